Context: an optimization exercise on an open-source flow, tuned for small area. The choices shown serve that exercise and are no tape-out recipe.
Where RTL was checked, it was by simulation tests only, not by an equivalence proof against the original.
Runs are listed by start time; runs that overlapped did not see each other's results, and the first one shown may already differ from the original design.
The series may have gaps, and a smaller design here may also do less where the tests do not look.
For runs 1, 7, 8, 11 and 12, only the layout was checked, not whether the RTL still works.
No activity file was given, so power comes from the tool's default toggle rates.

$ cat flow/constraint.sdc
create_clock -name core_clock -period 6.0 [get_ports {clk}]
set_input_delay 1.2000 -clock core_clock [delete_from_list [all_inputs] [get_ports {clk}]]
set_output_delay 1.2000 -clock core_clock [all_outputs]
set_load 0.01 [all_outputs]
$ cat flow/run.sh
#!/bin/bash
# synth_recipe.tcl (not shown) runs the flow's synth.tcl, then flattens the netlist and writes it again
# the make line also repeats each setting of config.mk as NAME=value (left out here)
make -C /OpenROAD-flow-scripts/flow DESIGN_CONFIG=/design/flow/config.mk WORK_HOME=/design/flow/orfs CLKGATE_MAP_FILE= SYNTH_SCRIPT=/design/flow/synth_recipe.tcl finish
$ cat flow/config.mk
export PLATFORM = sky130hd
export DESIGN_NAME = segblk
export DESIGN_NICKNAME = segblk
export VERILOG_FILES = /design/flow/design.v
export SDC_FILE = /design/flow/constraint.sdc
export NUM_CORES = 4
export LEC_CHECK = 0
export CAP_MARGIN = 20
export CORE_MARGIN = 2
export CORE_UTILIZATION = 40
export SLEW_MARGIN = 20
$ cat flow/design.v
module segblk_encoder (
    input  wire [3:0]  digit,
    output reg  [15:0] code,
    output reg         valid
);
    always @* begin
        valid = 1'b1;
        case (digit)
            4'd0:    code = 16'h5559;
            4'd1:    code = 16'h0118;
            4'd2:    code = 16'h1E11;
            4'd3:    code = 16'h1B11;
            4'd4:    code = 16'h0B50;
            4'd5:    code = 16'h1B41;
            4'd6:    code = 16'h1F41;
            4'd7:    code = 16'h0111;
            4'd8:    code = 16'h1F51;
            4'd9:    code = 16'h1B51;
            4'd15:   code = 16'h0000;
            default: begin
                code  = 16'h0000;
                valid = 1'b0;
            end
        endcase
    end
endmodule
module segblk_decode (
    input  wire [31:0] cmd,
    output reg  [1:0]  cause
);
    localparam [3:0] OP_NOP = 4'h0, OP_WRDIG = 4'h1, OP_WRCODE = 4'h2,
                     OP_CLRDIG = 4'h3, OP_BLINK = 4'h4, OP_BTN = 4'h5;
    wire [3:0] op  = cmd[31:28];
    wire [3:0] dig = cmd[19:16];
    reg  [27:0] must_be_zero;
    always @* begin
        case (op)
            OP_WRDIG:  must_be_zero = 28'h8F0FFFF;
            OP_WRCODE: must_be_zero = 28'h8FF0000;
            OP_CLRDIG: must_be_zero = 28'h8FFFFFF;
            default:   must_be_zero = 28'hFFFFFFF;   
        endcase
        if (op > OP_BTN)
            cause = 2'd1;
        else if ((cmd[27:0] & must_be_zero) != 28'd0)
            cause = 2'd2;
        else if (op == OP_WRDIG && dig >= 4'd10 && dig <= 4'd14)
            cause = 2'd3;
        else
            cause = 2'd0;
    end
endmodule
module segblk (
    input  wire         clk,
    input  wire         rst,           
    input  wire         cmd_valid,
    input  wire [31:0]  cmd,
    input  wire [15:0]  cnt_i,         
    input  wire         btn_i,         
    input  wire [3:0]   enc_digit_i,   
    input  wire [5:0]   obs_addr_i,    
    output wire [159:0] bank_o,        
    output wire         cmd_ready_o,
    output wire         blink_evt_o,
    output wire         btn_evt_o,
    output wire         ill_o,
    output wire [15:0]  enc_code_o,
    output wire         enc_valid_o,
    output reg  [7:0]   obs_data_o
);
    localparam [31:0] FREQ       = 32'd100;
    localparam integer BLINK_BYTE = 3;
    localparam integer BLINK_BIT  = 0;
    localparam integer BTN_BYTE   = 8;
    localparam integer BTN_BIT    = 0;
    localparam        BTN_ACTIVE = 1'b0;
    localparam [3:0] OP_NOP = 4'h0, OP_WRDIG = 4'h1, OP_WRCODE = 4'h2,
                     OP_CLRDIG = 4'h3, OP_BLINK = 4'h4, OP_BTN = 4'h5;
    reg [159:0] bank_q;
    reg [15:0]  tick_last_q;
    reg [31:0]  tick_acc_q;
    reg         btn_held_q;
    reg         blink_evt_q;
    reg         btn_evt_q;
    reg         ill_q;
    reg [1:0]   ill_cause_q;
    segblk_encoder u_enc_port (
        .digit (enc_digit_i),
        .code  (enc_code_o),
        .valid (enc_valid_o)
    );
    wire [3:0]  op   = cmd[31:28];
    wire [2:0]  pos  = cmd[26:24];
    wire [3:0]  dig  = cmd[19:16];
    wire [15:0] code = cmd[15:0];
    wire [1:0] cause;
    segblk_decode u_decode (
        .cmd   (cmd),
        .cause (cause)
    );
    wire accept = cmd_valid;
    wire legal  = accept && (cause == 2'd0);
    wire illegal = accept && (cause != 2'd0);
    wire do_wrdig  = legal && (op == OP_WRDIG);
    wire do_wrcode = legal && (op == OP_WRCODE);
    wire do_clrdig = legal && (op == OP_CLRDIG);
    wire do_blink  = legal && (op == OP_BLINK);
    wire do_btn    = legal && (op == OP_BTN);
    wire [15:0] dig_code;
    wire        dig_valid_unused;
    segblk_encoder u_enc_cmd (
        .digit (dig),
        .code  (dig_code),
        .valid (dig_valid_unused)
    );
    reg [15:0] wr_code;
    always @* begin
        if (do_wrdig)
            wr_code = dig_code;
        else if (do_wrcode)
            wr_code = code;
        else
            wr_code = 16'h0000;   
    end
    wire do_display = do_wrdig || do_wrcode || do_clrdig;
    wire [15:0] diff       = cnt_i - tick_last_q;
    wire [31:0] acc_sum    = tick_acc_q + {16'd0, diff};
    wire        blink_fire = (acc_sum >= FREQ);
    wire [31:0] acc_next   = blink_fire ? (acc_sum - FREQ) : acc_sum;
    wire pressed  = (btn_i == BTN_ACTIVE);
    wire btn_fire = !pressed && btn_held_q;
    reg [159:0] bank_d;
    integer p, i;
    always @* begin
        bank_d = bank_q;
        if (do_display) begin
            for (p = 0; p < 6; p = p + 1) begin
                if ({29'd0, pos} == p) begin
                    for (i = 0; i < 4; i = i + 1) begin
                        if (p % 2 == 0)
                            bank_d[8*(p/2 + 5*i) +: 4] = wr_code[4*i +: 4];
                        else
                            bank_d[8*(p/2 + 5*i) + 4 +: 4] = wr_code[4*i +: 4];
                    end
                end
            end
        end
        if (do_blink && blink_fire)
            bank_d[8*BLINK_BYTE + BLINK_BIT] = ~bank_q[8*BLINK_BYTE + BLINK_BIT];
        if (do_btn && btn_fire)
            bank_d[8*BTN_BYTE + BTN_BIT] = ~bank_q[8*BTN_BYTE + BTN_BIT];
    end
    always @(posedge clk) begin
        if (rst) begin
            bank_q      <= 160'd0;
            tick_last_q <= 16'd0;
            tick_acc_q  <= 32'd0;
            btn_held_q  <= 1'b0;
            blink_evt_q <= 1'b0;
            btn_evt_q   <= 1'b0;
            ill_q       <= 1'b0;
            ill_cause_q <= 2'd0;
        end else begin
            bank_q      <= bank_d;
            blink_evt_q <= 1'b0;
            btn_evt_q   <= 1'b0;
            if (illegal) begin
                if (!ill_q)
                    ill_cause_q <= cause;
                ill_q <= 1'b1;
            end
            if (do_blink) begin
                tick_last_q <= cnt_i;
                tick_acc_q  <= acc_next;
                blink_evt_q <= blink_fire;
            end
            if (do_btn) begin
                btn_held_q <= pressed;
                btn_evt_q  <= btn_fire;
            end
        end
    end
    assign bank_o      = bank_q;
    assign cmd_ready_o = 1'b1;
    assign blink_evt_o = blink_evt_q;
    assign btn_evt_o   = btn_evt_q;
    assign ill_o       = ill_q;
    wire [7:0] status = {2'b00, btn_evt_q, blink_evt_q, btn_held_q, ill_cause_q, ill_q};
    always @* begin
        if (obs_addr_i < 6'd20)
            obs_data_o = bank_q[8*obs_addr_i +: 8];
        else begin
            case (obs_addr_i)
                6'h14:   obs_data_o = tick_last_q[7:0];
                6'h15:   obs_data_o = tick_last_q[15:8];
                6'h18:   obs_data_o = tick_acc_q[7:0];
                6'h19:   obs_data_o = tick_acc_q[15:8];
                6'h1A:   obs_data_o = tick_acc_q[23:16];
                6'h1B:   obs_data_o = tick_acc_q[31:24];
                6'h1C:   obs_data_o = status;
                default: obs_data_o = 8'h00;
            endcase
        end
    end
endmodule
==> out/results.txt, run 1 <==
Main flop type after synthesis - dfxtp_1
Worst Hold End - bank_o[134]
DR WL/cell - 19.31 um
Detailed-route via count - 12500
Multiplexer area fraction after synthesis - 0.07456
Worst Path Max Fanout - 5
Fin. Hold Viols - 0
Worst r2r dst - tick_acc_q[31]
Largest net degree at the start of global routing - 72
Layout cell share with drive strength beyond 1 - 0.2002
Initial core utilization - 0.4033
Routed Wire Length - 43.46 mm
Max Clock Freq - 172.3 MHz
Final core utilization - 0.5518
Worst Skew - 8.524 ps
Fin Hold WS - 473.9 ps
TritonCTS Buffers - 17
Yosys warns - 3
XOR/XNOR Fraction of Synth Area - 0.03043
Worst VDD drop - 0.1460 mV
Clock sinks - 152
Period utilisation layout - 0.9671
Crit Path Category - in -> reg
First-pass GRT wire length - 66.54 mm
H-tree depth - 4
Required time worst endpoint - 6330 ps
Simple-Gate Fraction of Synth Area - 0.2675
Root buffer cell - clkbuf_16
Commonest non-fill, non-tap cell in the layout - nor2_1
Setup crit end kind - flip-flop
Post-synth EDFFs - 0
TritonCTS clock tree - done
HP Start - bank_o[134]
Initial antenna violation count - 4
Share of synthesized registers carrying an async set or reset - 0
Placed instance count - 2192
Total gr overflow - 0
Vias in the first global route - 11590
Row cnt - 62
IO buf count - 181
DRC violations left - 0
Area Growth Syn to Fin - 36.82%
WHS Path Cells - 2
Post-synthesis cell area - 11510 um2
Final #Nets - 1963
Layout filler cell count - 2732
Die Span Y - 173.7 um
Final setup viols - 0
Clk buf depth - 2
Main combinational cell family by area after synthesis - simple AND/OR/NAND/NOR gates
R2r setup slk - 630 ps
RSZ-0062 raised after global routing - yes
Leak Pwr - 6.191 nW
CORE AREA - 28550 um2
Die area - 30150 um2
GP Congestion - 0.9690
Post-Synthesis Cells - 1539
Seq/Total Area, Yosys - 0.2643
Final Max Tran Viols - 0
Final WS setup - 197.5 ps
Final min period - 5802 ps
RR Startpoint - tick_last_q[1]
Rel. slew slack - 0.5087
Status - finished clean
Tot Pwr - 2.645 mW
Synthesized flop and latch total - 152
Post-route insts no fill - 2250
DRC marker count from the first detailed-route iteration - 1247
Compound-Gate Fraction of Synth Area - 0.2091
Slew @ Worst Pin - 730.3 ps
CTS clk-pin slew, worst paths - 70 ps
Dpl hpwl - 33.43 mm
Hold WC Path Type - reg -> reg
First-pass DRT Iterations - 6
Yosys top cell by area - dfxtp_1
Critical path data arrival time - 6130 ps
Adder-cell share of the synthesized area - 0.05456
Place WS - -959.3 ps
Post-Syn Area per Cell - 7.480 um2
Count of cell types in the netlist - 89
Pwr dens - 167.9 nW/um2
Total GRT Usage - 0.2811
IO Pins - 251
Startpoint types - input port
Top post-synthesis cells by area - dfxtp_1 (26%), nor2_1 (8.9%), ha_1 (5.1%), buf_4 (4.7%), a21oi_1 (4.6%)
Commonest non-fill, non-tap cells in the layout - nor2_1 (272), buf_4 (210), clkdlybuf4s50_1 (174)
Via density - 5.554
Clock Latency Late Sink - 430 ps
Width of the die - 173.7 um
Reg2Reg Depth - 24
Top cell type's share of synthesized area - 0.2643
Routed Antenna Nets - 0
Max cap viols - 0
## layer usage
layer  share of wire  vias up  GRT usage
li1                -     5937          -
met1            0.44     5916     0.3823
met2            0.45      568     0.4502
met3           0.077       75    0.04276
met4           0.032        0     0.1061
met5               0        -          0
## what timing repair did
action,in CTS,in global routing
setup buffers,14,11
hold buffers,0,0
setup endpoints to repair,32,32
gates resized for setup,39,50
pin swaps,33,35
## kinds of logic after synthesis
group | Yosys count
xor gates and xnor gates | 40
and+or+nand+nor | 651
DFF | 152
muxes | 72
adders and majority gates | 49
other | 2
AOI/OAI and AO/OA | 351
buffers and inverters | 222
## worst max-delay path by stage
stage          slack [ps]             end      from  cells past startpoint
6_report              200  tick_acc_q[31]  cnt_i[2]                     23
5_1_grt               -60  tick_acc_q[31]  cnt_i[1]                     28
4_1_cts              -120  tick_acc_q[31]  cnt_i[0]                     28
3_5_place_dp         -960  tick_acc_q[18]  cnt_i[0]                     27
3_3_place_gp         -900  tick_acc_q[18]  cnt_i[0]                     27
2_1_floorplan           4  tick_acc_q[26]  cnt_i[1]                     23
## synthesized netlist by cell type (8+ instances only)
cell,n
nor2_1,273
dfxtp_1,152
nand2_1,134
a21oi_1,106
nor3_1,73
buf_4,72
clkbuf_1,67
inv_1,54
o21ai_0,48
ha_1,47
mux2i_1,43
a211oi_1,34
nand3_1,25
nor2b_1,25
xnor2_1,23
a22oi_1,18
xor2_1,17
buf_2,16
nand2b_1,16
and3_1,15
mux2_2,15
o22ai_1,15
buf_1,11
nand3b_1,11
nand4_1,11
a21o_1,10
nor4_1,10
a31oi_1,9
mux4_2,9
o211ai_1,8
o21a_1,8
## sequential cells by signal (all words and copies together), names as in the netlist
name	count
bank_o	98
tick_acc_q	32
tick_last_q	16
ill_cause_q	2
blink_evt_q	1
btn_evt_q	1
btn_held_q	1
ill_q	1
## critical path, stage by stage
cell and delay (ps):
dlygate4sd2_1 270, ha_4 280, o21ai_1 90, a21boi_2 190
o21ai_2 100, a21boi_2 170, o21ai_2 90, a21oi_2 160
o211ai_1 130, and3_1 170, a311o_1 380, ha_4 260
a21o_1 190, a311o_1 370, a2111oi_4 330, a22o_1 270
xnor2_2 140, and3_4 250, nand3b_4 100, buf_6 140
a2111oi_4 290, mux2i_1 230, mux2_1 330
## area by class of cell
class,instances,area [um2],share of cell area
inverters,54,205.2,0.01303
well taps,384,480.5,0.03050
clock inverters,11,161.4,0.01025
flip-flops and latches,152,3043,0.1932
multi-input cells,1232,7973,0.5062
repair buffers,395,3438,0.2183
clock buffers,19,442.9,0.02812
diodes,3,7.507,0.0004766
## metrics by stage
step	setup TNS, ps	area (um2)
after global routing	-92.86	15750
after global placement	-24930	14590
after detailed placement	-26070	14590
after CTS	-141.4	15430
final	0	15750
after floorplan	0	11810
## report_power, final
part	internal (mW)	leakage [nW]	switching [mW]
registers	1.01	1.22	0.00125
clock network	0.673	0.294	0.483
logic	0.216	4.67	0.261
==> run 2, diff against run 1 <==
==> flow/design.v (replaced) <==
module segblk (
    input  wire         clk,
    input  wire         rst,           
    input  wire         cmd_valid,
    input  wire [31:0]  cmd,
    input  wire [15:0]  cnt_i,         
    input  wire         btn_i,         
    input  wire [3:0]   enc_digit_i,   
    input  wire [5:0]   obs_addr_i,    
    output wire [159:0] bank_o,        
    output wire         cmd_ready_o,
    output wire         blink_evt_o,
    output wire         btn_evt_o,
    output wire         ill_o,
    output wire [15:0]  enc_code_o,
    output wire         enc_valid_o,
    output reg  [7:0]   obs_data_o
);
    reg [95:0]  disp_q;        
    reg         blink_bit_q;   
    reg         btn_bit_q;     
    reg [15:0]  tick_last_q;
    reg [31:0]  tick_acc_q;
    reg         btn_held_q;
    reg         blink_evt_q;
    reg         btn_evt_q;
    reg [1:0]   ill_cause_q;
    wire ill_q = ill_cause_q[1] | ill_cause_q[0];
    reg [15:0] enc_code;
    reg        enc_valid;
    always @* begin
        enc_valid = 1'b1;
        case (enc_digit_i)
            4'd0:    enc_code = 16'h5559;
            4'd1:    enc_code = 16'h0118;
            4'd2:    enc_code = 16'h1E11;
            4'd3:    enc_code = 16'h1B11;
            4'd4:    enc_code = 16'h0B50;
            4'd5:    enc_code = 16'h1B41;
            4'd6:    enc_code = 16'h1F41;
            4'd7:    enc_code = 16'h0111;
            4'd8:    enc_code = 16'h1F51;
            4'd9:    enc_code = 16'h1B51;
            4'd15:   enc_code = 16'h0000;
            default: begin
                enc_code  = 16'h0000;
                enc_valid = 1'b0;
            end
        endcase
    end
    assign enc_code_o  = enc_code;
    assign enc_valid_o = enc_valid;
    wire [3:0] op  = cmd[31:28];
    wire [2:0] pos = cmd[26:24];
    wire [3:0] dig = cmd[19:16];
    wire nz_ra   = cmd[27];
    wire nz_pos  = |cmd[26:24];
    wire nz_rb   = |cmd[23:20];
    wire nz_dig  = |cmd[19:16];
    wire nz_code = |cmd[15:0];
    wire op_res  = op[3] | (op[2] & op[1]);            
    wire op_dsp  = ~op[3] & ~op[2] & (op[1] | op[0]);  
    wire op_wrd  = ~op[3] & ~op[2] & ~op[1] &  op[0];
    wire op_wrc  = ~op[3] & ~op[2] &  op[1] & ~op[0];
    wire op_clr  = ~op[3] & ~op[2] &  op[1] &  op[0];
    wire op_blk  = ~op[3] &  op[2] & ~op[1] & ~op[0];
    wire op_btn  = ~op[3] &  op[2] & ~op[1] &  op[0];
    wire bad_fld = nz_ra | nz_rb |
                   (op_wrd ? nz_code :
                    op_wrc ? nz_dig :
                    op_clr ? (nz_dig | nz_code) :
                             (nz_pos | nz_dig | nz_code));
    wire bad_dig = op_wrd & dig[3] & (dig[2] | dig[1]) & ~(dig[2] & dig[1] & dig[0]);
    wire [1:0] cause = op_res  ? 2'd1 :
                       bad_fld ? 2'd2 :
                       bad_dig ? 2'd3 : 2'd0;
    wire legal = cmd_valid & ~op_res & ~bad_fld & ~bad_dig;
    wire do_disp  = legal & op_dsp;
    wire do_blink = legal & op_blk;
    wire do_btn   = legal & op_btn;
    reg [15:0] seg;
    always @* begin
        case (dig)
            4'd0:    seg = 16'h5559;
            4'd1:    seg = 16'h0118;
            4'd2:    seg = 16'h1E11;
            4'd3:    seg = 16'h1B11;
            4'd4:    seg = 16'h0B50;
            4'd5:    seg = 16'h1B41;
            4'd6:    seg = 16'h1F41;
            4'd7:    seg = 16'h0111;
            4'd8:    seg = 16'h1F51;
            4'd9:    seg = 16'h1B51;
            default: seg = 16'h0000;
        endcase
    end
    wire [15:0] wr_code = (op_wrd ? seg : 16'h0000) | cmd[15:0];
    wire [15:0] wr_data = wr_code & {16{~rst}};
    wire [5:0] wr_p, hold_p;
    genvar gp, gi;
    generate
        for (gp = 0; gp < 6; gp = gp + 1) begin : g_pos
            wire sel = do_disp & (pos == gp);
            assign wr_p[gp]   = rst | sel;
            assign hold_p[gp] = ~rst & ~sel;
            for (gi = 0; gi < 4; gi = gi + 1) begin : g_nib
                always @(posedge clk)
                    disp_q[4*(6*gi+gp) +: 4] <=
                        ({4{wr_p[gp] & ~rst}} & wr_data[4*gi +: 4]) |
                        ({4{hold_p[gp]}} & disp_q[4*(6*gi+gp) +: 4]);
            end
        end
    endgenerate
    wire [15:0] ta = tick_acc_q[15:0];
    wire [15:0] tc = cnt_i;
    wire [15:0] tl = ~tick_last_q;
    wire [15:0] u  = ta ^ tc ^ tl;
    wire [16:0] w  = {(ta & tc) | (ta & tl) | (tc & tl), 1'b1};
    wire [15:0] pg = u & w[15:0];
    wire [15:0] pp = u ^ w[15:0];
    wire g10 = pg[1]  | (pp[1]  & pg[0]);
    wire g32 = pg[3]  | (pp[3]  & pg[2]);   wire p32 = pp[3]  & pp[2];
    wire g54 = pg[5]  | (pp[5]  & pg[4]);   wire p54 = pp[5]  & pp[4];
    wire g76 = pg[7]  | (pp[7]  & pg[6]);   wire p76 = pp[7]  & pp[6];
    wire g98 = pg[9]  | (pp[9]  & pg[8]);   wire p98 = pp[9]  & pp[8];
    wire gba = pg[11] | (pp[11] & pg[10]);  wire pba = pp[11] & pp[10];
    wire gdc = pg[13] | (pp[13] & pg[12]);  wire pdc = pp[13] & pp[12];
    wire gfe = pg[15] | (pp[15] & pg[14]);  wire pfe = pp[15] & pp[14];
    wire g30 = g32 | (p32 & g10);
    wire g74 = g76 | (p76 & g54);           wire p74 = p76 & p54;
    wire gb8 = gba | (pba & g98);           wire pb8 = pba & p98;
    wire gfc = gfe | (pfe & gdc);           wire pfc = pfe & pdc;
    wire g70 = g74 | (p74 & g30);
    wire gf8 = gfc | (pfc & gb8);           wire pf8 = pfc & pb8;
    wire gf0 = gf8 | (pf8 & g70);
    wire gb0 = gb8 | (pb8 & g70);
    wire g50 = g54 | (p54 & g30);
    wire g90 = g98 | (p98 & g70);
    wire gd0 = gdc | (pdc & gb0);
    wire g20 = pg[2]  | (pp[2]  & g10);
    wire g40 = pg[4]  | (pp[4]  & g30);
    wire g60 = pg[6]  | (pp[6]  & g50);
    wire g80 = pg[8]  | (pp[8]  & g70);
    wire ga0 = pg[10] | (pp[10] & g90);
    wire gc0 = pg[12] | (pp[12] & gb0);
    wire ge0 = pg[14] | (pp[14] & gd0);
    wire [15:0] cy = {ge0, gd0, gc0, gb0, ga0, g90, g80, g70,
                      g60, g50, g40, g30, g20, g10, pg[0], 1'b0};
    wire [15:0] a = pp ^ cy;
    wire k16 = gf0;
    wire [15:0] eg = tc & tl;
    wire [15:0] ep = tc | tl;
    wire [7:0] eg1, ep1;
    wire [3:0] eg2, ep2;
    wire [1:0] eg3, ep3;
    genvar gk;
    generate
        for (gk = 0; gk < 8; gk = gk + 1) begin : g_ge1
            assign eg1[gk] = eg[2*gk+1] | (ep[2*gk+1] & eg[2*gk]);
            assign ep1[gk] = ep[2*gk+1] & ep[2*gk];
        end
        for (gk = 0; gk < 4; gk = gk + 1) begin : g_ge2
            assign eg2[gk] = eg1[2*gk+1] | (ep1[2*gk+1] & eg1[2*gk]);
            assign ep2[gk] = ep1[2*gk+1] & ep1[2*gk];
        end
        for (gk = 0; gk < 2; gk = gk + 1) begin : g_ge3
            assign eg3[gk] = eg2[2*gk+1] | (ep2[2*gk+1] & eg2[2*gk]);
            assign ep3[gk] = ep2[2*gk+1] & ep2[2*gk];
        end
    endgenerate
    wire ge = eg3[1] | (ep3[1] & (eg3[0] | ep3[0]));
    wire c16 = k16 ^ w[16] ^ ge;
    wire [16:0] ones, zeros;
    assign ones[0]  = 1'b1;
    assign zeros[0] = 1'b1;
    generate
        for (gi = 0; gi < 16; gi = gi + 1) begin : g_pre
            assign ones[gi+1]  = ones[gi]  &  tick_acc_q[16+gi];
            assign zeros[gi+1] = zeros[gi] & ~tick_acc_q[16+gi];
        end
    endgenerate
    wire hi_nz = c16 ? ~ones[16] : ~zeros[16];
    wire [16:7] zp;
    assign zp[7] = 1'b1;
    generate
        for (gi = 7; gi < 16; gi = gi + 1) begin : g_zp
            assign zp[gi+1] = ~|a[gi:7];
        end
    endgenerate
    wire lo_ge    = a[6] & a[5] & (a[4] | a[3] | a[2]);
    wire fire_raw = hi_nz | ~zp[16] | lo_ge;
    wire fire     = do_blink & fire_raw;
    wire t1 = ~a[2];
    wire t2 = ~a[2] & ~a[3];
    wire b3 = t2 & ~a[4];
    wire t3 = ~b3;
    wire t4 = a[5] & ~b3;
    wire gb = fire_raw & ~lo_ge;
    wire [15:0] lo_next;
    assign lo_next[1:0] = a[1:0];
    assign lo_next[2]   = a[2] ^ fire_raw;
    assign lo_next[3]   = a[3] ^ (fire_raw & t1);
    assign lo_next[4]   = a[4] ^ (fire_raw & t2);
    assign lo_next[5]   = a[5] ^ (fire_raw & t3);
    assign lo_next[6]   = a[6] ^ (fire_raw & t4);
    generate
        for (gi = 7; gi < 16; gi = gi + 1) begin : g_dec
            assign lo_next[gi] = a[gi] ^ (gb & zp[gi]);
        end
    endgenerate
    wire g16 = gb & zp[16];
    wire blk_wr   = do_blink & ~rst;
    wire blk_hold = ~do_blink & ~rst;
    wire inc = blk_wr & c16 & ~g16;
    wire dec = blk_wr & g16 & ~c16;
    wire [15:0] hi_next;
    generate
        for (gi = 0; gi < 16; gi = gi + 1) begin : g_hi
            assign hi_next[gi] = tick_acc_q[16+gi] ^ ((inc & ones[gi]) | (dec & zeros[gi]));
        end
    endgenerate
    wire btn_fire = do_btn & btn_i & btn_held_q;
    always @(posedge clk) begin
        tick_last_q <= ({16{blk_wr}} & cnt_i) | ({16{blk_hold}} & tick_last_q);
        tick_acc_q  <= {hi_next & {16{~rst}},
                        ({16{blk_wr}} & lo_next) | ({16{blk_hold}} & tick_acc_q[15:0])};
        blink_bit_q <= ~rst & (blink_bit_q ^ fire);
        btn_bit_q   <= ~rst & (btn_bit_q ^ btn_fire);
        blink_evt_q <= ~rst & fire;
        btn_evt_q   <= ~rst & btn_fire;
        btn_held_q  <= ~rst & (do_btn ? ~btn_i : btn_held_q);
        if (rst)
            ill_cause_q <= 2'd0;
        else if (cmd_valid & ~ill_q)
            ill_cause_q <= cause;
    end
    wire [7:0] bank [0:19];
    generate
        for (gi = 0; gi < 4; gi = gi + 1) begin : g_bank
            assign bank[5*gi+0] = {disp_q[4*(6*gi+1) +: 4], disp_q[4*(6*gi+0) +: 4]};
            assign bank[5*gi+1] = {disp_q[4*(6*gi+3) +: 4], disp_q[4*(6*gi+2) +: 4]};
            assign bank[5*gi+2] = {disp_q[4*(6*gi+5) +: 4], disp_q[4*(6*gi+4) +: 4]};
            assign bank[5*gi+3] = (gi == 0) ? {7'd0, blink_bit_q} : 8'd0;
            assign bank[5*gi+4] = 8'd0;
        end
        for (gi = 0; gi < 20; gi = gi + 1) begin : g_bo
            assign bank_o[8*gi +: 8] = (gi == 8) ? {7'd0, btn_bit_q} : bank[gi];
        end
    endgenerate
    assign cmd_ready_o = 1'b1;
    assign blink_evt_o = blink_evt_q;
    assign btn_evt_o   = btn_evt_q;
    assign ill_o       = ill_q;
    wire [7:0] status = {2'b00, btn_evt_q, blink_evt_q, btn_held_q, ill_cause_q, ill_q};
    always @* begin
        case (obs_addr_i)
            6'h00: obs_data_o = bank_o[  7:  0];
            6'h01: obs_data_o = bank_o[ 15:  8];
            6'h02: obs_data_o = bank_o[ 23: 16];
            6'h03: obs_data_o = bank_o[ 31: 24];
            6'h05: obs_data_o = bank_o[ 47: 40];
            6'h06: obs_data_o = bank_o[ 55: 48];
            6'h07: obs_data_o = bank_o[ 63: 56];
            6'h08: obs_data_o = bank_o[ 71: 64];
            6'h0A: obs_data_o = bank_o[ 87: 80];
            6'h0B: obs_data_o = bank_o[ 95: 88];
            6'h0C: obs_data_o = bank_o[103: 96];
            6'h0F: obs_data_o = bank_o[127:120];
            6'h10: obs_data_o = bank_o[135:128];
            6'h11: obs_data_o = bank_o[143:136];
            6'h14: obs_data_o = tick_last_q[7:0];
            6'h15: obs_data_o = tick_last_q[15:8];
            6'h18: obs_data_o = tick_acc_q[7:0];
            6'h19: obs_data_o = tick_acc_q[15:8];
            6'h1A: obs_data_o = tick_acc_q[23:16];
            6'h1B: obs_data_o = tick_acc_q[31:24];
            6'h1C: obs_data_o = status;
            default: obs_data_o = 8'h00;
        endcase
    end
endmodule
--- a/flow/config.mk
+++ b/flow/config.mk
@@ -6,6 +6,8 @@
 export NUM_CORES = 4
 export LEC_CHECK = 0
+export ABC_AREA = 1
 export CAP_MARGIN = 20
 export CORE_MARGIN = 2
 export CORE_UTILIZATION = 40
+export GPL_TIMING_DRIVEN = 0
 export SLEW_MARGIN = 20
==> out/results.txt, run 2 <==
Post-Syn Area per Cell - 7.114 um2 (-4.9%)
Total internal power - 1.728 mW (-9.0%)
Worst Path Max Fanout - 10 (+5)
Yosys top cell by area - dfxtp_1
Period utilisation layout - 0.9129 (-0.05417)
Max cap viols - 0 (unchanged)
Routed Wire Length - 34.49 mm (-21%)
Width of the die - 159.2 um (-8.3%)
Initial antenna violation count - 0 (-4)
Rel. slew slack - 0.3539 (-0.1548)
RSZ-0062 raised after global routing - no
Number of diodes - 0 (-3)
Count leader, synth - inv_1
Reg power frac - 0.400 (+0.018)
Footprint of the multi-input gates - 5107 um2 (-36%)
Detailed-route via count - 10050 (-20%)
CTS clk-pin slew, worst paths - 80 ps (about the same)
Share of synthesized registers carrying an async set or reset - 0 (unchanged)
Fin area - 12710 um2 (-19%)
DRC marker count from the first detailed-route iteration - 877 (-30%)
Storage cell area - 3023 um2 (-0.66%)
Final Max Tran Viols - 0 (unchanged)
Fin Setup TNS - 0 ps (unchanged)
Startpoint types - input port
Required time worst endpoint - 6390 ps (+60 ps)
Post-synthesis cell area - 9632 um2 (-16%)
TritonCTS clock tree - done
Tot Pwr - 2.510 mW (-5.1%)
Largest net degree at the start of global routing - 20 (-72%)
Clk buf depth - 2 (unchanged)
DP Area - 12070 um2 (-17%)
Fin. Hold Viols - 0 (unchanged)
First-pass DRT Iterations - 5 (-1)
Root buffer cell - clkbuf_16
CORE AREA - 23540 um2 (-18%)
Top cell type's share of synthesized area - 0.3138 (+0.04953)
Post-Synthesis Cells - 1354 (-12%)
Total GRT Usage - 0.2650 (-0.01612)
Vias in the first global route - 9370 (-19%)
IO buf count - 179 (-1.1%)
Area Growth Syn to Fin - 31.97%
Via density - 5.147 (-7.3%)
DR WL/cell - 17.66 um (-8.6%)
Setup crit end kind - flip-flop
Clock sinks - 151 (-0.66%)
Routed Antenna Nets - 0 (unchanged)
Post-synth EDFFs - 0 (unchanged)
Final #Nets - 1736 (-12%)
Die Span Y - 159.2 um (-8.3%)
Sw Ratio - 0.3115 (+0.02959)
Slew @ Worst Pin - 944.7 ps (+214.4 ps)
Clock Latency Late Sink - 450 ps (+20 ps)
Final min period - 5477 ps (-325.0 ps)
Commonest non-fill, non-tap cells in the layout - inv_1 (271), clkdlybuf4s50_1 (179), nand2_1 (167)
Final setup viols - 0 (unchanged)
Layout filler cell count - 2331 (-15%)
Row cnt - 56 (-9.7%)
Postcts setup bufs - 0 (-14)
Worst VDD drop - 0.1846 mV (+26%)
Commonest non-fill, non-tap cell in the layout - inv_1
Seq/Total Area, Yosys - 0.3138 (+0.04953)
Main flop type after synthesis - dfxtp_1
Worst Skew - 16.50 ps (+7.975 ps)
Total gr overflow - 0 (unchanged)
IO Pins - 251 (unchanged)
Synthesized flop and latch total - 151 (-0.66%)
Max Clock Freq - 182.6 MHz (+5.9%)
Critical path data arrival time - 5870 ps (-260 ps)
Pwr dens - 197.5 nW/um2 (+18%)
CTS Hold Bufs - 0 (unchanged)
Clock power share - 0.447 (+0.010)
Post-cts sizing count - 0 (-100%)
H-tree depth - 4 (unchanged)
Yosys warns - 1 (-2)
Max reg flops - 96 (-2.0%)
Crit Path Category - in -> reg
Die area - 25340 um2 (-16%)
GP Congestion - 0.9543 (-1.5%)
Layout cell share with drive strength beyond 1 - 0.09914 (-0.1011)
Status - finished clean
Initial core utilization - 0.4091 (+0.005850)
DRC violations left - 0 (unchanged)
Comb pwr share - 0.153 (-0.028)
Dpl hpwl - 27.77 mm (-17%)
First-pass GRT wire length - 52.63 mm (-21%)
Switching pwr - 781.9 uW (+4.9%)
Hold WC Path Type - reg -> reg
TritonCTS Buffers - 17 (unchanged)
Count of cell types in the netlist - 51 (-43%)
Synth top cells by count - inv_1 (271), nand2_1 (167), dfxtp_1 (151)
Top post-synthesis cells by area - dfxtp_1 (31%), inv_1 (11%), o22ai_1 (8.6%), nand2_1 (6.5%), nand3_1 (5.8%)
Fin Hold WS - 463.8 ps (-10.08 ps)
Leak Pwr - 5.227 nW (-16%)
-- run 2: changes by cell type after synthesis, sizes merged, moves of 43 or more --
cell and change:
o22ai +118, a21oi -60, inv +228, mux2i -43
clkbuf -49, nor3 -51, nand3 +91, nor2 -157
-- run 2: final timing paths --
check                                     from  slack, ps        endpoint  depth (start not counted)
worst max-delay path                  cnt_i[0]        520  tick_acc_q[26]                         24
worst min-delay path            tick_acc_q[10]        460  tick_acc_q[10]                          2
worst max register to register   tick_acc_q[7]       1480   tick_acc_q[8]                         21
worst min register to register  tick_acc_q[10]        460  tick_acc_q[10]                          2
-- run 2: area by class of cell --
cell class / instances / area share
Tap cell: 319 / 0.03140
Clock buffer: 17 / 0.03347
Inverter: 282 / 0.08328
Timing Repair Buffer: 181 / 0.1421
Clock inverter: 15 / 0.01545
Multi-Input combinational cell: 884 / 0.4018
Buffer: 104 / 0.05463
Sequential cell: 151 / 0.2378
-- run 2: cell families after synthesis --
family / after synthesis / share of synthesized area
adder cells (fa/ha/maj): 53 / 0.08756
flip-flops: 151 / 0.3138
AND/OR/NAND/NOR: 464 / 0.2249
AO/OA/AOI/OAI: 288 / 0.1819
XOR/XNOR: 10 / 0.009093
buffers and inverters: 386 / 0.1820
other: 2 / 0.0007797
-- run 2: worst max-delay path: stages --
cell	delay (ps)
clkdlybuf4s50_1	490
inv_1	90
fa_1	540
fa_1	420
inv_1	110
nand2_1	60
nand2_1	80
nand3_1	80
nand2_1	190
a31oi_1	170
fa_1	570
inv_1	70
nor3_2	320
inv_2	100
nor4_2	260
inv_2	80
nor2_2	140
nand3_4	150
nor2_4	180
buf_4	200
nand3_1	110
nand3_1	110
nand2_1	60
nor2_1	90
-- run 2: per-layer routing --
layer	global-route usage	vias up	share of wire
met4	0.1128	0	0.039
met5	0	-	0
met2	0.4439	457	0.47
met1	0.3343	4622	0.42
met3	0.05001	63	0.076
li1	-	4910	-
-- run 2: power by group through the flow --
stage	Clock (mW)	Sequential [mW]	Combinational, mW
CTS	1.12	1.00	0.382
floorplan	0	1.03	0.256
global placement	0	1.03	0.376
global route	1.16	1.00	0.428
detailed placement	0	1.03	0.379
finish	1.12	1.00	0.385
-- run 2: stage by stage --
stage	util	std cells	setup slack (ps)
after floorplan	-	1421	1092
final	0.5399	1953	522.6
after CTS	0.5393	1951	252.5
after global routing	0.5399	1953	193.1
after global placement	0.5129	1919	-115.4
after detailed placement	0.5129	1919	-170.2
==> run 3, diff against run 2 <==
==> flow/flow/run.sh (new file) <==
#!/bin/bash
# Standard layout with three changes that only affect buffering:
#  - port buffers use the smallest buffer cell instead of the resizer's
#    default pick (a delay cell);
#  - buffers left by synthesis are removed at floorplan, as the default
#    timing-driven placement would do;
#  - the clock tree is built from fewer, larger sink clusters.
set -euo pipefail
export BUFFER_PORTS_ARGS="-buffer_cell sky130_fd_sc_hd__buf_1"
export REMOVE_ABC_BUFFERS=1
export CTS_ARGS="-sink_clustering_enable -repair_clock_nets -buf_list sky130_fd_sc_hd__clkbuf_8 -sink_clustering_size 30 -sink_clustering_max_diameter 120 -dont_use_dummy_load"
bash standard.sh > standard_flow.log 2>&1
==> flow/standard.sh (new file) <==
#!/bin/bash
# synth_recipe.tcl (not shown) runs the flow's synth.tcl, then flattens the netlist and writes it again
# the make line also repeats each setting of config.mk as NAME=value (left out here)
make -C /OpenROAD-flow-scripts/flow DESIGN_CONFIG=/design/flow/config.mk WORK_HOME=/design/flow/orfs CLKGATE_MAP_FILE= SYNTH_SCRIPT=/design/flow/synth_recipe.tcl "${@:-finish}"
removed: flow/run.sh
==> out/results.txt, run 3 <==
Setup crit end kind - flip-flop
Root buffer cell - clkbuf_8
Initial antenna violation count - 3 (+3)
Clk buf depth - 2 (unchanged)
Post-synthesis cell area - 9632 um2 (unchanged)
Final setup viols - 0 (unchanged)
Fin Hold WS - 464.9 ps (+1.100 ps)
Routed Antenna Nets - 0 (unchanged)
Fin area - 10530 um2 (-17%)
Synthesized flop and latch total - 151 (unchanged)
Width of the die - 159.2 um (unchanged)
Postcts setup bufs - 0 (unchanged)
Max Clock Freq - 190.7 MHz (+4.5%)
Die area - 25340 um2 (unchanged)
Yosys warns - 1 (unchanged)
Largest net degree at the start of global routing - 39 (+95%)
DP Area - 10290 um2 (-15%)
Worst VDD drop - 0.1177 mV (-36%)
Post-cts sizing count - 0 (unchanged)
Leak Pwr - 4.153 nW (-21%)
GP Congestion - 0.9558 (+0.16%)
Required time worst endpoint - 6340 ps (-50 ps)
Max cap viols - 0 (unchanged)
Fin. Hold Viols - 0 (unchanged)
Hold WC Path Type - reg -> reg
HP Start - tick_acc_q[10]
H-tree depth - 4 (unchanged)
Total GRT Usage - 0.2549 (-0.01007)
Pwr dens - 181.6 nW/um2 (-8.0%)
Vias in the first global route - 9066 (-3.2%)
DRC marker count from the first detailed-route iteration - 814 (-7.2%)
CTS Hold Bufs - 0 (unchanged)
DRC violations left - 0 (unchanged)
Commonest non-fill, non-tap cells in the layout - inv_1 (270), buf_1 (181), nand2_1 (167)
Top cell type's share of synthesized area - 0.3138 (unchanged)
Fin Setup TNS - 0 ps (unchanged)
Rel. slew slack - 0.3123 (-0.04163)
Reg2Reg Depth - 20 (-4.8%)
CORE AREA - 23540 um2 (unchanged)
Area Growth Syn to Fin - 9.327%
Post-synth EDFFs - 0 (unchanged)
TritonCTS Buffers - 17 (unchanged)
Worst Hold End - tick_acc_q[10]
DR WL/cell - 17.87 um (+1.2%)
Clock Latency Late Sink - 460 ps (about the same)
CTS clk-pin slew, worst paths - 60 ps (-20 ps)
Tot Pwr - 1.912 mW (-24%)
Initial core utilization - 0.4091 (unchanged)
TritonCTS clock tree - done
First-pass GRT wire length - 50.41 mm (-4.2%)
Synth top cells by count - inv_1 (271), nand2_1 (167), dfxtp_1 (151)
Worst Path Max Fanout - 16 (+6)
First-pass DRT Iterations - 5 (unchanged)
Worst r2r dst - tick_acc_q[27]
RSZ-0062 raised after global routing - no
Commonest non-fill, non-tap cell in the layout - inv_1
Top post-synthesis cells by area - dfxtp_1 (31%), inv_1 (11%), o22ai_1 (8.6%), nand2_1 (6.5%), nand3_1 (5.8%)
Count leader, synth - inv_1
Critical path data arrival time - 5580 ps (-290 ps)
Count of cell types in the netlist - 51 (unchanged)
Share of synthesized registers carrying an async set or reset - 0 (unchanged)
IO buf count - 181 (+1.1%)
Post-Synthesis Cells - 1354 (unchanged)
Seq/Total Area, Yosys - 0.3138 (unchanged)
Final Max Tran Viols - 0 (unchanged)
Row cnt - 56 (unchanged)
RR Startpoint - tick_acc_q[0]
Worst Skew - 17.36 ps (+0.8586 ps)
Status - finished clean
Detailed-route via count - 9706 (-3.4%)
Dpl hpwl - 25.71 mm (-7.4%)
Main flop type after synthesis - dfxtp_1
Routed Wire Length - 32.80 mm (-4.9%)
Clock sinks - 151 (unchanged)
Total gr overflow - 0 (unchanged)
Startpoint types - input port
Layout cell share with drive strength beyond 1 - 0.04354 (-0.05561)
IO Pins - 251 (unchanged)
WHS Path Cells - 2 (unchanged)
Crit Path Category - in -> reg
Post-Syn Area per Cell - 7.114 um2 (unchanged)
Max reg flops - 96 (unchanged)
Slew @ Worst Pin - 1028 ps (+83.07 ps)
Final #Nets - 1633 (-5.9%)
R2r setup slk - 1350 ps (-130 ps)
Via density - 5.286 (+2.7%)
Yosys top cell by area - dfxtp_1
Period utilisation layout - 0.8739 (-0.03900)
Final min period - 5243 ps (-234.0 ps)
Die Span Y - 159.2 um (unchanged)
[run 3: worst max-delay path, stage by stage]
cell	delay [ps]
buf_1	110
inv_1	100
fa_1	530
fa_1	430
inv_1	110
nand2_1	60
nand2_1	80
nand2_1	100
o21bai_1	140
inv_1	70
fa_1	430
xor2_1	290
nand2_1	120
nor3_2	270
inv_2	110
nor3_2	400
nand3_4	300
nor2_4	400
nand2_1	90
a21oi_1	160
nor2_1	70
[run 3: final cells by class]
cell class / instances / area [um2]
sequential: 151 / 3023
fill: 2510 / 13010
antenna: 1 / 2.502
multi-input combinational: 884 / 5114
timing repair buffer: 182 / 699.4
tap: 319 / 399.1
clock buffer: 17 / 234.0
inverter: 282 / 1059
[run 3: worst max path at each step]
| stage | startpoint | end | slack [ps] | depth (start not counted) |
|---|---|---|---|---|
| floorplan | cnt_i[3] | tick_acc_q[8] | 1080 | 21 |
| global placement | cnt_i[0] | tick_acc_q[3] | 350 | 20 |
| detailed placement | cnt_i[0] | tick_acc_q[3] | 280 | 20 |
| CTS | cnt_i[0] | tick_acc_q[3] | 770 | 20 |
| global route | cnt_i[0] | tick_acc_q[27] | 460 | 21 |
| finish | cnt_i[0] | tick_acc_q[27] | 760 | 21 |
[run 3: stage by stage]
step | setup slack [ps] | instances | utilization
floorplan | 1077 | 1317 | -
global placement | 351.4 | 1817 | 0.4361
detailed placement | 276.8 | 1818 | 0.4372
CTS | 771.8 | 1835 | 0.4471
global route | 457.6 | 1836 | 0.4473
finish | 756.6 | 1836 | 0.4473
[run 3: where the power goes]
part	total, mW	internal [mW]	switching [mW]
logic	0.310	0.0898	0.220
registers	1.00	1.00	0.000532
clock network	0.599	0.250	0.349
total	1.91	1.34	0.570
[run 3: cells by family (layout without fill, tap and decap cells)]
kind of cell / count (synthesis) / after routing / share of synthesized area
xor+xnor: 10 / 10 / 0.009093
flops: 151 / 151 / 0.3138
buf+inv: 386 / 481 / 0.1820
compound gates: 288 / 288 / 0.1819
fa+ha+maj: 53 / 53 / 0.08756
simple gates: 464 / 464 / 0.2249
other cells: 2 / 70 / 0.0007797
[run 3: metal layers]
| metal | routed length, um | track usage |
|---|---|---|
| met2 | 15110 | 0.4170 |
| met3 | 2697 | 0.05548 |
| met1 | 13960 | 0.3294 |
| met4 | 1004 | 0.09793 |
| met5 | 29 | 0 |
==> run 4, diff against run 3 <==
==> flow/flow/run.sh (replaced) <==
#!/bin/bash
# Standard layout (standard.sh) with these changes:
#  - synthesis maps the logic with an area-oriented ABC script
#    (flow/synth.tcl, flow/area.abc); everything else in synthesis is
#    synth_recipe.tcl's;
#  - port buffers use the smallest buffer cell instead of the resizer's
#    default pick (a delay cell);
#  - buffers left by synthesis are removed at floorplan, as the default
#    timing-driven placement would do;
#  - the clock tree uses clkbuf_8 cells and no dummy loads.
set -euo pipefail
here=$(pwd)
export FLOW_ABC_SCRIPT=$here/flow/area.abc
export BUFFER_PORTS_ARGS="-buffer_cell sky130_fd_sc_hd__buf_1"
export REMOVE_ABC_BUFFERS=1
export CTS_ARGS="-sink_clustering_enable -repair_clock_nets -buf_list sky130_fd_sc_hd__clkbuf_8 -sink_clustering_size 30 -sink_clustering_max_diameter 120 -dont_use_dummy_load"
sed "s#SYNTH_SCRIPT=[^ ]*#SYNTH_SCRIPT=$here/flow/synth.tcl#" standard.sh > own_standard.sh
bash own_standard.sh > standard_flow.log 2>&1
==> flow/flow/area.abc (new file) <==
strash
&get -n
&st
&dch -f
&nf -R 1000
&put
topo
==> flow/flow/synth.tcl (new file) <==
# The standard synthesis script (synth_recipe.tcl), with the ABC script
# replaced by flow/area.abc: the same Yosys steps, register mapping,
# flattening and renaming; only the combinational cell mapping differs.
proc synth {args} { yosys synth -nofsm -noshare {*}$args }
proc abc {args} {
  set i [lsearch -exact $args -script]
  if {$i >= 0} { set args [lreplace $args [expr {$i+1}] [expr {$i+1}] $::env(FLOW_ABC_SCRIPT)] }
  yosys abc {*}$args
}
source $::env(SCRIPTS_DIR)/synth.tcl
# left out here: clear keep_hierarchy, flatten, clean up, hide names made inside functions, write 1_2_yosys.v
==> out/results.txt, run 4 <==
Status - finished clean
Clk buf depth - 2 (unchanged)
Final min period - 5560 ps (+316.2 ps)
Synthesized flop and latch total - 151 (unchanged)
DRC marker count from the first detailed-route iteration - 744 (-8.6%)
Worst path cell trace - buf_1 > clkinv_1 > fa_1 > fa_1 > clkinv_1 > a31oi_1 > o21a_1 > o21ai_2 > clkinv_1 > o31ai_4 > nand3_1 > nand2_1 > fa_1 > nor2_1 > nand4_1 > a211o_1 > nand2_2 > nor4b_4 > buf_2 > nor3b_1 > a41oi_1 > xor2_1 > nor2_1
Yosys warns - 1 (unchanged)
Total gr overflow - 0 (unchanged)
RSZ-0062 raised after global routing - no
Clock Latency Late Sink - 440 ps (-20 ps)
Post-synth EDFFs - 0 (unchanged)
Top cell type's share of synthesized area - 0.3535 (+0.03968)
Post-Syn Area per Cell - 8.270 um2 (+16%)
Clock power share - 0.314 (about the same)
Final #Nets - 1357 (-17%)
Vias in the first global route - 7535 (-17%)
Fin Hold WS - 463.2 ps (-1.638 ps)
Met1 Use GR - 0.3471 (+0.01768)
Count of cell types in the netlist - 47 (-7.8%)
Worst VDD drop - 0.1276 mV (+8.5%)
DR WL/cell - 19.58 um (+9.6%)
Main flop type after synthesis - dfxtp_1
Rel. slew slack - 0.2154 (-0.09689)
CTS Hold Bufs - 0 (unchanged)
Total GRT Usage - 0.2616 (+0.006635)
Leak Pwr - 3.551 nW (-14%)
Reg power frac - 0.534 (+0.009)
Routed Wire Length - 29.66 mm (-9.6%)
Met3 GRT Util - 0.05788 (+0.002396)
Critical path data arrival time - 5890 ps (+310 ps)
Crit Path Category - in -> reg
Share of synthesized registers carrying an async set or reset - 0 (unchanged)
Top post-synthesis cells by area - dfxtp_1 (35%), nand2_1 (6.4%), buf_4 (6.3%), o21ai_0 (6.0%), fa_1 (5.6%)
Final setup viols - 0 (unchanged)
CTS clk-pin slew, worst paths - 70 ps (about the same)
Die area - 22560 um2 (-11%)
Synth top cells by count - dfxtp_1 (151), nand2_1 (145), o21ai_0 (103)
Final Max Tran Viols - 0 (unchanged)
Final WS setup - 440.4 ps (-316.2 ps)
Worst Path Max Fanout - 9 (-7)
Pwr dens - 191.8 nW/um2 (+5.6%)
TritonCTS clock tree - done
Total internal power - 1.343 mW (about the same)
Slew @ Worst Pin - 1168 ps (+140.1 ps)
First-pass GRT wire length - 44.26 mm (-12%)
Commonest non-fill, non-tap cell in the layout - buf_1
Clock sinks - 151 (unchanged)
Largest net degree at the start of global routing - 33 (-15%)
Via density - 5.505 (+4.1%)
Max reg flops - 96 (unchanged)
Fin. Hold Viols - 0 (unchanged)
Initial antenna violation count - 0 (-3)
Post-synthesis cell area - 8551 um2 (-11%)
Place WS - -808.7 ps (-1085 ps)
Root buffer cell - clkbuf_8
Hold WC Path Type - reg -> reg
Max cap viols - 0 (unchanged)
Initial core utilization - 0.4068 (-0.002358)
Width of the die - 150.2 um (-5.6%)
CORE AREA - 21020 um2 (-11%)
DRC violations left - 0 (unchanged)
Layout cell share with drive strength beyond 1 - 0.04516 (+0.001626)
Seq/Total Area, Yosys - 0.3535 (+0.03968)
Dpl hpwl - 22.61 mm (-12%)
Number of diodes - 0 (-1)
GP Congestion - 0.9059 (-5.2%)
Worst Skew - 16.22 ps (-1.133 ps)
RR Startpoint - tick_acc_q[1]
Detailed-route via count - 8340 (-14%)
Routed Antenna Nets - 0 (unchanged)
HP Start - tick_acc_q[15]
Slowest stage delay, CP - 540 ps (about the same)
Post-Synthesis Cells - 1034 (-24%)
IO buf count - 181 (unchanged)
Commonest non-fill, non-tap cells in the layout - buf_1 (180), dfxtp_1 (151), nand2_1 (144)
H-tree depth - 4 (unchanged)
Met2 usage - 0.4370 (+0.01999)
Switching pwr - 536.4 uW (-5.9%)
Count leader, synth - dfxtp_1
Startpoint types - input port
Die Span Y - 150.2 um (-5.6%)
Period utilisation layout - 0.9266 (+0.05270)
Setup crit end kind - flip-flop
First-pass DRT Iterations - 7 (+2)
Critical path startpoint - cnt_i[0]
Required time worst endpoint - 6330 ps (about the same)
GRT busiest layer - met2
IO Pins - 251 (unchanged)
Area Growth Syn to Fin - 14.54%
Tot Pwr - 1.879 mW (-1.8%)
Max Clock Freq - 179.9 MHz (-5.7%)
Comb pwr share - 0.152 (-0.010)
TritonCTS Buffers - 17 (unchanged)
Sw Ratio - 0.2855 (-0.01267)
Row cnt - 53 (-5.4%)
Slowest CP cell - fa_1
Yosys top cell by area - dfxtp_1
run 4: cell types whose count changed after synthesis, sizes merged, moves of 46 or more:
cell    before  now
a22oi        1   49
clkinv       0   79
inv        282    0
nand3      116   15
a22o         1   47
o22ai      133    6
run 4: area by class of cell:
type,instances,area [um2]
timing repair buffer,194,817.0
multi-input combinational,799,5080
sequential,151,3023
fill,2117,11230
clock buffer,17,234.0
inverter,79,296.5
tap,275,344.1
run 4: worst max-delay path: cells and delay by family:
| kind | cells | cell delay, ps |
|---|---|---|
| AO/OA/AOI/OAI | 6 | 1400 |
| XOR/XNOR | 1 | 190 |
| buffers and inverters | 5 | 670 |
| adder cells (fa/ha/maj) | 3 | 1390 |
| AND/OR/NAND/NOR | 8 | 1030 |
run 4: what timing repair did:
item,4_1_cts,5_1_grt
setup endpoints to repair,16,20
setup buffers,0,2
gates resized for setup,5,3
pin swaps,0,2
run 4: worst paths after layout:
path,slack (ps),depth (start not counted),endpoint
hold reg to reg,460,2,tick_acc_q[15]
hold / removal,460,2,tick_acc_q[15]
setup reg to reg,1010,22,tick_acc_q[26]
setup / recovery,440,23,tick_acc_q[26]
run 4: logic make-up (layout without fill, tap and decap cells):
logic type | after synthesis | in the layout | share of synthesized area
mux | 1 | 1 | 0.001171
fa+ha+maj | 54 | 54 | 0.09980
buf+inv | 151 | 290 | 0.09789
compound gates | 286 | 286 | 0.2208
xor+xnor | 34 | 34 | 0.03483
other cells | 2 | 69 | 0.0008783
flops | 151 | 151 | 0.3535
simple gates | 355 | 355 | 0.1911
run 4: per-layer routing:
layer / vias up / wire length, um
li1: 3931 / -
met1: 4002 / 12540
met4: 0 / 403
met2: 378 / 14220
met5: - / 0
met3: 29 / 2488
run 4: power by group through the flow:
stage               registers, mW  logic (mW)  clock network [mW]
finish                       1.00       0.285               0.590
global route                 1.00       0.321               0.638
CTS                          1.00       0.281               0.596
detailed placement           1.03       0.274                   0
global placement             1.03       0.261                   0
floorplan                    1.03       0.177                   0
run 4: per-stage QoR:
stage | instances | instance area (um2) | TNS (ps) | util
after global placement | 1485 | 9285 | -30220 | 0.4417
after floorplan | 1029 | 8262 | -4262 | -
after detailed placement | 1496 | 9503 | -13500 | 0.4521
after global routing | 1515 | 9794 | 0 | 0.4659
final | 1515 | 9794 | 0 | 0.4659
after CTS | 1513 | 9758 | 0 | 0.4642
==> run 5, diff against run 4 <==
==> flow/flow/area.abc (replaced) <==
strash
&get -n
&st
&dch -f
&nf -R 1000
&put
buffer -c
topo
stime -c
upsize -c
dnsize -c
==> out/results.txt, run 5 <==
Total GRT Usage - 0.2523 (-0.009299)
Post-route insts no fill - 1513 (-0.13%)
HP Start - tick_acc_q[6]
RR Startpoint - tick_acc_q[0]
Place WS - -79.54 ps (+729.1 ps)
Dpl hpwl - 22.84 mm (+0.99%)
Crit path to - tick_acc_q[29]
Commonest non-fill, non-tap cell in the layout - buf_1
Startpoint types - input port
Synth top cells by count - dfxtp_1 (151), nand2_1 (144), o21ai_0 (102)
Yosys warns - 1 (unchanged)
Status - finished clean
Slew @ Worst Pin - 1137 ps (-31.36 ps)
Pwr dens - 193.1 nW/um2 (+0.66%)
Post-Synthesis Cells - 1066 (+3.1%)
CTS clk-pin slew, worst paths - 70 ps (about the same)
Detailed-route via count - 8362 (+0.26%)
Fin Hold WS - 468.2 ps (+4.928 ps)
Worst VDD drop - 0.1246 mV (-2.3%)
IO Pins - 251 (unchanged)
H-tree depth - 4 (unchanged)
Max cap viols - 0 (unchanged)
Final Max Tran Viols - 0 (unchanged)
Post-synthesis cell area - 8771 um2 (+2.6%)
Top post-synthesis cells by area - dfxtp_1 (34%), buf_4 (6.2%), nand2_1 (6.2%), o21ai_0 (5.8%), fa_1 (5.5%)
Vias in the first global route - 7659 (+1.6%)
Seq/Total Area, Yosys - 0.3447 (-0.008876)
Leak Pwr - 3.735 nW (+5.2%)
DR WL/cell - 19.54 um (-0.19%)
Final WS setup - 384.9 ps (-55.51 ps)
Hold WC Path Type - reg -> reg
DRC marker count from the first detailed-route iteration - 784 (+5.4%)
Post-synth EDFFs - 0 (unchanged)
Total gr overflow - 0 (unchanged)
R2r setup slk - 900 ps (-110 ps)
Critical path data arrival time - 5970 ps (+80 ps)
TritonCTS clock tree - done
Switching pwr - 541.4 uW (+0.94%)
RSZ-0062 raised after global routing - no
Row cnt - 54 (+1.9%)
Postcts setup bufs - 0 (unchanged)
Final setup viols - 0 (unchanged)
Number of diodes - 0 (unchanged)
Count of cell types in the netlist - 57 (+21%)
Total internal power - 1.342 mW (about the same)
Reg power frac - 0.533 (about the same)
Clock Latency Late Sink - 460 ps (+20 ps)
Clock sinks - 151 (unchanged)
GP Congestion - 0.9096 (+0.41%)
Critical path startpoint - cnt_i[0]
Post-Syn Area per Cell - 8.228 um2 (-0.50%)
Crit Path Category - in -> reg
Commonest non-fill, non-tap cells in the layout - buf_1 (180), dfxtp_1 (151), nand2_1 (144)
Clk buf depth - 2 (unchanged)
Max Clock Freq - 178.1 MHz (-0.99%)
Top cell type's share of synthesized area - 0.3447 (-0.008876)
First-pass DRT Iterations - 6 (-1)
First-pass GRT wire length - 45.29 mm (+2.3%)
WHS Path Cells - 2 (unchanged)
TritonCTS Buffers - 17 (unchanged)
Fin Setup TNS - 0 ps (unchanged)
Initial antenna violation count - 0 (unchanged)
Layout cell share with drive strength beyond 1 - 0.04704 (+0.001878)
Final min period - 5615 ps (+55.51 ps)
Required time worst endpoint - 6350 ps (+20 ps)
Rel. slew slack - 0.2364 (+0.02107)
Worst Skew - 13.72 ps (-2.509 ps)
Initial core utilization - 0.4044 (-0.002354)
Comb pwr share - 0.151 (about the same)
CORE AREA - 21690 um2 (+3.2%)
Placed instance count - 1496 (unchanged)
Clock power share - 0.315 (about the same)
Area Growth Syn to Fin - 11.20%
Reg2Reg Depth - 19 (-14%)
Tot Pwr - 1.883 mW (+0.23%)
Period utilisation layout - 0.9359 (+0.009251)
Max reg flops - 96 (unchanged)
Root buffer cell - clkbuf_8
Worst r2r dst - tick_acc_q[29]
Via density - 5.527 (+0.40%)
Share of synthesized registers carrying an async set or reset - 0 (unchanged)
Main flop type after synthesis - dfxtp_1
Worst Path Max Fanout - 16 (+7)
Routed Antenna Nets - 0 (unchanged)
Routed Wire Length - 29.57 mm (-0.32%)
CTS Hold Bufs - 0 (unchanged)
DRC violations left - 0 (unchanged)
Setup crit end kind - flip-flop
Final #Nets - 1350 (-0.52%)
Fin. Hold Viols - 0 (unchanged)
Sw Ratio - 0.2875 (+0.002009)
Die Span Y - 152.1 um (+1.2%)
Synthesized flop and latch total - 151 (unchanged)
Largest net degree at the start of global routing - 38 (+15%)
Yosys top cell by area - dfxtp_1
Post-cts sizing count - 0 (-5)
IO buf count - 181 (unchanged)
Width of the die - 152.1 um (+1.2%)
Count leader, synth - dfxtp_1
Die area - 23130 um2 (+2.5%)
## run 5: power by group through the flow
stage                     sequential [mW]  combinational, mW  clock (mW)
after global placement               1.03              0.269           0
after floorplan                      1.03              0.185           0
after detailed placement             1.03              0.279           0
final                                1.00              0.285       0.594
after global routing                 1.00              0.317       0.639
after CTS                            1.00              0.282       0.601
## run 5: cell type report
cell class | count | area, um2
multi-input combinational | 799 | 5096
inverter | 79 | 296.5
sequential | 151 | 3023
clock buffer | 17 | 234.0
timing repair buffer | 187 | 753.2
fill | 2273 | 11940
tap | 280 | 350.3
## run 5: metrics by stage
step | util | cell area [um2]
6_report | 0.4497 | 9753
5_1_grt | 0.4497 | 9753
4_1_cts | 0.4497 | 9753
3_5_place_dp | 0.4389 | 9519
3_3_place_gp | 0.4319 | 9366
2_1_floorplan | - | 8337
## run 5: cells by family after synthesis
family	synth area share
buffers and inverters	0.1120
AO/OA/AOI/OAI	0.2187
adder cells (fa/ha/maj)	0.09729
multiplexers	0.001141
flip-flops	0.3447
XOR/XNOR	0.03566
other	0.0008562
AND/OR/NAND/NOR	0.1897
## run 5: worst min-delay path by stage
stage                          end  slack (ps)
floorplan            tick_acc_q[6]         430
global placement     tick_acc_q[5]         450
detailed placement   tick_acc_q[6]         460
CTS                  tick_acc_q[6]         470
global route        tick_acc_q[15]         480
finish               tick_acc_q[6]         470
## run 5: metal layers
metal / part of all wire / up-vias / global-route usage
met2: 0.45 / 397 / 0.4013
met1: 0.44 / 3986 / 0.3453
li1: - / 3923 / -
met5: 0 / - / 0
met3: 0.077 / 56 / 0.04678
met4: 0.029 / 0 / 0.08634
## run 5: worst max-delay path, cell delays in order
cell	delay [ps]
buf_1	100
inv_1	80
fa_1	550
fa_1	450
inv_1	110
a31oi_1	150
o21a_1	270
o21ai_2	230
inv_2	80
o31ai_4	330
nand3_1	110
nand2_1	110
fa_1	430
nor2_1	200
nand4_1	220
nor4b_4	760
nor3b_1	270
a41oi_1	80
xor2_1	170
nor2_1	60
==> run 6, diff against run 5 <==
--- a/flow/flow/run.sh
+++ b/flow/flow/run.sh
@@ -2,5 +2,6 @@
 # Standard layout (standard.sh) with these changes:
 #  - synthesis maps the logic with an area-oriented ABC script
-#    (flow/synth.tcl, flow/area.abc); everything else in synthesis is
+#    (flow/synth.tcl, flow/area.abc) and without the full-adder cell
+#    extraction (ADDER_MAP_FILE empty); everything else in synthesis is
 #    synth_recipe.tcl's;
 #  - port buffers use the smallest buffer cell instead of the resizer's
@@ -14,4 +15,5 @@
 export BUFFER_PORTS_ARGS="-buffer_cell sky130_fd_sc_hd__buf_1"
 export REMOVE_ABC_BUFFERS=1
+export ADDER_MAP_FILE=
 export CTS_ARGS="-sink_clustering_enable -repair_clock_nets -buf_list sky130_fd_sc_hd__clkbuf_8 -sink_clustering_size 30 -sink_clustering_max_diameter 120 -dont_use_dummy_load"
 sed "s#SYNTH_SCRIPT=[^ ]*#SYNTH_SCRIPT=$here/flow/synth.tcl#" standard.sh > own_standard.sh
==> flow/flow/area.abc (replaced) <==
strash
&get -n
&st
&dch -f
&nf -R 1000
&put
strash
&get -n
&st
&dch -f
&nf -R 1000
&put
topo
==> out/results.txt, run 6 <==
DRC marker count from the first detailed-route iteration - 747 (-4.7%)
Commonest non-fill, non-tap cells in the layout - buf_1 (180), dfxtp_1 (151), nand2_1 (140)
CTS Hold Bufs - 0 (unchanged)
Root buffer cell - clkbuf_8
Leak Pwr - 3.432 nW (-8.1%)
Post-synth EDFFs - 0 (unchanged)
Fin Hold WS - 482.1 ps (+13.96 ps)
Final setup viols - 0 (unchanged)
Count leader, synth - dfxtp_1
Final Max Tran Viols - 0 (unchanged)
Top post-synthesis cells by area - dfxtp_1 (37%), buf_4 (6.6%), a22o_1 (6.4%), nand2_1 (6.4%), o21ai_0 (5.5%)
Worst VDD drop - 0.1276 mV (+2.4%)
Largest net degree at the start of global routing - 31 (-18%)
TritonCTS clock tree - done
Worst Path Max Fanout - 12 (-4)
DR WL/cell - 19.59 um (+0.25%)
Final WS setup - 496.9 ps (+112.0 ps)
Clock sinks - 151 (unchanged)
Share of synthesized registers carrying an async set or reset - 0 (unchanged)
Yosys top cell by area - dfxtp_1
Critical path data arrival time - 5820 ps (-150 ps)
Clk buf depth - 2 (unchanged)
IO buf count - 181 (unchanged)
Initial core utilization - 0.4061 (+0.001741)
Period utilisation layout - 0.9172 (-0.01867)
Layout cell share with drive strength beyond 1 - 0.03859 (-0.008452)
Cell family with most CP delay - simple AND/OR/NAND/NOR gates
Setup crit end kind - flip-flop
Slew @ Worst Pin - 1096 ps (-40.25 ps)
Storage cell area - 3023 um2 (unchanged)
Final min period - 5503 ps (-112.0 ps)
Commonest non-fill, non-tap cell in the layout - buf_1
First-pass DRT Iterations - 6 (unchanged)
Die area - 21570 um2 (-6.7%)
First-pass GRT wire length - 43.37 mm (-4.3%)
Rel. slew slack - 0.2664 (+0.02996)
Max Clock Freq - 181.7 MHz (+2.0%)
CORE AREA - 20100 um2 (-7.3%)
Most frequent CP cell - nand2_1
Post-Synthesis Cells - 1015 (-4.8%)
Routed Antenna Nets - 0 (unchanged)
Fin. Hold Viols - 0 (unchanged)
Initial antenna violation count - 0 (unchanged)
Total gr overflow - 0 (unchanged)
Crit path buf inv count - 2 (-2)
TritonCTS Buffers - 17 (unchanged)
Top cell type's share of synthesized area - 0.3702 (+0.02556)
Synth top cells by count - dfxtp_1 (151), nand2_1 (140), nor2_1 (118)
Final #Nets - 1282 (-5.0%)
Detailed-route via count - 8250 (-1.3%)
Total GRT Usage - 0.2642 (+0.01192)
RSZ-0062 raised after global routing - no
Slowest stage delay, CP - 360 ps (-400 ps)
Max cap viols - 0 (unchanged)
Clock Latency Late Sink - 460 ps (about the same)
Crit Path Category - in -> reg
Routed Wire Length - 29.15 mm (-1.4%)
Layout filler cell count - 2074 (-8.8%)
Row cnt - 52 (-3.7%)
Tot Pwr - 1.854 mW (-1.6%)
Max reg flops - 96 (unchanged)
Count of cell types in the netlist - 49 (-14%)
Vias in the first global route - 7272 (-5.1%)
Worst Skew - 20.27 ps (+6.550 ps)
DRC violations left - 0 (unchanged)
Post-synthesis cell area - 8165 um2 (-6.9%)
Startpoint types - input port
Seq/Total Area, Yosys - 0.3702 (+0.02556)
Hold WC Path Type - reg -> reg
IO Pins - 251 (unchanged)
Footprint of the multi-input gates - 4916 um2 (-3.5%)
Synthesized flop and latch total - 151 (unchanged)
H-tree depth - 4 (unchanged)
Yosys warns - 1 (unchanged)
Die Span Y - 146.9 um (-3.4%)
Post-Syn Area per Cell - 8.045 um2 (-2.2%)
Area Growth Syn to Fin - 14.37%
Status - finished clean
Dpl hpwl - 22.25 mm (-2.6%)
Main flop type after synthesis - dfxtp_1
Place WS - -577.9 ps (-498.3 ps)
Pwr dens - 198.5 nW/um2 (+2.8%)
Slowest CP cell - a311oi_2
Via density - 5.544 (+0.32%)
Width of the die - 146.9 um (-3.4%)
Required time worst endpoint - 6320 ps (-30 ps)
GP Congestion - 0.8968 (-1.4%)
Number of diodes - 0 (unchanged)
CTS clk-pin slew, worst paths - 60 ps (about the same)
Final core utilization - 0.4645 (+0.01483)
run 6: per-stage QoR:
step	instance area (um2)	setup TNS, ps	instances
finish	9339	0	1488
global route	9339	0	1488
CTS	9303	0	1486
detailed placement	9066	-6387	1469
global placement	8894	-16040	1461
floorplan	7876	0	1010
run 6: timing repair:
action                                  4_1_cts  5_1_grt
setup buffers                                 0        2
endpoints found under the setup margin        2       16
pin swaps                                     0        1
endpoints found under the hold margin         0        0
resized for setup                             1        6
run 6: worst register-to-register path, stage by stage, from the launching register on:
cell and delay (ps):
dfxtp_1 430, xor2_1 190, xnor2_1 180, xnor2_1 180, nand2b_1 150, nand3_1 70
o21ai_0 130, clkinv_1 140, a31oi_1 300, o32ai_1 190, nand2_1 110, nor2_1 60
nand2_1 70, nand3_1 130, and3_1 210, a311oi_2 360, o211ai_1 180, o21ai_2 150
o21ai_1 180, nand2_1 170, and3_1 300, nand2_1 130, nor2_4 290, nor2b_1 200
nor2b_1 150, a41oi_1 60, xor2_1 150, nor2_1 50
run 6: logic make-up after synthesis:
logic type / after synthesis / synth area share
adders and majority gates: 3 / 0.003678
buffers and inverters: 82 / 0.07079
xor gates and xnor gates: 68 / 0.07294
muxes: 1 / 0.001226
other: 2 / 0.0009197
and+or+nand+nor: 436 / 0.2504
AOI/OAI and AO/OA: 272 / 0.2299
DFF: 151 / 0.3702
run 6: cell type report:
class | instances | area share
Clock buffer | 17 | 0.02505
Sequential cell | 151 | 0.3237
Inverter | 10 | 0.004019
Tap cell | 270 | 0.03617
Multi-Input combinational cell | 849 | 0.5264
Timing Repair Buffer | 191 | 0.08467
run 6: path summary, 6_finish.rpt:
path | depth (start not counted) | slack (ps) | end | from
worst min register to register | 2 | 480 | disp_q[60] | disp_q[60]
worst max-delay path | 28 | 500 | tick_acc_q[29] | cnt_i[1]
worst max register to register | 27 | 970 | tick_acc_q[29] | tick_last_q[2]
worst min-delay path | 2 | 480 | disp_q[60] | disp_q[60]
run 6: power breakdown:
group / internal [mW] / switching [mW] / total, mW
registers: 1.00 / 0.00166 / 1.00
clock network: 0.250 / 0.346 / 0.596
logic: 0.0780 / 0.175 / 0.253
run 6: metal layers:
| layer | track usage | share of wire | vias up |
|---|---|---|---|
| li1 | - | - | 3945 |
| met1 | 0.3577 | 0.43 | 3823 |
| met2 | 0.4127 | 0.45 | 427 |
| met3 | 0.06118 | 0.096 | 55 |
| met4 | 0.09612 | 0.031 | 0 |
| met5 | 0 | 0 | - |
==> run 7, diff against run 6 <==
--- a/flow/design.v
+++ b/flow/design.v
@@ -96,5 +96,4 @@
     end
     wire [15:0] wr_code = (op_wrd ? seg : 16'h0000) | cmd[15:0];
-    wire [15:0] wr_data = wr_code & {16{~rst}};
     wire [5:0] wr_p, hold_p;
     genvar gp, gi;
@@ -102,73 +101,55 @@
         for (gp = 0; gp < 6; gp = gp + 1) begin : g_pos
             wire sel = do_disp & (pos == gp);
-            assign wr_p[gp]   = rst | sel;
+            assign wr_p[gp]   = ~rst & sel;
             assign hold_p[gp] = ~rst & ~sel;
             for (gi = 0; gi < 4; gi = gi + 1) begin : g_nib
                 always @(posedge clk)
                     disp_q[4*(6*gi+gp) +: 4] <=
-                        ({4{wr_p[gp] & ~rst}} & wr_data[4*gi +: 4]) |
+                        ({4{wr_p[gp]}} & wr_code[4*gi +: 4]) |
                         ({4{hold_p[gp]}} & disp_q[4*(6*gi+gp) +: 4]);
             end
         end
     endgenerate
-    wire [15:0] ta = tick_acc_q[15:0];
-    wire [15:0] tc = cnt_i;
-    wire [15:0] tl = ~tick_last_q;
-    wire [15:0] u  = ta ^ tc ^ tl;
-    wire [16:0] w  = {(ta & tc) | (ta & tl) | (tc & tl), 1'b1};
-    wire [15:0] pg = u & w[15:0];
-    wire [15:0] pp = u ^ w[15:0];
-    wire g10 = pg[1]  | (pp[1]  & pg[0]);
-    wire g32 = pg[3]  | (pp[3]  & pg[2]);   wire p32 = pp[3]  & pp[2];
-    wire g54 = pg[5]  | (pp[5]  & pg[4]);   wire p54 = pp[5]  & pp[4];
-    wire g76 = pg[7]  | (pp[7]  & pg[6]);   wire p76 = pp[7]  & pp[6];
-    wire g98 = pg[9]  | (pp[9]  & pg[8]);   wire p98 = pp[9]  & pp[8];
-    wire gba = pg[11] | (pp[11] & pg[10]);  wire pba = pp[11] & pp[10];
-    wire gdc = pg[13] | (pp[13] & pg[12]);  wire pdc = pp[13] & pp[12];
-    wire gfe = pg[15] | (pp[15] & pg[14]);  wire pfe = pp[15] & pp[14];
-    wire g30 = g32 | (p32 & g10);
-    wire g74 = g76 | (p76 & g54);           wire p74 = p76 & p54;
-    wire gb8 = gba | (pba & g98);           wire pb8 = pba & p98;
-    wire gfc = gfe | (pfe & gdc);           wire pfc = pfe & pdc;
-    wire g70 = g74 | (p74 & g30);
-    wire gf8 = gfc | (pfc & gb8);           wire pf8 = pfc & pb8;
-    wire gf0 = gf8 | (pf8 & g70);
-    wire gb0 = gb8 | (pb8 & g70);
-    wire g50 = g54 | (p54 & g30);
-    wire g90 = g98 | (p98 & g70);
-    wire gd0 = gdc | (pdc & gb0);
-    wire g20 = pg[2]  | (pp[2]  & g10);
-    wire g40 = pg[4]  | (pp[4]  & g30);
-    wire g60 = pg[6]  | (pp[6]  & g50);
-    wire g80 = pg[8]  | (pp[8]  & g70);
-    wire ga0 = pg[10] | (pp[10] & g90);
-    wire gc0 = pg[12] | (pp[12] & gb0);
-    wire ge0 = pg[14] | (pp[14] & gd0);
-    wire [15:0] cy = {ge0, gd0, gc0, gb0, ga0, g90, g80, g70,
-                      g60, g50, g40, g30, g20, g10, pg[0], 1'b0};
-    wire [15:0] a = pp ^ cy;
-    wire k16 = gf0;
-    wire [15:0] eg = tc & tl;
-    wire [15:0] ep = tc | tl;
-    wire [7:0] eg1, ep1;
-    wire [3:0] eg2, ep2;
-    wire [1:0] eg3, ep3;
-    genvar gk;
-    generate
-        for (gk = 0; gk < 8; gk = gk + 1) begin : g_ge1
-            assign eg1[gk] = eg[2*gk+1] | (ep[2*gk+1] & eg[2*gk]);
-            assign ep1[gk] = ep[2*gk+1] & ep[2*gk];
-        end
-        for (gk = 0; gk < 4; gk = gk + 1) begin : g_ge2
-            assign eg2[gk] = eg1[2*gk+1] | (ep1[2*gk+1] & eg1[2*gk]);
-            assign ep2[gk] = ep1[2*gk+1] & ep1[2*gk];
-        end
-        for (gk = 0; gk < 2; gk = gk + 1) begin : g_ge3
-            assign eg3[gk] = eg2[2*gk+1] | (ep2[2*gk+1] & eg2[2*gk]);
-            assign ep3[gk] = ep2[2*gk+1] & ep2[2*gk];
-        end
-    endgenerate
-    wire ge = eg3[1] | (ep3[1] & (eg3[0] | ep3[0]));
-    wire c16 = k16 ^ w[16] ^ ge;
+    function [16:0] pfx16;
+        input [15:0] x, y;
+        input ci;
+        input sk;
+        reg [15:0] g, p, G, P;
+        reg [16:0] c;
+        integer k, d, m;
+        begin
+            g = x & y; p = x ^ y;
+            G = g; P = p;
+            G[0] = g[0] | (p[0] & ci);
+            P[0] = 1'b0;
+            if (sk) begin
+                for (d = 1; d < 16; d = d * 2)
+                    for (k = 0; k < 16; k = k + 1)
+                        if ((k / d) % 2 == 1) begin
+                            m = (k / d) * d - 1;
+                            G[k] = G[k] | (P[k] & G[m]);
+                            P[k] = P[k] & P[m];
+                        end
+            end else begin
+                for (d = 1; d < 16; d = d * 2)
+                    for (k = 2*d - 1; k < 16; k = k + 2*d) begin
+                        G[k] = G[k] | (P[k] & G[k-d]);
+                        P[k] = P[k] & P[k-d];
+                    end
+                for (d = 4; d >= 1; d = d / 2)
+                    for (k = 3*d - 1; k < 16; k = k + 2*d) begin
+                        G[k] = G[k] | (P[k] & G[k-d]);
+                        P[k] = P[k] & P[k-d];
+                    end
+            end
+            c[0] = ci;
+            for (k = 0; k < 16; k = k + 1) c[k+1] = G[k];
+            pfx16 = {c[16], p ^ c[15:0]};
+        end
+    endfunction
+    wire [16:0] d17 = pfx16(cnt_i, ~tick_last_q, 1'b1, 1'b1);
+    wire [16:0] s17 = pfx16(tick_acc_q[15:0], d17[15:0], 1'b0, 1'b1);
+    wire [15:0] a = s17[15:0];
+    wire c16 = s17[16];
     wire [16:0] ones, zeros;
     assign ones[0]  = 1'b1;
==> out/results.txt, run 7 <==
Max cap viols - 0 (unchanged)
Width of the die - 145.6 um (-0.89%)
First-pass GRT wire length - 43.54 mm (+0.40%)
Total GRT Usage - 0.2669 (+0.002677)
Slew @ Worst Pin - 1052 ps (-44.14 ps)
Routed Wire Length - 29.69 mm (+1.8%)
Post-Synthesis Cells - 974 (-4.0%)
Via density - 5.591 (+0.85%)
Highest routed layer - met4
Count leader, synth - dfxtp_1
Worst Path Max Fanout - 5 (-7)
Pwr dens - 188.8 nW/um2 (-4.9%)
Post-synthesis cell area - 8016 um2 (-1.8%)
Worst Skew - 31.10 ps (+10.83 ps)
GP Congestion - 0.9279 (+3.5%)
Root buffer cell - clkbuf_8
Final setup viols - 0 (unchanged)
Storage cell area - 3023 um2 (unchanged)
Crit Path Category - in -> reg
Status - finished clean
Leak Pwr - 3.565 nW (+3.9%)
Required time worst endpoint - 6320 ps (about the same)
Fin Hold WS - 488.3 ps (+6.185 ps)
CORE AREA - 19590 um2 (-2.6%)
Yosys warns - 1 (unchanged)
Yosys top cell by area - dfxtp_1
Slowest CP cell - or3_4
Die Span Y - 145.6 um (-0.89%)
Seq/Total Area, Yosys - 0.3771 (+0.006876)
Post-synth EDFFs - 0 (unchanged)
Count of cell types in the netlist - 41 (-16%)
M1 WL - 12.69 mm (+2.0%)
Slowest stage delay, CP - 450 ps (+90 ps)
TritonCTS Buffers - 17 (unchanged)
DRC violations left - 0 (unchanged)
Fin. Hold Viols - 0 (unchanged)
Hold WC Path Type - reg -> reg
Final Max Tran Viols - 0 (unchanged)
Place WS - -1662 ps (-1084 ps)
Clock Latency Late Sink - 470 ps (about the same)
Fin Setup TNS - 0 ps (unchanged)
First-pass DRT Iterations - 5 (-1)
Die area - 21190 um2 (-1.8%)
Worst VDD drop - 0.1359 mV (+6.5%)
H-tree depth - 4 (unchanged)
CTS clk-pin slew, worst paths - 80 ps (+20 ps)
Dpl hpwl - 21.91 mm (-1.5%)
Final #Nets - 1260 (-1.7%)
DRC marker count from the first detailed-route iteration - 770 (+3.1%)
IO buf count - 181 (unchanged)
Footprint of the multi-input gates - 5170 um2 (+5.2%)
Layout filler cell count - 1985 (-4.3%)
Vias in the first global route - 7310 (+0.52%)
Final min period - 5868 ps (+365.3 ps)
Final WS setup - 131.6 ps (-365.3 ps)
Row cnt - 51 (-1.9%)
Post-Syn Area per Cell - 8.230 um2 (+2.3%)
WL met2 - 13.57 mm (+4.3%)
DR WL/cell - 20.32 um (+3.7%)
Synthesized flop and latch total - 151 (unchanged)
Clk buf depth - 2 (unchanged)
CTS Hold Bufs - 0 (unchanged)
Critical path data arrival time - 6180 ps (+360 ps)
TritonCTS clock tree - done
Largest net degree at the start of global routing - 33 (+6.5%)
Area Growth Syn to Fin - 21.82%
Layout cell share with drive strength beyond 1 - 0.1045 (+0.06593)
Main flop type after synthesis - dfxtp_1
Max Clock Freq - 170.4 MHz (-6.2%)
Met3 WL - 2.430 mm (-13%)
Top post-synthesis cells by area - dfxtp_1 (38%), a22o_1 (7.6%), buf_4 (6.7%), xnor2_1 (6.2%), nand2_1 (5.9%)
IO Pins - 251 (unchanged)
Routed Antenna Nets - 0 (unchanged)
Share of synthesized registers carrying an async set or reset - 0 (unchanged)
Tot Pwr - 1.843 mW (-0.55%)
Initial core utilization - 0.4092 (+0.003061)
Setup crit end kind - flip-flop
Rel. slew slack - 0.2959 (+0.02954)
Max reg flops - 96 (unchanged)
Detailed-route via count - 8169 (-0.98%)
Total gr overflow - 0 (unchanged)
Clock sinks - 151 (unchanged)
Startpoint types - input port
Commonest non-fill, non-tap cell in the layout - buf_1
Top cell type's share of synthesized area - 0.3771 (+0.006876)
Initial antenna violation count - 0 (unchanged)
Synth top cells by count - dfxtp_1 (151), nand2_1 (126), nor2_1 (97)
Number of diodes - 0 (unchanged)
Period utilisation layout - 0.9781 (+0.06088)
Commonest non-fill, non-tap cells in the layout - buf_1 (176), dfxtp_1 (151), nand2_1 (125)
[run 7: cell types whose count changed after synthesis, moves of 5 or more]
cell      delta
xnor2_1     +23
nor2_1      -21
nor2b_1     -15
nand2_1     -14
a21oi_1     -10
a222oi_1    -10
a22o_1      +10
xor2_1       -8
a22oi_1      +6
clkinv_1     +6
a221oi_1     +5
and3_1       -5
[run 7: kinds of logic after synthesis]
| kind of cell | Yosys count | synth area share |
|---|---|---|
| simple gates | 381 | 0.2216 |
| buf+inv | 88 | 0.07492 |
| mux | 1 | 0.001249 |
| flops | 151 | 0.3771 |
| compound gates | 262 | 0.2260 |
| xor+xnor | 83 | 0.09068 |
| other cells | 2 | 0.0009368 |
| fa+ha+maj | 6 | 0.007492 |
[run 7: critical path, delay by kind of cell]
family,cells,cell delay [ps]
buffers and inverters,1,110
AO/OA/AOI/OAI,9,1190
adder cells (fa/ha/maj),2,610
AND/OR/NAND/NOR,14,2250
XOR/XNOR,4,800
[run 7: path summary, 6_finish.rpt]
| kind | startpoint | end | slack, ps | cells after the start |
|---|---|---|---|---|
| hold reg to reg | disp_q[61] | disp_q[61] | 490 | 2 |
| hold / removal | disp_q[61] | disp_q[61] | 490 | 2 |
| setup / recovery | cnt_i[3] | tick_acc_q[29] | 130 | 30 |
| setup reg to reg | tick_last_q[2] | tick_acc_q[29] | 460 | 29 |
[run 7: area by class of cell]
type	count	share of cell area
flip-flops and latches	151	0.3095
clock buffers	17	0.02396
well taps	265	0.03395
multi-input cells	803	0.5294
inverters	16	0.006150
repair buffers	209	0.09699
[run 7: layer usage]
metal / vias to the layer above / track usage
li1: 3833 / -
met1: 3895 / 0.3650
met2: 383 / 0.4166
met3: 58 / 0.05987
met4: 0 / 0.09118
met5: - / 0
[run 7: power by group]
part           leakage [nW]  switching [mW]  internal (mW)
Sequential             1.22         0.00154           1.00
Clock                 0.122           0.348          0.250
Combinational          2.23           0.165         0.0766
Total                  3.57           0.514           1.33
[run 7: repair_timing]
item | 4_1_cts | 5_1_grt
hold endpoints to repair | 0 | 0
pin swaps | 12 | 37
cloned | 0 | 1
resized for setup | 29 | 77
setup buffers | 5 | 18
setup endpoints to repair | 31 | 26
[run 7: per-stage QoR]
stage            util  area [um2]  cells
2_1_floorplan       -        7727    969
6_report       0.4985        9766   1461
3_3_place_gp   0.4461        8738   1415
4_1_cts        0.4722        9250   1442
5_1_grt        0.4985        9766   1461
3_5_place_dp   0.4530        8874   1420
==> run 8, diff against run 7 <==
--- a/flow/flow/area.abc
+++ b/flow/flow/area.abc
@@ -1,2 +1,8 @@
+strash
+&get -n
+&st
+&dch -f
+&nf -R 1000
+&put
 strash
 &get -n
==> out/results.txt, run 8 <==
Root buffer cell - clkbuf_8
Cell family with most CP delay - simple AND/OR/NAND/NOR gates
Initial antenna violation count - 0 (unchanged)
IO buf count - 181 (unchanged)
Vias in the first global route - 7344 (+0.47%)
H-tree depth - 4 (unchanged)
TritonCTS clock tree - done
Most frequent CP cell - buf_4
Clock Latency Late Sink - 480 ps (about the same)
Width of the die - 144.8 um (-0.55%)
Final #Nets - 1256 (-0.32%)
RSZ-0062 raised after global routing - yes
Fin area - 9932 um2 (+1.7%)
Worst Path Max Fanout - 6 (+1)
Layout cell share with drive strength beyond 1 - 0.1468 (+0.04230)
Total gr overflow - 0 (unchanged)
Placed instance count - 1391 (-2.0%)
Row cnt - 51 (unchanged)
Detailed-route via count - 8255 (+1.1%)
Largest net degree at the start of global routing - 25 (-24%)
CTS Hold Bufs - 0 (unchanged)
Pwr dens - 184.5 nW/um2 (-2.3%)
Max reg flops - 96 (unchanged)
Routed Antenna Nets - 0 (unchanged)
Synthesized flop and latch total - 151 (unchanged)
Comb pwr share - 0.125 (-0.006)
CORE AREA - 19460 um2 (-0.65%)
Yosys top cell by area - dfxtp_1
Seq/Total Area, Yosys - 0.3814 (+0.004286)
Clock power share - 0.327 (+0.003)
Max cap viols - 0 (unchanged)
Post-route insts no fill - 1457 (-0.27%)
First-pass GRT wire length - 43.83 mm (+0.66%)
CTS clk-pin slew, worst paths - 80 ps (about the same)
Fin Hold WS - 493.6 ps (+5.291 ps)
IO Pins - 251 (unchanged)
Via density - 5.666 (+1.3%)
DRC violations left - 0 (unchanged)
Post-Syn Area per Cell - 8.423 um2 (+2.3%)
Slew @ Worst Pin - 1151 ps (+99.18 ps)
Sw Ratio - 0.2740 (-0.004885)
DRC marker count from the first detailed-route iteration - 997 (+29%)
Startpoint types - input port
DR WL/cell - 20.99 um (+3.3%)
Fail Reasons - negative setup slack
Synth top cells by count - dfxtp_1 (151), nand2_1 (118), nor2_1 (91)
Share of synthesized registers carrying an async set or reset - 0 (unchanged)
Leak Pwr - 3.673 nW (+3.0%)
Total GRT Usage - 0.2835 (+0.01670)
Critical path data arrival time - 6700 ps (+520 ps)
Required time worst endpoint - 6330 ps (about the same)
Post-Synthesis Cells - 941 (-3.4%)
Die area - 20960 um2 (-1.1%)
Commonest non-fill, non-tap cells in the layout - buf_1 (178), dfxtp_1 (151), nand2_1 (112)
Final Max Tran Viols - 0 (unchanged)
Status - complete, but fails checks
First-pass DRT Iterations - 7 (+2)
Worst VDD drop - 0.1441 mV (+6.1%)
Clk buf depth - 2 (unchanged)
Yosys warns - 1 (unchanged)
Hold WC Path Type - reg -> reg
Layout filler cell count - 1918 (-3.4%)
Number of diodes - 0 (unchanged)
Reg power frac - 0.548 (+0.003)
Count of cell types in the netlist - 46 (+12%)
TritonCTS Buffers - 17 (unchanged)
Worst Skew - 34.02 ps (+2.923 ps)
Final setup viols - 25 (+25)
Top post-synthesis cells by area - dfxtp_1 (38%), buf_4 (6.8%), a22o_1 (6.7%), xnor2_1 (6.2%), o21ai_0 (5.7%)
Dpl hpwl - 22.42 mm (+2.3%)
Commonest non-fill, non-tap cell in the layout - buf_1
Clock sinks - 151 (unchanged)
Crit Path Category - in -> reg
R2r setup slk - -40 ps (-500 ps)
Period utilisation layout - 1.063 (+0.08490)
Routed Wire Length - 30.58 mm (+3.0%)
Max Clock Freq - 156.8 MHz (-8.0%)
Setup crit end kind - flip-flop
Die Span Y - 144.8 um (-0.55%)
Post-synthesis cell area - 7926 um2 (-1.1%)
Top cell type's share of synthesized area - 0.3814 (+0.004286)
Initial core utilization - 0.4073 (-0.001945)
GP Congestion - 0.9671 (+4.2%)
Slowest CP cell - or3b_4
Fin Setup TNS - -5904 ps (-5904 ps)
Post-synth EDFFs - 0 (unchanged)
Fin. Hold Viols - 0 (unchanged)
Rel. slew slack - 0.2308 (-0.06519)
Crit path buf inv count - 9 (+8)
Area Growth Syn to Fin - 25.30%
Final min period - 6378 ps (+509.4 ps)
Main flop type after synthesis - dfxtp_1
Final WS setup - -377.8 ps (-509.4 ps)
DP Area - 8818 um2 (-0.62%)
Count leader, synth - dfxtp_1
Slowest stage delay, CP - 430 ps (-20 ps)
Switching pwr - 502.1 uW (-2.3%)
Total internal power - 1.331 mW (about the same)
[run 8: cell types whose count changed after synthesis, moves of 4 or more]
cell	delta
a22oi_1	-14
a22o_1	-9
nand2_1	-8
nor2_1	-6
nor3_1	-11
maj3_1	+5
or2_0	+5
nand2b_1	-5
a21oi_1	+4
nor2b_1	-6
a221oi_1	-9
a222oi_1	+19
[run 8: metal layers]
layer,share of wire,track usage
met5,0,0
met3,0.10,0.06482
met1,0.41,0.3811
met2,0.46,0.4494
met4,0.032,0.09555
[run 8: cell type report]
cell class,instances,area (um2),share of cell area
Clock buffer,17,234.0,0.02356
Inverter,18,75.07,0.007559
Multi-Input combinational cell,767,5064,0.5098
Sequential cell,151,3023,0.3044
Tap cell,265,331.6,0.03338
Timing Repair Buffer,239,1205,0.1213
[run 8: what timing repair did]
action	in CTS	in global routing
setup buffers	37	13
pin swaps	51	35
setup endpoints to repair	32	32
gates resized for setup	86	41
endpoints found under the hold margin	0	0
[run 8: worst paths after layout]
kind                   from        endpoint  cells past startpoint
max reg2reg  tick_last_q[0]  tick_acc_q[27]                     33
min reg2reg      disp_q[70]      disp_q[70]                      2
max                cnt_i[0]  tick_acc_q[27]                     34
min              disp_q[70]      disp_q[70]                      2
[run 8: power by group through the flow]
stage,clock (mW),combinational [mW],sequential (mW)
floorplan,0,0.114,1.03
global placement,0,0.183,1.03
detailed placement,0,0.193,1.03
CTS,0.601,0.212,1.00
global route,0.640,0.250,1.00
finish,0.599,0.230,1.00
[run 8: worst register-to-register path, delay by kind of cell (launching register included)]
kind            cells  cell delay [ps]
flops               1              520
compound gates      7              870
xor+xnor            3              520
simple gates       12             1810
fa+ha+maj           3             1050
buf+inv             8             1110
[run 8: logic make-up (layout without fill, tap and decap cells)]
logic type / after synthesis / after routing / share of synthesized area
AOI/OAI and AO/OA: 259 / 259 / 0.2273
xor gates and xnor gates: 82 / 82 / 0.09597
adders and majority gates: 11 / 11 / 0.01389
buffers and inverters: 90 / 274 / 0.07672
DFF: 151 / 151 / 0.3814
muxes: 2 / 2 / 0.002526
other: 2 / 69 / 0.0009475
and+or+nand+nor: 344 / 344 / 0.2013
[run 8: per-stage QoR]
stage / worst slack, ps / util / power (mW)
finish: -377.8 / 0.5103 / 1.833
global route: -615.3 / 0.5103 / 1.893
CTS: -183.4 / 0.4968 / 1.818
detailed placement: -2611 / 0.4531 / 1.221
global placement: -2642 / 0.4444 / 1.210
floorplan: -1353 / - / 1.140
==> run 9, diff against run 8 <==
--- a/flow/design.v
+++ b/flow/design.v
@@ -111,45 +111,63 @@
         end
     endgenerate
-    function [16:0] pfx16;
-        input [15:0] x, y;
-        input ci;
-        input sk;
-        reg [15:0] g, p, G, P;
-        reg [16:0] c;
-        integer k, d, m;
-        begin
-            g = x & y; p = x ^ y;
-            G = g; P = p;
-            G[0] = g[0] | (p[0] & ci);
-            P[0] = 1'b0;
-            if (sk) begin
-                for (d = 1; d < 16; d = d * 2)
-                    for (k = 0; k < 16; k = k + 1)
-                        if ((k / d) % 2 == 1) begin
-                            m = (k / d) * d - 1;
-                            G[k] = G[k] | (P[k] & G[m]);
-                            P[k] = P[k] & P[m];
-                        end
-            end else begin
-                for (d = 1; d < 16; d = d * 2)
-                    for (k = 2*d - 1; k < 16; k = k + 2*d) begin
-                        G[k] = G[k] | (P[k] & G[k-d]);
-                        P[k] = P[k] & P[k-d];
-                    end
-                for (d = 4; d >= 1; d = d / 2)
-                    for (k = 3*d - 1; k < 16; k = k + 2*d) begin
-                        G[k] = G[k] | (P[k] & G[k-d]);
-                        P[k] = P[k] & P[k-d];
-                    end
-            end
-            c[0] = ci;
-            for (k = 0; k < 16; k = k + 1) c[k+1] = G[k];
-            pfx16 = {c[16], p ^ c[15:0]};
-        end
-    endfunction
-    wire [16:0] d17 = pfx16(cnt_i, ~tick_last_q, 1'b1, 1'b1);
-    wire [16:0] s17 = pfx16(tick_acc_q[15:0], d17[15:0], 1'b0, 1'b1);
-    wire [15:0] a = s17[15:0];
-    wire c16 = s17[16];
+    wire [15:0] ta = tick_acc_q[15:0];
+    wire [15:0] tc = cnt_i;
+    wire [15:0] tl = ~tick_last_q;
+    wire [15:0] u  = ta ^ tc ^ tl;
+    wire [16:0] w  = {(ta & tc) | (ta & tl) | (tc & tl), 1'b1};
+    wire [15:0] pg = u & w[15:0];
+    wire [15:0] pp = u ^ w[15:0];
+    wire g10 = pg[1]  | (pp[1]  & pg[0]);
+    wire g32 = pg[3]  | (pp[3]  & pg[2]);   wire p32 = pp[3]  & pp[2];
+    wire g54 = pg[5]  | (pp[5]  & pg[4]);   wire p54 = pp[5]  & pp[4];
+    wire g76 = pg[7]  | (pp[7]  & pg[6]);   wire p76 = pp[7]  & pp[6];
+    wire g98 = pg[9]  | (pp[9]  & pg[8]);   wire p98 = pp[9]  & pp[8];
+    wire gba = pg[11] | (pp[11] & pg[10]);  wire pba = pp[11] & pp[10];
+    wire gdc = pg[13] | (pp[13] & pg[12]);  wire pdc = pp[13] & pp[12];
+    wire gfe = pg[15] | (pp[15] & pg[14]);  wire pfe = pp[15] & pp[14];
+    wire g30 = g32 | (p32 & g10);
+    wire g74 = g76 | (p76 & g54);           wire p74 = p76 & p54;
+    wire gb8 = gba | (pba & g98);           wire pb8 = pba & p98;
+    wire gfc = gfe | (pfe & gdc);           wire pfc = pfe & pdc;
+    wire g70 = g74 | (p74 & g30);
+    wire gf8 = gfc | (pfc & gb8);           wire pf8 = pfc & pb8;
+    wire gf0 = gf8 | (pf8 & g70);
+    wire gb0 = gb8 | (pb8 & g70);
+    wire g50 = g54 | (p54 & g30);
+    wire g90 = g98 | (p98 & g70);
+    wire gd0 = gdc | (pdc & gb0);
+    wire g20 = pg[2]  | (pp[2]  & g10);
+    wire g40 = pg[4]  | (pp[4]  & g30);
+    wire g60 = pg[6]  | (pp[6]  & g50);
+    wire g80 = pg[8]  | (pp[8]  & g70);
+    wire ga0 = pg[10] | (pp[10] & g90);
+    wire gc0 = pg[12] | (pp[12] & gb0);
+    wire ge0 = pg[14] | (pp[14] & gd0);
+    wire [15:0] cy = {ge0, gd0, gc0, gb0, ga0, g90, g80, g70,
+                      g60, g50, g40, g30, g20, g10, pg[0], 1'b0};
+    wire [15:0] a = pp ^ cy;
+    wire k16 = gf0;
+    wire [15:0] eg = tc & tl;
+    wire [15:0] ep = tc | tl;
+    wire [7:0] eg1, ep1;
+    wire [3:0] eg2, ep2;
+    wire [1:0] eg3, ep3;
+    genvar gk;
+    generate
+        for (gk = 0; gk < 8; gk = gk + 1) begin : g_ge1
+            assign eg1[gk] = eg[2*gk+1] | (ep[2*gk+1] & eg[2*gk]);
+            assign ep1[gk] = ep[2*gk+1] & ep[2*gk];
+        end
+        for (gk = 0; gk < 4; gk = gk + 1) begin : g_ge2
+            assign eg2[gk] = eg1[2*gk+1] | (ep1[2*gk+1] & eg1[2*gk]);
+            assign ep2[gk] = ep1[2*gk+1] & ep1[2*gk];
+        end
+        for (gk = 0; gk < 2; gk = gk + 1) begin : g_ge3
+            assign eg3[gk] = eg2[2*gk+1] | (ep2[2*gk+1] & eg2[2*gk]);
+            assign ep3[gk] = ep2[2*gk+1] & ep2[2*gk];
+        end
+    endgenerate
+    wire ge = eg3[1] | (ep3[1] & (eg3[0] | ep3[0]));
+    wire c16 = k16 ^ w[16] ^ ge;
     wire [16:0] ones, zeros;
     assign ones[0]  = 1'b1;
==> out/results.txt, run 9 <==
First-pass DRT Iterations - 9 (+2)
TritonCTS clock tree - done
Yosys top cell by area - dfxtp_1
Number of diodes - 0 (unchanged)
Max reg flops - 96 (unchanged)
Clk buf depth - 2 (unchanged)
Layout cell share with drive strength beyond 1 - 0.04300 (-0.1038)
DR WL/cell - 20.24 um (-3.6%)
R2r setup slk - 860 ps (+900 ps)
GP Congestion - 0.9499 (-1.8%)
Max Clock Freq - 178.0 MHz (+13%)
TritonCTS Buffers - 17 (unchanged)
Post-synthesis cell area - 8099 um2 (+2.2%)
Met3 WL - 3.072 mm (+0.92%)
H-tree depth - 4 (unchanged)
Switching pwr - 522.3 uW (+4.0%)
DRC violations left - 0 (unchanged)
Slew @ Worst Pin - 1048 ps (-103.9 ps)
Most frequent CP cell - nor2_1
Pwr dens - 200.2 nW/um2 (+8.5%)
HP Start - disp_q[52]
Routed Wire Length - 29.47 mm (-3.6%)
Max cap viols - 0 (unchanged)
WL met2 - 13.25 mm (-6.0%)
Final min period - 5620 ps (-758.3 ps)
Top cell type's share of synthesized area - 0.3732 (-0.008131)
Tot Pwr - 1.854 mW (+1.2%)
Period utilisation layout - 0.9366 (-0.1264)
M1 WL - 12.30 mm (-1.2%)
Synthesized flop and latch total - 151 (unchanged)
Top post-synthesis cells by area - dfxtp_1 (37%), a22o_1 (7.4%), buf_4 (6.7%), nand2_1 (6.0%), nor2_1 (5.2%)
Share of synthesized registers carrying an async set or reset - 0 (unchanged)
Die area - 21400 um2 (+2.1%)
Largest net degree at the start of global routing - 32 (+28%)
Seq/Total Area, Yosys - 0.3732 (-0.008131)
Clock Latency Late Sink - 450 ps (-30 ps)
Setup crit end kind - flip-flop
Critical path data arrival time - 5950 ps (-750 ps)
Required time worst endpoint - 6330 ps (about the same)
Slowest stage delay, CP - 400 ps (-30 ps)
Worst VDD drop - 0.1298 mV (-9.9%)
Count of cell types in the netlist - 47 (+2.2%)
CTS clk-pin slew, worst paths - 90 ps (about the same)
Startpoint types - input port
Fin area - 9263 um2 (-6.7%)
Final WS setup - 380.5 ps (+758.3 ps)
Worst Path Max Fanout - 8 (+2)
Worst Hold End - disp_q[52]
Total gr overflow - 0 (unchanged)
Post-Syn Area per Cell - 8.197 um2 (-2.7%)
Final setup viols - 0 (-100%)
CTS Hold Bufs - 0 (unchanged)
Final #Nets - 1250 (-0.48%)
Place WS - -1348 ps (+1263 ps)
CORE AREA - 20040 um2 (+3.0%)
DRC marker count from the first detailed-route iteration - 898 (-9.9%)
First-pass GRT wire length - 43.37 mm (-1.1%)
Final core utilization - 0.4622 (-0.04809)
Placed instance count - 1437 (+3.3%)
Slowest CP cell - maj3_1
Post-Synthesis Cells - 988 (+5.0%)
Clock sinks - 151 (unchanged)
Fin. Hold Viols - 0 (unchanged)
Row cnt - 52 (+2.0%)
Commonest non-fill, non-tap cell in the layout - buf_1
Detailed-route via count - 8241 (-0.17%)
Commonest non-fill, non-tap cells in the layout - buf_1 (180), dfxtp_1 (151), nand2_1 (129)
Root buffer cell - clkbuf_8
Main flop type after synthesis - dfxtp_1
Reg2Reg Depth - 27 (-18%)
Total GRT Usage - 0.2654 (-0.01820)
Vias in the first global route - 7329 (-0.20%)
Synth top cells by count - dfxtp_1 (151), nand2_1 (129), nor2_1 (113)
Count leader, synth - dfxtp_1
DP Area - 8935 um2 (+1.3%)
Post-synth EDFFs - 0 (unchanged)
Crit Path Category - in -> reg
Comb pwr share - 0.138 (+0.013)
Leak Pwr - 3.313 nW (-9.8%)
Routed Antenna Nets - 0 (unchanged)
Initial antenna violation count - 0 (unchanged)
Total internal power - 1.332 mW (+0.12%)
Via density - 5.660 (-0.10%)
Cell family with most CP delay - simple AND/OR/NAND/NOR gates
Final Max Tran Viols - 0 (unchanged)
Clock power share - 0.321 (-0.006)
Yosys warns - 1 (unchanged)
Area Growth Syn to Fin - 14.37%
Initial core utilization - 0.4042 (-0.003106)
Worst r2r dst - tick_acc_q[24]
Width of the die - 146.3 um (+1.1%)
Reg power frac - 0.541 (-0.007)
Worst Skew - 20.22 ps (-13.81 ps)
RR Startpoint - tick_last_q[1]
Dpl hpwl - 22.48 mm (+0.30%)
Rel. slew slack - 0.2991 (+0.06832)
Hold WC Path Type - reg -> reg
IO buf count - 181 (unchanged)
WHS Path Cells - 2 (unchanged)
Sw Ratio - 0.2816 (+0.007680)
Die Span Y - 146.3 um (+1.1%)
Post-route insts no fill - 1456 (-0.069%)
IO Pins - 251 (unchanged)
Crit path buf inv count - 2 (-7)
Highest routed layer - met4
Status - finished clean
## run 9: cell count changes in the layout (fill, tap and decap cells not counted), moves of 8 or more
cell,previous run,this run
buf_4,45,4
nor2_1,78,106
nand2b_1,12,30
nand2_1,112,129
nor2b_1,13,28
xnor2_2,14,0
maj3_2,11,0
a21oi_1,14,23
a21oi_2,9,1
o21ai_0,73,81
o21ai_2,9,1
xor2_1,20,28
## run 9: worst register-to-register path, delay by kind of cell (launching register included)
family | cells | cell delay [ps]
and+or+nand+nor | 15 | 2180
AOI/OAI and AO/OA | 7 | 1080
adders and majority gates | 2 | 790
DFF | 1 | 410
xor gates and xnor gates | 2 | 380
buffers and inverters | 1 | 170
## run 9: what timing repair did
item | CTS | global route
setup buffers | 2 | 0
gates resized for setup | 6 | 11
endpoints found under the setup margin | 18 | 28
pin swaps | 1 | 0
## run 9: power groups by stage
stage | registers (mW) | logic, mW | clock network, mW
after floorplan | 1.03 | 0.161 | 0
after global placement | 1.03 | 0.237 | 0
after detailed placement | 1.03 | 0.244 | 0
after CTS | 1.00 | 0.247 | 0.600
after global routing | 1.00 | 0.282 | 0.638
final | 1.00 | 0.255 | 0.595
## run 9: how the worst max path moves through the flow
stage,start,end,slack (ps),cells after the start
2_1_floorplan,cnt_i[1],tick_acc_q[24],-0.9,28
3_3_place_gp,cnt_i[1],tick_acc_q[24],-1330,29
3_5_place_dp,cnt_i[1],tick_acc_q[24],-1350,29
4_1_cts,cnt_i[1],tick_acc_q[24],50,29
5_1_grt,cnt_i[1],tick_acc_q[24],-50,27
6_report,cnt_i[1],tick_acc_q[24],380,28
## run 9: through the flow
stage | hold slack [ps] | setup TNS (ps)
after global placement | 460.8 | -22620
after floorplan | 454.9 | -0.8695
after CTS | 488.0 | 0
after detailed placement | 469.9 | -18870
final | 488.9 | 0
after global routing | 508.4 | -86.05
## run 9: logic make-up after synthesis
group / after synthesis / share of synthesized area
other: 2 / 0.0009273
AO/OA/AOI/OAI: 266 / 0.2328
buffers and inverters: 86 / 0.07323
flip-flops: 151 / 0.3732
XOR/XNOR: 66 / 0.07137
adder cells (fa/ha/maj): 5 / 0.006180
AND/OR/NAND/NOR: 412 / 0.2422
## run 9: area by class of cell
class                      count  area, um2
sequential                   151       3023
inverter                      14      53.80
multi-input combinational    818       4876
fill                        2095      10780
clock buffer                  17      234.0
tap                          270      337.8
timing repair buffer         186      738.2
## run 9: per-layer routing
metal | GRT usage | up-vias
li1 | - | 3865
met1 | 0.3543 | 3834
met2 | 0.4210 | 480
met3 | 0.06344 | 62
met4 | 0.09272 | 0
met5 | 0 | -
==> run 10, diff against run 9 <==
--- a/flow/design.v
+++ b/flow/design.v
@@ -111,4 +111,86 @@
         end
     endgenerate
+    wire [31:0] acc_d;
+    wire        fire;
+    segblk_tick u_tick (
+        .rst         (rst),
+        .do_blink    (do_blink),
+        .cnt_i       (cnt_i),
+        .tick_last_q (tick_last_q),
+        .tick_acc_q  (tick_acc_q),
+        .acc_d       (acc_d),
+        .fire        (fire)
+    );
+    wire blk_wr   = do_blink & ~rst;
+    wire blk_hold = ~do_blink & ~rst;
+    wire btn_fire = do_btn & btn_i & btn_held_q;
+    always @(posedge clk) begin
+        tick_last_q <= ({16{blk_wr}} & cnt_i) | ({16{blk_hold}} & tick_last_q);
+        tick_acc_q  <= acc_d;
+        blink_bit_q <= ~rst & (blink_bit_q ^ fire);
+        btn_bit_q   <= ~rst & (btn_bit_q ^ btn_fire);
+        blink_evt_q <= ~rst & fire;
+        btn_evt_q   <= ~rst & btn_fire;
+        btn_held_q  <= ~rst & (do_btn ? ~btn_i : btn_held_q);
+        if (rst)
+            ill_cause_q <= 2'd0;
+        else if (cmd_valid & ~ill_q)
+            ill_cause_q <= cause;
+    end
+    wire [7:0] bank [0:19];
+    generate
+        for (gi = 0; gi < 4; gi = gi + 1) begin : g_bank
+            assign bank[5*gi+0] = {disp_q[4*(6*gi+1) +: 4], disp_q[4*(6*gi+0) +: 4]};
+            assign bank[5*gi+1] = {disp_q[4*(6*gi+3) +: 4], disp_q[4*(6*gi+2) +: 4]};
+            assign bank[5*gi+2] = {disp_q[4*(6*gi+5) +: 4], disp_q[4*(6*gi+4) +: 4]};
+            assign bank[5*gi+3] = (gi == 0) ? {7'd0, blink_bit_q} : 8'd0;
+            assign bank[5*gi+4] = 8'd0;
+        end
+        for (gi = 0; gi < 20; gi = gi + 1) begin : g_bo
+            assign bank_o[8*gi +: 8] = (gi == 8) ? {7'd0, btn_bit_q} : bank[gi];
+        end
+    endgenerate
+    assign cmd_ready_o = 1'b1;
+    assign blink_evt_o = blink_evt_q;
+    assign btn_evt_o   = btn_evt_q;
+    assign ill_o       = ill_q;
+    wire [7:0] status = {2'b00, btn_evt_q, blink_evt_q, btn_held_q, ill_cause_q, ill_q};
+    always @* begin
+        case (obs_addr_i)
+            6'h00: obs_data_o = bank_o[  7:  0];
+            6'h01: obs_data_o = bank_o[ 15:  8];
+            6'h02: obs_data_o = bank_o[ 23: 16];
+            6'h03: obs_data_o = bank_o[ 31: 24];
+            6'h05: obs_data_o = bank_o[ 47: 40];
+            6'h06: obs_data_o = bank_o[ 55: 48];
+            6'h07: obs_data_o = bank_o[ 63: 56];
+            6'h08: obs_data_o = bank_o[ 71: 64];
+            6'h0A: obs_data_o = bank_o[ 87: 80];
+            6'h0B: obs_data_o = bank_o[ 95: 88];
+            6'h0C: obs_data_o = bank_o[103: 96];
+            6'h0F: obs_data_o = bank_o[127:120];
+            6'h10: obs_data_o = bank_o[135:128];
+            6'h11: obs_data_o = bank_o[143:136];
+            6'h14: obs_data_o = tick_last_q[7:0];
+            6'h15: obs_data_o = tick_last_q[15:8];
+            6'h18: obs_data_o = tick_acc_q[7:0];
+            6'h19: obs_data_o = tick_acc_q[15:8];
+            6'h1A: obs_data_o = tick_acc_q[23:16];
+            6'h1B: obs_data_o = tick_acc_q[31:24];
+            6'h1C: obs_data_o = status;
+            default: obs_data_o = 8'h00;
+        endcase
+    end
+endmodule
+module segblk_tick (
+    input  wire        rst,
+    input  wire        do_blink,
+    input  wire [15:0] cnt_i,
+    input  wire [15:0] tick_last_q,
+    input  wire [31:0] tick_acc_q,
+    output wire [31:0] acc_d,
+    output wire        fire
+);
+    genvar gi;
     wire [15:0] ta = tick_acc_q[15:0];
     wire [15:0] tc = cnt_i;
@@ -189,5 +271,5 @@
     wire lo_ge    = a[6] & a[5] & (a[4] | a[3] | a[2]);
     wire fire_raw = hi_nz | ~zp[16] | lo_ge;
-    wire fire     = do_blink & fire_raw;
+    assign fire   = do_blink & fire_raw;
     wire t1 = ~a[2];
     wire t2 = ~a[2] & ~a[3];
@@ -219,62 +301,5 @@
         end
     endgenerate
-    wire btn_fire = do_btn & btn_i & btn_held_q;
-    always @(posedge clk) begin
-        tick_last_q <= ({16{blk_wr}} & cnt_i) | ({16{blk_hold}} & tick_last_q);
-        tick_acc_q  <= {hi_next & {16{~rst}},
-                        ({16{blk_wr}} & lo_next) | ({16{blk_hold}} & tick_acc_q[15:0])};
-        blink_bit_q <= ~rst & (blink_bit_q ^ fire);
-        btn_bit_q   <= ~rst & (btn_bit_q ^ btn_fire);
-        blink_evt_q <= ~rst & fire;
-        btn_evt_q   <= ~rst & btn_fire;
-        btn_held_q  <= ~rst & (do_btn ? ~btn_i : btn_held_q);
-        if (rst)
-            ill_cause_q <= 2'd0;
-        else if (cmd_valid & ~ill_q)
-            ill_cause_q <= cause;
-    end
-    wire [7:0] bank [0:19];
-    generate
-        for (gi = 0; gi < 4; gi = gi + 1) begin : g_bank
-            assign bank[5*gi+0] = {disp_q[4*(6*gi+1) +: 4], disp_q[4*(6*gi+0) +: 4]};
-            assign bank[5*gi+1] = {disp_q[4*(6*gi+3) +: 4], disp_q[4*(6*gi+2) +: 4]};
-            assign bank[5*gi+2] = {disp_q[4*(6*gi+5) +: 4], disp_q[4*(6*gi+4) +: 4]};
-            assign bank[5*gi+3] = (gi == 0) ? {7'd0, blink_bit_q} : 8'd0;
-            assign bank[5*gi+4] = 8'd0;
-        end
-        for (gi = 0; gi < 20; gi = gi + 1) begin : g_bo
-            assign bank_o[8*gi +: 8] = (gi == 8) ? {7'd0, btn_bit_q} : bank[gi];
-        end
-    endgenerate
-    assign cmd_ready_o = 1'b1;
-    assign blink_evt_o = blink_evt_q;
-    assign btn_evt_o   = btn_evt_q;
-    assign ill_o       = ill_q;
-    wire [7:0] status = {2'b00, btn_evt_q, blink_evt_q, btn_held_q, ill_cause_q, ill_q};
-    always @* begin
-        case (obs_addr_i)
-            6'h00: obs_data_o = bank_o[  7:  0];
-            6'h01: obs_data_o = bank_o[ 15:  8];
-            6'h02: obs_data_o = bank_o[ 23: 16];
-            6'h03: obs_data_o = bank_o[ 31: 24];
-            6'h05: obs_data_o = bank_o[ 47: 40];
-            6'h06: obs_data_o = bank_o[ 55: 48];
-            6'h07: obs_data_o = bank_o[ 63: 56];
-            6'h08: obs_data_o = bank_o[ 71: 64];
-            6'h0A: obs_data_o = bank_o[ 87: 80];
-            6'h0B: obs_data_o = bank_o[ 95: 88];
-            6'h0C: obs_data_o = bank_o[103: 96];
-            6'h0F: obs_data_o = bank_o[127:120];
-            6'h10: obs_data_o = bank_o[135:128];
-            6'h11: obs_data_o = bank_o[143:136];
-            6'h14: obs_data_o = tick_last_q[7:0];
-            6'h15: obs_data_o = tick_last_q[15:8];
-            6'h18: obs_data_o = tick_acc_q[7:0];
-            6'h19: obs_data_o = tick_acc_q[15:8];
-            6'h1A: obs_data_o = tick_acc_q[23:16];
-            6'h1B: obs_data_o = tick_acc_q[31:24];
-            6'h1C: obs_data_o = status;
-            default: obs_data_o = 8'h00;
-        endcase
-    end
+    assign acc_d = {hi_next & {16{~rst}},
+                    ({16{blk_wr}} & lo_next) | ({16{blk_hold}} & tick_acc_q[15:0])};
 endmodule
==> flow/flow/run.sh (replaced) <==
#!/bin/bash
# Standard layout (standard.sh) with these changes:
#  - synthesis keeps the combinational ticker module (segblk_tick) apart
#    while mapping, and maps each module with its own area-oriented ABC
#    script (flow/synth.tcl, flow/tick.abc, flow/rest.abc), without the
#    full-adder cell extraction (ADDER_MAP_FILE empty); the result is
#    flattened as in synth_recipe.tcl, so the registers and their names are
#    the standard synthesis's;
#  - port buffers use the smallest buffer cell instead of the resizer's
#    default pick (a delay cell);
#  - buffers left by synthesis are removed at floorplan, as the default
#    timing-driven placement would do;
#  - the clock tree uses clkbuf_8 cells and no dummy loads.
set -euo pipefail
here=$(pwd)
export FLOW_ABC_TICK=$here/flow/tick.abc
export FLOW_ABC_REST=$here/flow/rest.abc
export SYNTH_HIERARCHICAL=1
export ADDER_MAP_FILE=
export BUFFER_PORTS_ARGS="-buffer_cell sky130_fd_sc_hd__buf_1"
export REMOVE_ABC_BUFFERS=1
export CTS_ARGS="-sink_clustering_enable -repair_clock_nets -buf_list sky130_fd_sc_hd__clkbuf_8 -sink_clustering_size 30 -sink_clustering_max_diameter 120 -dont_use_dummy_load"
sed "s#SYNTH_SCRIPT=[^ ]*#SYNTH_SCRIPT=$here/flow/synth.tcl#" standard.sh > own_standard.sh
bash own_standard.sh > standard_flow.log 2>&1
==> flow/flow/rest.abc (new file) <==
strash
&get -n
&deepsyn -T 0 -J 20
&put
strash
&get -n
&st
&dch -f
&nf -R 1000
&put
strash
&get -n
&st
&dch -f
&nf -R 1000
&put
topo
==> flow/flow/synth.tcl (replaced) <==
# The standard synthesis script (synth_recipe.tcl), with the ABC script
# chosen per module: flow/tick.abc for the ticker arithmetic (segblk_tick,
# timing-critical) and flow/rest.abc for the top module. The same Yosys
# steps, register mapping, flattening and renaming as synth_recipe.tcl; only
# the combinational cell mapping differs.
proc synth {args} { yosys synth -nofsm -noshare {*}$args }
proc abc {args} {
  set i [lsearch -exact $args -script]
  set at [lreplace $args [expr {$i+1}] [expr {$i+1}] $::env(FLOW_ABC_TICK)]
  set ar [lreplace $args [expr {$i+1}] [expr {$i+1}] $::env(FLOW_ABC_REST)]
  yosys abc {*}$at segblk_tick
  yosys abc {*}$ar segblk
}
source $::env(SCRIPTS_DIR)/synth.tcl
# left out here: clear keep_hierarchy, flatten, clean up, hide names made inside functions, write 1_2_yosys.v
==> flow/flow/tick.abc (new file) <==
strash
&get -n
&st
&dch -f
&nf -R 1000
&put
strash
&get -n
&st
&dch -f
&nf -R 1000
&put
strash
&get -n
&st
&dch -f
&nf -R 1000
&put
topo
removed: flow/flow/area.abc
==> out/results.txt, run 10 <==
Final min period - 5578 ps (-41.39 ps)
Post-synth EDFFs - 0 (unchanged)
TritonCTS Buffers - 17 (unchanged)
Routed Antenna Nets - 0 (unchanged)
Sw Ratio - 0.2835 (+0.001859)
Tot Pwr - 1.874 mW (+1.0%)
Period utilisation layout - 0.9297 (-0.006898)
Main flop type after synthesis - dfxtp_1
DRC marker count from the first detailed-route iteration - 966 (+7.6%)
Required time worst endpoint - 6300 ps (-30 ps)
Rel. slew slack - 0.2215 (-0.07758)
Post-Syn Area per Cell - 8.040 um2 (-1.9%)
Max Clock Freq - 179.3 MHz (+0.74%)
RSZ-0062 raised after global routing - no
Setup crit end kind - flip-flop
Vias in the first global route - 7413 (+1.1%)
Clock Latency Late Sink - 460 ps (about the same)
Comb pwr share - 0.146 (+0.008)
IO Pins - 251 (unchanged)
Root buffer cell - clkbuf_8
Placed instance count - 1437 (unchanged)
Synth top cells by count - dfxtp_1 (151), nand2_1 (137), nor2_1 (123)
Share of synthesized registers carrying an async set or reset - 0 (unchanged)
Largest net degree at the start of global routing - 36 (+13%)
Fin. Hold Viols - 0 (unchanged)
Max reg flops - 96 (unchanged)
Worst VDD drop - 0.1202 mV (-7.4%)
Status - finished clean
HP Start - disp_q[65]
Worst Skew - 27.09 ps (+6.875 ps)
Final #Nets - 1259 (+0.72%)
Initial antenna violation count - 0 (unchanged)
DRC violations left - 0 (unchanged)
Worst Path Max Fanout - 13 (+5)
Pwr dens - 204.8 nW/um2 (+2.3%)
Layout cell share with drive strength beyond 1 - 0.04519 (+0.002187)
Total GRT Usage - 0.2688 (+0.003438)
Crit Path Category - in -> reg
Fin Setup TNS - 0 ps (unchanged)
Startpoint types - input port
Seq/Total Area, Yosys - 0.3786 (+0.005381)
Clock sinks - 151 (unchanged)
GP Congestion - 0.8987 (-5.4%)
Critical path startpoint - cnt_i[1]
Commonest non-fill, non-tap cells in the layout - buf_1 (180), dfxtp_1 (151), nand2_1 (137)
Commonest non-fill, non-tap cell in the layout - buf_1
Detailed-route via count - 8234 (-0.085%)
Critical path data arrival time - 5880 ps (-70 ps)
Dpl hpwl - 22.39 mm (-0.41%)
Initial core utilization - 0.4089 (+0.004723)
Top post-synthesis cells by area - dfxtp_1 (38%), buf_4 (6.8%), nand2_1 (6.4%), a22o_1 (6.3%), o21ai_0 (6.0%)
First-pass DRT Iterations - 5 (-4)
Number of diodes - 0 (unchanged)
Row cnt - 51 (-1.9%)
WHS Path Cells - 2 (unchanged)
Yosys warns - 7 (+6)
Final setup viols - 0 (unchanged)
Die area - 21110 um2 (-1.4%)
Count of cell types in the netlist - 45 (-4.3%)
Clk buf depth - 2 (unchanged)
DR WL/cell - 20.43 um (+0.95%)
Switching pwr - 531.2 uW (+1.7%)
Post-route insts no fill - 1460 (+0.27%)
Total gr overflow - 0 (unchanged)
CTS clk-pin slew, worst paths - 80 ps (about the same)
Routed Wire Length - 29.83 mm (+1.2%)
Max cap viols - 0 (unchanged)
Yosys top cell by area - dfxtp_1
Post-Synthesis Cells - 993 (+0.51%)
H-tree depth - 4 (unchanged)
RR Startpoint - tick_last_q[2]
IO buf count - 181 (unchanged)
CTS Hold Bufs - 0 (unchanged)
Reg2Reg Depth - 26 (-3.7%)
Reg power frac - 0.536 (-0.005)
Slew @ Worst Pin - 1168 ps (+120.2 ps)
Width of the die - 145.3 um (-0.69%)
Synthesized flop and latch total - 151 (unchanged)
Via density - 5.640 (-0.36%)
Clock power share - 0.318 (-0.003)
Hold WC Path Type - reg -> reg
CORE AREA - 19530 um2 (-2.6%)
Top cell type's share of synthesized area - 0.3786 (+0.005381)
First-pass GRT wire length - 43.41 mm (+0.11%)
Area Growth Syn to Fin - 14.62%
Die Span Y - 145.3 um (-0.69%)
Count leader, synth - dfxtp_1
Final Max Tran Viols - 0 (unchanged)
Leak Pwr - 3.362 nW (+1.5%)
Post-synthesis cell area - 7984 um2 (-1.4%)
TritonCTS clock tree - done
Total internal power - 1.343 mW (+0.79%)
run 10: changes by cell type in the layout (fill, tap and decap cells not counted), moves of 6 or more:
| cell | previous run | this run |
|---|---|---|
| nand2b_1 | 30 | 15 |
| o21ai_0 | 81 | 94 |
| a21oi_1 | 23 | 34 |
| a22o_1 | 68 | 57 |
| nor2b_1 | 28 | 38 |
| nor2_1 | 106 | 115 |
| nand2_1 | 129 | 137 |
| a31oi_1 | 9 | 3 |
run 10: per-module statistics from Yosys, one instance, submodules excluded:
module / cell area [um2] / cells / flip-flops and latches
segblk: 5967 / 636 / 151
segblk_tick: 2017 / 357 / 0
run 10: final timing paths:
| path | slack [ps] | end |
|---|---|---|
| max reg2reg | 820 | tick_acc_q[29] |
| max | 420 | tick_acc_q[29] |
| min reg2reg | 490 | disp_q[65] |
| min | 490 | disp_q[65] |
run 10: repair_timing:
item	4_1_cts	5_1_grt
pin swaps	2	2
gates resized for setup	9	14
setup endpoints to repair	16	17
setup buffers	3	3
run 10: area by class of cell:
| class | count | area [um2] |
|---|---|---|
| sequential | 151 | 3023 |
| fill | 2039 | 10380 |
| clock buffer | 17 | 234.0 |
| tap | 265 | 331.6 |
| multi-input combinational | 822 | 4760 |
| inverter | 15 | 56.30 |
| timing repair buffer | 190 | 747.0 |
run 10: kinds of logic (layout without fill, tap and decap cells):
| kind of cell | count (synthesis) | in the layout | synth area share |
|---|---|---|---|
| simple gates | 416 | 416 | 0.2409 |
| mux | 1 | 1 | 0.001254 |
| compound gates | 269 | 269 | 0.2301 |
| other cells | 2 | 69 | 0.0009406 |
| flops | 151 | 151 | 0.3786 |
| xor+xnor | 67 | 67 | 0.07350 |
| buf+inv | 87 | 222 | 0.07475 |
run 10: stage by stage:
step | setup slack, ps | area, um2 | util | hold WS [ps]
6_report | 421.9 | 9151 | 0.4687 | 493.4
5_1_grt | 6.736 | 9151 | 0.4687 | 502.1
4_1_cts | 52.61 | 9061 | 0.4641 | 488.9
3_5_place_dp | -1319 | 8766 | 0.4489 | 476.3
3_3_place_gp | -1281 | 8706 | 0.4459 | 460.0
2_1_floorplan | -84.98 | 7695 | - | 460.2
run 10: power by group through the flow:
stage / logic (mW) / registers (mW) / clock network [mW]
2_1_floorplan: 0.170 / 1.03 / 0
3_3_place_gp: 0.248 / 1.03 / 0
3_5_place_dp: 0.252 / 1.03 / 0
4_1_cts: 0.258 / 1.00 / 0.594
5_1_grt: 0.299 / 1.00 / 0.634
6_report: 0.273 / 1.00 / 0.597
run 10: critical path, cell delays in order:
cell	delay [ps]
buf_1	100
nor2b_2	170
nor2_1	120
xor2_1	230
xnor2_1	110
nor2_1	150
a21o_1	160
nand3_1	90
o31ai_1	100
a21oi_2	90
o31ai_4	270
nand3_1	100
o31ai_1	110
a21oi_2	100
nor3_2	230
o22ai_2	130
nand2b_1	180
o21ai_2	190
xor2_1	170
clkinv_1	130
or3_4	440
nor2b_4	200
nand3_4	190
or2_0	300
or3_1	310
o21ai_0	100
xnor2_1	150
nor2_1	50
run 10: routing by layer:
layer  vias up  part of all wire  track usage
met5         -                 0            0
met4         0             0.044       0.1181
met3        75             0.090      0.06855
met2       472              0.45       0.4294
met1      3855              0.41       0.3428
li1       3832                 -            -
==> run 11, diff against run 10 <==
--- a/flow/design.v
+++ b/flow/design.v
@@ -193,63 +193,45 @@
 );
     genvar gi;
-    wire [15:0] ta = tick_acc_q[15:0];
-    wire [15:0] tc = cnt_i;
-    wire [15:0] tl = ~tick_last_q;
-    wire [15:0] u  = ta ^ tc ^ tl;
-    wire [16:0] w  = {(ta & tc) | (ta & tl) | (tc & tl), 1'b1};
-    wire [15:0] pg = u & w[15:0];
-    wire [15:0] pp = u ^ w[15:0];
-    wire g10 = pg[1]  | (pp[1]  & pg[0]);
-    wire g32 = pg[3]  | (pp[3]  & pg[2]);   wire p32 = pp[3]  & pp[2];
-    wire g54 = pg[5]  | (pp[5]  & pg[4]);   wire p54 = pp[5]  & pp[4];
-    wire g76 = pg[7]  | (pp[7]  & pg[6]);   wire p76 = pp[7]  & pp[6];
-    wire g98 = pg[9]  | (pp[9]  & pg[8]);   wire p98 = pp[9]  & pp[8];
-    wire gba = pg[11] | (pp[11] & pg[10]);  wire pba = pp[11] & pp[10];
-    wire gdc = pg[13] | (pp[13] & pg[12]);  wire pdc = pp[13] & pp[12];
-    wire gfe = pg[15] | (pp[15] & pg[14]);  wire pfe = pp[15] & pp[14];
-    wire g30 = g32 | (p32 & g10);
-    wire g74 = g76 | (p76 & g54);           wire p74 = p76 & p54;
-    wire gb8 = gba | (pba & g98);           wire pb8 = pba & p98;
-    wire gfc = gfe | (pfe & gdc);           wire pfc = pfe & pdc;
-    wire g70 = g74 | (p74 & g30);
-    wire gf8 = gfc | (pfc & gb8);           wire pf8 = pfc & pb8;
-    wire gf0 = gf8 | (pf8 & g70);
-    wire gb0 = gb8 | (pb8 & g70);
-    wire g50 = g54 | (p54 & g30);
-    wire g90 = g98 | (p98 & g70);
-    wire gd0 = gdc | (pdc & gb0);
-    wire g20 = pg[2]  | (pp[2]  & g10);
-    wire g40 = pg[4]  | (pp[4]  & g30);
-    wire g60 = pg[6]  | (pp[6]  & g50);
-    wire g80 = pg[8]  | (pp[8]  & g70);
-    wire ga0 = pg[10] | (pp[10] & g90);
-    wire gc0 = pg[12] | (pp[12] & gb0);
-    wire ge0 = pg[14] | (pp[14] & gd0);
-    wire [15:0] cy = {ge0, gd0, gc0, gb0, ga0, g90, g80, g70,
-                      g60, g50, g40, g30, g20, g10, pg[0], 1'b0};
-    wire [15:0] a = pp ^ cy;
-    wire k16 = gf0;
-    wire [15:0] eg = tc & tl;
-    wire [15:0] ep = tc | tl;
-    wire [7:0] eg1, ep1;
-    wire [3:0] eg2, ep2;
-    wire [1:0] eg3, ep3;
-    genvar gk;
-    generate
-        for (gk = 0; gk < 8; gk = gk + 1) begin : g_ge1
-            assign eg1[gk] = eg[2*gk+1] | (ep[2*gk+1] & eg[2*gk]);
-            assign ep1[gk] = ep[2*gk+1] & ep[2*gk];
-        end
-        for (gk = 0; gk < 4; gk = gk + 1) begin : g_ge2
-            assign eg2[gk] = eg1[2*gk+1] | (ep1[2*gk+1] & eg1[2*gk]);
-            assign ep2[gk] = ep1[2*gk+1] & ep1[2*gk];
-        end
-        for (gk = 0; gk < 2; gk = gk + 1) begin : g_ge3
-            assign eg3[gk] = eg2[2*gk+1] | (ep2[2*gk+1] & eg2[2*gk]);
-            assign ep3[gk] = ep2[2*gk+1] & ep2[2*gk];
-        end
-    endgenerate
-    wire ge = eg3[1] | (ep3[1] & (eg3[0] | ep3[0]));
-    wire c16 = k16 ^ w[16] ^ ge;
+    function [16:0] pfx16;
+        input [15:0] x, y;
+        input ci;
+        input sk;
+        reg [15:0] g, p, G, P;
+        reg [16:0] c;
+        integer k, d, m;
+        begin
+            g = x & y; p = x ^ y;
+            G = g; P = p;
+            G[0] = g[0] | (p[0] & ci);
+            P[0] = 1'b0;
+            if (sk) begin
+                for (d = 1; d < 16; d = d * 2)
+                    for (k = 0; k < 16; k = k + 1)
+                        if ((k / d) % 2 == 1) begin
+                            m = (k / d) * d - 1;
+                            G[k] = G[k] | (P[k] & G[m]);
+                            P[k] = P[k] & P[m];
+                        end
+            end else begin
+                for (d = 1; d < 16; d = d * 2)
+                    for (k = 2*d - 1; k < 16; k = k + 2*d) begin
+                        G[k] = G[k] | (P[k] & G[k-d]);
+                        P[k] = P[k] & P[k-d];
+                    end
+                for (d = 4; d >= 1; d = d / 2)
+                    for (k = 3*d - 1; k < 16; k = k + 2*d) begin
+                        G[k] = G[k] | (P[k] & G[k-d]);
+                        P[k] = P[k] & P[k-d];
+                    end
+            end
+            c[0] = ci;
+            for (k = 0; k < 16; k = k + 1) c[k+1] = G[k];
+            pfx16 = {c[16], p ^ c[15:0]};
+        end
+    endfunction
+    wire [16:0] d17 = pfx16(cnt_i, ~tick_last_q, 1'b1, 1'b0);
+    wire [16:0] s17 = pfx16(tick_acc_q[15:0], d17[15:0], 1'b0, 1'b0);
+    wire [15:0] a = s17[15:0];
+    wire c16 = s17[16];
     wire [16:0] ones, zeros;
     assign ones[0]  = 1'b1;
==> flow/flow/tick.abc (replaced) <==
strash
&get -n
&st
&dch -f
&nf -R 30
&put
strash
&get -n
&st
&dch -f
&nf -R 30
&put
topo
==> out/results.txt, run 11 <==
Status - finished clean
Routed Antenna Nets - 0 (unchanged)
Largest net degree at the start of global routing - 36 (unchanged)
R2r setup slk - 650 ps (-170 ps)
First-pass GRT wire length - 42.03 mm (-3.2%)
RR Startpoint - tick_last_q[0]
Post-Syn Area per Cell - 8.377 um2 (+4.2%)
Clock sinks - 151 (unchanged)
WHS Path Cells - 2 (unchanged)
Period utilisation layout - 0.9609 (+0.03122)
Crit Path Category - in -> reg
Layout filler cell count - 2001 (-1.9%)
Root buffer cell - clkbuf_8
Synthesized flop and latch total - 151 (unchanged)
GP Congestion - 0.8900 (-0.97%)
Top post-synthesis cells by area - dfxtp_1 (38%), buf_4 (6.9%), a22o_1 (6.6%), nand2_1 (5.9%), o21ai_0 (5.3%)
Commonest non-fill, non-tap cell in the layout - buf_1
Required time worst endpoint - 6340 ps (+40 ps)
Setup crit end kind - flip-flop
Clock Latency Late Sink - 460 ps (about the same)
Yosys warns - 8 (+1)
Die Span Y - 144.4 um (-0.62%)
Seq/Total Area, Yosys - 0.3835 (+0.004868)
Main flop type after synthesis - dfxtp_1
CORE AREA - 19400 um2 (-0.65%)
Area Growth Syn to Fin - 16.27%
Initial core utilization - 0.4063 (-0.002534)
Worst r2r dst - tick_acc_q[17]
First-pass DRT Iterations - 5 (unchanged)
Width of the die - 144.4 um (-0.62%)
Yosys top cell by area - dfxtp_1
Commonest non-fill, non-tap cells in the layout - buf_1 (178), dfxtp_1 (151), nand2_1 (124)
RSZ-0062 raised after global routing - yes
Crit path to - tick_acc_q[17]
Detailed-route via count - 8104 (-1.6%)
Number of diodes - 0 (unchanged)
Fin. Hold Viols - 0 (unchanged)
DRC violations left - 0 (unchanged)
Initial antenna violation count - 0 (unchanged)
IO Pins - 251 (unchanged)
Slew @ Worst Pin - 1136 ps (-31.76 ps)
Startpoint types - input port
Critical path startpoint - cnt_i[0]
Worst VDD drop - 0.1348 mV (+12%)
Total gr overflow - 0 (unchanged)
Synth top cells by count - dfxtp_1 (151), nand2_1 (124), o21ai_0 (84)
Fin Setup TNS - 0 ps (unchanged)
Die area - 20850 um2 (-1.2%)
DR WL/cell - 20.40 um (-0.14%)
Rel. slew slack - 0.2399 (+0.01837)
Critical path data arrival time - 6110 ps (+230 ps)
Max cap viols - 0 (unchanged)
Max Clock Freq - 173.4 MHz (-3.2%)
Post-route insts no fill - 1412 (-3.3%)
IO buf count - 181 (unchanged)
Row cnt - 51 (unchanged)
Final #Nets - 1211 (-3.8%)
H-tree depth - 4 (unchanged)
Count of cell types in the netlist - 48 (+6.7%)
Leak Pwr - 3.343 nW (-0.59%)
Via density - 5.739 (+1.8%)
Pwr dens - 198.0 nW/um2 (-3.3%)
CTS clk-pin slew, worst paths - 100 ps (+20 ps)
Reg2Reg Depth - 22 (-15%)
Clk buf depth - 2 (unchanged)
Layout cell share with drive strength beyond 1 - 0.06277 (+0.01758)
Post-Synthesis Cells - 941 (-5.2%)
Count leader, synth - dfxtp_1
Final setup viols - 0 (unchanged)
Post-synth EDFFs - 0 (unchanged)
Dpl hpwl - 21.71 mm (-3.0%)
Vias in the first global route - 7232 (-2.4%)
Share of synthesized registers carrying an async set or reset - 0 (unchanged)
Placed instance count - 1388 (-3.4%)
Worst Path Max Fanout - 6 (-7)
Final min period - 5765 ps (+187.3 ps)
Top cell type's share of synthesized area - 0.3835 (+0.004868)
Max reg flops - 96 (unchanged)
DRC marker count from the first detailed-route iteration - 828 (-14%)
Total GRT Usage - 0.2718 (+0.003008)
TritonCTS Buffers - 17 (unchanged)
Post-synthesis cell area - 7883 um2 (-1.3%)
Routed Wire Length - 28.81 mm (-3.4%)
CTS Hold Bufs - 0 (unchanged)
Hold WC Path Type - reg -> reg
TritonCTS clock tree - done
Worst Skew - 20.02 ps (-7.078 ps)
Final Max Tran Viols - 0 (unchanged)
## run 11: cell types whose count changed after synthesis, moves of 5 or more
cell and change:
o21bai_1 +8, maj3_1 +8, xor2_1 +6, o21ai_0 -12, o22ai_1 +6, nand2_1 -13
a22oi_1 +6, nor2b_1 -23, nor3_1 -6, clkinv_1 +5, xnor2_1 -6, nor2_1 -44
## run 11: area by class of cell
| type | count | area [um2] | share of cell area |
|---|---|---|---|
| Multi-Input combinational cell | 766 | 4715 | 0.5144 |
| Sequential cell | 151 | 3023 | 0.3298 |
| Timing Repair Buffer | 193 | 787.0 | 0.08587 |
| Tap cell | 265 | 331.6 | 0.03618 |
| Clock buffer | 17 | 234.0 | 0.02553 |
| Inverter | 20 | 75.07 | 0.008191 |
## run 11: worst min-delay path by stage
stage	from	endpoint	slack, ps
2_1_floorplan	tick_acc_q[4]	tick_acc_q[4]	450
3_3_place_gp	disp_q[65]	disp_q[65]	470
3_5_place_dp	disp_q[46]	disp_q[46]	470
4_1_cts	disp_q[69]	disp_q[69]	490
5_1_grt	disp_q[56]	disp_q[56]	520
6_report	disp_q[46]	disp_q[46]	490
## run 11: logic make-up after synthesis
group	Yosys count	synth area share
buffers and inverters	92	0.07810
AO/OA/AOI/OAI	285	0.2527
adder cells (fa/ha/maj)	8	0.01016
multiplexers	1	0.001270
XOR/XNOR	67	0.07444
other	2	0.0009527
flip-flops	151	0.3835
AND/OR/NAND/NOR	335	0.1989
## run 11: timing repair
action | 4_1_cts | 5_1_grt
pin swaps | 1 | 8
setup endpoints to repair | 30 | 23
gates cloned | 0 | 1
setup buffers | 2 | 4
gates resized for setup | 11 | 25
## run 11: worst max-delay path, cell delays in order
cell	delay [ps]
clkbuf_2	130
nor2b_2	70
maj3_2	360
xnor2_2	180
maj3_2	330
maj3_1	390
a21o_1	220
maj3_1	400
a22oi_2	190
nor2_1	70
nor2_2	190
inv_2	80
a21o_1	170
xor2_1	170
nand3b_1	220
or3_4	370
nor3_4	190
o211ai_1	150
and3_4	210
or3_4	450
mux2i_1	190
xnor2_1	140
nor2_1	50
## run 11: power breakdown
group	internal [mW]	switching, mW
combinational	0.0600	0.148
clock	0.250	0.353
sequential	1.00	0.00127
## run 11: routing by layer
metal | share of wire | up-vias | global-route usage
li1 | - | 3725 | -
met1 | 0.44 | 3914 | 0.3686
met3 | 0.082 | 55 | 0.04669
met5 | 0 | - | 0
met4 | 0.025 | 0 | 0.09504
met2 | 0.46 | 410 | 0.4368
## run 11: per-module statistics from Yosys (local to each module, per instance)
module | times used | area (um2) | cells | flops+latches
segblk | 1 | 5967 | 635 | 151
segblk_tick | 1 | 1916 | 306 | 0
## run 11: through the flow
stage / hold WS (ps) / power, mW / util / instance area, um2 / setup slack, ps
6_report: 487.2 / 1.815 / 0.4725 / 9165 / 234.6
5_1_grt: 518.1 / 1.877 / 0.4725 / 9165 / -45.19
4_1_cts: 488.6 / 1.809 / 0.4648 / 9017 / 7.697
3_5_place_dp: 471.6 / 1.223 / 0.4497 / 8723 / -1102
3_3_place_gp: 465.5 / 1.217 / 0.4436 / 8605 / -1047
2_1_floorplan: 453.7 / 1.145 / - / 7594 / 30.74
==> run 12, diff against run 11 <==
--- a/flow/config.mk
+++ b/flow/config.mk
@@ -9,5 +9,5 @@
 export CAP_MARGIN = 20
 export CORE_MARGIN = 2
-export CORE_UTILIZATION = 40
+export CORE_UTILIZATION = 55
 export GPL_TIMING_DRIVEN = 0
 export SLEW_MARGIN = 20
==> out/results.txt, run 12 <==
Total GRT Usage - 0.3485 (+0.07673)
Post-route insts no fill - 1330 (-5.8%)
Initial antenna violation count - 0 (unchanged)
Root buffer cell - clkbuf_8
WHS Path Cells - 2 (unchanged)
Share of synthesized registers carrying an async set or reset - 0 (unchanged)
Post-synthesis cell area - 7883 um2 (unchanged)
Post-synth EDFFs - 0 (unchanged)
IO buf count - 181 (unchanged)
Top cell type's share of synthesized area - 0.3835 (unchanged)
Via density - 6.128 (+6.8%)
Reg2Reg Depth - 22 (unchanged)
RR Startpoint - tick_last_q[0]
Layout filler cell count - 1305 (-35%)
Startpoint types - input port
Final #Nets - 1214 (+0.25%)
Worst Path Max Fanout - 6 (unchanged)
Clk buf depth - 2 (unchanged)
Row cnt - 43 (-16%)
Post-Syn Area per Cell - 8.377 um2 (unchanged)
Clock sinks - 151 (unchanged)
Area Growth Syn to Fin - 14.95%
Largest net degree at the start of global routing - 36 (unchanged)
Slew @ Worst Pin - 1117 ps (-19.38 ps)
Routed Wire Length - 27.16 mm (-5.7%)
CORE AREA - 13930 um2 (-28%)
H-tree depth - 4 (unchanged)
Die area - 15310 um2 (-27%)
Hold WC Path Type - reg -> reg
Worst VDD drop - 0.1388 mV (+3.0%)
Final setup viols - 0 (unchanged)
Cell family with most CP delay - simple AND/OR/NAND/NOR gates
Synth top cells by count - dfxtp_1 (151), nand2_1 (124), o21ai_0 (84)
Slowest CP cell - or3_4
CTS clk-pin slew, worst paths - 80 ps (-20 ps)
DR WL/cell - 20.42 um (about the same)
Yosys top cell by area - dfxtp_1
Count leader, synth - dfxtp_1
Total gr overflow - 0 (unchanged)
Status - finished clean
Crit Path Category - in -> reg
Count of cell types in the netlist - 48 (unchanged)
Final min period - 5777 ps (+11.89 ps)
Max cap viols - 0 (unchanged)
First-pass DRT Iterations - 7 (+2)
Main flop type after synthesis - dfxtp_1
Detailed-route via count - 8150 (+0.57%)
Required time worst endpoint - 6310 ps (-30 ps)
Slowest stage delay, CP - 450 ps (about the same)
GP Congestion - 0.9199 (+3.4%)
Fin area - 9061 um2 (-1.1%)
Critical path data arrival time - 6090 ps (-20 ps)
Fin Hold WS - 484.7 ps (-2.481 ps)
Worst r2r dst - tick_acc_q[17]
Place WS - -939.0 ps (+163.4 ps)
Final Max Tran Viols - 0 (unchanged)
Crit path buf inv count - 3 (+1)
TritonCTS Buffers - 17 (unchanged)
Routed Antenna Nets - 0 (unchanged)
HP Start - disp_q[46]
Placed instance count - 1300 (-6.3%)
Footprint of the multi-input gates - 4712 um2 (about the same)
Worst Skew - 30.47 ps (+10.45 ps)
Yosys warns - 8 (unchanged)
Pwr dens - 198.9 nW/um2 (+0.48%)
Seq/Total Area, Yosys - 0.3835 (unchanged)
Period utilisation layout - 0.9629 (+0.001982)
Most frequent CP cell - maj3_2
Vias in the first global route - 7026 (-2.8%)
Final WS setup - 222.7 ps (-11.89 ps)
TritonCTS clock tree - done
Layout cell share with drive strength beyond 1 - 0.06696 (+0.004184)
Max Clock Freq - 173.1 MHz (-0.21%)
IO Pins - 251 (unchanged)
Width of the die - 123.7 um (-14%)
Initial core utilization - 0.5657 (+0.1593)
DRC violations left - 0 (unchanged)
CTS Hold Bufs - 0 (unchanged)
Top post-synthesis cells by area - dfxtp_1 (38%), buf_4 (6.9%), a22o_1 (6.6%), nand2_1 (5.9%), o21ai_0 (5.3%)
Clock Latency Late Sink - 460 ps (about the same)
DP Area - 8566 um2 (-1.8%)
Commonest non-fill, non-tap cell in the layout - buf_1
First-pass GRT wire length - 39.52 mm (-6.0%)
Leak Pwr - 3.353 nW (+0.32%)
Fin. Hold Viols - 0 (unchanged)
DRC marker count from the first detailed-route iteration - 959 (+16%)
R2r setup slk - 680 ps (+30 ps)
Fin Setup TNS - 0 ps (unchanged)
Final core utilization - 0.6503 (+0.1778)
Setup crit end kind - flip-flop
Tot Pwr - 1.803 mW (-0.66%)
RSZ-0062 raised after global routing - no
Number of diodes - 0 (unchanged)
Worst Hold End - disp_q[46]
Die Span Y - 123.7 um (-14%)
Max reg flops - 96 (unchanged)
Post-Synthesis Cells - 941 (unchanged)
Synthesized flop and latch total - 151 (unchanged)
Commonest non-fill, non-tap cells in the layout - buf_1 (178), dfxtp_1 (151), nand2_1 (124)
Rel. slew slack - 0.2499 (+0.009987)
Worst path cell trace - clkbuf_2 > clkinv_1 > maj3_2 > xnor2_2 > maj3_2 > maj3_2 > a21o_1 > maj3_1 > a22oi_2 > nor2_1 > nor2_2 > clkinv_2 > a21o_1 > xor2_1 > nand3b_1 > or3_4 > nor3_4 > o211ai_1 > and3_4 > or3_4 > mux2i_1 > xnor2_1 > nor2_1
Dpl hpwl - 20.08 mm (-7.5%)
Storage cell area - 3023 um2 (unchanged)
==> run 12: cell counts after synthesis <==
No cell type changed its count.
==> run 12: Yosys stat by module (local to each module, per instance) <==
module,area (um2),flops+latches,times used
segblk_tick,1916,0,1
segblk,5967,151,1
==> run 12: worst max-delay path by stage <==
stage,end,depth (start not counted),start,slack (ps)
final,tick_acc_q[17],23,cnt_i[1],220
after global placement,tick_acc_q[17],23,cnt_i[0],-950
after global routing,tick_acc_q[30],23,cnt_i[1],5
after CTS,tick_acc_q[17],23,cnt_i[0],30
after floorplan,tick_acc_q[17],22,cnt_i[0],30
after detailed placement,tick_acc_q[23],22,cnt_i[0],-940
==> run 12: kinds of logic after synthesis <==
group,after synthesis,share of synthesized area
other,2,0.0009527
AO/OA/AOI/OAI,285,0.2527
multiplexers,1,0.001270
AND/OR/NAND/NOR,335,0.1989
buffers and inverters,92,0.07810
adder cells (fa/ha/maj),8,0.01016
flip-flops,151,0.3835
XOR/XNOR,67,0.07444
==> run 12: what timing repair did <==
action / in CTS / in global routing
setup buffers: 3 / 8
pin swaps: 4 / 13
resized for setup: 20 / 21
setup endpoints to repair: 30 / 26
cloned: 1 / 0
==> run 12: final cells by class <==
type                            instances  area share
Clock buffer                           17     0.02582
Inverter                               20    0.008423
Multi-Input combinational cell        766      0.5200
Sequential cell                       151      0.3336
Tap cell                              180     0.02486
Timing Repair Buffer                  196     0.08727
==> run 12: report_power, final <==
group / internal, mW / switching [mW] / leakage [nW]
Combinational: 0.0594 / 0.147 / 2.02
Sequential: 1.00 / 0.00114 / 1.22
Clock: 0.250 / 0.343 / 0.122
Total: 1.31 / 0.491 / 3.35
==> run 12: routing by layer <==
layer	vias up	global-route usage	share of wire	wire length, um
met5	-	0	0	0
met4	0	0.1264	0.029	791
met3	61	0.07051	0.10	2832
met2	534	0.5625	0.47	12630
met1	3826	0.4621	0.40	10900
li1	3729	-	-	-
==> run 12: worst min-delay path, stage by stage (launching register included) <==
cell,delay (ps)
dfxtp_1,330
nand2_1,50
o21ai_0,60
==> run 13, diff against run 12 <==
==> flow/design.v: back to that of run 10 <==
--- a/flow/flow/run.sh
+++ b/flow/flow/run.sh
@@ -11,5 +11,7 @@
 #  - buffers left by synthesis are removed at floorplan, as the default
 #    timing-driven placement would do;
-#  - the clock tree uses clkbuf_8 cells and no dummy loads.
+#  - the clock tree uses clkbuf_8 cells and no dummy loads;
+#  - after global routing, gates off the critical paths are downsized
+#    again (RECOVER_POWER=100).
 set -euo pipefail
 here=$(pwd)
@@ -20,4 +22,5 @@
 export BUFFER_PORTS_ARGS="-buffer_cell sky130_fd_sc_hd__buf_1"
 export REMOVE_ABC_BUFFERS=1
+export RECOVER_POWER=100
 export CTS_ARGS="-sink_clustering_enable -repair_clock_nets -buf_list sky130_fd_sc_hd__clkbuf_8 -sink_clustering_size 30 -sink_clustering_max_diameter 120 -dont_use_dummy_load"
 sed "s#SYNTH_SCRIPT=[^ ]*#SYNTH_SCRIPT=$here/flow/synth.tcl#" standard.sh > own_standard.sh
==> flow/flow/tick.abc (replaced) <==
strash
&get -n
&st
&dch -f
&nf -R 1000
&put
strash
&get -n
&st
&dch -f
&nf -R 1000
&put
strash
&get -n
&st
&dch -f
&nf -R 1000
&put
topo
--- a/flow/config.mk
+++ b/flow/config.mk
@@ -9,5 +9,5 @@
 export CAP_MARGIN = 20
 export CORE_MARGIN = 2
-export CORE_UTILIZATION = 55
+export CORE_UTILIZATION = 40
 export GPL_TIMING_DRIVEN = 0
 export SLEW_MARGIN = 20
==> out/results.txt, run 13 <==
Status - complete, but fails checks
Fail Reasons - max-capacitance violations, max-slew violations
Share of synthesized registers carrying an async set or reset - 0 (unchanged)
Max reg flops - 96 (unchanged)
DRC violations left - 0 (unchanged)
HP Start - disp_q[65]
Worst Skew - 24.59 ps (-5.876 ps)
Most frequent CP cell - nor2_1
IO Pins - 251 (unchanged)
CTS Hold Bufs - 0 (unchanged)
Main flop type after synthesis - dfxtp_1
IO buf count - 181 (unchanged)
Setup crit end kind - flip-flop
Total GRT Usage - 0.2688 (-0.07974)
Dpl hpwl - 22.39 mm (+12%)
DRC marker count from the first detailed-route iteration - 857 (-11%)
Fin. Hold Viols - 0 (unchanged)
Final Max Tran Viols - 17 (+17)
Clk buf depth - 2 (unchanged)
Commonest non-fill, non-tap cell in the layout - buf_1
Width of the die - 145.3 um (+17%)
Slew @ Worst Pin - 1501 ps (+384.2 ps)
Routed Wire Length - 29.81 mm (+9.8%)
Max cap viols - 1 (+1)
Slowest CP cell - or3_4
Total gr overflow - 0 (unchanged)
Fin Hold WS - 492.7 ps (+7.938 ps)
Post-Syn Area per Cell - 8.040 um2 (-4.0%)
Largest net degree at the start of global routing - 36 (unchanged)
Layout filler cell count - 2043 (+57%)
Rel. slew slack - -0.004222 (-0.2541)
Worst Hold End - disp_q[65]
Storage cell area - 3023 um2 (unchanged)
Top cell type's share of synthesized area - 0.3786 (-0.004868)
R2r setup slk - 820 ps (+140 ps)
Die Span Y - 145.3 um (+17%)
Post-synth EDFFs - 0 (unchanged)
Yosys warns - 7 (-1)
Count leader, synth - dfxtp_1
Count of cell types in the netlist - 45 (-6.3%)
Number of diodes - 0 (unchanged)
Final setup viols - 0 (unchanged)
Die area - 21110 um2 (+38%)
Leak Pwr - 3.356 nW (about the same)
Row cnt - 51 (+19%)
Layout cell share with drive strength beyond 1 - 0.03849 (-0.02846)
Startpoint types - input port
Worst r2r dst - tick_acc_q[29]
RSZ-0062 raised after global routing - no
Routed Antenna Nets - 0 (unchanged)
WHS Path Cells - 2 (unchanged)
GP Congestion - 0.8987 (-2.3%)
Synth top cells by count - dfxtp_1 (151), nand2_1 (137), nor2_1 (123)
H-tree depth - 4 (unchanged)
Root buffer cell - clkbuf_8
Detailed-route via count - 8179 (+0.36%)
Critical path data arrival time - 5880 ps (-210 ps)
Area Growth Syn to Fin - 14.31%
DR WL/cell - 20.42 um (about the same)
CTS clk-pin slew, worst paths - 80 ps (about the same)
Synthesized flop and latch total - 151 (unchanged)
Pwr dens - 205.2 nW/um2 (+3.2%)
CORE AREA - 19530 um2 (+40%)
Slowest stage delay, CP - 440 ps (about the same)
Footprint of the multi-input gates - 4742 um2 (+0.64%)
DP Area - 8766 um2 (+2.3%)
Period utilisation layout - 0.9295 (-0.03342)
Initial core utilization - 0.4089 (-0.1568)
TritonCTS Buffers - 17 (unchanged)
Initial antenna violation count - 0 (unchanged)
RR Startpoint - tick_last_q[2]
Worst VDD drop - 0.1209 mV (-13%)
Final #Nets - 1259 (+3.7%)
Seq/Total Area, Yosys - 0.3786 (-0.004868)
Reg2Reg Depth - 26 (+18%)
Required time worst endpoint - 6300 ps (about the same)
Vias in the first global route - 7413 (+5.5%)
Post-synthesis cell area - 7984 um2 (+1.3%)
Clock sinks - 151 (unchanged)
Crit Path Category - in -> reg
Top post-synthesis cells by area - dfxtp_1 (38%), buf_4 (6.8%), nand2_1 (6.4%), a22o_1 (6.3%), o21ai_0 (6.0%)
Fin area - 9126 um2 (+0.72%)
Post-Synthesis Cells - 993 (+5.5%)
Max Clock Freq - 179.3 MHz (+3.6%)
Via density - 5.602 (-8.6%)
Clock Latency Late Sink - 460 ps (about the same)
Worst Path Max Fanout - 13 (+7)
First-pass DRT Iterations - 9 (+2)
First-pass GRT wire length - 43.41 mm (+9.9%)
Yosys top cell by area - dfxtp_1
TritonCTS clock tree - done
Final min period - 5577 ps (-200.5 ps)
Commonest non-fill, non-tap cells in the layout - buf_1 (177), dfxtp_1 (151), nand2_1 (137)
Hold WC Path Type - reg -> reg
run 13: changes by cell type after synthesis, sizes merged, moves of 8 or more:
cell | previous run | this run
maj3 | 8 | 0
nand2 | 124 | 137
nor2 | 79 | 123
nor2b | 20 | 43
o21ai | 84 | 96
o21bai | 12 | 4
run 13: per-module statistics from Yosys, one instance, submodules excluded:
module / area, um2 / copies in the design / cells / flops+latches
segblk: 5967 / 1 / 636 / 151
segblk_tick: 2017 / 1 / 357 / 0
run 13: cell type report:
| class | instances | share of cell area |
|---|---|---|
| multi-input cells | 822 | 0.5196 |
| flip-flops and latches | 151 | 0.3312 |
| well taps | 265 | 0.03633 |
| inverters | 15 | 0.006169 |
| repair buffers | 190 | 0.08103 |
| clock buffers | 17 | 0.02564 |
run 13: per-stage QoR:
stage	setup slack [ps]	utilization	cells	setup TNS (ps)	total power, mW
floorplan	-84.98	-	988	-363.5	1.197
detailed placement	-1319	0.4489	1437	-19210	1.279
CTS	52.61	0.4641	1457	0	1.855
global placement	-1281	0.4459	1434	-18570	1.275
global route	9.963	0.4674	1460	0	1.936
finish	423.2	0.4674	1460	0	1.873
run 13: how the worst max path moves through the flow:
stage | start | to | depth (start not counted)
floorplan | cnt_i[1] | tick_acc_q[26] | 28
detailed placement | cnt_i[1] | tick_acc_q[29] | 29
global route | cnt_i[1] | tick_acc_q[23] | 30
CTS | cnt_i[1] | tick_acc_q[29] | 31
finish | cnt_i[1] | tick_acc_q[29] | 28
global placement | cnt_i[1] | tick_acc_q[26] | 29
run 13: logic make-up after synthesis:
kind of cell / share of synthesized area
simple gates: 0.2409
compound gates: 0.2301
flops: 0.3786
buf+inv: 0.07475
xor+xnor: 0.07350
other cells: 0.0009406
mux: 0.001254
run 13: critical path, delay by kind of cell:
kind	cells	cell delay [ps]
XOR/XNOR	4	670
AO/OA/AOI/OAI	9	1250
buffers and inverters	2	230
AND/OR/NAND/NOR	13	2530
run 13: what timing repair did:
item / CTS / global route
setup endpoints to repair: 16 / 17
setup buffers: 3 / 3
endpoints found under the hold margin: 0 / 0
pin swaps: 2 / 2
gates resized for setup: 9 / 14
run 13: layer usage:
layer / vias to the layer above / GRT usage / wire (um)
met2: 449 / 0.4294 / 13540
met4: 0 / 0.1181 / 1180
met3: 61 / 0.06855 / 2910
li1: 3831 / - / -
met5: - / 0 / 0
met1: 3838 / 0.3428 / 12180
run 13: where the power goes:
group / switching (mW) / internal [mW] / total [mW] / leakage, nW
clock: 0.348 / 0.250 / 0.597 / 0.122
combinational: 0.183 / 0.0891 / 0.272 / 2.02
sequential: 0.00132 / 1.00 / 1.00 / 1.22
==> run 14, diff against run 13 <==
--- a/flow/flow/run.sh
+++ b/flow/flow/run.sh
@@ -11,7 +11,5 @@
 #  - buffers left by synthesis are removed at floorplan, as the default
 #    timing-driven placement would do;
-#  - the clock tree uses clkbuf_8 cells and no dummy loads;
-#  - after global routing, gates off the critical paths are downsized
-#    again (RECOVER_POWER=100).
+#  - the clock tree uses clkbuf_8 cells and no dummy loads.
 set -euo pipefail
 here=$(pwd)
@@ -22,5 +20,4 @@
 export BUFFER_PORTS_ARGS="-buffer_cell sky130_fd_sc_hd__buf_1"
 export REMOVE_ABC_BUFFERS=1
-export RECOVER_POWER=100
 export CTS_ARGS="-sink_clustering_enable -repair_clock_nets -buf_list sky130_fd_sc_hd__clkbuf_8 -sink_clustering_size 30 -sink_clustering_max_diameter 120 -dont_use_dummy_load"
 sed "s#SYNTH_SCRIPT=[^ ]*#SYNTH_SCRIPT=$here/flow/synth.tcl#" standard.sh > own_standard.sh
--- a/flow/config.mk
+++ b/flow/config.mk
@@ -9,5 +9,5 @@
 export CAP_MARGIN = 20
 export CORE_MARGIN = 2
-export CORE_UTILIZATION = 40
+export CORE_UTILIZATION = 55
 export GPL_TIMING_DRIVEN = 0
 export SLEW_MARGIN = 20
==> out/results.txt, run 14 <==
Via density - 6.085 (+8.6%)
Dpl hpwl - 20.89 mm (-6.7%)
Most frequent CP cell - nor2_1
Initial antenna violation count - 0 (unchanged)
Final Max Tran Viols - 0 (-17)
Multiplexer area fraction after synthesis - 0.001254 (unchanged)
Row cnt - 44 (-14%)
Setup crit end kind - flip-flop
Worst Path Max Fanout - 13 (unchanged)
Initial core utilization - 0.5556 (+0.1468)
Top post-synthesis cells by area - dfxtp_1 (38%), buf_4 (6.8%), nand2_1 (6.4%), a22o_1 (6.3%), o21ai_0 (6.0%)
Number of diodes - 0 (unchanged)
Largest net degree at the start of global routing - 36 (unchanged)
Final #Nets - 1258 (-0.079%)
Fin. Hold Viols - 0 (unchanged)
Die area - 15500 um2 (-27%)
Post-Syn Area per Cell - 8.040 um2 (unchanged)
DRC marker count from the first detailed-route iteration - 901 (+5.1%)
Compound-Gate Fraction of Synth Area - 0.2301 (unchanged)
Clock Latency Late Sink - 450 ps (about the same)
Clk buf depth - 2 (unchanged)
IO Pins - 251 (unchanged)
Layout cell share with drive strength beyond 1 - 0.04355 (+0.005057)
Simple-Gate Fraction of Synth Area - 0.2409 (unchanged)
Clock sinks - 151 (unchanged)
Period utilisation layout - 0.9296 (about the same)
CORE AREA - 14370 um2 (-26%)
Rel. slew slack - 0.2721 (+0.2764)
Yosys warns - 7 (unchanged)
Synthesized flop and latch total - 151 (unchanged)
Reg2Reg Depth - 29 (+12%)
Slowest stage delay, CP - 300 ps (-140 ps)
Area Growth Syn to Fin - 13.21%
Adder-cell share of the synthesized area - 0 (unchanged)
Routed Antenna Nets - 0 (unchanged)
Final setup viols - 0 (unchanged)
Pwr dens - 205.3 nW/um2 (about the same)
TritonCTS clock tree - done
CTS clk-pin slew, worst paths - 70 ps (about the same)
Top cell type's share of synthesized area - 0.3786 (unchanged)
Root buffer cell - clkbuf_8
Max cap viols - 0 (-1)
TritonCTS Buffers - 17 (unchanged)
Routed Wire Length - 27.97 mm (-6.2%)
XOR/XNOR Fraction of Synth Area - 0.07350 (unchanged)
Status - finished clean
Main combinational cell family by area after synthesis - simple AND/OR/NAND/NOR gates
Yosys top cell by area - dfxtp_1
First-pass GRT wire length - 41.63 mm (-4.1%)
First-pass DRT Iterations - 8 (-1)
Detailed-route via count - 8385 (+2.5%)
Synth top cells by count - dfxtp_1 (151), nand2_1 (137), nor2_1 (123)
Post-route insts no fill - 1378 (-5.6%)
Post-synth EDFFs - 0 (unchanged)
Crit path to - tick_acc_q[29]
Storage cell area - 3023 um2 (unchanged)
Width of the die - 124.5 um (-14%)
GP Congestion - 0.9514 (+5.9%)
Share of synthesized registers carrying an async set or reset - 0 (unchanged)
Required time worst endpoint - 6310 ps (about the same)
Max reg flops - 96 (unchanged)
RR Startpoint - tick_last_q[1]
DRC violations left - 0 (unchanged)
H-tree depth - 4 (unchanged)
Worst Skew - 22.68 ps (-1.915 ps)
Total gr overflow - 0 (unchanged)
Count leader, synth - dfxtp_1
Layout filler cell count - 1365 (-33%)
Hold WC Path Type - reg -> reg
Crit Path Category - in -> reg
Fin Setup TNS - 0 ps (unchanged)
Worst r2r dst - tick_acc_q[29]
Post-synthesis cell area - 7984 um2 (unchanged)
Worst VDD drop - 0.1374 mV (+14%)
Total GRT Usage - 0.3465 (+0.07767)
Die Span Y - 124.5 um (-14%)
Footprint of the multi-input gates - 4760 um2 (+0.37%)
R2r setup slk - 760 ps (-60 ps)
Placed instance count - 1356 (-5.6%)
RSZ-0062 raised after global routing - no
Max Clock Freq - 179.3 MHz (about the same)
Leak Pwr - 3.358 nW (about the same)
Critical path startpoint - cnt_i[1]
DR WL/cell - 20.30 um (-0.58%)
Slew @ Worst Pin - 1088 ps (-413.0 ps)
Critical path data arrival time - 5890 ps (about the same)
Seq/Total Area, Yosys - 0.3786 (unchanged)
Commonest non-fill, non-tap cells in the layout - buf_1 (180), dfxtp_1 (151), nand2_1 (137)
Slowest CP cell - or3_1
IO buf count - 181 (unchanged)
Final min period - 5578 ps (+0.9000 ps)
Count of cell types in the netlist - 45 (unchanged)
Vias in the first global route - 7346 (-0.90%)
Commonest non-fill, non-tap cell in the layout - buf_1
Main flop type after synthesis - dfxtp_1
Post-Synthesis Cells - 993 (unchanged)
Tot Pwr - 1.855 mW (-0.94%)
Startpoint types - input port
-- run 14: final cells by class --
| class | count | area share |
|---|---|---|
| clock buffers | 17 | 0.02589 |
| repair buffers | 189 | 0.08140 |
| inverters | 15 | 0.006229 |
| well taps | 184 | 0.02547 |
| flip-flops and latches | 151 | 0.3344 |
| multi-input cells | 822 | 0.5266 |
-- run 14: repair_timing --
action | 4_1_cts | 5_1_grt
endpoints found under the setup margin | 16 | 17
pin swaps | 1 | 2
hold buffers | 0 | 0
gates resized for setup | 11 | 13
setup buffers | 3 | 2
-- run 14: worst max-delay path, delay by kind of cell --
family,cells,cell delay [ps]
simple gates,14,2220
buf+inv,1,100
compound gates,12,1800
xor+xnor,3,550
-- run 14: metal layers --
layer | up-vias | routed length [um] | global-route usage
met3 | 98 | 3183 | 0.08591
met1 | 3909 | 10850 | 0.4444
met2 | 541 | 12730 | 0.5622
li1 | 3837 | - | -
met4 | 0 | 1202 | 0.1348
met5 | - | 0 | 0
-- run 14: cell families after synthesis --
group           Yosys count
xor+xnor                 67
buf+inv                  87
mux                       1
compound gates          269
other cells               2
simple gates            416
flops                   151
-- run 14: how the worst min path moves through the flow --
stage	startpoint	end	slack, ps	cells past startpoint
2_1_floorplan	btn_held_q	btn_evt_q	460	2
3_5_place_dp	disp_q[64]	disp_q[64]	470	2
3_3_place_gp	disp_q[64]	disp_q[64]	460	2
4_1_cts	disp_q[64]	disp_q[64]	490	2
5_1_grt	disp_q[48]	disp_q[48]	500	2
6_report	disp_q[64]	disp_q[64]	490	2
-- run 14: power by group --
group	leakage (nW)	switching (mW)	total (mW)	internal, mW
Combinational	2.02	0.182	0.269	0.0869
Sequential	1.22	0.00132	1.00	1.00
Clock	0.122	0.333	0.582	0.249
-- run 14: stage by stage --
| step | area (um2) | hold slack (ps) | utilization | setup slack [ps] |
|---|---|---|---|---|
| 2_1_floorplan | 7695 | 460.2 | - | -84.98 |
| 3_3_place_gp | 8605 | 464.0 | 0.5988 | -1327 |
| 3_5_place_dp | 8661 | 473.5 | 0.6028 | -1237 |
| 4_1_cts | 8964 | 487.0 | 0.6238 | 48.89 |
| 5_1_grt | 9039 | 503.7 | 0.6290 | 1.538 |
| 6_report | 9039 | 491.3 | 0.6290 | 422.3 |
-- run 14: per-module statistics from Yosys (local to each module, per instance) --
module,copies in the design,area (um2),cells inside
segblk_tick,1,2017,357
segblk,1,5967,636
==> run 15, diff against run 14 <==
--- a/flow/config.mk
+++ b/flow/config.mk
@@ -9,5 +9,6 @@
 export CAP_MARGIN = 20
 export CORE_MARGIN = 2
-export CORE_UTILIZATION = 55
+export CORE_UTILIZATION = 65
 export GPL_TIMING_DRIVEN = 0
+export PLACE_DENSITY = 0.75
 export SLEW_MARGIN = 20
==> out/results.txt, run 15 <==
CTS Hold Bufs - 0 (unchanged)
GP Congestion - 0.9779 (+2.8%)
Fin. Hold Viols - 0 (unchanged)
Multiplexer area fraction after synthesis - 0.001254 (unchanged)
Placed instance count - 1318 (-2.8%)
Yosys warns - 7 (unchanged)
Final WS setup - 352.5 ps (-69.80 ps)
Max cap viols - 0 (unchanged)
Synth top cells by count - dfxtp_1 (151), nand2_1 (137), nor2_1 (123)
Largest net degree at the start of global routing - 36 (unchanged)
Adder-cell share of the synthesized area - 0 (unchanged)
Area Growth Syn to Fin - 12.60%
Post-route insts no fill - 1338 (-2.9%)
Via density - 6.339 (+4.2%)
CTS clk-pin slew, worst paths - 60 ps (about the same)
Fin Setup TNS - 0 ps (unchanged)
Required time worst endpoint - 6300 ps (about the same)
Routed Wire Length - 26.97 mm (-3.6%)
Max Clock Freq - 177.1 MHz (-1.2%)
Slowest CP cell - or3_4
Pwr dens - 206.1 nW/um2 (+0.43%)
Critical path data arrival time - 5940 ps (+50 ps)
Crit Path Category - in -> reg
TritonCTS clock tree - done
DP Area - 8600 um2 (-0.71%)
Final min period - 5648 ps (+69.80 ps)
Post-Synthesis Cells - 993 (unchanged)
Status - finished clean
IO buf count - 181 (unchanged)
Count of cell types in the netlist - 45 (unchanged)
Clock Latency Late Sink - 450 ps (about the same)
TritonCTS Buffers - 17 (unchanged)
Rel. slew slack - 0.2805 (+0.008389)
Post-synth EDFFs - 0 (unchanged)
Commonest non-fill, non-tap cell in the layout - buf_1
Slowest stage delay, CP - 420 ps (+120 ps)
Slew @ Worst Pin - 1075 ps (-12.54 ps)
Row cnt - 40 (-9.1%)
Period utilisation layout - 0.9413 (+0.01163)
Clk buf depth - 2 (unchanged)
Fin Hold WS - 489.0 ps (-2.277 ps)
Layout cell share with drive strength beyond 1 - 0.04282 (-0.0007299)
CORE AREA - 12010 um2 (-16%)
Die Span Y - 114.8 um (-7.8%)
Final Max Tran Viols - 0 (unchanged)
H-tree depth - 4 (unchanged)
Width of the die - 114.8 um (-7.8%)
Leak Pwr - 3.350 nW (-0.22%)
Top post-synthesis cells by area - dfxtp_1 (38%), buf_4 (6.8%), nand2_1 (6.4%), a22o_1 (6.3%), o21ai_0 (6.0%)
Worst VDD drop - 0.2558 mV (+86%)
Main flop type after synthesis - dfxtp_1
Detailed-route via count - 8482 (+1.2%)
Compound-Gate Fraction of Synth Area - 0.2301 (unchanged)
Seq/Total Area, Yosys - 0.3786 (unchanged)
Final core utilization - 0.7484 (+0.1194)
Main combinational cell family by area after synthesis - simple AND/OR/NAND/NOR gates
Routed Antenna Nets - 0 (unchanged)
Synthesized flop and latch total - 151 (unchanged)
Final #Nets - 1255 (-0.24%)
Crit path buf inv count - 2 (+1)
Hold WC Path Type - reg -> reg
Fin area - 8990 um2 (-0.54%)
Root buffer cell - clkbuf_8
Place WS - -1247 ps (-9.840 ps)
Dpl hpwl - 19.91 mm (-4.7%)
Vias in the first global route - 7155 (-2.6%)
DRC marker count from the first detailed-route iteration - 1170 (+30%)
Initial antenna violation count - 0 (unchanged)
Post-synthesis cell area - 7984 um2 (unchanged)
Initial core utilization - 0.6647 (+0.1090)
Total GRT Usage - 0.3973 (+0.05082)
First-pass DRT Iterations - 6 (-2)
Worst Skew - 23.59 ps (+0.9160 ps)
Simple-Gate Fraction of Synth Area - 0.2409 (unchanged)
Post-Syn Area per Cell - 8.040 um2 (unchanged)
Number of diodes - 0 (unchanged)
Most frequent CP cell - nor2_1
Share of synthesized registers carrying an async set or reset - 0 (unchanged)
Yosys top cell by area - dfxtp_1
Count leader, synth - dfxtp_1
Layout filler cell count - 969 (-29%)
DR WL/cell - 20.15 um (-0.72%)
Commonest non-fill, non-tap cells in the layout - buf_1 (180), dfxtp_1 (151), nand2_1 (137)
Worst Path Max Fanout - 9 (-4)
Final setup viols - 0 (unchanged)
DRC violations left - 0 (unchanged)
First-pass GRT wire length - 39.49 mm (-5.1%)
Top cell type's share of synthesized area - 0.3786 (unchanged)
Clock sinks - 151 (unchanged)
Total gr overflow - 0 (unchanged)
Die area - 13190 um2 (-15%)
IO Pins - 251 (unchanged)
Startpoint types - input port
Max reg flops - 96 (unchanged)
Tot Pwr - 1.853 mW (-0.11%)
XOR/XNOR Fraction of Synth Area - 0.07350 (unchanged)
Setup crit end kind - flip-flop
Cell family with most CP delay - simple AND/OR/NAND/NOR gates
[run 15: cell count changes in the layout (fill, tap and decap cells not counted)]
cell	change
buf_4	-4
nor3_1	+1
or2_0	+1
xnor2_1	-1
buf_12	+1
xnor2_2	+1
nor3_2	-1
nor2b_2	+2
nor2b_1	-2
or2_1	-1
[run 15: kinds of logic after synthesis]
kind of cell    after synthesis
compound gates              269
xor+xnor                     67
buf+inv                      87
flops                       151
mux                           1
other cells                   2
simple gates                416
[run 15: timing repair]
item,CTS,global route
cloned,0,0
gates resized for setup,11,14
pin swaps,1,2
hold endpoints to repair,0,0
setup buffers,2,0
setup endpoints to repair,16,16
[run 15: path summary, 6_finish.rpt]
path	from	endpoint	slack, ps	cells after the start
setup / recovery	cnt_i[1]	tick_acc_q[23]	350	31
hold / removal	disp_q[64]	disp_q[64]	490	2
setup reg to reg	tick_last_q[1]	tick_acc_q[23]	710	30
hold reg to reg	disp_q[64]	disp_q[64]	490	2
[run 15: Yosys stat by module, one instance, submodules excluded]
module       times used  area, um2  flops+latches  cells inside
segblk_tick           1       2017              0           357
segblk                1       5967            151           636
[run 15: power breakdown]
part	switching (mW)	internal, mW	total, mW
clock network	0.333	0.249	0.582
registers	0.00159	1.00	1.00
logic	0.180	0.0871	0.267
total	0.514	1.34	1.85
[run 15: layout make-up]
cell class	count	area (um2)	share of cell area
multi-input combinational	822	4767	0.5303
tap	147	183.9	0.02046
inverter	15	56.30	0.006263
timing repair buffer	186	725.7	0.08072
sequential	151	3023	0.3363
clock buffer	17	234.0	0.02603
[run 15: routing by layer]
layer  up-vias  global-route usage  wire length, um
met5         -                   0                0
met4         0              0.2137             1438
met3       122             0.09172             3591
met2       647              0.6260            12000
met1      3885              0.5083             9940
li1       3828                   -                -
[run 15: worst min-delay path: cells and delay by family (launching register included)]
family	cells	cell delay [ps]
and+or+nand+nor	1	50
AOI/OAI and AO/OA	1	60
DFF	1	330

[re-timing with driven ports]
In the flow no input, the clock included, has a driving cell. The finished layouts below were timed again as built, in two steps.
Step 1, drivers: a clkbuf_16 drives clk and a buf_2 each remaining input, both assumed.
Step 2 times the ports against the registers' clock, not the clock port: input delays grow and output delays shrink by t, the midpoint of the rising clock arrivals with the driver on.
Slacks: no drivers / after step 1 / after step 2; pairs: no drivers / after step 1.
run	t (ns)	setup WS [ns]	hold WS [ns]	worst register clock-pin slew, ns	cell pins on the clock port's net
run 1	0.481	0.198 / 0.215 / -0.267	0.474 / 0.474 / 0.474	0.07 / 0.07	1
run 2	0.488	0.523 / 0.545 / 0.057	0.464 / 0.464 / 0.464	0.08 / 0.08	1
run 3	0.508	0.757 / 0.767 / 0.260	0.465 / 0.465 / 0.465	0.11 / 0.11	1
run 4	0.477	0.440 / 0.454 / -0.022	0.463 / 0.463 / 0.463	0.09 / 0.09	1
run 5	0.511	0.385 / 0.403 / -0.108	0.468 / 0.468 / 0.468	0.10 / 0.10	1
run 6	0.501	0.497 / 0.511 / 0.010	0.482 / 0.482 / 0.482	0.11 / 0.11	1
run 7	0.494	0.132 / 0.133 / -0.361	0.488 / 0.488 / 0.488	0.10 / 0.10	1
run 8	0.508	-0.378 / -0.369 / -0.878	0.494 / 0.494 / 0.494	0.09 / 0.09	1
run 9	0.506	0.380 / 0.407 / -0.099	0.489 / 0.489 / 0.489	0.11 / 0.11	1
run 10	0.491	0.422 / 0.432 / -0.060	0.493 / 0.493 / 0.493	0.09 / 0.09	1
run 11	0.502	0.235 / 0.252 / -0.250	0.487 / 0.487 / 0.487	0.10 / 0.10	1
run 12	0.489	0.223 / 0.243 / -0.246	0.485 / 0.485 / 0.485	0.09 / 0.09	1
run 13	0.494	0.423 / 0.433 / -0.061	0.493 / 0.493 / 0.493	0.09 / 0.09	1
run 14	0.494	0.422 / 0.440 / -0.054	0.491 / 0.491 / 0.491	0.10 / 0.10	1
run 15	0.485	0.352 / 0.370 / -0.115	0.489 / 0.489 / 0.489	0.09 / 0.09	1
For run 8, which loses most, drivers alone change the setup slack by +0.009 ns; drivers and shift together by -0.500 ns.
